Source: an optimization exercise on an open RTL-to-GDS flow (aim: a short achievable clock period and few clock cycles). Production flows keep margins and buffers that such runs may drop.
At most, simulation tests tie the RTL to the original design; equivalence was not proved.
The runs stand in the order in which they began. Some may have run side by side, so a run need not build on the results above it, and the first need not be the original design.
Some runs may be left out. An edit can pass the tests and still lose a function that they never use.
The RTL of runs 1 to 7 was laid out without a check of its function.

==> design.v <==
module wblsm_core (
    input  wire        clk,
    input  wire        rst,
    input  wire [31:0] prog_len,
    output wire [31:0] prog_addr,
    input  wire [31:0] prog_data,
    output wire [1:0]  status,
    output wire [2:0]  cause,
    output wire [31:0] result,
    output wire [4:0]  depth
);
    localparam ST_RUN   = 2'd0;
    localparam ST_END   = 2'd1;
    localparam ST_PANIC = 2'd2;
    localparam ST_FAULT = 2'd3;
    localparam C_NONE      = 3'd0;
    localparam C_DIV_ZERO  = 3'd1;
    localparam C_MEM_RANGE = 3'd2;
    localparam C_STACK_OVF = 3'd3;
    localparam C_FRAME_OVF = 3'd4;
    localparam O_LOAD  = 0;
    localparam O_WRITE = 1;
    localparam O_LC0   = 2;
    localparam O_LC1   = 3;
    localparam O_DUP   = 4;
    localparam O_POP   = 5;
    localparam O_JUMP  = 6;
    localparam O_CALL  = 7;
    localparam O_RET   = 8;
    localparam O_PANIC = 9;
    localparam O_ADD   = 10;
    localparam O_SUB   = 11;
    localparam O_MUL   = 12;
    localparam O_DIV   = 13;
    localparam O_MOD   = 14;
    reg [31:0] pa;               
    reg [31:0] da;               
    reg        dv;               
    reg [31:0] plen_q;
    reg [31:0] ea;               
    reg        ev;               
    reg        eend;             
    reg [14:0] eop;              
    reg [1:0]  status_q;
    reg [2:0]  cause_q;
    reg [31:0] res_q;
    reg [4:0]  dep_q;
    reg [4:0]  sp;               
    reg [31:0] T;                
    reg [31:0] N;                
    reg [447:0] arr;             
    reg [3:0]  fp;               
    reg [4:0]  fb_top;           
    reg [31:0] fr_top;
    reg [34:0] fa_b;             
    reg [223:0] fa_r;
    reg [511:0] mem;             
    reg        pend;             
    reg [31:0] m_r0, m_r1, m_r2, m_r3;
    reg        dbusy;
    reg [4:0]  dcnt;
    reg [31:0] dq;               
    reg [31:0] dr;               
    reg [31:0] db1;
    reg [33:0] db3;
    reg        dmod;
    assign prog_addr = pa;
    assign status    = status_q;
    assign cause     = cause_q;
    assign result    = res_q;
    assign depth     = dep_q;
    wire        d_isop = (prog_data[31:5] == 27'd0) && (prog_data[4:0] <= 5'd14);
    wire [14:0] d_op   = d_isop ? (15'd1 << prog_data[4:0]) : 15'd0;
    wire        d_end  = (da >= plen_q);
    wire run  = (status_q == ST_RUN);
    wire has1 = (sp != 5'd0);
    wire has2 = (sp >= 5'd2);
    wire full = (sp == 5'd16);
    function [31:0] ent;         
        input [447:0] a;
        input [5:0]   i;         
        begin
            if (i[5]) ent = 32'd0;
            else      ent = a[32*i[3:0] +: 32];
        end
    endfunction
    wire [5:0]  sp6  = {1'b0, sp};
    wire [31:0] rd3  = ent(arr, sp6 - 6'd3);
    wire [31:0] rd4  = ent(arr, sp6 - 6'd4);
    wire        dup_ok  = (T[31:4] == 28'd0) && ({1'b0, T[3:0]} < sp - 5'd1);
    wire [5:0]  dup_i   = sp6 - 6'd2 - {2'b0, T[3:0]};
    wire [31:0] dup_val = !dup_ok ? 32'd0 : (T[3:0] == 4'd0) ? N : ent(arr, dup_i);
    wire        load_bad  = (T > 32'd60);
    wire        write_bad = (N > 32'd60);
    wire [31:0] load_val  = mem[8*T[5:0] +: 32];
    wire [31:0] add_val = N + T;
    wire [31:0] sub_val = N - T;
    wire        has_frm  = (fp != 4'd0);
    wire        ffull    = (fp == 4'd8);
    wire        trunc    = (sp > fb_top);
    wire [5:0]  fb6      = {1'b0, fb_top};
    wire [31:0] ret_T    = (fb6 == sp6 - 6'd1) ? N : ent(arr, fb6 - 6'd1);
    wire [31:0] ret_N    = ent(arr, fb6 - 6'd2);
    wire [2:0]  fnext    = fp[2:0] - 3'd2;       
    wire [4:0]  fb_next  = fa_b[5*fnext +: 5];
    wire [31:0] fr_next  = fa_r[32*fnext +: 32];
    wire [31:0] ea1 = ea + 32'd1;
    function [63:0] csa;         
        input [31:0] x, y, z;
        begin
            csa = {((x & y) | (x & z) | (y & z)) << 1, x ^ y ^ z};
        end
    endfunction
    reg [31:0] a0 [0:31];
    reg [31:0] a1 [0:21];
    reg [31:0] a2 [0:14];
    reg [31:0] a3 [0:9];
    reg [31:0] a4 [0:6];
    reg [31:0] a5 [0:4];
    reg [31:0] m_s0, m_s1, m_s2, m_s3;
    integer i;
    always @* begin
        for (i = 0; i < 32; i = i + 1)
            a0[i] = T[i] ? (N << i) : 32'd0;
        for (i = 0; i < 10; i = i + 1)
            {a1[2*i+1], a1[2*i]} = csa(a0[3*i], a0[3*i+1], a0[3*i+2]);
        a1[20] = a0[30]; a1[21] = a0[31];
        for (i = 0; i < 7; i = i + 1)
            {a2[2*i+1], a2[2*i]} = csa(a1[3*i], a1[3*i+1], a1[3*i+2]);
        a2[14] = a1[21];
        for (i = 0; i < 5; i = i + 1)
            {a3[2*i+1], a3[2*i]} = csa(a2[3*i], a2[3*i+1], a2[3*i+2]);
        for (i = 0; i < 3; i = i + 1)
            {a4[2*i+1], a4[2*i]} = csa(a3[3*i], a3[3*i+1], a3[3*i+2]);
        a4[6] = a3[9];
        for (i = 0; i < 2; i = i + 1)
            {a5[2*i+1], a5[2*i]} = csa(a4[3*i], a4[3*i+1], a4[3*i+2]);
        a5[4] = a4[6];
        {m_s1, m_s0} = csa(a5[0], a5[1], a5[2]);
        m_s2 = a5[3]; m_s3 = a5[4];
    end
    wire [31:0] mul_val = m_r0 + m_r1 + m_r2 + m_r3;
    wire [33:0] d_x  = {dr, dq[31:30]};
    wire [34:0] d_m1 = {1'b0, d_x} - {3'b0, db1};
    wire [34:0] d_m2 = {1'b0, d_x} - {2'b0, db1, 1'b0};
    wire [34:0] d_m3 = {1'b0, d_x} - {1'b0, db3};
    reg  [31:0] d_nr;
    reg  [1:0]  d_qd;
    always @* begin
        if (!d_m3[34])      begin d_nr = d_m3[31:0]; d_qd = 2'd3; end
        else if (!d_m2[34]) begin d_nr = d_m2[31:0]; d_qd = 2'd2; end
        else if (!d_m1[34]) begin d_nr = d_m1[31:0]; d_qd = 2'd1; end
        else                begin d_nr = d_x[31:0];  d_qd = 2'd0; end
    end
    reg        stall, redir;
    reg [31:0] tgt;
    reg [4:0]  sp_n;
    reg [31:0] T_n, N_n;
    reg        push_w;           
    reg        mem_w;
    reg        call_w, ret_w;
    reg        pend_n;
    reg [1:0]  st_n;
    reg [2:0]  ca_n;
    reg        div_start, div_step, div_done;
    wire is_push = eop[O_LC0] | eop[O_LC1];
    wire [31:0] push_c = {31'd0, eop[O_LC1]};
    always @* begin
        stall = 1'b0; redir = 1'b0; tgt = T;
        sp_n = sp; T_n = T; N_n = N;
        push_w = 1'b0; mem_w = 1'b0; call_w = 1'b0; ret_w = 1'b0;
        pend_n = 1'b0;
        st_n = ST_RUN; ca_n = C_NONE;
        div_start = 1'b0; div_step = 1'b0; div_done = 1'b0;
        if (pend) begin
            if (is_push && !full) begin
                push_w = 1'b1;
                N_n = mul_val;
                T_n = push_c;
                sp_n = sp + 5'd1;
            end else begin
                T_n = mul_val;
                stall = ev;
            end
        end else if (dbusy) begin
            if (dcnt == 5'd16) begin
                div_done = 1'b1;
                T_n = dmod ? dr : dq;
                N_n = rd3;
                sp_n = sp - 5'd1;
            end else begin
                div_step = 1'b1;
                stall = 1'b1;
            end
        end else begin
            if (eend) st_n = ST_END;
            if (eop[O_LOAD] && has1) begin
                if (load_bad) begin st_n = ST_FAULT; ca_n = C_MEM_RANGE; end
                else T_n = load_val;
            end
            if (eop[O_WRITE] && has2) begin
                if (write_bad) begin st_n = ST_FAULT; ca_n = C_MEM_RANGE; end
                else begin
                    mem_w = 1'b1;
                    T_n = rd3; N_n = rd4; sp_n = sp - 5'd2;
                end
            end
            if (is_push) begin
                if (full) begin st_n = ST_FAULT; ca_n = C_STACK_OVF; end
                else begin
                    push_w = 1'b1;
                    N_n = T; T_n = push_c; sp_n = sp + 5'd1;
                end
            end
            if (eop[O_DUP] && has1) T_n = dup_val;
            if ((eop[O_POP] || eop[O_JUMP]) && has1) begin
                T_n = N; N_n = rd3; sp_n = sp - 5'd1;
                if (eop[O_JUMP] && T != ea) begin redir = 1'b1; tgt = T; end
            end
            if (eop[O_CALL] && has1) begin
                if (ffull) begin st_n = ST_FAULT; ca_n = C_FRAME_OVF; end
                else begin
                    T_n = N; N_n = rd3; sp_n = sp - 5'd1;
                    call_w = 1'b1;
                    if (T != ea) begin redir = 1'b1; tgt = T; end
                end
            end
            if (eop[O_RET] && has_frm) begin
                ret_w = 1'b1;
                if (trunc) begin
                    sp_n = fb_top; T_n = ret_T; N_n = ret_N;
                end
                if (fr_top != ea) begin redir = 1'b1; tgt = fr_top; end
            end
            if (eop[O_PANIC]) st_n = ST_PANIC;
            if (eop[O_ADD] && has2) begin T_n = add_val; N_n = rd3; sp_n = sp - 5'd1; end
            if (eop[O_SUB] && has2) begin T_n = sub_val; N_n = rd3; sp_n = sp - 5'd1; end
            if (eop[O_MUL] && has2) begin pend_n = 1'b1; N_n = rd3; sp_n = sp - 5'd1; end
            if ((eop[O_DIV] || eop[O_MOD]) && has2) begin
                if (T == 32'd0) begin st_n = ST_FAULT; ca_n = C_DIV_ZERO; end
                else begin div_start = 1'b1; stall = 1'b1; end
            end
        end
    end
    integer k;
    always @(posedge clk) begin
        plen_q <= prog_len;
        m_r0 <= m_s0; m_r1 <= m_s1; m_r2 <= m_s2; m_r3 <= m_s3;
        if (rst) begin
            pa       <= 32'd0;
            da       <= 32'd0;
            dv       <= 1'b0;
            ev       <= 1'b0;
            eend     <= 1'b0;
            eop      <= 15'd0;
            ea       <= 32'd0;
            status_q <= ST_RUN;
            cause_q  <= C_NONE;
            res_q    <= 32'd0;
            dep_q    <= 5'd0;
            sp       <= 5'd0;
            T        <= 32'd0;
            N        <= 32'd0;
            fp       <= 4'd0;
            mem      <= 512'd0;
            pend     <= 1'b0;
            dbusy    <= 1'b0;
            dcnt     <= 5'd0;
        end else if (run) begin
            status_q <= st_n;
            cause_q  <= ca_n;
            res_q    <= T;
            dep_q    <= sp;
            sp   <= sp_n;
            T    <= T_n;
            N    <= N_n;
            pend <= pend_n;
            if (push_w && has2) arr[32*(sp[3:0] - 4'd2) +: 32] <= N;
            if (call_w) begin
                fp     <= fp + 4'd1;
                fb_top <= sp - 5'd1;
                fr_top <= ea1;
                if (has_frm) begin
                    fa_b[5*(fp[2:0] - 3'd1) +: 5]   <= fb_top;
                    fa_r[32*(fp[2:0] - 3'd1) +: 32] <= fr_top;
                end
            end
            if (ret_w) begin
                fp     <= fp - 4'd1;
                fb_top <= fb_next;
                fr_top <= fr_next;
            end
            if (mem_w)
                for (k = 0; k < 4; k = k + 1)
                    mem[8*(N[5:0] + k) +: 8] <= T[8*k +: 8];
            if (div_start) begin
                dbusy <= 1'b1;
                dcnt  <= 5'd0;
                dq    <= N;
                dr    <= 32'd0;
                db1   <= T;
                db3   <= {2'b0, T} + {1'b0, T, 1'b0};
                dmod  <= eop[O_MOD];
            end else if (div_step) begin
                dr   <= d_nr;
                dq   <= {dq[29:0], d_qd};
                dcnt <= dcnt + 5'd1;
            end else if (div_done) begin
                dbusy <= 1'b0;
            end
            da <= pa;
            if (redir) begin
                pa <= tgt;
                dv <= 1'b0;
                ev <= 1'b0;
                eop <= 15'd0;
                eend <= 1'b0;
            end else if (stall) begin
                pa <= ea1;
                dv <= 1'b0;
            end else begin
                pa   <= pa + 32'd1;
                dv   <= 1'b1;
                ev   <= dv;
                eend <= dv & d_end;
                eop  <= (dv & ~d_end) ? d_op : 15'd0;
                ea   <= da;
            end
        end
    end
endmodule
==> flow/run.sh <==
#!/bin/bash
# Standard synthesis, then the standard layout with timing repair aimed
# below the design's period (a larger setup margin).
set -euo pipefail
bash standard.sh synth > synth.log 2>&1
bash standard.sh SETUP_SLACK_MARGIN=8.5 finish > layout.log 2>&1
==> standard.sh <==
#!/bin/bash
# synth_recipe.tcl (not shown) runs the flow's synth.tcl, then flattens the netlist and writes it again
# the make line also repeats each setting of config.mk as NAME=value (left out here)
make -C /OpenROAD-flow-scripts/flow DESIGN_CONFIG=/design/flow/config.mk WORK_HOME=/design/flow/orfs CLKGATE_MAP_FILE= SYNTH_SCRIPT=/design/flow/synth_recipe.tcl "${@:-finish}"
==> config.mk <==
export PLATFORM = sky130hd
export DESIGN_NAME = wblsm_core
export DESIGN_NICKNAME = wblsm_core
export VERILOG_FILES = /design/flow/design.v
export SDC_FILE = /design/flow/constraint.sdc
export NUM_CORES = 8
export LEC_CHECK = 0
export ABC_CLOCK_PERIOD_IN_PS = 3000
export CAP_MARGIN = 20
export CORE_MARGIN = 2
export CORE_UTILIZATION = 40
export PLACE_DENSITY = 0.6
export SLEW_MARGIN = 20
==> constraint.sdc <==
create_clock -name core_clock -period 12.0 [get_ports {clk}]
set_input_delay 2.4000 -clock core_clock [delete_from_list [all_inputs] [get_ports {clk}]]
set_output_delay 2.4000 -clock core_clock [all_outputs]
set_load 0.01 [all_outputs]
==> results.json, run 1 <==
{
  "outcome": "did not finish",
  "stop_stage": "global routing (5_1_grt)",
  "stop_error": "[ERROR GRT-0232] Routing congestion too high. Check the congestion heatmap in the GUI.",
  "cts-root-buf": "clkbuf_16",
  "synth_comb_area_leader": "multiplexers",
  "placed_area_um2": 161000,
  "ys_seq_area_share_pct": 27.9,
  "cts.sinks": 1722,
  "yosysWarnings": 7,
  "muxShareOfSynthArea_pct": 22.0,
  "ys_types": 117,
  "synth-seq-cells": 1722,
  "synthAdderAreaFrac_pct": 9.07,
  "port_buffers": 139,
  "cts_buffers": 217,
  "clock_path_buffers": 4,
  "syn_inst": 16200,
  "row_count": 228,
  "synthTopCellsByArea": "edfxtp_1 (17%), mux4_2 (14%), dfxtp_1 (11%)",
  "ioPinCount": 140,
  "synthSimpleGateAreaFrac_pct": 11.8,
  "hpwl_um": 566000,
  "synth_xor_area_share_pct": 2.25,
  "synth_compound_area_share_pct": 21.2,
  "async_reset_ff_share_pct": 0,
  "overflow": 2,
  "die-height_um": 626,
  "synth_top_flop_cell": "edfxtp_1",
  "synth_area_per_cell_um2": 9.54,
  "synth_top_cell_area_share_pct": 17.0,
  "synth_edf_count": 874,
  "globalRouteTotalUtil_pct": 50.3,
  "place_congestion": 1.14,
  "syn_area_um2": 155000,
  "yosysTopAreaCell": "edfxtp_1",
  "dp_cells": 20500,
  "grt_start_max_net_pins": 167,
  "die_w_um": 626,
  "start_util_pct": 40.1,
  "htreeDepth": 4
}
## metrics by stage
stage                     utilization, %  hold WS [ns]  worst slack, ns
after floorplan                        -         0.419            0.694
after global placement              41.8         0.436             5.05
after detailed placement            41.8         0.435             5.12
after CTS                           51.3         0.452             7.23
## worst max-delay path by stage
stage | startpoint | to | slack, ns | depth (start not counted)
CTS | fp[1] | fa_b[10] | 7.23 | 21
detailed placement | fp[1] | fa_b[32] | 5.12 | 20
global placement | fp[1] | fa_b[32] | 5.05 | 20
floorplan | rst | fa_b[0] | 0.69 | 4
## metal layers
layer / GRT usage (%) / GRT overflow
met5: 21.7 / 0
met1: 52.8 / 0
met2: 62.3 / 0
met3: 36.4 / 2
met4: 47.0 / 0
## repair_timing
action	in CTS
endpoints found under the setup margin	2472
cloned	227
setup buffers	1035
pin swaps	694
hold buffers	0
gates resized for setup	3660
## cells by family after synthesis
group,after synthesis
flops,1722
mux,2090
buf+inv,2185
simple gates,4103
fa+ha+maj,868
compound gates,4870
xor+xnor,385
## synthesized netlist by cell type (all sizes together) (496+ instances only)
library cell and n:
nand2 1778, clkbuf 1056, mux2i 573, mux4 990
edfxtp 874, buf 496, dfxtp 848, inv 623
mux2 527, o21ai 1089, a21oi 1124, nor2 1111
==> inputs of run 2 (changes only) <==
--- a/design.v
+++ b/design.v
@@ -42,4 +42,5 @@
     reg        eend;             
     reg [14:0] eop;              
+    reg        epre;             
     reg [1:0]  status_q;
     reg [2:0]  cause_q;
@@ -49,10 +50,10 @@
     reg [31:0] T;                
     reg [31:0] N;                
-    reg [447:0] arr;             
+    reg [447:0] sh;              
     reg [3:0]  fp;               
     reg [4:0]  fb_top;           
     reg [31:0] fr_top;
     reg [34:0] fa_b;             
-    reg [223:0] fa_r;
+    reg [223:0] fa_r;            
     reg [511:0] mem;             
     reg        pend;             
@@ -77,21 +78,18 @@
     wire has2 = (sp >= 5'd2);
     wire full = (sp == 5'd16);
-    function [31:0] ent;         
-        input [447:0] a;
-        input [5:0]   i;         
-        begin
-            if (i[5]) ent = 32'd0;
-            else      ent = a[32*i[3:0] +: 32];
-        end
-    endfunction
-    wire [5:0]  sp6  = {1'b0, sp};
-    wire [31:0] rd3  = ent(arr, sp6 - 6'd3);
-    wire [31:0] rd4  = ent(arr, sp6 - 6'd4);
-    wire        dup_ok  = (T[31:4] == 28'd0) && ({1'b0, T[3:0]} < sp - 5'd1);
-    wire [5:0]  dup_i   = sp6 - 6'd2 - {2'b0, T[3:0]};
-    wire [31:0] dup_val = !dup_ok ? 32'd0 : (T[3:0] == 4'd0) ? N : ent(arr, dup_i);
+    wire [31:0] rd3  = sh[31:0];
+    wire [31:0] rd4  = sh[63:32];
+    wire        dup_ok  = (T[31:4] == 28'd0) && (T[3:0] != 4'd15);
+    wire [3:0]  dup_i   = T[3:0] - 4'd1;
+    wire [31:0] dup_val = !dup_ok ? 32'd0 : (T[3:0] == 4'd0) ? N : sh[32*dup_i +: 32];
     wire        load_bad  = (T > 32'd60);
     wire        write_bad = (N > 32'd60);
-    wire [31:0] load_val  = mem[8*T[5:0] +: 32];
+    wire [543:0] mem_x    = {32'd0, mem};
+    wire [31:0] ld_w0     = mem_x[32*T[5:2] +: 32];
+    wire [31:0] ld_w1     = mem_x[32*T[5:2] + 32 +: 32];
+    wire [63:0] ld_pair   = {ld_w1, ld_w0} >> {T[1:0], 3'b000};
+    wire [31:0] load_val  = ld_pair[31:0];
+    wire [63:0] st_pair   = {32'd0, T} << {N[1:0], 3'b000};
+    wire [7:0]  st_mask   = 8'b0000_1111 << N[1:0];
     wire [31:0] add_val = N + T;
     wire [31:0] sub_val = N - T;
@@ -99,11 +97,19 @@
     wire        ffull    = (fp == 4'd8);
     wire        trunc    = (sp > fb_top);
-    wire [5:0]  fb6      = {1'b0, fb_top};
-    wire [31:0] ret_T    = (fb6 == sp6 - 6'd1) ? N : ent(arr, fb6 - 6'd1);
-    wire [31:0] ret_N    = ent(arr, fb6 - 6'd2);
-    wire [2:0]  fnext    = fp[2:0] - 3'd2;       
-    wire [4:0]  fb_next  = fa_b[5*fnext +: 5];
-    wire [31:0] fr_next  = fa_r[32*fnext +: 32];
+    wire        trunc2   = (sp > fb_top + 5'd1);     
+    wire [4:0]  fb_next  = fa_b[4:0];            
+    wire [31:0] fr_next  = fa_r[31:0];
     wire [31:0] ea1 = ea + 32'd1;
+    function [4:0] lz2f;
+        input [31:0] a;
+        integer j;
+        begin
+            lz2f = 5'd16;
+            for (j = 0; j < 16; j = j + 1)
+                if (a[2*j +: 2] != 2'b00) lz2f = 5'd15 - j[4:0];
+        end
+    endfunction
+    wire [4:0]  d_lz  = lz2f(N);
+    wire [31:0] d_nsh = N << {d_lz, 1'b0};
     function [63:0] csa;         
         input [31:0] x, y, z;
@@ -157,5 +163,5 @@
     reg [4:0]  sp_n;
     reg [31:0] T_n, N_n;
-    reg        push_w;           
+    reg        sh_dn, sh_up1, sh_up2;    
     reg        mem_w;
     reg        call_w, ret_w;
@@ -169,5 +175,5 @@
         stall = 1'b0; redir = 1'b0; tgt = T;
         sp_n = sp; T_n = T; N_n = N;
-        push_w = 1'b0; mem_w = 1'b0; call_w = 1'b0; ret_w = 1'b0;
+        sh_dn = 1'b0; sh_up1 = 1'b0; sh_up2 = 1'b0; mem_w = 1'b0; call_w = 1'b0; ret_w = 1'b0;
         pend_n = 1'b0;
         st_n = ST_RUN; ca_n = C_NONE;
@@ -175,5 +181,5 @@
         if (pend) begin
             if (is_push && !full) begin
-                push_w = 1'b1;
+                sh_dn = 1'b1;
                 N_n = mul_val;
                 T_n = push_c;
@@ -187,5 +193,5 @@
                 div_done = 1'b1;
                 T_n = dmod ? dr : dq;
-                N_n = rd3;
+                N_n = rd3; sh_up1 = 1'b1;
                 sp_n = sp - 5'd1;
             end else begin
@@ -203,5 +209,5 @@
                 else begin
                     mem_w = 1'b1;
-                    T_n = rd3; N_n = rd4; sp_n = sp - 5'd2;
+                    T_n = rd3; N_n = rd4; sp_n = sp - 5'd2; sh_up2 = 1'b1;
                 end
             end
@@ -209,32 +215,37 @@
                 if (full) begin st_n = ST_FAULT; ca_n = C_STACK_OVF; end
                 else begin
-                    push_w = 1'b1;
+                    sh_dn = 1'b1;
                     N_n = T; T_n = push_c; sp_n = sp + 5'd1;
                 end
             end
             if (eop[O_DUP] && has1) T_n = dup_val;
+            if (epre) begin redir = 1'b1; tgt = ea1; end
             if ((eop[O_POP] || eop[O_JUMP]) && has1) begin
-                T_n = N; N_n = rd3; sp_n = sp - 5'd1;
-                if (eop[O_JUMP] && T != ea) begin redir = 1'b1; tgt = T; end
+                T_n = N; N_n = rd3; sp_n = sp - 5'd1; sh_up1 = 1'b1;
+                if (eop[O_JUMP] && T != ea) begin redir = !epre; tgt = T; end
             end
             if (eop[O_CALL] && has1) begin
                 if (ffull) begin st_n = ST_FAULT; ca_n = C_FRAME_OVF; end
                 else begin
-                    T_n = N; N_n = rd3; sp_n = sp - 5'd1;
+                    T_n = N; N_n = rd3; sp_n = sp - 5'd1; sh_up1 = 1'b1;
                     call_w = 1'b1;
-                    if (T != ea) begin redir = 1'b1; tgt = T; end
+                    if (T != ea) begin redir = !epre; tgt = T; end
                 end
             end
             if (eop[O_RET] && has_frm) begin
-                ret_w = 1'b1;
                 if (trunc) begin
-                    sp_n = fb_top; T_n = ret_T; N_n = ret_N;
+                    T_n = N; N_n = rd3; sp_n = sp - 5'd1; sh_up1 = 1'b1;
+                end
+                if (trunc2) begin
+                    stall = 1'b1; redir = 1'b0;
+                end else begin
+                    ret_w = 1'b1;
+                    if (fr_top != ea) begin redir = !epre; tgt = fr_top; end
                 end
-                if (fr_top != ea) begin redir = 1'b1; tgt = fr_top; end
             end
             if (eop[O_PANIC]) st_n = ST_PANIC;
-            if (eop[O_ADD] && has2) begin T_n = add_val; N_n = rd3; sp_n = sp - 5'd1; end
-            if (eop[O_SUB] && has2) begin T_n = sub_val; N_n = rd3; sp_n = sp - 5'd1; end
-            if (eop[O_MUL] && has2) begin pend_n = 1'b1; N_n = rd3; sp_n = sp - 5'd1; end
+            if (eop[O_ADD] && has2) begin T_n = add_val; N_n = rd3; sp_n = sp - 5'd1; sh_up1 = 1'b1; end
+            if (eop[O_SUB] && has2) begin T_n = sub_val; N_n = rd3; sp_n = sp - 5'd1; sh_up1 = 1'b1; end
+            if (eop[O_MUL] && has2) begin pend_n = 1'b1; N_n = rd3; sp_n = sp - 5'd1; sh_up1 = 1'b1; end
             if ((eop[O_DIV] || eop[O_MOD]) && has2) begin
                 if (T == 32'd0) begin st_n = ST_FAULT; ca_n = C_DIV_ZERO; end
@@ -243,4 +254,13 @@
         end
     end
+    wire [3:0]  fp_n   = call_w ? fp + 4'd1 : ret_w ? fp - 4'd1 : fp;
+    wire        d_xfer = dv && !d_end &&
+                         (((d_op[O_JUMP] || d_op[O_CALL]) && sp_n != 5'd0) ||
+                          (d_op[O_RET] && fp_n != 4'd0));
+    wire [31:0] fr_top_n = call_w ? ea1 : ret_w ? fr_next : fr_top;
+    wire [31:0] d_tgt  = d_op[O_RET] ? fr_top_n : T_n;
+    wire end_now = (st_n == ST_RUN) && !stall && !redir && !pend_n &&
+                   dv && d_end;
+    wire [1:0] status_n = end_now ? ST_END : st_n;
     integer k;
     always @(posedge clk) begin
@@ -254,9 +274,8 @@
             eend     <= 1'b0;
             eop      <= 15'd0;
+            epre     <= 1'b0;
             ea       <= 32'd0;
             status_q <= ST_RUN;
             cause_q  <= C_NONE;
-            res_q    <= 32'd0;
-            dep_q    <= 5'd0;
             sp       <= 5'd0;
             T        <= 32'd0;
@@ -264,25 +283,26 @@
             fp       <= 4'd0;
             mem      <= 512'd0;
+            sh       <= 448'd0;
             pend     <= 1'b0;
             dbusy    <= 1'b0;
             dcnt     <= 5'd0;
         end else if (run) begin
-            status_q <= st_n;
+            status_q <= status_n;
             cause_q  <= ca_n;
-            res_q    <= T;
-            dep_q    <= sp;
+            res_q    <= T_n;
+            dep_q    <= sp_n;
             sp   <= sp_n;
             T    <= T_n;
             N    <= N_n;
             pend <= pend_n;
-            if (push_w && has2) arr[32*(sp[3:0] - 4'd2) +: 32] <= N;
+            if (sh_dn)       sh <= {sh[415:0], N};
+            else if (sh_up1) sh <= {32'd0, sh[447:32]};
+            else if (sh_up2) sh <= {64'd0, sh[447:64]};
             if (call_w) begin
                 fp     <= fp + 4'd1;
                 fb_top <= sp - 5'd1;
                 fr_top <= ea1;
-                if (has_frm) begin
-                    fa_b[5*(fp[2:0] - 3'd1) +: 5]   <= fb_top;
-                    fa_r[32*(fp[2:0] - 3'd1) +: 32] <= fr_top;
-                end
+                fa_b <= {fa_b[29:0], fb_top};
+                fa_r <= {fa_r[191:0], fr_top};
             end
             if (ret_w) begin
@@ -290,12 +310,18 @@
                 fb_top <= fb_next;
                 fr_top <= fr_next;
+                fa_b   <= {5'd0, fa_b[34:5]};
+                fa_r   <= {32'd0, fa_r[223:32]};
             end
             if (mem_w)
-                for (k = 0; k < 4; k = k + 1)
-                    mem[8*(N[5:0] + k) +: 8] <= T[8*k +: 8];
+                for (k = 0; k < 64; k = k + 1) begin
+                    if (k[5:2] == N[5:2] && st_mask[k[1:0]])
+                        mem[8*k +: 8] <= st_pair[8*k[1:0] +: 8];
+                    if (k[5:2] == N[5:2] + 4'd1 && k[5:2] != 4'd0 && st_mask[4 + k[1:0]])
+                        mem[8*k +: 8] <= st_pair[32 + 8*k[1:0] +: 8];
+                end
             if (div_start) begin
                 dbusy <= 1'b1;
-                dcnt  <= 5'd0;
-                dq    <= N;
+                dcnt  <= d_lz;
+                dq    <= d_nsh;
                 dr    <= 32'd0;
                 db1   <= T;
@@ -316,10 +342,13 @@
                 eop <= 15'd0;
                 eend <= 1'b0;
+                epre <= 1'b0;
             end else if (stall) begin
                 pa <= ea1;
                 dv <= 1'b0;
+                epre <= 1'b0;
             end else begin
-                pa   <= pa + 32'd1;
-                dv   <= 1'b1;
+                pa   <= d_xfer ? d_tgt : pa + 32'd1;
+                dv   <= !d_xfer;
+                epre <= d_xfer;
                 ev   <= dv;
                 eend <= dv & d_end;
--- a/config.mk
+++ b/config.mk
@@ -9,5 +9,5 @@
 export CAP_MARGIN = 20
 export CORE_MARGIN = 2
-export CORE_UTILIZATION = 40
-export PLACE_DENSITY = 0.6
+export CORE_UTILIZATION = 35
+export PLACE_DENSITY = 0.55
 export SLEW_MARGIN = 20
==> run 2 against run 1 <==
Compared with the run above: now clean on timing, DRC and antenna; synthesized cell count decreased by 11%; area after synthesis decreased by 23%.
==> results.json, run 2 <==
{
  "outcome": "timing/DRC/antenna clean",
  "synth-seq-cells": 1723,
  "clk_latency_ns": 1.03,
  "num_vias": 126000,
  "layout_min_cycle_time_ns": 4.65,
  "syn_to_final_growth_pct": 33.8,
  "syn_inst": 14400,
  "globalRouteTotalUtil_pct": 34.4,
  "place_ws_ns": 5.69,
  "drtAntennaViolNets": 0,
  "core_area_um2": 339000,
  "htreeDepth": 4,
  "ys_types": 103,
  "firstDrtPassIters": 12,
  "worst_slack_ns": 7.35,
  "nNetsFinal": 16000,
  "yosysTopAreaCell": "dfxtp_1",
  "synthTopCellsByArea": "dfxtp_1 (21%), edfxtp_1 (12%), nand2_1 (8.5%)",
  "reg2regPathDepth": 20,
  "cts-root-buf": "clkbuf_16",
  "path_class": "flop to flop",
  "die-area_um2": 345000,
  "drive_above_1_share_pct": 25.0,
  "largest_reg_flops": 512,
  "cp-start-kind": "flop",
  "ys_seq_area_share_pct": 32.9,
  "hold_violations": 0,
  "min_delay_path_depth": 2,
  "finalSetupViolCount": 0,
  "yosysMostFrequentCell": "nand2_1",
  "wl_um": 623000,
  "yosysWarnings": 7,
  "grt_pass1_vias": 116000,
  "tightest_slew_ns": 1.38,
  "final_common_cell": "nand2_1",
  "mostFrequentLayoutCells": "nand2_1 (2639), nor2_1 (1687), a21oi_1 (1207)",
  "clock_path_buffers": 4,
  "crit_fanout": 5,
  "slew_headroom_pct": 8.12,
  "cts_tree": "built",
  "rsz0062_at_grt": "true",
  "row_count": 214,
  "seq_area_um2": 39400,
  "synth_edf_count": 463,
  "port_buffers": 139,
  "regMostFlops": "mem",
  "cts_buffers": 208,
  "filler_cell_count": 31900,
  "required_ns": 12.88,
  "post_drt_wl_per_cell_um": 31.4,
  "fmax_ghz": 0.215,
  "critPathCaptureType": "flop",
  "worstPathArrival_ns": 5.53,
  "synth_top_cell_area_share_pct": 21.2,
  "drv_cap": 0,
  "multi_input_area_um2": 82200,
  "hpwl_um": 348000,
  "die-height_um": 587,
  "min_path_type": "flop to flop",
  "fin_skew_ns": 0.170,
  "place_congestion": 1.08,
  "drv_slew": 0,
  "synth_area_per_cell_um2": 8.24,
  "die_w_um": 587,
  "async_reset_ff_share_pct": 0,
  "grt_start_max_net_pins": 121,
  "antenna_found_initial": 51,
  "tns_ns": 0,
  "holdBufCountCts": 0,
  "reg.largest.list": "mem: 512 flops, sh: 448 flops, fa_r: 224 flops",
  "initialDrtViolationCount": 19400,
  "drc_errors": 0,
  "fin_crit_sh_pct": 38.8,
  "synth_commonest_cells": "nand2_1 (2695), nor2_1 (1794), a21oi_1 (1447)",
  "path_clk_slew_ns": 0.07,
  "ioPinCount": 140,
  "syn_area_um2": 119000,
  "cts.sinks": 1723,
  "grt_first_pass_wirelength_um": 871000,
  "drt-vias-per-instance": 6.35,
  "start_util_pct": 35.1,
  "overflow": 0,
  "synth_top_flop_cell": "dfxtp_1"
}
-- run 2: worst paths after layout --
path | slack, ns | to | startpoint
max | 7.35 | pa[3] | T[3]
min | 0.45 | mem[447] | mem[447]
max reg2reg | 7.35 | pa[3] | T[3]
min reg2reg | 0.45 | mem[447] | mem[447]
-- run 2: layout make-up --
class                           instances  share of cell area [%]
Multi-Input combinational cell      10900                    51.6
Sequential cell                      1723                    24.7
Timing Repair Buffer                 1583                    14.0
Clock buffer                          288                    3.70
Tap cell                             4536                    3.56
Inverter                              620                    1.55
Clock inverter                         95                   0.735
Antenna cell                           31                  0.0487
Timing Repair inverter                  3                  0.0165
-- run 2: metal layers --
metal,share of wire (%),track usage [%],routed length [um]
met5,0.12,0.512,771
met4,8.8,23.0,54700
met3,15,14.0,92200
met2,39,47.5,245000
met1,37,43.7,230000
-- run 2: worst max-delay path, cell delays in order, from the launching register on --
cell and delay, ns:
dfxtp_4 0.52, buf_12 0.15, buf_6 0.09, buf_12 0.09, buf_8 0.11, buf_16 0.12, buf_12 0.12, buf_6 0.10
buf_16 0.13, mux4_2 0.50, mux2i_1 0.14, mux2_4 0.23, mux2i_4 0.15, o211ai_1 0.73, buf_4 0.35, a21oi_4 0.09
nor3_4 0.31, o21ai_4 0.13, a21o_1 0.17, a21oi_1 0.15, o32ai_1 0.09
-- run 2: cells by family (layout without fill, tap and decap cells) --
family                   Yosys count  after routing  share of synthesized area, %
other                              0             31                             0
adder cells (fa/ha/maj)          811            811                          11.2
multiplexers                     604            604                          8.32
flip-flops                      1723           1723                          32.9
XOR/XNOR                         351            351                          2.58
AND/OR/NAND/NOR                 5508           5518                          19.4
buffers and inverters           1803           2589                          5.82
AO/OA/AOI/OAI                   3649           3654                          19.9
-- run 2: per-stage QoR --
stage	util, %	hold slack, ns	cells	cell area, um^2
after floorplan	-	0.431	14400	120000
after global placement	36.8	0.440	18300	125000
after detailed placement	36.8	0.447	18300	125000
after CTS	45.6	0.455	19500	155000
after global routing	46.9	0.470	19800	159000
final	47.0	0.454	19800	159000
-- run 2: what timing repair did --
item | in CTS | in global routing
pin swaps | 478 | 270
gates resized for setup | 2838 | 489
endpoints found under the setup margin | 2042 | 1395
setup buffers | 630 | 223
cloned | 250 | 16
hold endpoints to repair | 0 | 0
Power of run 2 is not shown: the default activity estimate is doubtful for this run.
==> inputs of run 3 (changes only) <==
--- a/design.v
+++ b/design.v
@@ -49,4 +49,6 @@
     reg [4:0]  sp;               
     reg [31:0] T;                
+    reg [5:0]  Tl;               
+    reg [31:0] Tm, Nm;           
     reg [31:0] N;                
     reg [447:0] sh;              
@@ -81,12 +83,12 @@
     wire [31:0] rd4  = sh[63:32];
     wire        dup_ok  = (T[31:4] == 28'd0) && (T[3:0] != 4'd15);
-    wire [3:0]  dup_i   = T[3:0] - 4'd1;
-    wire [31:0] dup_val = !dup_ok ? 32'd0 : (T[3:0] == 4'd0) ? N : sh[32*dup_i +: 32];
+    wire [479:0] below  = {sh, N};
+    wire [31:0] dup_val = dup_ok ? below[32*Tl[3:0] +: 32] : 32'd0;
     wire        load_bad  = (T > 32'd60);
     wire        write_bad = (N > 32'd60);
     wire [543:0] mem_x    = {32'd0, mem};
-    wire [31:0] ld_w0     = mem_x[32*T[5:2] +: 32];
-    wire [31:0] ld_w1     = mem_x[32*T[5:2] + 32 +: 32];
-    wire [63:0] ld_pair   = {ld_w1, ld_w0} >> {T[1:0], 3'b000};
+    wire [31:0] ld_w0     = mem_x[32*Tl[5:2] +: 32];
+    wire [31:0] ld_w1     = mem_x[32*Tl[5:2] + 32 +: 32];
+    wire [63:0] ld_pair   = {ld_w1, ld_w0} >> {Tl[1:0], 3'b000};
     wire [31:0] load_val  = ld_pair[31:0];
     wire [63:0] st_pair   = {32'd0, T} << {N[1:0], 3'b000};
@@ -118,31 +120,37 @@
         end
     endfunction
-    reg [31:0] a0 [0:31];
-    reg [31:0] a1 [0:21];
-    reg [31:0] a2 [0:14];
-    reg [31:0] a3 [0:9];
-    reg [31:0] a4 [0:6];
-    reg [31:0] a5 [0:4];
+    reg [31:0] a0 [0:16];
+    reg [31:0] a1 [0:11];
+    reg [31:0] a2 [0:7];
+    reg [31:0] a3 [0:5];
     reg [31:0] m_s0, m_s1, m_s2, m_s3;
+    reg [2:0]  bd;
+    reg [31:0] bm;
     integer i;
     always @* begin
-        for (i = 0; i < 32; i = i + 1)
-            a0[i] = T[i] ? (N << i) : 32'd0;
-        for (i = 0; i < 10; i = i + 1)
+        a0[16] = 32'd0;
+        for (i = 0; i < 16; i = i + 1) begin
+            bd = {Tm[2*i+1], Tm[2*i], (i == 0) ? 1'b0 : Tm[2*i-1]};
+            case (bd)
+            3'b001, 3'b010: bm = Nm;
+            3'b011:         bm = Nm << 1;
+            3'b100:         bm = ~(Nm << 1);
+            3'b101, 3'b110: bm = ~Nm;
+            3'b111:         bm = 32'hFFFF_FFFF;
+            default:        bm = 32'd0;
+            endcase
+            a0[i] = bm << (2*i);
+            a0[16][2*i] = bd[2];
+        end
+        for (i = 0; i < 5; i = i + 1)
             {a1[2*i+1], a1[2*i]} = csa(a0[3*i], a0[3*i+1], a0[3*i+2]);
-        a1[20] = a0[30]; a1[21] = a0[31];
-        for (i = 0; i < 7; i = i + 1)
+        a1[10] = a0[15]; a1[11] = a0[16];
+        for (i = 0; i < 4; i = i + 1)
             {a2[2*i+1], a2[2*i]} = csa(a1[3*i], a1[3*i+1], a1[3*i+2]);
-        a2[14] = a1[21];
-        for (i = 0; i < 5; i = i + 1)
-            {a3[2*i+1], a3[2*i]} = csa(a2[3*i], a2[3*i+1], a2[3*i+2]);
-        for (i = 0; i < 3; i = i + 1)
-            {a4[2*i+1], a4[2*i]} = csa(a3[3*i], a3[3*i+1], a3[3*i+2]);
-        a4[6] = a3[9];
         for (i = 0; i < 2; i = i + 1)
-            {a5[2*i+1], a5[2*i]} = csa(a4[3*i], a4[3*i+1], a4[3*i+2]);
-        a5[4] = a4[6];
-        {m_s1, m_s0} = csa(a5[0], a5[1], a5[2]);
-        m_s2 = a5[3]; m_s3 = a5[4];
+            {a3[2*i+1], a3[2*i]} = csa(a2[3*i], a2[3*i+1], a2[3*i+2]);
+        a3[4] = a2[6]; a3[5] = a2[7];
+        {m_s1, m_s0} = csa(a3[0], a3[1], a3[2]);
+        {m_s3, m_s2} = csa(a3[3], a3[4], a3[5]);
     end
     wire [31:0] mul_val = m_r0 + m_r1 + m_r2 + m_r3;
@@ -294,4 +302,7 @@
             sp   <= sp_n;
             T    <= T_n;
+            Tl   <= T_n[5:0];
+            Tm   <= T_n;
+            Nm   <= N_n;
             N    <= N_n;
             pend <= pend_n;
--- a/config.mk
+++ b/config.mk
@@ -9,5 +9,5 @@
 export CAP_MARGIN = 20
 export CORE_MARGIN = 2
-export CORE_UTILIZATION = 35
-export PLACE_DENSITY = 0.55
+export CORE_UTILIZATION = 45
+export PLACE_DENSITY = 0.65
 export SLEW_MARGIN = 20
==> run 3 against run 2 <==
Compared with the run above: still clean; synthesized cell count rose by 7.4%; cell area rose by 3.9%; area after synthesis up 3.5%.
==> results.json, run 3 <==
{
  "fmax_ghz": 0.220,
  "die-area_um2": 278000,
  "tightest_slew_ns": 1.36,
  "min_path_type": "flop to flop",
  "dp_cells": 18200,
  "place_congestion": 1.08,
  "drive_above_1_share_pct": 26.7,
  "ioPinCount": 140,
  "die-height_um": 527,
  "slew_headroom_pct": 9.34,
  "regMostFlops": "mem",
  "grt_pass1_vias": 119000,
  "reg.largest.list": "mem: 512 flops, sh: 448 flops, fa_r: 224 flops",
  "path_clk_slew_ns": 0.06,
  "async_reset_ff_share_pct": 0,
  "mostFrequentLayoutCells": "nand2_1 (2528), nor2_1 (1962), a21oi_1 (1583)",
  "layout_min_cycle_time_ns": 4.55,
  "synth-seq-cells": 1776,
  "cts_buffers": 206,
  "syn_inst": 15500,
  "drv_cap": 0,
  "hpwl_um": 356000,
  "drt-vias-per-instance": 6.95,
  "finalSetupViolCount": 0,
  "clk_latency_ns": 1.01,
  "port_buffers": 139,
  "largest_reg_flops": 512,
  "yosysWarnings": 5,
  "holdBufCountCts": 0,
  "tns_ns": 0,
  "ys_seq_area_share_pct": 32.9,
  "syn_to_final_growth_pct": 34.3,
  "synth_top_flop_cell": "dfxtp_1",
  "grt_first_pass_wirelength_um": 859000,
  "drv_slew": 0,
  "fin_crit_sh_pct": 37.9,
  "die_w_um": 527,
  "min_delay_path_depth": 2,
  "hold_violations": 0,
  "clock_path_buffers": 4,
  "synth_top_cell_area_share_pct": 20.8,
  "synth_commonest_cells": "nand2_1 (2620), nor2_1 (2149), a21oi_1 (1782)",
  "required_ns": 12.83,
  "yosysMostFrequentCell": "nand2_1",
  "antenna_found_initial": 49,
  "post_drt_wl_per_cell_um": 33.0,
  "cp-start-kind": "flop",
  "cts_tree": "built",
  "synthTopCellsByArea": "dfxtp_1 (21%), edfxtp_1 (12%), nand2_1 (8.0%)",
  "wl_um": 655000,
  "htreeDepth": 4,
  "num_vias": 138000,
  "syn_area_um2": 123000,
  "cts.sinks": 1776,
  "nNetsFinal": 16700,
  "synth_edf_count": 495,
  "outcome": "timing/DRC/antenna clean",
  "rsz0062_at_grt": "true",
  "row_count": 192,
  "drc_errors": 0,
  "worstPathArrival_ns": 5.37,
  "crit_fanout": 8,
  "path_class": "flop to flop",
  "synth_area_per_cell_um2": 7.94,
  "firstDrtPassIters": 10,
  "drtAntennaViolNets": 0,
  "overflow": 0,
  "critPathCaptureType": "flop",
  "instances_no_fill": 19900,
  "globalRouteTotalUtil_pct": 41.5,
  "grt_start_max_net_pins": 138,
  "reg2regPathDepth": 19,
  "yosysTopAreaCell": "dfxtp_1",
  "start_util_pct": 45.1,
  "fin_skew_ns": 0.121,
  "core_area_um2": 273000,
  "initialDrtViolationCount": 23400,
  "cts-root-buf": "clkbuf_16",
  "ys_types": 106,
  "final_common_cell": "nand2_1"
}
## run 3: cell count changes after synthesis, moves of 93 or more
cell and delta:
a211oi_1 +253, a21oi_1 +335, a22oi_1 +115, and2_1 -254, clkbuf_1 +93, fa_1 -214
inv_1 -163, nor2_1 +355, o211ai_1 -139, o22ai_1 +164
## run 3: worst paths after layout
| path | from | endpoint | slack (ns) |
|---|---|---|---|
| worst max-delay path | Tl[3] | pa[20] | 7.45 |
| worst min-delay path | mem[216] | mem[216] | 0.45 |
| worst max register to register | Tl[3] | pa[20] | 7.45 |
| worst min register to register | mem[216] | mem[216] | 0.45 |
## run 3: through the flow
step | utilization, % | setup WS [ns] | area, um^2 | hold slack [ns]
6_report | 60.6 | 7.45 | 166000 | 0.446
5_1_grt | 60.6 | 7.47 | 165000 | 0.465
4_1_cts | 55.5 | 7.66 | 152000 | 0.449
3_5_place_dp | 46.5 | 5.52 | 127000 | 0.441
3_3_place_gp | 46.5 | 5.41 | 127000 | 0.435
2_1_floorplan | - | 4.24 | 123000 | 0.366
## run 3: critical path, cell delays in order, from the launching register on
cell and delay [ns]:
edfxtp_1 0.43, buf_12 0.19, buf_6 0.13, buf_6 0.11
buf_12 0.13, buf_12 0.14, buf_16 0.15, buf_6 0.12
buf_8 0.12, mux4_2 0.53, mux2_4 0.32, mux2i_2 0.16
o221ai_2 0.21, nor2_2 0.23, a211oi_4 0.07, a2111o_1 0.51
a31o_4 0.29, a21oi_4 0.27, a211o_1 0.20, a211oi_2 0.06
## run 3: logic make-up after synthesis
family                   Yosys count  share of synthesized area, %
AND/OR/NAND/NOR                 5657                          18.9
multiplexers                     628                          7.78
AO/OA/AOI/OAI                   4559                          24.1
buffers and inverters           1872                          5.97
XOR/XNOR                         381                          2.71
flip-flops                      1776                          32.9
adder cells (fa/ha/maj)          643                          7.65
## run 3: layout make-up
class                           count  area, um^2
Timing Repair inverter              5        43.8
Timing Repair Buffer             1756       24100
Antenna cell                       31        77.6
Inverter                          464        1910
Fill cell                       22400      108000
Sequential cell                  1776       40700
Tap cell                         3589        4490
Clock buffer                      299        6040
Clock inverter                     81         880
Multi-Input combinational cell  11900       87300
## run 3: routing by layer
| metal | global-route usage [%] | share of wire (%) | vias to the layer above |
|---|---|---|---|
| met5 | 1.66 | 0.17 | - |
| met4 | 29.0 | 10 | 68 |
| met3 | 16.2 | 16 | 3778 |
| met2 | 56.8 | 38 | 11800 |
| met1 | 53.1 | 35 | 65500 |
| li1 | - | - | 57000 |
## run 3: what timing repair did
item                                     CTS  global route
gates cloned                             164           180
gates resized for setup                 2474          1581
endpoints found under the hold margin      0             0
setup buffers                            565           339
pin swaps                                434           562
endpoints found under the setup margin  2192          1570
Power of run 3 is not shown: the default activity estimate is doubtful for this run.
==> inputs of run 4 (changes only) <==
--- a/design.v
+++ b/design.v
@@ -60,5 +60,5 @@
     reg [511:0] mem;             
     reg        pend;             
-    reg [31:0] m_r0, m_r1, m_r2, m_r3;
+    reg [31:0] m_r0, m_r1, m_r2, m_r3, m_r4, m_r5;
     reg        dbusy;
     reg [4:0]  dcnt;
@@ -73,6 +73,8 @@
     assign result    = res_q;
     assign depth     = dep_q;
-    wire        d_isop = (prog_data[31:5] == 27'd0) && (prog_data[4:0] <= 5'd14);
-    wire [14:0] d_op   = d_isop ? (15'd1 << prog_data[4:0]) : 15'd0;
+    wire        d_hi0  = (prog_data[31:5] == 27'd0);
+    wire [14:0] d_op   = d_hi0 ? (15'd1 << prog_data[4:0]) : 15'd0;
+    wire        d_jc   = d_hi0 && (prog_data[4:1] == 4'b0011);      
+    wire        d_rt   = d_hi0 && (prog_data[4:0] == 5'd8);         
     wire        d_end  = (da >= plen_q);
     wire run  = (status_q == ST_RUN);
@@ -124,5 +126,4 @@
     reg [31:0] a2 [0:7];
     reg [31:0] a3 [0:5];
-    reg [31:0] m_s0, m_s1, m_s2, m_s3;
     reg [2:0]  bd;
     reg [31:0] bm;
@@ -151,8 +152,11 @@
             {a3[2*i+1], a3[2*i]} = csa(a2[3*i], a2[3*i+1], a2[3*i+2]);
         a3[4] = a2[6]; a3[5] = a2[7];
-        {m_s1, m_s0} = csa(a3[0], a3[1], a3[2]);
-        {m_s3, m_s2} = csa(a3[3], a3[4], a3[5]);
     end
-    wire [31:0] mul_val = m_r0 + m_r1 + m_r2 + m_r3;
+    wire [31:0] b0, b1, b2, b3, b4, b5, b6, b7;
+    assign {b1, b0} = csa(m_r0, m_r1, m_r2);
+    assign {b3, b2} = csa(m_r3, m_r4, m_r5);
+    assign {b5, b4} = csa(b0, b1, b2);
+    assign {b7, b6} = csa(b4, b5, b3);
+    wire [31:0] mul_val = b6 + b7;
     wire [33:0] d_x  = {dr, dq[31:30]};
     wire [34:0] d_m1 = {1'b0, d_x} - {3'b0, db1};
@@ -263,9 +267,13 @@
     end
     wire [3:0]  fp_n   = call_w ? fp + 4'd1 : ret_w ? fp - 4'd1 : fp;
-    wire        d_xfer = dv && !d_end &&
-                         (((d_op[O_JUMP] || d_op[O_CALL]) && sp_n != 5'd0) ||
-                          (d_op[O_RET] && fp_n != 4'd0));
+    wire        x_ok   = dv && !d_end && !redir && !stall;
+    wire        jc_ok  = x_ok && (sp_n != 5'd0);
+    wire        rt_ok  = x_ok && (fp_n != 4'd0);
+    wire        d_xfer = (d_jc && jc_ok) || (d_rt && rt_ok);
     wire [31:0] fr_top_n = call_w ? ea1 : ret_w ? fr_next : fr_top;
-    wire [31:0] d_tgt  = d_op[O_RET] ? fr_top_n : T_n;
+    wire [31:0] d_tgt  = prog_data[3] ? fr_top_n : T_n;
+    wire [31:0] pa_base = redir ? tgt : stall ? ea1 : pa + 32'd1;
+    wire        ld_go  = !redir && !stall && dv && !d_end;
+    wire        hold   = stall && !redir;
     wire end_now = (st_n == ST_RUN) && !stall && !redir && !pend_n &&
                    dv && d_end;
@@ -274,5 +282,17 @@
     always @(posedge clk) begin
         plen_q <= prog_len;
-        m_r0 <= m_s0; m_r1 <= m_s1; m_r2 <= m_s2; m_r3 <= m_s3;
+        m_r0 <= a3[0]; m_r1 <= a3[1]; m_r2 <= a3[2];
+        m_r3 <= a3[3]; m_r4 <= a3[4]; m_r5 <= a3[5];
+        if (rst) begin
+            Tl <= 6'h3F;
+            Tm <= 32'hFFFF_FFFF;
+            Nm <= 32'hFFFF_FFFF;
+        end else begin
+            Tl <= T_n[5:0];
+            if (run) begin
+                Tm <= T_n;
+                Nm <= N_n;
+            end
+        end
         if (rst) begin
             pa       <= 32'd0;
@@ -302,7 +322,4 @@
             sp   <= sp_n;
             T    <= T_n;
-            Tl   <= T_n[5:0];
-            Tm   <= T_n;
-            Nm   <= N_n;
             N    <= N_n;
             pend <= pend_n;
@@ -347,22 +364,14 @@
             end
             da <= pa;
+            pa   <= d_xfer ? d_tgt : pa_base;
+            dv   <= !redir && !stall && !d_xfer;
+            epre <= d_xfer;
+            eop  <= (d_op & {15{ld_go}}) | (eop & {15{hold}});
             if (redir) begin
-                pa <= tgt;
-                dv <= 1'b0;
-                ev <= 1'b0;
-                eop <= 15'd0;
+                ev   <= 1'b0;
                 eend <= 1'b0;
-                epre <= 1'b0;
-            end else if (stall) begin
-                pa <= ea1;
-                dv <= 1'b0;
-                epre <= 1'b0;
-            end else begin
-                pa   <= d_xfer ? d_tgt : pa + 32'd1;
-                dv   <= !d_xfer;
-                epre <= d_xfer;
+            end else if (!stall) begin
                 ev   <= dv;
                 eend <= dv & d_end;
-                eop  <= (dv & ~d_end) ? d_op : 15'd0;
                 ea   <= da;
             end
==> run 4 against run 3 <==
Compared with the run above: still clean; core utilization down 4.3 points; fmax grew 0.39%; cell area fell by 3.9%; non-clock buffer count fell by 337; register-to-register slack improved by 0.02 ns.
==> results.json, run 4 <==
{
  "outcome": "timing/DRC/antenna clean",
  "globalRouteTotalUtil_pct": 38.5,
  "slew_headroom_pct": 9.72,
  "fin_hold_ws_ns": 0.451,
  "synth_area_per_cell_um2": 7.80,
  "synth_top_flop_cell": "dfxtp_1",
  "yosysMostFrequentCell": "nand2_1",
  "utilization_pct": 56.3,
  "clock_path_buffers": 4,
  "wl_um": 604000,
  "place_congestion": 1.10,
  "path_clk_slew_ns": 0.07,
  "finalSetupViolCount": 0,
  "nNetsFinal": 17200,
  "async_reset_ff_share_pct": 0,
  "ys_seq_area_share_pct": 32.3,
  "grt_start_max_net_pins": 121,
  "die-height_um": 538,
  "antenna_found_initial": 33,
  "largest_reg_flops": 512,
  "grt_use_met3_pct": 11.5,
  "min_delay_path_depth": 2,
  "hold_violations": 0,
  "die-area_um2": 289000,
  "layout_min_cycle_time_ns": 4.53,
  "core_area_um2": 283000,
  "synthTopCellsByArea": "dfxtp_1 (21%), edfxtp_1 (11%), nand2_1 (9.0%)",
  "worstPathArrival_ns": 5.27,
  "synth-seq-cells": 1837,
  "cts.sinks": 1837,
  "rsz0062_at_grt": "true",
  "holdBufCountCts": 0,
  "syn_to_final_growth_pct": 24.2,
  "met2_usage_pct": 54.9,
  "overflow": 0,
  "yosysWarnings": 5,
  "cp-start-kind": "flop",
  "synth_top_cell_area_share_pct": 21.5,
  "drive_above_1_share_pct": 19.3,
  "ioPinCount": 140,
  "tightest_slew_ns": 1.35,
  "initialDrtViolationCount": 20700,
  "critPathCaptureType": "flop",
  "synth_commonest_cells": "nand2_1 (3089), nor2_1 (2206), a21oi_1 (1764)",
  "synth_edf_count": 463,
  "drt-vias-per-instance": 6.61,
  "syn_area_um2": 128000,
  "seq_area_um2": 41800,
  "ys_types": 115,
  "instances_no_fill": 20500,
  "fmax_ghz": 0.221,
  "row_count": 195,
  "multi_input_area_um2": 85700,
  "final_common_cell": "nand2_1",
  "firstDrtPassIters": 10,
  "syn_inst": 16400,
  "reg2regPathDepth": 17,
  "required_ns": 12.74,
  "post_drt_wl_per_cell_um": 29.4,
  "start_util_pct": 45.3,
  "cts_buffers": 211,
  "port_buffers": 139,
  "drv_cap": 0,
  "grt_use_met1_pct": 50.4,
  "reg.largest.list": "mem: 512 flops, sh: 448 flops, fa_r: 224 flops",
  "crit_fanout": 3,
  "fin_skew_ns": 0.114,
  "min_path_type": "flop to flop",
  "yosysTopAreaCell": "dfxtp_1",
  "tns_ns": 0,
  "path_class": "flop to flop",
  "fin_crit_sh_pct": 37.7,
  "hpwl_um": 351000,
  "cts_tree": "built",
  "mostFrequentLayoutCells": "nand2_1 (3033), nor2_1 (2084), a21oi_1 (1664)",
  "grt_first_pass_wirelength_um": 835000,
  "regMostFlops": "mem",
  "drtAntennaViolNets": 0,
  "grt_pass1_vias": 118000,
  "htreeDepth": 4,
  "clk_latency_ns": 0.97,
  "drc_errors": 0,
  "dp_cells": 19200,
  "filler_cell_count": 24800,
  "cts-root-buf": "clkbuf_16",
  "drv_slew": 0,
  "die_w_um": 538,
  "num_vias": 136000,
  "grt-busiest-layer": "met2"
}
## run 4: changes by cell type after synthesis, moves of 84 or more
cell,delta
a211oi_1,-84
a221oi_1,-104
a22oi_1,-111
clkbuf_1,+102
dfxtp_1,+93
maj3_1,+151
nand2_1,+469
o211ai_1,+130
o21ai_0,+431
o31ai_1,-84
## run 4: final timing paths
| kind | slack [ns] | startpoint | endpoint |
|---|---|---|---|
| max reg2reg | 7.47 | m_r2[14] | Tm[24] |
| min reg2reg | 0.45 | mem[351] | mem[351] |
| max | 7.47 | m_r2[14] | Tm[24] |
| min | 0.45 | mem[351] | mem[351] |
## run 4: timing repair
| item | in CTS | in global routing |
|---|---|---|
| hold endpoints to repair | 0 | 0 |
| gates cloned | 110 | 85 |
| pin swaps | 352 | 288 |
| setup buffers | 499 | 236 |
| setup endpoints to repair | 2153 | 1512 |
| resized for setup | 1879 | 634 |
## run 4: metrics by stage
| stage | setup WS, ns | instance area (um^2) |
|---|---|---|
| 3_3_place_gp | 6.08 | 132000 |
| 6_report | 7.47 | 159000 |
| 5_1_grt | 7.46 | 159000 |
| 4_1_cts | 7.58 | 153000 |
| 3_5_place_dp | 6.01 | 132000 |
| 2_1_floorplan | 4.38 | 129000 |
## run 4: worst max-delay path: stages (launching register included)
cell and delay, ns:
dfxtp_2 0.32, fa_2 0.59, fa_2 0.47, ha_4 0.18
ha_4 0.21, a211oi_2 0.21, nand2_1 0.12, a2111oi_4 0.42
a211oi_2 0.14, nor2_2 0.23, o21ai_2 0.10, a21oi_4 0.19
xnor2_4 0.15, a221oi_4 0.32, o31ai_2 0.13, buf_6 0.19
nor2_4 0.27, o21ai_1 0.11
## run 4: logic make-up (layout without fill, tap and decap cells)
kind of cell	Yosys count	count (layout)	share of synthesized area, %
xor gates and xnor gates	395	395	2.70
muxes	664	664	8.22
other	0	18	0
and+or+nand+nor	6097	6108	19.3
DFF	1837	1837	32.3
adders and majority gates	796	796	8.55
AOI/OAI and AO/OA	4641	4646	22.7
buffers and inverters	2003	2303	6.19
## run 4: cell type report
| type | instances | share of cell area (%) |
|---|---|---|
| multi-input combinational | 12600 | 53.8 |
| sequential | 1837 | 26.2 |
| timing repair buffer | 1419 | 11.2 |
| clock buffer | 290 | 3.74 |
| tap | 3743 | 2.94 |
| inverter | 496 | 1.25 |
| clock inverter | 95 | 0.704 |
| antenna | 18 | 0.0283 |
| timing repair inverter | 3 | 0.0181 |
## run 4: routing by layer
metal	vias to the layer above	routed length [um]	part of all wire, %
li1	58600	-	-
met1	64500	224000	37
met2	10000	246000	41
met3	2469	84700	14
met4	26	49300	8.2
met5	-	441	0.073
Power of run 4 is not shown: the default activity estimate is doubtful for this run.
==> inputs of run 5 (changes only) <==
--- a/design.v
+++ b/design.v
@@ -218,15 +218,15 @@
             end
             if (eop[O_WRITE] && has2) begin
+                mem_w = 1'b1; N_n = rd4; sh_up2 = 1'b1;
                 if (write_bad) begin st_n = ST_FAULT; ca_n = C_MEM_RANGE; end
                 else begin
-                    mem_w = 1'b1;
-                    T_n = rd3; N_n = rd4; sp_n = sp - 5'd2; sh_up2 = 1'b1;
+                    T_n = rd3; sp_n = sp - 5'd2;
                 end
             end
             if (is_push) begin
+                sh_dn = 1'b1; N_n = T;
                 if (full) begin st_n = ST_FAULT; ca_n = C_STACK_OVF; end
                 else begin
-                    sh_dn = 1'b1;
-                    N_n = T; T_n = push_c; sp_n = sp + 5'd1;
+                    T_n = push_c; sp_n = sp + 5'd1;
                 end
             end
@@ -238,7 +238,8 @@
             end
             if (eop[O_CALL] && has1) begin
+                N_n = rd3; sh_up1 = 1'b1;
                 if (ffull) begin st_n = ST_FAULT; ca_n = C_FRAME_OVF; end
                 else begin
-                    T_n = N; N_n = rd3; sp_n = sp - 5'd1; sh_up1 = 1'b1;
+                    T_n = N; sp_n = sp - 5'd1;
                     call_w = 1'b1;
                     if (T != ea) begin redir = !epre; tgt = T; end
--- a/config.mk
+++ b/config.mk
@@ -9,5 +9,5 @@
 export CAP_MARGIN = 20
 export CORE_MARGIN = 2
-export CORE_UTILIZATION = 45
-export PLACE_DENSITY = 0.65
+export CORE_UTILIZATION = 52
+export PLACE_DENSITY = 0.7
 export SLEW_MARGIN = 20
==> run 5 against run 4 <==
Compared with the run above: via count decreased by 0.92%; still clean; first-iteration DRC count increased by 4.6%; register-to-register slack about the same; routed wire length decreased by 3.7%; die area decreased by 13%; synthesized cell count decreased by 0.46%; largest cell class unchanged; core utilization increased by 6.9 points.
==> results.json, run 5 <==
{
  "outcome": "timing/DRC/antenna clean",
  "row_count": 182,
  "place_congestion": 1.08,
  "htreeDepth": 4,
  "required_ns": 12.80,
  "async_reset_ff_share_pct": 0,
  "worstPathArrival_ns": 5.32,
  "cts.sinks": 1837,
  "crit_chain": "fa_1 > fa_1 > ha_4 > ha_4 > a21oi_4 > o311ai_2 > a21o_1 > a211oi_4 > a21oi_4 > a221oi_4 > buf_12 > buf_6 > o21ai_2 > a311o_1 > o211ai_1 > buf_6 > nor2_1 > a211oi_1",
  "dp_cells": 18600,
  "synth_top_flop_cell": "dfxtp_1",
  "finalSetupViolCount": 0,
  "clk_latency_ns": 0.94,
  "ys_types": 114,
  "yosysMostFrequentCell": "nand2_1",
  "firstDrtPassIters": 10,
  "synth_area_per_cell_um2": 7.82,
  "drv_slew": 0,
  "drt-vias-per-instance": 6.80,
  "slew_headroom_pct": 12.5,
  "hpwl_um": 343000,
  "synth_commonest_cells": "nand2_1 (2984), nor2_1 (2264), a21oi_1 (1720)",
  "critPathSlowestCell": "fa_1",
  "initialDrtViolationCount": 21600,
  "path_clk_slew_ns": 0.07,
  "die-area_um2": 250000,
  "final_common_cell": "nand2_1",
  "synthTopCellsByArea": "dfxtp_1 (21%), edfxtp_1 (11%), nand2_1 (8.8%)",
  "mostFrequentLayoutCells": "nand2_1 (2919), nor2_1 (2154), a21oi_1 (1617)",
  "rsz0062_at_grt": "true",
  "drc_errors": 0,
  "syn_to_final_growth_pct": 21.2,
  "ioPinCount": 140,
  "grt_start_max_net_pins": 136,
  "hold_violations": 0,
  "die_w_um": 500,
  "grt_first_pass_wirelength_um": 805000,
  "tns_ns": 0,
  "synth-seq-cells": 1837,
  "synth_top_cell_area_share_pct": 21.5,
  "port_buffers": 139,
  "multi_input_area_um2": 84300,
  "syn_area_um2": 128000,
  "overflow": 0,
  "instances_no_fill": 19800,
  "cp-start-kind": "flop",
  "drive_above_1_share_pct": 17.7,
  "seq_area_um2": 41700,
  "drtAntennaViolNets": 0,
  "clock_path_buffers": 3,
  "filler_cell_count": 20300,
  "nNetsFinal": 17000,
  "drv_cap": 0,
  "yosysTopAreaCell": "dfxtp_1",
  "tightest_slew_ns": 1.30,
  "grt_pass1_vias": 117000,
  "holdBufCountCts": 0,
  "syn_inst": 16400,
  "fin_crit_sh_pct": 37.7,
  "start_util_pct": 52.2,
  "antenna_found_initial": 32,
  "reg.largest.list": "mem: 512 flops, sh: 448 flops, fa_r: 224 flops",
  "fmax_ghz": 0.221,
  "critPathCaptureType": "flop",
  "cts_buffers": 206,
  "cts_tree": "built",
  "die-height_um": 500,
  "num_vias": 134000,
  "yosysWarnings": 5,
  "post_drt_wl_per_cell_um": 29.4,
  "path_class": "flop to flop",
  "utilization_pct": 63.2,
  "largest_reg_flops": 512,
  "synth_edf_count": 463,
  "ys_seq_area_share_pct": 32.4,
  "regMostFlops": "mem",
  "globalRouteTotalUtil_pct": 42.7,
  "min_path_type": "flop to flop",
  "layout_min_cycle_time_ns": 4.52,
  "crit_fanout": 4,
  "core_area_um2": 245000,
  "wl_um": 581000,
  "cts-root-buf": "clkbuf_16",
  "max_stage_delay_ns": 0.55,
  "fin_skew_ns": 0.113
}
==> run 5: cell count changes after synthesis, moves of 44 or more <==
cell and delta:
a211oi_1 -56, a21oi_1 -44, nand2_1 -105, nor2_1 +58
clkbuf_1 -50, xnor2_1 -65
==> run 5: path summary, 6_finish.rpt <==
check | startpoint | to | slack (ns) | cells after the start
max | m_r0[14] | T[31] | 7.48 | 18
min | mem[251] | mem[251] | 0.45 | 2
max reg2reg | m_r0[14] | T[31] | 7.48 | 18
min reg2reg | mem[251] | mem[251] | 0.45 | 2
==> run 5: stage by stage <==
step | hold slack, ns | area, um^2 | worst slack (ns)
2_1_floorplan | 0.329 | 129000 | 4.38
3_3_place_gp | 0.438 | 131000 | 5.98
3_5_place_dp | 0.441 | 131000 | 5.92
4_1_cts | 0.453 | 149000 | 7.58
5_1_grt | 0.468 | 155000 | 7.38
6_report | 0.454 | 155000 | 7.48
==> run 5: final cells by class <==
cell class / instances / share of cell area, %
timing repair inverter: 3 / 0.0169
clock buffer: 292 / 3.83
clock inverter: 96 / 0.820
multi-input combinational: 12500 / 54.4
inverter: 510 / 1.34
timing repair buffer: 1245 / 10.0
antenna: 29 / 0.0468
sequential: 1837 / 26.9
tap: 3220 / 2.60
==> run 5: kinds of logic after synthesis <==
family	Yosys count	share of synthesized area (%)
flip-flops	1837	32.4
buffers and inverters	1995	6.19
XOR/XNOR	371	2.55
AO/OA/AOI/OAI	4608	22.6
adder cells (fa/ha/maj)	796	8.57
multiplexers	674	8.47
AND/OR/NAND/NOR	6076	19.3
==> run 5: metal layers <==
layer	wire length, um	vias up	track usage, %
met2	234000	10200	60.1
met4	51000	28	29.0
met3	84900	2555	13.7
met5	243	-	0
li1	-	58100	-
met1	211000	63500	55.6
==> run 5: critical path, delay by kind of cell (launching register included) <==
family	cells	cell delay, ns
compound gates	10	2.03
buf+inv	3	0.49
simple gates	1	0.06
flops	1	0.32
fa+ha+maj	4	1.53
==> run 5: repair_timing <==
action / CTS / global route
gates cloned: 85 / 63
setup endpoints to repair: 2206 / 1680
pin swaps: 283 / 264
gates resized for setup: 1663 / 606
setup buffers: 396 / 210
Power of run 5 is not shown: the default activity estimate is doubtful for this run.
==> inputs of run 6 (changes only) <==
--- a/design.v
+++ b/design.v
@@ -35,4 +35,5 @@
     localparam O_MOD   = 14;
     reg [31:0] pa;               
+    reg [31:0] pa_o;             
     reg [31:0] da;               
     reg        dv;               
@@ -60,4 +61,7 @@
     reg [511:0] mem;             
     reg        pend;             
+    reg        pfix;             
+    reg        nred;             
+    reg [31:0] Nc;
     reg [31:0] m_r0, m_r1, m_r2, m_r3, m_r4, m_r5;
     reg        dbusy;
@@ -68,5 +72,5 @@
     reg [33:0] db3;
     reg        dmod;
-    assign prog_addr = pa;
+    assign prog_addr = pa_o;
     assign status    = status_q;
     assign cause     = cause_q;
@@ -158,5 +162,4 @@
     assign {b5, b4} = csa(b0, b1, b2);
     assign {b7, b6} = csa(b4, b5, b3);
-    wire [31:0] mul_val = b6 + b7;
     wire [33:0] d_x  = {dr, dq[31:30]};
     wire [34:0] d_m1 = {1'b0, d_x} - {3'b0, db1};
@@ -171,100 +174,84 @@
         else                begin d_nr = d_x[31:0];  d_qd = 2'd0; end
     end
-    reg        stall, redir;
-    reg [31:0] tgt;
-    reg [4:0]  sp_n;
-    reg [31:0] T_n, N_n;
-    reg        sh_dn, sh_up1, sh_up2;    
-    reg        mem_w;
-    reg        call_w, ret_w;
-    reg        pend_n;
-    reg [1:0]  st_n;
-    reg [2:0]  ca_n;
-    reg        div_start, div_step, div_done;
     wire is_push = eop[O_LC0] | eop[O_LC1];
     wire [31:0] push_c = {31'd0, eop[O_LC1]};
-    always @* begin
-        stall = 1'b0; redir = 1'b0; tgt = T;
-        sp_n = sp; T_n = T; N_n = N;
-        sh_dn = 1'b0; sh_up1 = 1'b0; sh_up2 = 1'b0; mem_w = 1'b0; call_w = 1'b0; ret_w = 1'b0;
-        pend_n = 1'b0;
-        st_n = ST_RUN; ca_n = C_NONE;
-        div_start = 1'b0; div_step = 1'b0; div_done = 1'b0;
-        if (pend) begin
-            if (is_push && !full) begin
-                sh_dn = 1'b1;
-                N_n = mul_val;
-                T_n = push_c;
-                sp_n = sp + 5'd1;
-            end else begin
-                T_n = mul_val;
-                stall = ev;
-            end
-        end else if (dbusy) begin
-            if (dcnt == 5'd16) begin
-                div_done = 1'b1;
-                T_n = dmod ? dr : dq;
-                N_n = rd3; sh_up1 = 1'b1;
-                sp_n = sp - 5'd1;
-            end else begin
-                div_step = 1'b1;
-                stall = 1'b1;
-            end
-        end else begin
-            if (eend) st_n = ST_END;
-            if (eop[O_LOAD] && has1) begin
-                if (load_bad) begin st_n = ST_FAULT; ca_n = C_MEM_RANGE; end
-                else T_n = load_val;
-            end
-            if (eop[O_WRITE] && has2) begin
-                mem_w = 1'b1; N_n = rd4; sh_up2 = 1'b1;
-                if (write_bad) begin st_n = ST_FAULT; ca_n = C_MEM_RANGE; end
-                else begin
-                    T_n = rd3; sp_n = sp - 5'd2;
-                end
-            end
-            if (is_push) begin
-                sh_dn = 1'b1; N_n = T;
-                if (full) begin st_n = ST_FAULT; ca_n = C_STACK_OVF; end
-                else begin
-                    T_n = push_c; sp_n = sp + 5'd1;
-                end
-            end
-            if (eop[O_DUP] && has1) T_n = dup_val;
-            if (epre) begin redir = 1'b1; tgt = ea1; end
-            if ((eop[O_POP] || eop[O_JUMP]) && has1) begin
-                T_n = N; N_n = rd3; sp_n = sp - 5'd1; sh_up1 = 1'b1;
-                if (eop[O_JUMP] && T != ea) begin redir = !epre; tgt = T; end
-            end
-            if (eop[O_CALL] && has1) begin
-                N_n = rd3; sh_up1 = 1'b1;
-                if (ffull) begin st_n = ST_FAULT; ca_n = C_FRAME_OVF; end
-                else begin
-                    T_n = N; sp_n = sp - 5'd1;
-                    call_w = 1'b1;
-                    if (T != ea) begin redir = !epre; tgt = T; end
-                end
-            end
-            if (eop[O_RET] && has_frm) begin
-                if (trunc) begin
-                    T_n = N; N_n = rd3; sp_n = sp - 5'd1; sh_up1 = 1'b1;
-                end
-                if (trunc2) begin
-                    stall = 1'b1; redir = 1'b0;
-                end else begin
-                    ret_w = 1'b1;
-                    if (fr_top != ea) begin redir = !epre; tgt = fr_top; end
-                end
-            end
-            if (eop[O_PANIC]) st_n = ST_PANIC;
-            if (eop[O_ADD] && has2) begin T_n = add_val; N_n = rd3; sp_n = sp - 5'd1; sh_up1 = 1'b1; end
-            if (eop[O_SUB] && has2) begin T_n = sub_val; N_n = rd3; sp_n = sp - 5'd1; sh_up1 = 1'b1; end
-            if (eop[O_MUL] && has2) begin pend_n = 1'b1; N_n = rd3; sp_n = sp - 5'd1; sh_up1 = 1'b1; end
-            if ((eop[O_DIV] || eop[O_MOD]) && has2) begin
-                if (T == 32'd0) begin st_n = ST_FAULT; ca_n = C_DIV_ZERO; end
-                else begin div_start = 1'b1; stall = 1'b1; end
-            end
-        end
-    end
+    wire rd_N    = (eop[O_WRITE] && has2) || is_push || (eop[O_DUP] && has1) ||
+                   ((eop[O_POP] || eop[O_JUMP] || eop[O_CALL]) && has1) ||
+                   (eop[O_RET] && has_frm && trunc) ||
+                   ((eop[O_SUB] || eop[O_MUL] || eop[O_DIV] || eop[O_MOD]) && has2);
+    wire nres    = nred && !pend && !pfix && !dbusy && rd_N;
+    wire e_run   = !pend && !pfix && !dbusy && !nres;
+    wire m_push  = pend && is_push && !full;         
+    wire m_fix   = pend && !m_push;                  
+    wire d_done  = dbusy && (dcnt == 5'd16);
+    wire f_load  = e_run && eop[O_LOAD] && has1;
+    wire f_write = e_run && eop[O_WRITE] && has2;
+    wire f_push  = (e_run && is_push) || m_push;
+    wire f_dup   = e_run && eop[O_DUP] && has1;
+    wire f_pop   = e_run && (eop[O_POP] || eop[O_JUMP]) && has1;
+    wire f_jump  = e_run && eop[O_JUMP] && has1;
+    wire f_call  = e_run && eop[O_CALL] && has1;
+    wire f_ret   = e_run && eop[O_RET] && has_frm;
+    wire f_add   = e_run && eop[O_ADD] && has2;
+    wire f_sub   = e_run && eop[O_SUB] && has2;
+    wire f_mul   = e_run && eop[O_MUL] && has2;
+    wire f_div   = e_run && (eop[O_DIV] || eop[O_MOD]) && has2;
+    wire t_zero  = (T == 32'd0);
+    wire [31:0] a3s, a3c;
+    assign {a3c, a3s} = csa(N, Nc, T);
+    wire [31:0] add3_val = a3s + a3c;                
+    wire [31:0] nres_val = N + Nc;
+    wire [31:0] pfix_val = dq + dr;
+    wire f_add2  = f_add && !nred;
+    wire f_add3  = f_add && nred;
+    wire x_load  = f_load && load_bad;
+    wire x_write = f_write && write_bad;
+    wire x_push  = f_push && full;
+    wire x_call  = f_call && ffull;
+    wire x_div   = f_div && t_zero;
+    wire sT_c    = f_push && !full;
+    wire sT_ld   = f_load && !load_bad;
+    wire sT_r3   = f_write && !write_bad;
+    wire sT_N    = f_pop || (f_call && !ffull) || (f_ret && trunc);
+    wire sT_div  = d_done;
+    wire sT_hold = !(sT_c || sT_ld || sT_r3 || f_dup || sT_N || f_add || f_sub ||
+                     pfix || sT_div);
+    wire [31:0] T_n = ({32{sT_hold}} & T)       | ({32{sT_c}}   & push_c)  |
+                      ({32{sT_ld}}   & load_val) | ({32{sT_r3}}  & rd3)     |
+                      ({32{f_dup}}   & dup_val)  | ({32{sT_N}}   & N)       |
+                      ({32{f_add2}}  & add_val)  | ({32{f_add3}} & add3_val) |
+                      ({32{f_sub}}   & sub_val)  | ({32{pfix}}   & pfix_val) |
+                      ({32{sT_div}}  & (dmod ? dr : dq));
+    wire sN_r3   = f_pop || f_call || (f_ret && trunc) || f_add || f_sub || f_mul || d_done;
+    wire sN_T    = e_run && is_push;
+    wire sN_hold = !(m_push || nres || sN_T || f_write || sN_r3);
+    wire [31:0] N_n = ({32{sN_hold}} & N)   | ({32{m_push}} & b6) |
+                      ({32{nres}}    & nres_val) |
+                      ({32{sN_T}}    & T)   | ({32{f_write}} & rd4)    |
+                      ({32{sN_r3}}   & rd3);
+    wire sh_dn  = f_push;
+    wire sh_up2 = f_write;
+    wire sh_up1 = sN_r3;
+    wire sp_inc = sT_c;
+    wire sp_dec2 = sT_r3;
+    wire sp_dec = sT_N || f_add || f_sub || f_mul || d_done;
+    wire [4:0] sp_n = sp_inc ? sp + 5'd1 : sp_dec ? sp - 5'd1 : sp_dec2 ? sp - 5'd2 : sp;
+    wire mem_w    = f_write;
+    wire call_w   = f_call && !ffull;
+    wire ret_w    = f_ret && !trunc2;        
+    wire pend_n   = f_mul;
+    wire div_start = f_div && !t_zero;
+    wire div_step = dbusy && !d_done;
+    wire div_done = d_done;
+    wire [1:0] st_n = (e_run && eend) ? ST_END :
+                      (x_load || x_write || x_push || x_call || x_div) ? ST_FAULT :
+                      (e_run && eop[O_PANIC]) ? ST_PANIC : ST_RUN;
+    wire [2:0] ca_n = (x_load || x_write) ? C_MEM_RANGE : x_push ? C_STACK_OVF :
+                      x_call ? C_FRAME_OVF : x_div ? C_DIV_ZERO : C_NONE;
+    wire taken  = (f_jump && T != ea) || (call_w && T != ea) || (ret_w && fr_top != ea);
+    wire stall  = ((m_fix || pfix) && ev) || nres || div_step || div_start ||
+                  (f_ret && trunc2);
+    wire redir  = e_run && (epre ? !(taken || (f_ret && trunc2)) : taken);
+    wire [31:0] tgt = epre ? ea1 : f_ret ? fr_top : T;
     wire [3:0]  fp_n   = call_w ? fp + 4'd1 : ret_w ? fp - 4'd1 : fp;
     wire        x_ok   = dv && !d_end && !redir && !stall;
@@ -277,5 +264,9 @@
     wire        ld_go  = !redir && !stall && dv && !d_end;
     wire        hold   = stall && !redir;
-    wire end_now = (st_n == ST_RUN) && !stall && !redir && !pend_n &&
+    wire [31:0] pa_nx  = d_xfer ? d_tgt : pa_base;
+    always @(posedge clk)
+        if (rst) pa_o <= 32'd0;
+        else     pa_o <= pa_nx;
+    wire end_now = (st_n == ST_RUN) && !stall && !redir && !pend_n && !m_fix &&
                    dv && d_end;
     wire [1:0] status_n = end_now ? ST_END : st_n;
@@ -314,4 +305,6 @@
             sh       <= 448'd0;
             pend     <= 1'b0;
+            pfix     <= 1'b0;
+            nred     <= 1'b0;
             dbusy    <= 1'b0;
             dcnt     <= 5'd0;
@@ -325,4 +318,11 @@
             N    <= N_n;
             pend <= pend_n;
+            pfix <= m_fix;
+            if (m_push) begin
+                Nc   <= b7;
+                nred <= 1'b1;
+            end else if (nres || f_add3) begin
+                nred <= 1'b0;
+            end
             if (sh_dn)       sh <= {sh[415:0], N};
             else if (sh_up1) sh <= {32'd0, sh[447:32]};
@@ -357,4 +357,7 @@
                 db3   <= {2'b0, T} + {1'b0, T, 1'b0};
                 dmod  <= eop[O_MOD];
+            end else if (m_fix) begin
+                dq   <= b6;
+                dr   <= b7;
             end else if (div_step) begin
                 dr   <= d_nr;
@@ -365,5 +368,5 @@
             end
             da <= pa;
-            pa   <= d_xfer ? d_tgt : pa_base;
+            pa   <= pa_nx;
             dv   <= !redir && !stall && !d_xfer;
             epre <= d_xfer;
--- a/config.mk
+++ b/config.mk
@@ -9,5 +9,5 @@
 export CAP_MARGIN = 20
 export CORE_MARGIN = 2
-export CORE_UTILIZATION = 52
-export PLACE_DENSITY = 0.7
+export CORE_UTILIZATION = 45
+export PLACE_DENSITY = 0.65
 export SLEW_MARGIN = 20
==> run 6 against run 5 <==
Compared with the run above: clock skew grew 0.0049 ns; fmax increased by 3.6%; synthesized cell count rose by 3.1%; area after synthesis rose by 4.0%; global-route usage shrank 0.82 points; core utilization fell by 2.7 points; worst hold slack worse by 0.0014 ns; first-iteration DRC count is 9.5% higher; sequential share of layout area down 2.6 points; largest cell class unchanged; highest routed layer unchanged.
==> results.json, run 6 <==
{
  "outcome": "timing/DRC/antenna clean",
  "tns_ns": 0,
  "synth-seq-cells": 1898,
  "ys_seq_area_share_pct": 32.2,
  "fin_hold_ws_ns": 0.453,
  "r2r-start": "T[18]",
  "required_ns": 9.60,
  "grt_first_pass_wirelength_um": 927000,
  "wl_um": 697000,
  "cts_buffers": 219,
  "reg.largest.list": "mem: 512 flops, sh: 448 flops, fa_r: 224 flops",
  "drive_above_1_share_pct": 24.2,
  "worstPathArrival_ns": 1.96,
  "crit_fanout": 1,
  "slew_headroom_pct": 5.48,
  "finalSetupViolCount": 0,
  "max_stage_delay_ns": 0.77,
  "hpwl_um": 414000,
  "overflow": 0,
  "die-height_um": 548,
  "crit_end": "depth[2]",
  "cts.sinks": 1898,
  "crit_start": "dep_q[2]",
  "initialDrtViolationCount": 23700,
  "num_vias": 146000,
  "fin_skew_ns": 0.118,
  "port_buffers": 139,
  "grt_start_max_net_pins": 131,
  "synth_top_cell_area_share_pct": 21.2,
  "async_reset_ff_share_pct": 0,
  "fin_crit_sh_pct": 36.3,
  "critPathSlowestCell": "edfxtp_1",
  "nNetsFinal": 18300,
  "die_w_um": 548,
  "row_count": 199,
  "synthTopCellsByArea": "dfxtp_1 (21%), edfxtp_1 (11%), nand2_1 (9.1%)",
  "synth_commonest_cells": "nand2_1 (3216), nor2_1 (1535), a21oi_1 (1522)",
  "yosysWarnings": 5,
  "drt-vias-per-instance": 6.72,
  "largest_reg_flops": 512,
  "path_class": "flop to output port",
  "ioPinCount": 140,
  "drtAntennaViolNets": 0,
  "syn_area_um2": 133000,
  "min_path_type": "flop to flop",
  "r2r_end": "pa[28]",
  "worst_slack_ns": 7.64,
  "cts-root-buf": "clkbuf_16",
  "reg2regPathDepth": 11,
  "grt_pass1_vias": 126000,
  "tightest_slew_ns": 1.38,
  "filler_cell_count": 24500,
  "clk_latency_ns": 1.01,
  "antenna_found_initial": 45,
  "regMostFlops": "mem",
  "grt_use_met3_pct": 14.1,
  "firstDrtPassIters": 10,
  "die-area_um2": 300000,
  "critPathCaptureType": "output port",
  "crit_cells": 1,
  "post_drt_wl_per_cell_um": 32.0,
  "core_area_um2": 294000,
  "drv_cap": 0,
  "final_common_cell": "nand2_1",
  "r2r_slack_ns": 7.72,
  "clock_path_buffers": 4,
  "yosysMostFrequentCell": "nand2_1",
  "hold_violations": 0,
  "syn_inst": 16900,
  "rsz0062_at_grt": "true",
  "htreeDepth": 4,
  "globalRouteTotalUtil_pct": 41.9,
  "crit_chain": "buf_6",
  "path_clk_slew_ns": 0.08,
  "utilization_pct": 60.6,
  "place_congestion": 1.09,
  "synth_edf_count": 490,
  "start_util_pct": 45.3,
  "crit_buf_inv": 1,
  "synth_top_flop_cell": "dfxtp_1",
  "cts_tree": "built",
  "met2_usage_pct": 58.7,
  "cp-start-kind": "flop",
  "place_ws_ns": 5.54,
  "synth_area_per_cell_um2": 7.89,
  "grt_use_met1_pct": 52.7,
  "syn_to_final_growth_pct": 33.8,
  "grt-busiest-layer": "met2",
  "fmax_ghz": 0.229,
  "cp_top_family": "flip-flops",
  "ys_types": 121,
  "drc_errors": 0,
  "mostFrequentLayoutCells": "nand2_1 (3074), nor2_1 (1343), a21oi_1 (1317)",
  "yosysTopAreaCell": "dfxtp_1",
  "drv_slew": 0,
  "layout_min_cycle_time_ns": 4.36
}
==> run 6: changes by cell type after synthesis, moves of 59 or more <==
cell,previous run,this run
mux4_2,303,244
a211oi_1,501,314
buf_2,88,168
o21ai_0,858,1009
nand3_1,227,730
a21o_1,67,137
a311oi_1,434,64
a21oi_1,1720,1522
a221oi_1,41,100
nand2_1,2984,3216
mux2i_1,319,443
xnor2_1,195,266
nor2_1,2264,1535
o211ai_1,187,657
==> run 6: layer usage <==
metal	vias to the layer above	part of all wire, %
met5	-	0.11
met3	3168	14
li1	62000	-
met4	29	10
met1	70000	36
met2	11100	40
==> run 6: cell type report <==
cell class | instances | area [um^2] | area share [%]
Multi-Input combinational cell | 13000 | 93200 | 52.3
Sequential cell | 1898 | 43200 | 24.3
Timing Repair Buffer | 1982 | 27000 | 15.2
Clock buffer | 315 | 6370 | 3.57
Tap cell | 3919 | 4900 | 2.75
Inverter | 498 | 2010 | 1.13
Clock inverter | 91 | 1180 | 0.664
Antenna cell | 40 | 100 | 0.0562
Timing Repair inverter | 4 | 37.5 | 0.0211
==> run 6: stage by stage <==
step	std cells	instance area (um^2)
floorplan	16900	133000
detailed placement	19800	137000
global placement	19800	137000
CTS	21100	165000
finish	21800	178000
global route	21700	178000
==> run 6: kinds of logic after synthesis <==
logic type,Yosys count,share of synthesized area [%]
and+or+nand+nor,6199,19.6
AOI/OAI and AO/OA,4716,22.3
buffers and inverters,1992,5.83
DFF,1898,32.2
adders and majority gates,881,9.19
muxes,750,8.00
xor gates and xnor gates,431,2.84
==> run 6: how the worst min path moves through the flow <==
stage / startpoint / cells past startpoint / endpoint
3_3_place_gp: eop[13] / 2 / eop[13]
4_1_cts: eop[13] / 2 / eop[13]
5_1_grt: mem[478] / 2 / mem[478]
3_5_place_dp: eop[13] / 2 / eop[13]
2_1_floorplan: Tm[1] / 0 / m_r4[0]
6_report: mem[319] / 2 / mem[319]
==> run 6: timing repair <==
item	4_1_cts	5_1_grt
setup buffers	729	454
pin swaps	475	710
resized for setup	2514	1574
endpoints found under the setup margin	2285	1770
hold buffers	0	0
gates cloned	161	148
Power of run 6 is not shown: the default activity estimate is doubtful for this run.
==> inputs of run 7 (changes only) <==
--- a/design.v
+++ b/design.v
@@ -83,7 +83,7 @@
     wire        d_end  = (da >= plen_q);
     wire run  = (status_q == ST_RUN);
-    wire has1 = (sp != 5'd0);
-    wire has2 = (sp >= 5'd2);
-    wire full = (sp == 5'd16);
+    reg  has1, has2, full;           
+    reg  has_frm, ffull;             
+    reg  trunc, trunc2;              
     wire [31:0] rd3  = sh[31:0];
     wire [31:0] rd4  = sh[63:32];
@@ -102,8 +102,4 @@
     wire [31:0] add_val = N + T;
     wire [31:0] sub_val = N - T;
-    wire        has_frm  = (fp != 4'd0);
-    wire        ffull    = (fp == 4'd8);
-    wire        trunc    = (sp > fb_top);
-    wire        trunc2   = (sp > fb_top + 5'd1);     
     wire [4:0]  fb_next  = fa_b[4:0];            
     wire [31:0] fr_next  = fa_r[31:0];
@@ -256,9 +252,11 @@
     wire [3:0]  fp_n   = call_w ? fp + 4'd1 : ret_w ? fp - 4'd1 : fp;
     wire        x_ok   = dv && !d_end && !redir && !stall;
-    wire        jc_ok  = x_ok && (sp_n != 5'd0);
+    wire        jc_ok  = x_ok && (sp_n != 5'd0) && (sT_hold || f_add2);
     wire        rt_ok  = x_ok && (fp_n != 4'd0);
     wire        d_xfer = (d_jc && jc_ok) || (d_rt && rt_ok);
     wire [31:0] fr_top_n = call_w ? ea1 : ret_w ? fr_next : fr_top;
-    wire [31:0] d_tgt  = prog_data[3] ? fr_top_n : T_n;
+    wire [4:0]  fb_top_n = call_w ? sp - 5'd1 : ret_w ? fb_next : fb_top;
+    wire [31:0] jc_tgt = sT_hold ? T : add_val;
+    wire [31:0] d_tgt  = prog_data[3] ? fr_top_n : jc_tgt;
     wire [31:0] pa_base = redir ? tgt : stall ? ea1 : pa + 32'd1;
     wire        ld_go  = !redir && !stall && dv && !d_end;
@@ -268,4 +266,8 @@
         if (rst) pa_o <= 32'd0;
         else     pa_o <= pa_nx;
+    always @(posedge clk) begin
+        res_q <= run ? T_n : T;
+        dep_q <= run ? sp_n : sp;
+    end
     wire end_now = (st_n == ST_RUN) && !stall && !redir && !pend_n && !m_fix &&
                    dv && d_end;
@@ -306,4 +308,11 @@
             pend     <= 1'b0;
             pfix     <= 1'b0;
+            has1     <= 1'b0;
+            has2     <= 1'b0;
+            full     <= 1'b0;
+            has_frm  <= 1'b0;
+            ffull    <= 1'b0;
+            trunc    <= 1'b0;
+            trunc2   <= 1'b0;
             nred     <= 1'b0;
             dbusy    <= 1'b0;
@@ -312,10 +321,15 @@
             status_q <= status_n;
             cause_q  <= ca_n;
-            res_q    <= T_n;
-            dep_q    <= sp_n;
             sp   <= sp_n;
             T    <= T_n;
             N    <= N_n;
             pend <= pend_n;
+            has1    <= (sp_n != 5'd0);
+            has2    <= (sp_n >= 5'd2);
+            full    <= (sp_n == 5'd16);
+            has_frm <= (fp_n != 4'd0);
+            ffull   <= (fp_n == 4'd8);
+            trunc   <= ({1'b0, sp_n} > {1'b0, fb_top_n});
+            trunc2  <= ({1'b0, sp_n} > {1'b0, fb_top_n} + 6'd1);
             pfix <= m_fix;
             if (m_push) begin
==> run 7 against run 6 <==
Compared with the run above: first-iteration DRC count fell by 13%; fmax fell by 2.3%; setup slack lost 0.10 ns; area after synthesis fell by 0.67%; synthesized cell count shrank 1.0%; worst hold slack lost 0.0040 ns; sequential share of layout area up 2.3 points; cell count down 4.1%; core utilization shrank 4.8 points; critical path depth rose by 16; die area shrank 0.67%; clock-buffer cell count is 14 lower; critical path type is now primary input to flop.
==> results.json, run 7 <==
{
  "initialDrtViolationCount": 20600,
  "cts_tree": "built",
  "clock_path_buffers": 4,
  "crit_buf_inv": 7,
  "fin_hold_ws_ns": 0.449,
  "synth_top_cell_area_share_pct": 22.0,
  "finalSetupViolCount": 0,
  "ioPinCount": 140,
  "grt_first_pass_wirelength_um": 873000,
  "port_buffers": 139,
  "cp-start-kind": "primary input",
  "overflow": 0,
  "crit_start": "prog_data[17]",
  "yosysWarnings": 5,
  "synth_commonest_cells": "nand2_1 (3394), a21oi_1 (1655), dfxtp_1 (1452)",
  "path_class": "primary input to flop",
  "drc_errors": 0,
  "place_congestion": 1.09,
  "globalRouteTotalUtil_pct": 39.2,
  "post_drt_wl_per_cell_um": 30.0,
  "mostFrequentLayoutCells": "nand2_1 (3347), a21oi_1 (1569), dfxtp_1 (1282)",
  "worstPathArrival_ns": 5.33,
  "die-area_um2": 298000,
  "hp-start": "fa_r[193]",
  "synth-seq-cells": 1905,
  "drv_cap": 0,
  "placed_area_um2": 136000,
  "syn_to_final_growth_pct": 23.1,
  "num_vias": 138000,
  "slew_headroom_pct": 20.4,
  "holdBufCountCts": 0,
  "row_count": 198,
  "drv_slew": 0,
  "syn_area_um2": 132000,
  "drtAntennaViolNets": 0,
  "critPathSlowestCell": "or4_4",
  "critPathCaptureType": "flop",
  "drt-vias-per-instance": 6.59,
  "yosysMostFrequentCell": "nand2_1",
  "die-height_um": 546,
  "r2r-start": "T[14]",
  "synth_top_flop_cell": "dfxtp_1",
  "hpwl_um": 378000,
  "drive_above_1_share_pct": 18.5,
  "layout_min_cycle_time_ns": 4.46,
  "outcome": "timing/DRC/antenna clean",
  "yosysTopAreaCell": "dfxtp_1",
  "regMostFlops": "mem",
  "wl_um": 626000,
  "final_area_um2": 163000,
  "ys_types": 102,
  "start_util_pct": 45.3,
  "required_ns": 12.87,
  "crit_fanout": 6,
  "max_stage_delay_ns": 0.48,
  "synth_area_per_cell_um2": 7.92,
  "clk_latency_ns": 0.99,
  "cts-root-buf": "clkbuf_16",
  "largest_reg_flops": 512,
  "async_reset_ff_share_pct": 0,
  "cp_top_family": "simple AND/OR/NAND/NOR gates",
  "htreeDepth": 4,
  "core_area_um2": 292000,
  "tns_ns": 0,
  "reg.largest.list": "mem: 512 flops, sh: 448 flops, fa_r: 224 flops",
  "grt_pass1_vias": 122000,
  "fin_crit_sh_pct": 37.2,
  "synthTopCellsByArea": "dfxtp_1 (22%), edfxtp_1 (10%), nand2_1 (9.6%)",
  "min_path_type": "flop to flop",
  "syn_inst": 16700,
  "cts.sinks": 1905,
  "cts_buffers": 219,
  "grt_start_max_net_pins": 142,
  "crit_top_cell": "buf_6",
  "tightest_slew_ns": 1.19,
  "die_w_um": 546,
  "fmax_ghz": 0.224,
  "ys_seq_area_share_pct": 32.3,
  "firstDrtPassIters": 9,
  "rsz0062_at_grt": "true",
  "antenna_found_initial": 46,
  "synth_edf_count": 453,
  "hold_violations": 0,
  "nNetsFinal": 17500,
  "final_common_cell": "nand2_1",
  "crit_chain": "buf_2 > nor4_1 > nand4_1 > nor2_4 > buf_12 > nand2_4 > or4_4 > buf_6 > nor4_4 > o2111ai_2 > o21ai_4 > buf_6 > buf_12 > buf_16 > buf_6 > o311a_1 > o31ai_1",
  "fin_skew_ns": 0.102,
  "path_clk_slew_ns": 0.07
}
[run 7: cell count changes after synthesis, moves of 32 or more]
| cell | previous run | this run |
|---|---|---|
| mux4_2 | 244 | 332 |
| mux2i_1 | 443 | 268 |
| buf_2 | 168 | 58 |
| nand3_1 | 730 | 644 |
| nor2_1 | 1535 | 1313 |
| dfxtp_1 | 1408 | 1452 |
| xnor2_1 | 266 | 231 |
| edfxtp_1 | 490 | 453 |
| nor2b_1 | 71 | 103 |
| o21ai_0 | 1009 | 1046 |
| a21oi_1 | 1522 | 1655 |
| clkbuf_1 | 1150 | 1250 |
| nand2_1 | 3216 | 3394 |
[run 7: per-stage QoR]
| step | setup WS [ns] | util [%] | instances |
|---|---|---|---|
| floorplan | 4.26 | - | 16700 |
| CTS | 7.68 | 53.9 | 20600 |
| detailed placement | 5.34 | 46.7 | 19600 |
| finish | 7.54 | 55.8 | 20900 |
| global route | 7.48 | 55.8 | 20900 |
| global placement | 5.37 | 46.6 | 19600 |
[run 7: kinds of logic after synthesis]
kind of cell	count (synthesis)	share of synthesized area, %
DFF	1905	32.3
and+or+nand+nor	6041	19.1
adders and majority gates	886	9.30
AOI/OAI and AO/OA	4782	22.5
buffers and inverters	1993	5.75
muxes	666	8.25
xor gates and xnor gates	418	2.77
[run 7: layout make-up]
class / count / area [um^2]
Clock inverter: 105 / 1170
Timing Repair Buffer: 1323 / 16800
Fill cell: 26100 / 129000
Multi-Input combinational cell: 12800 / 88200
Clock buffer: 301 / 6350
Timing Repair inverter: 4 / 33.8
Inverter: 501 / 2050
Sequential cell: 1905 / 43200
Antenna cell: 31 / 77.6
Tap cell: 3900 / 4880
[run 7: layer usage]
metal | wire length [um] | part of all wire (%) | vias to the layer above | track usage, %
li1 | - | - | 59800 | -
met4 | 57300 | 9.2 | 34 | 28.7
met5 | 274 | 0.044 | - | 0.256
met3 | 86500 | 14 | 2401 | 12.7
met2 | 252000 | 40 | 9620 | 55.0
met1 | 230000 | 37 | 65600 | 50.1
[run 7: timing repair]
action                                  4_1_cts  5_1_grt
setup buffers                               485      213
resized for setup                          2021      621
endpoints found under the setup margin     2116     1248
pin swaps                                   280      268
cloned                                      102       35
[run 7: worst paths after layout]
path,cells past startpoint,slack [ns],endpoint
min reg2reg,2,0.45,fa_r[161]
max,17,7.54,pa[28]
max reg2reg,13,7.68,pa_o[19]
min,2,0.45,fa_r[161]
[run 7: worst min-delay path: stages, from the launching register on]
cell,delay (ns)
edfxtp_1,0.33
nand2_1,0.05
nand2_1,0.05
Power of run 7 is not shown: the default activity estimate is doubtful for this run.
==> inputs of run 8 (changes only) <==
--- a/design.v
+++ b/design.v
@@ -254,13 +254,15 @@
     wire        jc_ok  = x_ok && (sp_n != 5'd0) && (sT_hold || f_add2);
     wire        rt_ok  = x_ok && (fp_n != 4'd0);
-    wire        d_xfer = (d_jc && jc_ok) || (d_rt && rt_ok);
+    wire        d_jcx  = d_jc && jc_ok;
+    wire        d_rtx  = d_rt && rt_ok;
+    wire        d_xfer = d_jcx || d_rtx;
     wire [31:0] fr_top_n = call_w ? ea1 : ret_w ? fr_next : fr_top;
     wire [4:0]  fb_top_n = call_w ? sp - 5'd1 : ret_w ? fb_next : fb_top;
     wire [31:0] jc_tgt = sT_hold ? T : add_val;
-    wire [31:0] d_tgt  = prog_data[3] ? fr_top_n : jc_tgt;
     wire [31:0] pa_base = redir ? tgt : stall ? ea1 : pa + 32'd1;
     wire        ld_go  = !redir && !stall && dv && !d_end;
     wire        hold   = stall && !redir;
-    wire [31:0] pa_nx  = d_xfer ? d_tgt : pa_base;
+    wire [31:0] pa_nx  = ({32{d_jcx}} & jc_tgt) | ({32{d_rtx}} & fr_top_n) |
+                         ({32{!d_xfer}} & pa_base);
     always @(posedge clk)
         if (rst) pa_o <= 32'd0;
==> run 8 against run 7 <==
Compared with the run above: critical path depth is 1 lower; routed wire length fell by 3.7%; flip-flop and latch count did not move; global-route usage decreased by 1.2 points; sequential share of layout area increased by 0.62 points; first-iteration DRC count down 1.5%; fmax up 9.0%; die area down 0.75%; worst hold slack better by 0.0033 ns; register-to-register slack improved by 0.23 ns.
==> results.json, run 8 <==
{
  "outcome": "timing/DRC/antenna clean",
  "clk_latency_ns": 1.02,
  "path_clk_slew_ns": 0.07,
  "fin_skew_ns": 0.102,
  "rsz0062_at_grt": "true",
  "hpwl_um": 369000,
  "slew_headroom_pct": 17.0,
  "worst_slack_ns": 7.91,
  "synth_top_cell_area_share_pct": 22.2,
  "synth_area_per_cell_um2": 7.90,
  "crit_fanout": 4,
  "synth_commonest_cells": "nand2_1 (3410), a21oi_1 (1733), dfxtp_1 (1452)",
  "drv_slew": 0,
  "place_ws_ns": 6.17,
  "yosysWarnings": 5,
  "fmax_ghz": 0.244,
  "filler_cell_count": 26200,
  "mostFrequentLayoutCells": "nand2_1 (3379), a21oi_1 (1659), dfxtp_1 (1307)",
  "syn_inst": 16600,
  "largest_reg_flops": 512,
  "synth-seq-cells": 1905,
  "cts.sinks": 1905,
  "tns_ns": 0,
  "worstPathArrival_ns": 4.97,
  "seq_area_um2": 43100,
  "syn_area_um2": 131000,
  "r2r-start": "Nc[4]",
  "clock_path_buffers": 4,
  "post_drt_wl_per_cell_um": 29.1,
  "yosysTopAreaCell": "dfxtp_1",
  "crit_start": "Nc[4]",
  "ys_seq_area_share_pct": 32.5,
  "synthTopCellsByArea": "dfxtp_1 (22%), edfxtp_1 (10%), nand2_1 (9.8%)",
  "antenna_found_initial": 41,
  "min_path_type": "flop to flop",
  "drtAntennaViolNets": 0,
  "drc_errors": 0,
  "required_ns": 12.88,
  "synth_top_flop_cell": "dfxtp_1",
  "reg.largest.list": "mem: 512 flops, sh: 448 flops, fa_r: 224 flops",
  "finalSetupViolCount": 0,
  "cts_tree": "built",
  "grt_pass1_vias": 119000,
  "synth_edf_count": 453,
  "die-area_um2": 296000,
  "wl_um": 603000,
  "fin_crit_sh_pct": 34.1,
  "grt_first_pass_wirelength_um": 838000,
  "ys_types": 94,
  "final_common_cell": "nand2_1",
  "tightest_slew_ns": 1.24,
  "grt_start_max_net_pins": 213,
  "holdBufCountCts": 0,
  "row_count": 198,
  "port_buffers": 139,
  "cp-start-kind": "flop",
  "num_vias": 135000,
  "path_class": "flop to flop",
  "yosysMostFrequentCell": "nand2_1",
  "initialDrtViolationCount": 20300,
  "drt-vias-per-instance": 6.52,
  "layout_min_cycle_time_ns": 4.09,
  "firstDrtPassIters": 7,
  "cts_buffers": 216,
  "nNetsFinal": 17300,
  "core_area_um2": 291000,
  "critPathCaptureType": "flop",
  "cts-root-buf": "clkbuf_16",
  "htreeDepth": 4,
  "start_util_pct": 45.1,
  "die_w_um": 544,
  "async_reset_ff_share_pct": 0,
  "regMostFlops": "mem",
  "multi_input_area_um2": 86700,
  "drv_cap": 0,
  "hp-start": "mem[509]",
  "globalRouteTotalUtil_pct": 38.0,
  "syn_to_final_growth_pct": 21.1,
  "overflow": 0,
  "drive_above_1_share_pct": 17.4,
  "die-height_um": 544,
  "place_congestion": 1.07,
  "ioPinCount": 140,
  "hold_violations": 0
}
[run 8: cell types whose count changed in the layout (fill, tap and decap cells not counted), sizes merged, moves of 33 or more]
| cell | delta |
|---|---|
| a211oi | +122 |
| a21oi | +77 |
| and2 | +41 |
| buf | -108 |
| clkbuf | +33 |
| nand3 | -42 |
| nor2 | +46 |
| o211ai | -107 |
| o21ai | -123 |
| xnor2 | +90 |
| xor2 | -58 |
[run 8: path summary, 6_finish.rpt]
kind	end	cells after the start	slack [ns]
min reg2reg	mem[509]	2	0.45
min	mem[509]	2	0.45
max	res_q[27]	16	7.91
max reg2reg	res_q[27]	16	7.91
[run 8: metal layers]
| metal | vias up | GRT usage, % | wire [um] |
|---|---|---|---|
| li1 | 59200 | - | - |
| met3 | 2123 | 11.6 | 80600 |
| met1 | 64500 | 49.1 | 224000 |
| met5 | - | 0 | 504 |
| met4 | 28 | 26.5 | 51000 |
| met2 | 9205 | 54.0 | 247000 |
[run 8: through the flow]
step / cells / instance area [um^2] / hold slack (ns) / util [%]
2_1_floorplan: 16600 / 132000 / 0.329 / -
4_1_cts: 20400 / 153000 / 0.452 / 52.8
5_1_grt: 20700 / 159000 / 0.474 / 54.6
3_5_place_dp: 19500 / 136000 / 0.443 / 46.7
3_3_place_gp: 19500 / 136000 / 0.439 / 46.6
6_report: 20700 / 159000 / 0.452 / 54.7
[run 8: layout make-up]
cell class	count	area share [%]
multi-input combinational	12700	54.6
sequential	1905	27.2
timing repair buffer	1227	9.34
clock buffer	304	3.91
tap	3900	3.07
inverter	485	1.23
clock inverter	99	0.627
antenna	27	0.0425
timing repair inverter	4	0.0213
[run 8: critical path: stages (launching register included)]
cell	delay, ns
edfxtp_1	0.47
buf_4	0.19
fa_1	0.50
ha_4	0.21
nor2_1	0.24
a21oi_4	0.12
o211a_1	0.26
o31a_1	0.35
o211ai_1	0.22
buf_4	0.17
buf_6	0.10
nand3_4	0.09
a21o_1	0.21
a21oi_2	0.17
xor2_2	0.26
o211ai_1	0.22
a21boi_2	0.22
[run 8: what timing repair did]
item / in CTS / in global routing
pin swaps: 267 / 307
setup endpoints to repair: 2094 / 1308
cloned: 86 / 39
setup buffers: 394 / 233
resized for setup: 1647 / 646
[run 8: logic make-up (layout without fill, tap and decap cells)]
kind of cell	count (synthesis)	in the layout	share of synthesized area (%)
AOI/OAI and AO/OA	4735	4738	22.4
xor gates and xnor gates	450	450	3.00
adders and majority gates	885	885	9.36
buffers and inverters	1969	2119	5.68
DFF	1905	1905	32.5
muxes	619	619	7.86
other	0	27	0
and+or+nand+nor	6044	6054	19.1
Testbench counts for the RTL of run 8, summed over its fixed seeds: cycles 579,235.
Power of run 8 is not shown: the default activity estimate is doubtful for this run.
==> inputs of run 9 (changes only) <==
--- a/design.v
+++ b/design.v
@@ -77,8 +77,4 @@
     assign result    = res_q;
     assign depth     = dep_q;
-    wire        d_hi0  = (prog_data[31:5] == 27'd0);
-    wire [14:0] d_op   = d_hi0 ? (15'd1 << prog_data[4:0]) : 15'd0;
-    wire        d_jc   = d_hi0 && (prog_data[4:1] == 4'b0011);      
-    wire        d_rt   = d_hi0 && (prog_data[4:0] == 5'd8);         
     wire        d_end  = (da >= plen_q);
     wire run  = (status_q == ST_RUN);
@@ -245,24 +241,34 @@
     wire [2:0] ca_n = (x_load || x_write) ? C_MEM_RANGE : x_push ? C_STACK_OVF :
                       x_call ? C_FRAME_OVF : x_div ? C_DIV_ZERO : C_NONE;
-    wire taken  = (f_jump && T != ea) || (call_w && T != ea) || (ret_w && fr_top != ea);
-    wire stall  = ((m_fix || pfix) && ev) || nres || div_step || div_start ||
+    wire xfer   = f_jump || call_w || ret_w;
+    wire t_eq   = (T == ea);
+    wire r_eq   = (fr_top == ea);
+    wire x_eq   = ret_w ? r_eq : t_eq;
+    wire stall  = ((m_fix || pfix) && ev) || nres || div_step || f_div ||
                   (f_ret && trunc2);
-    wire redir  = e_run && (epre ? !(taken || (f_ret && trunc2)) : taken);
-    wire [31:0] tgt = epre ? ea1 : f_ret ? fr_top : T;
+    wire redir  = e_run && (epre ? ((!xfer && !(f_ret && trunc2)) || (xfer && x_eq)) : xfer);
+    wire [31:0] tgt = (epre || x_eq) ? ea1 : f_ret ? fr_top : T;
     wire [3:0]  fp_n   = call_w ? fp + 4'd1 : ret_w ? fp - 4'd1 : fp;
-    wire        x_ok   = dv && !d_end && !redir && !stall;
-    wire        jc_ok  = x_ok && (sp_n != 5'd0) && (sT_hold || f_add2);
-    wire        rt_ok  = x_ok && (fp_n != 4'd0);
-    wire        d_jcx  = d_jc && jc_ok;
-    wire        d_rtx  = d_rt && rt_ok;
-    wire        d_xfer = d_jcx || d_rtx;
+    wire        x_ok   = dv && !d_end && e_run && !epre && !eend;
+    wire        e_none = (eop == 15'd0);
+    wire        jc_ok  = x_ok && ((eop[O_ADD] && has2 && !nred) ||
+                                  (is_push && !full) || (e_none && has1));
+    wire        rt_ok  = x_ok && has_frm &&
+                         !(eop[O_JUMP] || eop[O_CALL] || eop[O_RET] ||
+                           eop[O_DIV] || eop[O_MOD]);
     wire [31:0] fr_top_n = call_w ? ea1 : ret_w ? fr_next : fr_top;
     wire [4:0]  fb_top_n = call_w ? sp - 5'd1 : ret_w ? fb_next : fb_top;
-    wire [31:0] jc_tgt = sT_hold ? T : add_val;
+    wire [31:0] jc_tgt = eop[O_ADD] ? add_val : is_push ? push_c : T;
     wire [31:0] pa_base = redir ? tgt : stall ? ea1 : pa + 32'd1;
     wire        ld_go  = !redir && !stall && dv && !d_end;
     wire        hold   = stall && !redir;
-    wire [31:0] pa_nx  = ({32{d_jcx}} & jc_tgt) | ({32{d_rtx}} & fr_top_n) |
-                         ({32{!d_xfer}} & pa_base);
+    wire [31:0] pa_nx;
+    wire [14:0] eop_nx;
+    wire        d_xfer;
+    wblsm_fetch_sel u_fsel (
+        .prog_data(prog_data), .jc_ok(jc_ok), .rt_ok(rt_ok),
+        .jc_tgt(jc_tgt), .rt_tgt(fr_top), .pa_base(pa_base),
+        .ld_go(ld_go), .hold(hold), .eop(eop),
+        .pa_nx(pa_nx), .eop_nx(eop_nx), .d_xfer(d_xfer));
     always @(posedge clk)
         if (rst) pa_o <= 32'd0;
@@ -387,5 +393,5 @@
             dv   <= !redir && !stall && !d_xfer;
             epre <= d_xfer;
-            eop  <= (d_op & {15{ld_go}}) | (eop & {15{hold}});
+            eop  <= eop_nx;
             if (redir) begin
                 ev   <= 1'b0;
@@ -399,2 +405,25 @@
     end
 endmodule
+module wblsm_fetch_sel (
+    input  wire [31:0] prog_data,
+    input  wire        jc_ok,        
+    input  wire        rt_ok,        
+    input  wire [31:0] jc_tgt,
+    input  wire [31:0] rt_tgt,
+    input  wire [31:0] pa_base,      
+    input  wire        ld_go,        
+    input  wire        hold,         
+    input  wire [14:0] eop,
+    output wire [31:0] pa_nx,
+    output wire [14:0] eop_nx,
+    output wire        d_xfer
+);
+    wire        d_hi0 = (prog_data[31:5] == 27'd0);
+    wire [14:0] d_op  = d_hi0 ? (15'd1 << prog_data[4:0]) : 15'd0;
+    wire        d_jcx = d_hi0 && (prog_data[4:1] == 4'b0011) && jc_ok;    
+    wire        d_rtx = d_hi0 && (prog_data[4:0] == 5'd8) && rt_ok;       
+    assign d_xfer = d_jcx || d_rtx;
+    assign pa_nx  = ({32{d_jcx}} & jc_tgt) | ({32{d_rtx}} & rt_tgt) |
+                    ({32{!d_xfer}} & pa_base);
+    assign eop_nx = (d_op & {15{ld_go}}) | (eop & {15{hold}});
+endmodule
--- a/config.mk
+++ b/config.mk
@@ -12,2 +12,3 @@
 export PLACE_DENSITY = 0.65
 export SLEW_MARGIN = 20
+export SYNTH_HIERARCHICAL = 1
==> run 9 against run 8 <==
Compared with the run above: critical path depth decreased by 3; still clean; area after synthesis grew 0.60%; critical endpoint is now pa[12]; cell area is 6.5% higher; flip-flop and latch count unchanged; register-to-register slack worse by 0.62 ns; clock-buffer cell count grew 13; synthesized cell count rose by 0.58%.
==> results.json, run 9 <==
{
  "fin_hold_ws_ns": 0.451,
  "fmax_ghz": 0.212,
  "ys_seq_area_share_pct": 32.3,
  "tns_ns": 0,
  "drv_cap": 0,
  "hpwl_um": 366000,
  "cts.sinks": 1905,
  "path_class": "flop to flop",
  "hold_violations": 0,
  "async_reset_ff_share_pct": 0,
  "syn_inst": 16700,
  "r2r_slack_ns": 7.29,
  "min_path_type": "flop to flop",
  "cp-start-kind": "flop",
  "clock_path_buffers": 4,
  "synthTopCellsByArea": "dfxtp_1 (22%), edfxtp_1 (10%), nand2_1 (9.6%)",
  "antenna_found_initial": 60,
  "cts_tree": "built",
  "synth_edf_count": 453,
  "rsz0062_at_grt": "true",
  "synth_top_cell_area_share_pct": 22.0,
  "htreeDepth": 4,
  "post_drt_wl_per_cell_um": 30.5,
  "reg.largest.list": "mem: 512 flops, sh: 448 flops, fa_r: 224 flops",
  "required_ns": 12.81,
  "cts_buffers": 225,
  "synth_commonest_cells": "nand2_1 (3383), a21oi_1 (1812), dfxtp_1 (1452)",
  "synth_area_per_cell_um2": 7.90,
  "start_util_pct": 45.3,
  "yosysMostFrequentCell": "nand2_1",
  "yosysTopAreaCell": "dfxtp_1",
  "ys_types": 95,
  "tightest_slew_ns": 1.41,
  "core_area_um2": 291000,
  "dp_cells": 19600,
  "place_congestion": 1.06,
  "syn_to_final_growth_pct": 28.2,
  "grt_pass1_vias": 120000,
  "clk_latency_ns": 0.98,
  "row_count": 198,
  "syn_area_um2": 132000,
  "synth-seq-cells": 1905,
  "crit_chain": "buf_12 > ha_2 > fa_1 > nand2b_2 > a221oi_4 > nor3_2 > o31ai_1 > a221o_1 > xnor2_1 > o21ai_0 > a221o_1 > nand2_1 > a21oi_1",
  "nNetsFinal": 17800,
  "placed_area_um2": 136000,
  "globalRouteTotalUtil_pct": 37.7,
  "path_clk_slew_ns": 0.06,
  "holdBufCountCts": 0,
  "drc_errors": 0,
  "ioPinCount": 140,
  "drv_slew": 0,
  "grt_start_max_net_pins": 221,
  "die-height_um": 546,
  "grt_first_pass_wirelength_um": 844000,
  "final_area_um2": 169000,
  "largest_reg_flops": 512,
  "instances_no_fill": 21200,
  "num_vias": 142000,
  "slew_headroom_pct": 5.33,
  "synth_top_flop_cell": "dfxtp_1",
  "outcome": "timing/DRC/antenna clean",
  "regMostFlops": "mem",
  "die_w_um": 546,
  "crit_top_cell": "a221o_1",
  "critPathSlowestCell": "xnor2_1",
  "yosysWarnings": 11,
  "layout_min_cycle_time_ns": 4.71,
  "critPathCaptureType": "flop",
  "cts-root-buf": "clkbuf_16",
  "initialDrtViolationCount": 23000,
  "final_common_cell": "nand2_1",
  "overflow": 0,
  "drive_above_1_share_pct": 21.1,
  "port_buffers": 139,
  "wl_um": 645000,
  "drt-vias-per-instance": 6.71,
  "fin_skew_ns": 0.125,
  "finalSetupViolCount": 0,
  "worstPathArrival_ns": 5.52,
  "fin_crit_sh_pct": 39.3,
  "mostFrequentLayoutCells": "nand2_1 (3262), a21oi_1 (1635), dfxtp_1 (1306)",
  "drtAntennaViolNets": 0,
  "crit_fanout": 10,
  "die-area_um2": 298000,
  "max_stage_delay_ns": 0.85,
  "firstDrtPassIters": 16
}
[run 9: cell type report]
type | count | area [um^2]
fillers | 25100 | 122000
multi-input cells | 12800 | 89000
flip-flops and latches | 1905 | 43100
repair buffers | 1597 | 22200
clock buffers | 317 | 6520
well taps | 3900 | 4880
inverters | 555 | 2200
clock inverters | 95 | 1150
diodes | 31 | 77.6
repair inverters | 4 | 42.5
[run 9: layer usage]
metal	up-vias	global-route usage [%]	share of wire (%)
met3	2952	12.8	16
met2	11100	52.8	40
met5	-	0	0.17
met4	68	21.4	8.2
met1	67700	50.5	36
li1	60200	-	-
[run 9: path summary, 6_finish.rpt]
check	from	end	cells past startpoint
hold reg to reg	mem[475]	mem[475]	2
setup reg to reg	T[0]	pa[12]	13
hold / removal	mem[475]	mem[475]	2
setup / recovery	T[0]	pa[12]	13
[run 9: logic make-up after synthesis]
family	after synthesis	share of synthesized area, %
simple gates	6033	19.1
fa+ha+maj	885	9.31
xor+xnor	407	2.70
flops	1905	32.3
mux	663	8.02
buf+inv	2045	6.05
compound gates	4765	22.4
[run 9: repair_timing]
| action | 4_1_cts | 5_1_grt |
|---|---|---|
| pin swaps | 280 | 634 |
| gates cloned | 103 | 197 |
| setup buffers | 414 | 440 |
| resized for setup | 1827 | 1192 |
| endpoints found under the setup margin | 2223 | 1775 |
[run 9: stage by stage]
step	setup WS (ns)	utilization, %
after floorplan	6.93	-
after global placement	5.64	46.6
after detailed placement	5.87	46.6
after CTS	7.74	53.4
after global routing	7.49	58.0
final	7.29	58.1
[run 9: critical path: cells and delay by family (launching register included)]
family,cells,cell delay (ns)
fa+ha+maj,2,0.71
xor+xnor,1,0.85
buf+inv,1,0.18
flops,1,0.32
compound gates,6,1.88
simple gates,3,0.57
[run 9: Yosys stat by module, one instance, submodules excluded]
module,times used,flip-flops and latches,cells inside
wblsm_fetch_sel,1,0,161
wblsm_core,1,1905,16500
Testbench counts for the RTL of run 9, summed over its fixed seeds: cycles 579,335.
Power of run 9 is not shown: the default activity estimate is doubtful for this run.
==> inputs of run 10 (changes only) <==
--- a/design.v
+++ b/design.v
@@ -247,6 +247,7 @@
     wire stall  = ((m_fix || pfix) && ev) || nres || div_step || f_div ||
                   (f_ret && trunc2);
-    wire redir  = e_run && (epre ? ((!xfer && !(f_ret && trunc2)) || (xfer && x_eq)) : xfer);
-    wire [31:0] tgt = (epre || x_eq) ? ea1 : f_ret ? fr_top : T;
+    wire redir  = e_run && !epre && xfer;
+    wire x_kill = epre && xfer && x_eq;
+    wire [31:0] tgt = x_eq ? ea1 : f_ret ? fr_top : T;
     wire [3:0]  fp_n   = call_w ? fp + 4'd1 : ret_w ? fp - 4'd1 : fp;
     wire        x_ok   = dv && !d_end && e_run && !epre && !eend;
@@ -391,5 +392,5 @@
             da <= pa;
             pa   <= pa_nx;
-            dv   <= !redir && !stall && !d_xfer;
+            dv   <= !redir && !stall && !d_xfer && !x_kill;
             epre <= d_xfer;
             eop  <= eop_nx;
==> run 10 against run 9 <==
Compared with the run above: core utilization down 2.3 points; clock skew decreased by 0.045 ns; sequential share of layout area rose by 1.1 points; cell count decreased by 1.6%; fmax is 7.2% higher; cell area fell by 4.0%; setup slack gained 0.32 ns; area after synthesis about the same; global-route usage grew 1.7 points; critical endpoint is now Tm[28].
==> results.json, run 10 <==
{
  "outcome": "timing/DRC/antenna clean",
  "fin_crit_sh_pct": 36.6,
  "fin_skew_ns": 0.0801,
  "layout_min_cycle_time_ns": 4.39,
  "drv_cap": 0,
  "synth_area_per_cell_um2": 7.90,
  "yosysWarnings": 11,
  "clock_path_buffers": 4,
  "max_stage_delay_ns": 0.49,
  "critPathSlowestCell": "fa_2",
  "syn_to_final_growth_pct": 23.2,
  "grt_start_max_net_pins": 117,
  "yosysTopAreaCell": "dfxtp_1",
  "drtAntennaViolNets": 0,
  "ioPinCount": 140,
  "overflow": 0,
  "worstPathArrival_ns": 5.26,
  "cts.sinks": 1905,
  "finalSetupViolCount": 0,
  "synth_top_cell_area_share_pct": 22.0,
  "reg.largest.list": "mem: 512 flops, sh: 448 flops, fa_r: 224 flops",
  "synthTopCellsByArea": "dfxtp_1 (22%), edfxtp_1 (10%), nand2_1 (9.9%)",
  "start_util_pct": 45.3,
  "post_drt_wl_per_cell_um": 30.8,
  "num_vias": 138000,
  "die-height_um": 545,
  "synth-seq-cells": 1905,
  "die-area_um2": 297000,
  "cts-root-buf": "clkbuf_16",
  "place_congestion": 1.11,
  "synth_edf_count": 453,
  "final_common_cell": "nand2_1",
  "cts_buffers": 221,
  "syn_inst": 16700,
  "port_buffers": 139,
  "syn_area_um2": 132000,
  "min_path_type": "flop to flop",
  "antenna_found_initial": 53,
  "core_area_um2": 291000,
  "largest_reg_flops": 512,
  "hpwl_um": 393000,
  "cts_tree": "built",
  "regMostFlops": "mem",
  "ys_seq_area_share_pct": 32.4,
  "holdBufCountCts": 0,
  "async_reset_ff_share_pct": 0,
  "drv_slew": 0,
  "fmax_ghz": 0.228,
  "critPathCaptureType": "flop",
  "firstDrtPassIters": 9,
  "clk_latency_ns": 0.97,
  "globalRouteTotalUtil_pct": 39.5,
  "yosysMostFrequentCell": "nand2_1",
  "cp-start-kind": "flop",
  "rsz0062_at_grt": "true",
  "r2r_slack_ns": 7.61,
  "initialDrtViolationCount": 22400,
  "drive_above_1_share_pct": 18.2,
  "synth_commonest_cells": "nand2_1 (3485), a21oi_1 (1749), dfxtp_1 (1452)",
  "die_w_um": 545,
  "ys_types": 100,
  "drt-vias-per-instance": 6.63,
  "row_count": 198,
  "nNetsFinal": 17500,
  "path_clk_slew_ns": 0.07,
  "wl_um": 642000,
  "crit_fanout": 4,
  "path_class": "flop to flop",
  "htreeDepth": 4,
  "grt_pass1_vias": 120000,
  "hold_violations": 0,
  "tns_ns": 0,
  "crit_chain": "buf_12 > ha_4 > inv_8 > fa_2 > a211oi_2 > o21bai_2 > nor4_2 > buf_4 > o31ai_4 > a221oi_4 > o211ai_1 > a221o_2 > a2111oi_4 > a41oi_2 > o221a_4 > o21ai_1",
  "slew_headroom_pct": 12.2,
  "tightest_slew_ns": 1.30,
  "drc_errors": 0,
  "grt_first_pass_wirelength_um": 874000,
  "required_ns": 12.86,
  "synth_top_flop_cell": "dfxtp_1",
  "mostFrequentLayoutCells": "nand2_1 (3439), a21oi_1 (1619), dfxtp_1 (1294)"
}
-- run 10: changes by cell type in the layout (fill, tap and decap cells not counted), moves of 65 or more --
cell       delta
buf_6        -73
nand2_1     +177
a211oi_2     -65
o21ai_0     +122
buf_12       -81
clkbuf_16    -80
-- run 10: critical path: cells and delay by family, from the launching register on --
| family | cells | cell delay [ns] |
|---|---|---|
| AOI/OAI and AO/OA | 10 | 2.58 |
| adders and majority gates | 2 | 0.79 |
| buffers and inverters | 3 | 0.38 |
| DFF | 1 | 0.34 |
| and+or+nand+nor | 1 | 0.15 |
-- run 10: timing repair --
action,in CTS,in global routing
gates cloned,93,91
setup buffers,344,241
setup endpoints to repair,2136,1609
gates resized for setup,1854,671
pin swaps,326,251
-- run 10: per-module statistics from Yosys (local to each module, per instance) --
module | flip-flops and latches | copies in the design | area, um^2
wblsm_fetch_sel | 0 | 1 | 1170
wblsm_core | 1905 | 1 | 131000
-- run 10: cells by family after synthesis --
logic type / Yosys count / synth area share (%)
compound gates: 4772 / 22.4
xor+xnor: 411 / 2.73
fa+ha+maj: 885 / 9.32
buf+inv: 2000 / 6.00
flops: 1905 / 32.4
mux: 687 / 8.23
simple gates: 6029 / 19.0
-- run 10: cell type report --
| type | count | area (um^2) |
|---|---|---|
| sequential | 1905 | 43100 |
| fill | 26000 | 129000 |
| tap | 3900 | 4880 |
| clock buffer | 315 | 6490 |
| timing repair buffer | 1276 | 16800 |
| timing repair inverter | 4 | 35.0 |
| clock inverter | 94 | 1220 |
| inverter | 523 | 2050 |
| multi-input combinational | 12800 | 87800 |
| antenna | 37 | 92.6 |
-- run 10: path summary, 6_finish.rpt --
path / startpoint / end / cells past startpoint
worst max-delay path: T[0] / Tm[28] / 16
worst min-delay path: mem[410] / mem[410] / 2
worst max register to register: T[0] / Tm[28] / 16
worst min register to register: mem[410] / mem[410] / 2
-- run 10: layer usage --
layer	wire length, um	vias to the layer above	share of wire (%)	GRT usage (%)
met3	100000	2395	16	15.2
met2	249000	10300	39	53.4
met4	55300	36	8.6	26.6
met1	237000	66000	37	51.5
met5	711	-	0.11	0
li1	-	59400	-	-
-- run 10: through the flow --
stage	area, um^2	setup slack [ns]	hold WS, ns	cells	util [%]
floorplan	132000	4.25	0.329	16700	-
global placement	136000	5.89	0.439	19600	46.6
detailed placement	136000	5.78	0.443	19600	46.7
CTS	155000	7.92	0.451	20500	53.3
global route	162000	7.57	0.465	20800	55.7
finish	162000	7.61	0.452	20900	55.8
Testbench counts for the RTL of run 10, summed over its fixed seeds: cycles 579,335.
Power of run 10 is not shown: the default activity estimate is doubtful for this run.
==> inputs of run 11 (changes only) <==
--- a/design.v
+++ b/design.v
@@ -64,4 +64,5 @@
     reg        nred;             
     reg [31:0] Nc;
+    reg        tc;               
     reg [31:0] m_r0, m_r1, m_r2, m_r3, m_r4, m_r5;
     reg        dbusy;
@@ -169,4 +170,5 @@
     wire [31:0] push_c = {31'd0, eop[O_LC1]};
     wire rd_N    = (eop[O_WRITE] && has2) || is_push || (eop[O_DUP] && has1) ||
+                   (eop[O_ADD] && has2 && !tc) ||
                    ((eop[O_POP] || eop[O_JUMP] || eop[O_CALL]) && has1) ||
                    (eop[O_RET] && has_frm && trunc) ||
@@ -190,7 +192,6 @@
     wire f_div   = e_run && (eop[O_DIV] || eop[O_MOD]) && has2;
     wire t_zero  = (T == 32'd0);
-    wire [31:0] a3s, a3c;
-    assign {a3c, a3s} = csa(N, Nc, T);
-    wire [31:0] add3_val = a3s + a3c;                
+    wire [32:0] add3_w   = {N, 1'b1} + {Nc, T[0]};   
+    wire [31:0] add3_val = add3_w[32:1];
     wire [31:0] nres_val = N + Nc;
     wire [31:0] pfix_val = dq + dr;
@@ -325,4 +326,13 @@
             trunc2   <= 1'b0;
             nred     <= 1'b0;
+            tc       <= 1'b0;
+            Nc       <= 32'd0;
+            dq       <= 32'd0;       
+            dr       <= 32'd0;       
+            db1      <= 32'd0;
+            db3      <= 34'd0;
+            ea       <= 32'd0;
+            fb_top   <= 5'd0;
+            fr_top   <= 32'd0;
             dbusy    <= 1'b0;
             dcnt     <= 5'd0;
@@ -342,4 +352,5 @@
             trunc2  <= ({1'b0, sp_n} > {1'b0, fb_top_n} + 6'd1);
             pfix <= m_fix;
+            tc   <= m_push || (tc && sT_hold);
             if (m_push) begin
                 Nc   <= b7;
==> run 11 against run 10 <==
Compared with the run above: die area is 0.61% higher; core utilization is 1.3 points lower; routed wire length is 2.3% higher; critical path depth is 2 higher; fmax is 8.5% higher; synthesized cell count is 3.5% higher; worst hold slack better by 0.0017 ns; setup slack better by 0.34 ns; first-iteration DRC count is 5.6% lower; flip-flop and latch count is 1 higher; cell count is 1.8% higher; non-clock buffer count is 111 lower; critical path type unchanged; largest cell class unchanged.
==> results.json, run 11 <==
{
  "outcome": "timing/DRC/antenna clean",
  "largest_reg_flops": 512,
  "required_ns": 12.85,
  "synth_top_cell_area_share_pct": 24.8,
  "place_congestion": 1.09,
  "grt_first_pass_wirelength_um": 910000,
  "cts_buffers": 220,
  "critPathSlowestCell": "dfxtp_4",
  "mostFrequentLayoutCells": "nand2_1 (3612), a21oi_1 (1730), dfxtp_1 (1452)",
  "r2r_end": "pa[31]",
  "yosysTopAreaCell": "dfxtp_1",
  "die_w_um": 547,
  "synth_commonest_cells": "nand2_1 (3651), a21oi_1 (1815), dfxtp_1 (1646)",
  "critPathCaptureType": "flop",
  "die-area_um2": 299000,
  "globalRouteTotalUtil_pct": 40.9,
  "fin_crit_sh_pct": 33.7,
  "min_delay_path_depth": 2,
  "crit_chain": "buf_12 > ha_4 > buf_4 > nand2b_1 > a221oi_2 > o211a_1 > nand3b_1 > a211oi_2 > buf_4 > o21ai_2 > a31oi_2 > xnor2_2 > buf_4 > a21oi_1 > o22ai_1 > a221o_1 > nand2_1 > a21oi_1",
  "row_count": 199,
  "grt_start_max_net_pins": 178,
  "reg2regPathDepth": 18,
  "synth_area_per_cell_um2": 7.68,
  "seq_area_um2": 41300,
  "grt_pass1_vias": 125000,
  "slew_headroom_pct": 8.07,
  "path_clk_slew_ns": 0.07,
  "wl_um": 657000,
  "fmax_ghz": 0.247,
  "filler_cell_count": 27000,
  "drv_slew": 0,
  "hpwl_um": 417000,
  "fin_skew_ns": 0.100,
  "drtAntennaViolNets": 0,
  "drv_cap": 0,
  "cp-start-kind": "flop",
  "synth_top_flop_cell": "dfxtp_1",
  "r2r_slack_ns": 7.95,
  "finalSetupViolCount": 0,
  "overflow": 0,
  "tightest_slew_ns": 1.34,
  "regMostFlops": "mem",
  "layout_min_cycle_time_ns": 4.05,
  "cts.sinks": 1906,
  "multi_input_area_um2": 89300,
  "ioPinCount": 140,
  "yosysWarnings": 11,
  "cts_tree": "built",
  "syn_inst": 17300,
  "ys_types": 103,
  "hold_violations": 0,
  "min_path_type": "flop to flop",
  "hp-start": "db3[28]",
  "syn_area_um2": 133000,
  "path_class": "flop to flop",
  "htreeDepth": 4,
  "start_util_pct": 45.2,
  "num_vias": 140000,
  "reg.largest.list": "mem: 512 flops, sh: 448 flops, fa_r: 224 flops",
  "firstDrtPassIters": 14,
  "die-height_um": 547,
  "crit_fanout": 4,
  "synth_edf_count": 260,
  "rsz0062_at_grt": "true",
  "synth-seq-cells": 1906,
  "synthTopCellsByArea": "dfxtp_1 (25%), nand2_1 (10%), a21oi_1 (6.8%)",
  "r2r-start": "N[0]",
  "syn_to_final_growth_pct": 20.4,
  "worstPathArrival_ns": 4.90,
  "clk_latency_ns": 0.98,
  "ys_seq_area_share_pct": 30.7,
  "core_area_um2": 294000,
  "initialDrtViolationCount": 21100,
  "drive_above_1_share_pct": 17.0,
  "tns_ns": 0,
  "async_reset_ff_share_pct": 0,
  "cts-root-buf": "clkbuf_16",
  "antenna_found_initial": 52,
  "post_drt_wl_per_cell_um": 31.0,
  "nNetsFinal": 17800,
  "clock_path_buffers": 4,
  "final_common_cell": "nand2_1",
  "yosysMostFrequentCell": "nand2_1",
  "drt-vias-per-instance": 6.61,
  "max_stage_delay_ns": 0.37,
  "crit_top_cell": "buf_4",
  "drc_errors": 0,
  "hold_end": "db3[28]",
  "port_buffers": 139
}
[run 11: changes by cell type after synthesis, moves of 63 or more]
cell,change
nor2b_1,-63
nor2_1,+139
nand2_1,+166
clkbuf_1,+143
edfxtp_1,-193
a21oi_1,+66
dfxtp_1,+194
[run 11: layer usage]
| metal | GRT usage (%) | wire (um) | up-vias |
|---|---|---|---|
| met4 | 30.3 | 60500 | 36 |
| met3 | 12.0 | 85800 | 2387 |
| met5 | 0.0475 | 428 | - |
| met1 | 52.4 | 244000 | 67000 |
| met2 | 58.1 | 266000 | 9735 |
| li1 | - | - | 61100 |
[run 11: layout make-up]
class / count / area share [%]
clock inverter: 94 / 0.657
clock buffer: 314 / 4.06
inverter: 528 / 1.29
sequential: 1906 / 25.8
timing repair inverter: 5 / 0.0266
tap: 3919 / 3.07
antenna: 27 / 0.0423
multi-input combinational: 13300 / 55.9
timing repair buffer: 1165 / 9.14
[run 11: modules after synthesis (local to each module, per instance)]
| module | cells inside | copies in the design |
|---|---|---|
| wblsm_fetch_sel | 161 | 1 |
| wblsm_core | 17100 | 1 |
[run 11: logic make-up after synthesis]
kind of cell	Yosys count	share of synthesized area [%]
AND/OR/NAND/NOR	6355	19.8
adder cells (fa/ha/maj)	827	8.56
AO/OA/AOI/OAI	4958	23.3
flip-flops	1906	30.7
XOR/XNOR	420	2.77
buffers and inverters	2109	6.25
multiplexers	696	8.56
[run 11: timing repair]
action	in CTS	in global routing
gates resized for setup	1692	623
setup endpoints to repair	1853	1052
pin swaps	247	220
hold buffers	0	0
setup buffers	313	226
gates cloned	72	44
[run 11: metrics by stage]
step | setup slack (ns) | utilization [%] | instance area [um^2] | hold slack, ns | instances
floorplan | 4.79 | - | 133000 | 0.329 | 17300
global placement | 6.49 | 46.4 | 136000 | 0.439 | 20100
detailed placement | 6.45 | 46.5 | 136000 | 0.443 | 20100
CTS | 8.10 | 52.5 | 154000 | 0.451 | 20900
global route | 7.91 | 54.4 | 160000 | 0.469 | 21200
finish | 7.95 | 54.4 | 160000 | 0.454 | 21200
[run 11: worst max-delay path by stage]
stage                         from        end  slack, ns  cells past startpoint
after floorplan                rst    fa_b[0]       4.79                      5
after global placement         rst    sh[415]       6.49                      6
after detailed placement       rst    sh[415]       6.45                      6
after CTS                 res_q[1]  result[1]       8.10                      1
after global routing        eop[5]     pa[28]       7.91                     18
final                         N[0]     pa[31]       7.95                     18
[run 11: worst max-delay path, delay by kind of cell, from the launching register on]
| kind | cells | cell delay (ns) |
|---|---|---|
| xor gates and xnor gates | 1 | 0.14 |
| buffers and inverters | 4 | 0.76 |
| AOI/OAI and AO/OA | 9 | 2.03 |
| and+or+nand+nor | 3 | 0.40 |
| adders and majority gates | 1 | 0.22 |
| DFF | 1 | 0.37 |
Testbench counts for the RTL of run 11, summed over its fixed seeds: cycles 579,335.
Power of run 11 is not shown: the default activity estimate is doubtful for this run.
==> inputs of run 12 (changes only) <==
--- a/design.v
+++ b/design.v
@@ -38,5 +38,5 @@
     reg [31:0] da;               
     reg        dv;               
-    reg [31:0] plen_q;
+    reg        d_end;            
     reg [31:0] ea;               
     reg        ev;               
@@ -78,5 +78,4 @@
     assign result    = res_q;
     assign depth     = dep_q;
-    wire        d_end  = (da >= plen_q);
     wire run  = (status_q == ST_RUN);
     reg  has1, has2, full;           
@@ -169,10 +168,5 @@
     wire is_push = eop[O_LC0] | eop[O_LC1];
     wire [31:0] push_c = {31'd0, eop[O_LC1]};
-    wire rd_N    = (eop[O_WRITE] && has2) || is_push || (eop[O_DUP] && has1) ||
-                   (eop[O_ADD] && has2 && !tc) ||
-                   ((eop[O_POP] || eop[O_JUMP] || eop[O_CALL]) && has1) ||
-                   (eop[O_RET] && has_frm && trunc) ||
-                   ((eop[O_SUB] || eop[O_MUL] || eop[O_DIV] || eop[O_MOD]) && has2);
-    wire nres    = nred && !pend && !pfix && !dbusy && rd_N;
+    wire nres    = nred && !(eop[O_ADD] && has2 && tc);
     wire e_run   = !pend && !pfix && !dbusy && !nres;
     wire m_push  = pend && is_push && !full;         
@@ -246,5 +240,5 @@
     wire r_eq   = (fr_top == ea);
     wire x_eq   = ret_w ? r_eq : t_eq;
-    wire stall  = ((m_fix || pfix) && ev) || nres || div_step || f_div ||
+    wire stall  = ((m_fix || pfix || nres) && ev) || div_step || f_div ||
                   (f_ret && trunc2);
     wire redir  = e_run && !epre && xfer;
@@ -254,6 +248,7 @@
     wire        x_ok   = dv && !d_end && e_run && !epre && !eend;
     wire        e_none = (eop == 15'd0);
-    wire        jc_ok  = x_ok && ((eop[O_ADD] && has2 && !nred) ||
-                                  (is_push && !full) || (e_none && has1));
+    wire        jc_add = x_ok && eop[O_ADD] && has2 && !nred;    
+    wire        jc_psh = x_ok && is_push && !full;               
+    wire        jc_non = x_ok && e_none && has1;                 
     wire        rt_ok  = x_ok && has_frm &&
                          !(eop[O_JUMP] || eop[O_CALL] || eop[O_RET] ||
@@ -261,6 +256,21 @@
     wire [31:0] fr_top_n = call_w ? ea1 : ret_w ? fr_next : fr_top;
     wire [4:0]  fb_top_n = call_w ? sp - 5'd1 : ret_w ? fb_next : fb_top;
-    wire [31:0] jc_tgt = eop[O_ADD] ? add_val : is_push ? push_c : T;
+    function [4:0] spf;          
+        input [5:0] v;           
+        input [5:0] b;           
+        begin
+            spf = {v != 6'd0, v >= 6'd2, v == 6'd16, v > b, v > b + 6'd1};
+        end
+    endfunction
+    wire [5:0] spx = {1'b0, sp};
+    wire [5:0] fbx = {1'b0, fb_top};
+    wire [5:0] fnx = {1'b0, fb_next};
+    wire [4:0] sp_flags = call_w  ? spf(spx - 6'd1, spx - 6'd1) :
+                          ret_w   ? (trunc ? spf(spx - 6'd1, fnx) : spf(spx, fnx)) :
+                          sp_inc  ? spf(spx + 6'd1, fbx) :
+                          sp_dec  ? spf(spx - 6'd1, fbx) :
+                          sp_dec2 ? spf(spx - 6'd2, fbx) : spf(spx, fbx);
     wire [31:0] pa_base = redir ? tgt : stall ? ea1 : pa + 32'd1;
+    wire [31:0] pa_add  = Nm + Tm;   
     wire        ld_go  = !redir && !stall && dv && !d_end;
     wire        hold   = stall && !redir;
@@ -269,6 +279,7 @@
     wire        d_xfer;
     wblsm_fetch_sel u_fsel (
-        .prog_data(prog_data), .jc_ok(jc_ok), .rt_ok(rt_ok),
-        .jc_tgt(jc_tgt), .rt_tgt(fr_top), .pa_base(pa_base),
+        .prog_data(prog_data), .jc_add(jc_add), .jc_psh(jc_psh), .jc_non(jc_non),
+        .rt_ok(rt_ok), .add_val(pa_add), .push_c(push_c), .T(Tm),
+        .rt_tgt(fr_top), .pa_base(pa_base),
         .ld_go(ld_go), .hold(hold), .eop(eop),
         .pa_nx(pa_nx), .eop_nx(eop_nx), .d_xfer(d_xfer));
@@ -285,5 +296,5 @@
     integer k;
     always @(posedge clk) begin
-        plen_q <= prog_len;
+        d_end  <= (pa >= prog_len);      
         m_r0 <= a3[0]; m_r1 <= a3[1]; m_r2 <= a3[2];
         m_r3 <= a3[3]; m_r4 <= a3[4]; m_r5 <= a3[5];
@@ -344,11 +355,7 @@
             N    <= N_n;
             pend <= pend_n;
-            has1    <= (sp_n != 5'd0);
-            has2    <= (sp_n >= 5'd2);
-            full    <= (sp_n == 5'd16);
+            {has1, has2, full, trunc, trunc2} <= sp_flags;
             has_frm <= (fp_n != 4'd0);
             ffull   <= (fp_n == 4'd8);
-            trunc   <= ({1'b0, sp_n} > {1'b0, fb_top_n});
-            trunc2  <= ({1'b0, sp_n} > {1'b0, fb_top_n} + 6'd1);
             pfix <= m_fix;
             tc   <= m_push || (tc && sT_hold);
@@ -419,7 +426,11 @@
 module wblsm_fetch_sel (
     input  wire [31:0] prog_data,
-    input  wire        jc_ok,        
+    input  wire        jc_add,       
+    input  wire        jc_psh,       
+    input  wire        jc_non,
     input  wire        rt_ok,        
-    input  wire [31:0] jc_tgt,
+    input  wire [31:0] add_val,
+    input  wire [31:0] push_c,
+    input  wire [31:0] T,
     input  wire [31:0] rt_tgt,
     input  wire [31:0] pa_base,      
@@ -433,8 +444,13 @@
     wire        d_hi0 = (prog_data[31:5] == 27'd0);
     wire [14:0] d_op  = d_hi0 ? (15'd1 << prog_data[4:0]) : 15'd0;
-    wire        d_jcx = d_hi0 && (prog_data[4:1] == 4'b0011) && jc_ok;    
+    wire        d_jc  = d_hi0 && (prog_data[4:1] == 4'b0011);             
+    wire        d_jca = d_jc && jc_add;
+    wire        d_jcp = d_jc && jc_psh;
+    wire        d_jcn = d_jc && jc_non;
+    wire        d_jcx = d_jca || d_jcp || d_jcn;
     wire        d_rtx = d_hi0 && (prog_data[4:0] == 5'd8) && rt_ok;       
     assign d_xfer = d_jcx || d_rtx;
-    assign pa_nx  = ({32{d_jcx}} & jc_tgt) | ({32{d_rtx}} & rt_tgt) |
+    assign pa_nx  = ({32{d_jca}} & add_val) | ({32{d_jcp}} & push_c) |
+                    ({32{d_jcn}} & T) | ({32{d_rtx}} & rt_tgt) |
                     ({32{!d_xfer}} & pa_base);
     assign eop_nx = (d_op & {15{ld_go}}) | (eop & {15{hold}});
==> run 12 against run 11 <==
Compared with the run above: fmax increased by 2.1%; register-to-register slack improved by 0.08 ns; cell area decreased by 0.16%; synthesized cell count increased by 1.5%; critical path type unchanged; critical path depth decreased by 2; highest routed layer unchanged.
==> results.json, run 12 <==
{
  "wl_met2_um": 251000,
  "ioPinCount": 140,
  "firstDrtPassIters": 10,
  "outcome": "timing/DRC/antenna clean",
  "min_delay_path_depth": 2,
  "final_common_cell": "nand2_1",
  "synth_edf_count": 260,
  "wl_um": 638000,
  "syn_area_um2": 133000,
  "cts_tree": "built",
  "place_congestion": 1.14,
  "row_count": 199,
  "globalRouteTotalUtil_pct": 39.9,
  "hpwl_um": 400000,
  "slew_headroom_pct": 18.7,
  "hp-start": "da[5]",
  "die-height_um": 548,
  "path_class": "flop to flop",
  "ys_types": 95,
  "cts.sinks": 1875,
  "die-area_um2": 301000,
  "cp-start-kind": "flop",
  "clk_latency_ns": 0.95,
  "fin_skew_ns": 0.0751,
  "critPathCaptureType": "flop",
  "worstPathArrival_ns": 4.78,
  "yosysWarnings": 11,
  "regMostFlops": "mem",
  "rsz0062_at_grt": "true",
  "yosysMostFrequentCell": "nand2_1",
  "drv_cap": 0,
  "min_path_type": "flop to flop",
  "fin_crit_sh_pct": 33.1,
  "reg2regPathDepth": 16,
  "mostFrequentLayoutCells": "nand2_1 (3657), a21oi_1 (1819), dfxtp_1 (1427)",
  "r2r-start": "pend",
  "tns_ns": 0,
  "start_util_pct": 45.3,
  "port_buffers": 139,
  "async_reset_ff_share_pct": 0,
  "synthTopCellsByArea": "dfxtp_1 (24%), nand2_1 (10%), a21oi_1 (7.1%)",
  "instances_no_fill": 21500,
  "cts-root-buf": "clkbuf_16",
  "hold_violations": 0,
  "initialDrtViolationCount": 23000,
  "grt_start_max_net_pins": 190,
  "met1Wirelength_um": 237000,
  "synth_commonest_cells": "nand2_1 (3711), a21oi_1 (1894), dfxtp_1 (1615)",
  "overflow": 0,
  "core_area_um2": 294000,
  "synth-seq-cells": 1875,
  "yosysTopAreaCell": "dfxtp_1",
  "r2r_end": "pa_o[1]",
  "grt_first_pass_wirelength_um": 892000,
  "largest_reg_flops": 512,
  "wl_met3_um": 98100,
  "fmax_ghz": 0.252,
  "r2r_slack_ns": 8.03,
  "syn_to_final_growth_pct": 19.6,
  "tightest_slew_ns": 1.22,
  "antenna_found_initial": 49,
  "dp_cells": 20400,
  "syn_inst": 17500,
  "synth_top_cell_area_share_pct": 24.2,
  "grt_pass1_vias": 124000,
  "post_drt_wl_per_cell_um": 29.7,
  "cts_buffers": 220,
  "die_w_um": 548,
  "top_layer": "met5",
  "num_vias": 142000,
  "drt-vias-per-instance": 6.61,
  "drv_slew": 0,
  "ys_seq_area_share_pct": 30.1,
  "path_clk_slew_ns": 0.07,
  "htreeDepth": 4,
  "nNetsFinal": 18100,
  "reg.largest.list": "mem: 512 flops, sh: 448 flops, fa_r: 224 flops",
  "hold_end": "ea[5]",
  "required_ns": 12.81,
  "drtAntennaViolNets": 0,
  "synth_top_flop_cell": "dfxtp_1",
  "drive_above_1_share_pct": 16.0,
  "synth_area_per_cell_um2": 7.61,
  "finalSetupViolCount": 0,
  "layout_min_cycle_time_ns": 3.97,
  "clock_path_buffers": 4,
  "drc_errors": 0,
  "crit_fanout": 7
}
==> run 12: cell types whose count changed after synthesis, moves of 49 or more <==
cell      change
nor3_1       +50
a311oi_1     -76
a21oi_1      +79
a211oi_1    +126
nand2_1      +60
nor2_1       -72
ha_1         +88
buf_2        -64
o211ai_1     -49
==> run 12: cell type report <==
cell class              instances  area [um^2]
clock inverters                89         1150
multi-input cells           13600        90500
well taps                    3919         4900
flip-flops and latches       1875        40700
repair inverters                4         35.0
fillers                     27200       135000
clock buffers                 307         6330
inverters                     496         2020
repair buffers               1108        13700
diodes                         30         75.1
==> run 12: per-module statistics from Yosys (local to each module, per instance) <==
module	times used	cell area [um^2]	flip-flops and latches	cells
wblsm_fetch_sel	1	1490	0	252
wblsm_core	1	132000	1875	17300
==> run 12: per-stage QoR <==
step                hold slack [ns]  setup slack [ns]  util [%]  cell area, um^2
floorplan                     0.367              4.78         -           134000
global placement              0.438              6.23      46.7           137000
detailed placement            0.443              6.17      46.7           137000
CTS                           0.423              8.07      52.5           155000
global route                  0.428              7.97      54.2           159000
finish                        0.444              8.03      54.2           159000
==> run 12: cells by family (layout without fill, tap and decap cells) <==
logic type               after synthesis  after routing  share of synthesized area, %
buffers and inverters               2062           2004                          5.94
AND/OR/NAND/NOR                     6454           6461                          20.1
XOR/XNOR                             431            431                          2.83
multiplexers                         680            680                          8.06
adder cells (fa/ha/maj)              918            918                          9.37
AO/OA/AOI/OAI                       5107           5109                          23.6
flip-flops                          1875           1875                          30.1
other                                  1             61                       0.00281
==> run 12: critical path, stage by stage, from the launching register on <==
cell and delay, ns:
dfxtp_4 0.35, or2_4 0.28, a211o_4 0.31, or3_4 0.44, buf_16 0.17, buf_16 0.14
mux2i_2 0.15, xnor2_1 0.17, nor4_1 0.31, nand4_1 0.25, buf_4 0.21, buf_4 0.15
o21ai_4 0.16, nor3_2 0.06, a221o_1 0.29, a22o_1 0.24, nor2b_1 0.13
==> run 12: what timing repair did <==
| action | in CTS | in global routing |
|---|---|---|
| setup endpoints to repair | 1959 | 1071 |
| gates cloned | 77 | 27 |
| setup buffers | 310 | 176 |
| pin swaps | 267 | 248 |
| resized for setup | 1639 | 631 |
| hold buffers | 0 | 0 |
==> run 12: how the worst max path moves through the flow <==
stage	start	endpoint	slack, ns
2_1_floorplan	rst	fa_b[0]	4.78
3_3_place_gp	pfix	pa[28]	6.23
3_5_place_dp	pfix	pa[28]	6.17
4_1_cts	res_q[14]	result[14]	8.07
5_1_grt	pend	pa[7]	7.97
6_report	pend	pa_o[1]	8.03
==> run 12: metal layers <==
| layer | vias to the layer above | track usage (%) |
|---|---|---|
| met3 | 2370 | 15.3 |
| li1 | 61800 | - |
| met4 | 44 | 25.4 |
| met1 | 67600 | 51.8 |
| met5 | - | 0.491 |
| met2 | 10100 | 54.8 |
Testbench counts for the RTL of run 12, summed over its fixed seeds: cycles 579,335.
Power of run 12 is not shown: the default activity estimate is doubtful for this run.
==> inputs of run 13 (changes only) <==
--- a/config.mk
+++ b/config.mk
@@ -10,4 +10,6 @@
 export CORE_MARGIN = 2
 export CORE_UTILIZATION = 45
+export CTS_CLUSTER_DIAMETER = 200
+export CTS_CLUSTER_SIZE = 16
 export PLACE_DENSITY = 0.65
 export SLEW_MARGIN = 20
==> run 13 against run 12 <==
Compared with the run above: still clean; largest cell class unchanged; sequential share of layout area is 0.65 points higher; area after synthesis stayed put; non-clock buffer count is 13 lower; synthesized cell count stayed put.
==> results.json, run 13 <==
{
  "outcome": "timing/DRC/antenna clean",
  "syn_inst": 17500,
  "grt_start_max_net_pins": 190,
  "reg.largest.list": "mem: 512 flops, sh: 448 flops, fa_r: 224 flops",
  "drv_slew": 0,
  "crit_end": "result[14]",
  "post_drt_wl_per_cell_um": 30.2,
  "clock_path_buffers": 4,
  "synth_top_cell_area_share_pct": 24.2,
  "critPathSlowestCell": "dfxtp_4",
  "die-height_um": 548,
  "required_ns": 9.60,
  "ys_seq_area_share_pct": 30.1,
  "grt_pass1_vias": 123000,
  "synth-seq-cells": 1875,
  "drive_above_1_share_pct": 14.7,
  "finalSetupViolCount": 0,
  "row_count": 199,
  "yosysTopAreaCell": "dfxtp_1",
  "hold_violations": 0,
  "drc_errors": 0,
  "reg2regPathDepth": 17,
  "drtAntennaViolNets": 0,
  "layout_min_cycle_time_ns": 3.97,
  "async_reset_ff_share_pct": 0,
  "seq_area_um2": 40700,
  "syn_area_um2": 133000,
  "cts.sinks": 1875,
  "die_w_um": 548,
  "ys_types": 95,
  "drv_cap": 0,
  "worst_slack_ns": 8.03,
  "multi_input_area_um2": 90200,
  "start_util_pct": 45.3,
  "r2r_end": "pa[25]",
  "r2r-start": "dbusy",
  "synth_edf_count": 260,
  "worstPathArrival_ns": 1.57,
  "slew_headroom_pct": 5.13,
  "mostFrequentLayoutCells": "nand2_1 (3659), a21oi_1 (1823), dfxtp_1 (1420)",
  "tns_ns": 0,
  "tightest_slew_ns": 1.41,
  "globalRouteTotalUtil_pct": 39.5,
  "holdBufCountCts": 0,
  "cts_buffers": 139,
  "antenna_found_initial": 57,
  "core_area_um2": 294000,
  "filler_cell_count": 27600,
  "nNetsFinal": 18000,
  "cts_tree": "built",
  "htreeDepth": 4,
  "wl_um": 641000,
  "crit_chain": "buf_6",
  "crit_buf_inv": 1,
  "crit_cells": 1,
  "crit_start": "res_q[14]",
  "fmax_ghz": 0.252,
  "yosysMostFrequentCell": "nand2_1",
  "synth_area_per_cell_um2": 7.61,
  "ioPinCount": 140,
  "rsz0062_at_grt": "true",
  "final_common_cell": "nand2_1",
  "critPathCaptureType": "output port",
  "regMostFlops": "mem",
  "place_congestion": 1.14,
  "hpwl_um": 400000,
  "die-area_um2": 301000,
  "clk_latency_ns": 0.95,
  "cp-start-kind": "flop",
  "synth_top_flop_cell": "dfxtp_1",
  "overflow": 0,
  "yosysWarnings": 11,
  "drt-vias-per-instance": 6.64,
  "min_path_type": "flop to flop",
  "synth_commonest_cells": "nand2_1 (3711), a21oi_1 (1894), dfxtp_1 (1615)",
  "synthTopCellsByArea": "dfxtp_1 (24%), nand2_1 (10%), a21oi_1 (7.1%)",
  "firstDrtPassIters": 10,
  "fin_crit_sh_pct": 33.1,
  "utilization_pct": 52.8,
  "port_buffers": 139,
  "crit_fanout": 1,
  "syn_to_final_growth_pct": 16.6,
  "grt_first_pass_wirelength_um": 884000,
  "max_stage_delay_ns": 0.49,
  "place_ws_ns": 6.17,
  "path_clk_slew_ns": 0.10,
  "path_class": "flop to output port",
  "num_vias": 141000,
  "cp_top_family": "flip-flops",
  "largest_reg_flops": 512,
  "r2r_slack_ns": 8.06,
  "fin_skew_ns": 0.0925,
  "initialDrtViolationCount": 22700,
  "cts-root-buf": "clkbuf_16"
}
-- run 13: cell counts after synthesis --
Identical to the previous run, type by type.
-- run 13: repair_timing --
| action | in CTS | in global routing |
|---|---|---|
| gates cloned | 78 | 42 |
| hold endpoints to repair | 0 | 0 |
| resized for setup | 1564 | 629 |
| setup endpoints to repair | 1962 | 1059 |
| pin swaps | 212 | 256 |
| setup buffers | 277 | 181 |
-- run 13: layer usage --
metal	GRT usage [%]	vias to the layer above	routed length (um)
met5	0.111	-	788
met4	25.4	60	52200
met3	15.6	2468	98300
met2	54.0	10100	252000
met1	51.2	66900	238000
li1	-	61500	-
-- run 13: kinds of logic (layout without fill, tap and decap cells) --
kind of cell / after synthesis / after routing / share of synthesized area, %
muxes: 680 / 680 / 8.06
other: 1 / 73 / 0.00281
and+or+nand+nor: 6454 / 6461 / 20.1
xor gates and xnor gates: 431 / 431 / 2.83
DFF: 1875 / 1875 / 30.1
buffers and inverters: 2062 / 1773 / 5.94
adders and majority gates: 918 / 918 / 9.37
AOI/OAI and AO/OA: 5107 / 5109 / 23.6
-- run 13: how the worst min path moves through the flow --
stage                     slack (ns)  cells after the start        to     start
after floorplan                 0.37                      0  m_r4[14]    Tm[15]
after global placement          0.44                      2    ea[28]    da[28]
after detailed placement        0.44                      2  mem[154]  mem[154]
after CTS                       0.41                      0  m_r4[18]    Tm[19]
after global routing            0.43                      0  m_r4[18]    Tm[19]
final                           0.44                      0  m_r4[18]    Tm[19]
-- run 13: through the flow --
stage | hold slack [ns] | area, um^2 | cells
after global routing | 0.425 | 155000 | 21200
after detailed placement | 0.443 | 137000 | 20400
after global placement | 0.438 | 137000 | 20400
after floorplan | 0.367 | 134000 | 17600
after CTS | 0.413 | 150000 | 21000
final | 0.437 | 155000 | 21200
-- run 13: layout make-up --
cell class | count | area share, %
clock buffer | 170 | 2.34
clock inverter | 8 | 0.0708
sequential | 1875 | 26.2
timing repair inverter | 4 | 0.0225
antenna | 42 | 0.0676
timing repair buffer | 1095 | 8.84
multi-input combinational | 13600 | 58.0
tap | 3919 | 3.15
inverter | 496 | 1.29
-- run 13: per-module statistics from Yosys, one instance, submodules excluded --
module / cells / times used / cell area (um^2) / flops+latches
wblsm_fetch_sel: 252 / 1 / 1490 / 0
wblsm_core: 17300 / 1 / 132000 / 1875
Power of run 13 is not shown: the default activity estimate is doubtful for this run.
==> inputs of run 14 (changes only) <==
--- a/design.v
+++ b/design.v
@@ -239,10 +239,12 @@
     wire t_eq   = (T == ea);
     wire r_eq   = (fr_top == ea);
-    wire x_eq   = ret_w ? r_eq : t_eq;
+    wire x_eq   = eop[O_RET] ? r_eq : t_eq;         
     wire stall  = ((m_fix || pfix || nres) && ev) || div_step || f_div ||
                   (f_ret && trunc2);
     wire redir  = e_run && !epre && xfer;
     wire x_kill = epre && xfer && x_eq;
-    wire [31:0] tgt = x_eq ? ea1 : f_ret ? fr_top : T;
+    wire [31:0] tgt_j = t_eq ? ea1 : T;
+    wire [31:0] tgt_r = r_eq ? ea1 : fr_top;
+    wire [31:0] tgt = eop[O_RET] ? tgt_r : tgt_j;
     wire [3:0]  fp_n   = call_w ? fp + 4'd1 : ret_w ? fp - 4'd1 : fp;
     wire        x_ok   = dv && !d_end && e_run && !epre && !eend;
==> run 14 against run 13 <==
Compared with the run above: via count fell by 1.4%; sequential share of layout area hardly changed; die area grew 0.56%; synthesized cell count increased by 0.26%; core utilization down 0.45 points; clock-buffer cell count increased by 5; critical path depth is the same; flip-flop and latch count unchanged; first-iteration DRC count decreased by 11%; largest cell class unchanged; highest routed layer unchanged.
==> results.json, run 14 <==
{
  "outcome": "timing/DRC/antenna clean",
  "globalRouteTotalUtil_pct": 39.4,
  "hold_violations": 0,
  "firstDrtPassIters": 12,
  "crit_chain": "buf_6",
  "tns_ns": 0,
  "start_util_pct": 45.2,
  "die_w_um": 550,
  "r2r-start": "Tl[2]",
  "wl_um": 636000,
  "syn_area_um2": 134000,
  "top_layer": "met5",
  "cts_buffers": 139,
  "drive_above_1_share_pct": 15.0,
  "rsz0062_at_grt": "true",
  "ys_seq_area_share_pct": 29.9,
  "drv_cap": 0,
  "grt_start_max_net_pins": 189,
  "overflow": 0,
  "synthTopCellsByArea": "dfxtp_1 (24%), nand2_1 (10%), a21oi_1 (6.9%)",
  "core_area_um2": 297000,
  "crit_start": "res_q[19]",
  "async_reset_ff_share_pct": 0,
  "met1Wirelength_um": 246000,
  "ys_types": 111,
  "ioPinCount": 140,
  "wl_met2_um": 257000,
  "initialDrtViolationCount": 20200,
  "grt_pass1_vias": 122000,
  "tightest_slew_ns": 1.32,
  "cts.sinks": 1875,
  "layout_min_cycle_time_ns": 3.97,
  "die-area_um2": 302000,
  "post_drt_wl_per_cell_um": 30.0,
  "nNetsFinal": 18000,
  "yosysTopAreaCell": "dfxtp_1",
  "path_clk_slew_ns": 0.09,
  "critPathCaptureType": "output port",
  "antenna_found_initial": 57,
  "largest_reg_flops": 512,
  "die-height_um": 550,
  "holdBufCountCts": 0,
  "synth-seq-cells": 1875,
  "fin_skew_ns": 0.0951,
  "fin_crit_sh_pct": 33.1,
  "cp-start-kind": "flop",
  "yosysWarnings": 11,
  "hpwl_um": 407000,
  "slew_headroom_pct": 9.44,
  "fmax_ghz": 0.252,
  "htreeDepth": 4,
  "num_vias": 139000,
  "required_ns": 9.60,
  "max_stage_delay_ns": 0.49,
  "syn_to_final_growth_pct": 15.9,
  "regMostFlops": "mem",
  "min_path_type": "flop to flop",
  "clock_path_buffers": 4,
  "synth_edf_count": 260,
  "place_congestion": 1.08,
  "syn_inst": 17600,
  "drtAntennaViolNets": 0,
  "drv_slew": 0,
  "finalSetupViolCount": 0,
  "filler_cell_count": 28100,
  "wl_met3_um": 75400,
  "synth_commonest_cells": "nand2_1 (3694), a21oi_1 (1853), dfxtp_1 (1615)",
  "worstPathArrival_ns": 1.57,
  "grt_first_pass_wirelength_um": 883000,
  "cts_tree": "built",
  "seq_area_um2": 40700,
  "multi_input_area_um2": 90800,
  "port_buffers": 139,
  "crit_fanout": 1,
  "final_common_cell": "nand2_1",
  "reg.largest.list": "mem: 512 flops, sh: 448 flops, fa_r: 224 flops",
  "hp-start": "da[25]",
  "mostFrequentLayoutCells": "nand2_1 (3661), a21oi_1 (1788), dfxtp_1 (1426)",
  "synth_top_flop_cell": "dfxtp_1",
  "row_count": 200,
  "cp_top_family": "flip-flops",
  "synth_area_per_cell_um2": 7.63,
  "clk_latency_ns": 0.93,
  "critPathSlowestCell": "dfxtp_4",
  "path_class": "flop to output port",
  "yosysMostFrequentCell": "nand2_1",
  "crit_buf_inv": 1,
  "drt-vias-per-instance": 6.55,
  "cts-root-buf": "clkbuf_16",
  "drc_errors": 0,
  "synth_top_cell_area_share_pct": 24.1
}
[run 14: cell count changes in the layout (fill, tap and decap cells not counted), moves of 24 or more]
cell and delta:
nor3_1 -39, a211oi_1 -26, a21oi_1 -35, o21ai_1 -24
mux2_2 +32, o21ai_0 -55, nand2_2 -26, mux2i_1 -71
o211ai_1 +33, nand3_1 +68, nor2b_1 -26, xnor2_1 +34
a311oi_1 +36, nor2_1 +41
[run 14: area by class of cell]
| type | count | area share (%) |
|---|---|---|
| Clock inverter | 12 | 0.115 |
| Antenna cell | 26 | 0.0418 |
| Sequential cell | 1875 | 26.2 |
| Clock buffer | 175 | 2.34 |
| Inverter | 487 | 1.25 |
| Tap cell | 3939 | 3.17 |
| Multi-Input combinational cell | 13600 | 58.4 |
| Timing Repair Buffer | 1085 | 8.50 |
[run 14: path summary, 6_finish.rpt]
check / end / cells past startpoint / slack, ns
worst max-delay path: result[19] / 1 / 8.03
worst min-delay path: ea[25] / 2 / 0.44
worst max register to register: res_q[24] / 11 / 8.08
worst min register to register: ea[25] / 2 / 0.44
[run 14: what timing repair did]
| item | in CTS | in global routing |
|---|---|---|
| endpoints found under the setup margin | 1987 | 1294 |
| gates resized for setup | 1521 | 644 |
| setup buffers | 205 | 229 |
| cloned | 66 | 37 |
| pin swaps | 159 | 265 |
[run 14: cell families after synthesis]
kind of cell | Yosys count | synth area share [%]
flops | 1875 | 29.9
simple gates | 6522 | 20.2
mux | 637 | 7.79
fa+ha+maj | 918 | 9.32
compound gates | 5085 | 23.7
other cells | 1 | 0.00280
buf+inv | 2091 | 6.13
xor+xnor | 445 | 2.91
[run 14: Yosys stat by module (local to each module, per instance)]
module,cells,area (um^2),flip-flops and latches
wblsm_core,17300,133000,1875
wblsm_fetch_sel,252,1490,0
[run 14: worst min-delay path, delay by kind of cell, from the launching register on]
| family | cells | cell delay [ns] |
|---|---|---|
| AND/OR/NAND/NOR | 1 | 0.05 |
| flip-flops | 1 | 0.32 |
| AO/OA/AOI/OAI | 1 | 0.05 |
[run 14: metal layers]
metal,up-vias,GRT usage (%)
li1,61700,-
met5,-,0
met2,8824,55.0
met1,66400,51.9
met3,2120,9.70
met4,22,30.6
[run 14: per-stage QoR]
stage	hold slack, ns	cell area [um^2]	worst slack [ns]	instances	util (%)
floorplan	0.367	134000	4.79	17600	-
global placement	0.437	138000	5.64	20500	46.5
detailed placement	0.443	138000	5.61	20500	46.5
CTS	0.428	150000	8.04	21000	50.6
global route	0.466	155000	8.08	21200	52.4
finish	0.440	155000	8.03	21200	52.4
Testbench counts for the RTL of run 14, summed over its fixed seeds: cycles 579,335.
Power of run 14 is not shown: the default activity estimate is doubtful for this run.
==> inputs of run 15 (changes only) <==
--- a/config.mk
+++ b/config.mk
@@ -9,8 +9,8 @@
 export CAP_MARGIN = 20
 export CORE_MARGIN = 2
-export CORE_UTILIZATION = 45
+export CORE_UTILIZATION = 52
 export CTS_CLUSTER_DIAMETER = 200
 export CTS_CLUSTER_SIZE = 16
-export PLACE_DENSITY = 0.65
+export PLACE_DENSITY = 0.72
 export SLEW_MARGIN = 20
 export SYNTH_HIERARCHICAL = 1
==> run 15 against run 14 <==
Compared with the run above: sequential share of layout area is 0.050 points lower; global-route usage is 5.5 points higher; cell count is 2.4% lower; critical endpoint unchanged; flip-flop and latch count stayed put; via count is 2.4% higher; clock-buffer cell count is 7 lower; die area is 13% lower; highest routed layer unchanged.
==> results.json, run 15 <==
{
  "outcome": "timing/DRC/antenna clean",
  "drive_above_1_share_pct": 15.0,
  "die-area_um2": 262000,
  "fmax_ghz": 0.256,
  "syn_area_um2": 134000,
  "wl_um": 631000,
  "num_vias": 142000,
  "post_drt_wl_per_cell_um": 30.5,
  "synth_area_per_cell_um2": 7.63,
  "cts_buffers": 135,
  "syn_to_final_growth_pct": 16.1,
  "antenna_found_initial": 54,
  "drt-vias-per-instance": 6.87,
  "path_clk_slew_ns": 0.08,
  "synth_top_flop_cell": "dfxtp_1",
  "cp_top_family": "flip-flops",
  "grt_start_max_net_pins": 229,
  "drv_cap": 0,
  "synth_edf_count": 260,
  "seq_area_um2": 40600,
  "start_util_pct": 52.2,
  "ys_seq_area_share_pct": 29.9,
  "clk_latency_ns": 0.93,
  "required_ns": 9.60,
  "drc_errors": 0,
  "filler_cell_count": 22500,
  "row_count": 186,
  "path_class": "flop to output port",
  "holdBufCountCts": 0,
  "multi_input_area_um2": 90900,
  "grt_pass1_vias": 125000,
  "mostFrequentLayoutCells": "nand2_1 (3668), a21oi_1 (1775), dfxtp_1 (1433)",
  "hpwl_um": 392000,
  "largest_reg_flops": 512,
  "yosysMostFrequentCell": "nand2_1",
  "htreeDepth": 4,
  "reg.largest.list": "mem: 512 flops, sh: 448 flops, fa_r: 224 flops",
  "fin_skew_ns": 0.0754,
  "critPathCaptureType": "output port",
  "yosysWarnings": 11,
  "finalSetupViolCount": 0,
  "drv_slew": 0,
  "crit_chain": "buf_6",
  "hold_violations": 0,
  "cts-root-buf": "clkbuf_16",
  "max_stage_delay_ns": 0.46,
  "slew_headroom_pct": 14.0,
  "synth-seq-cells": 1875,
  "cts.sinks": 1875,
  "place_congestion": 1.12,
  "cp-start-kind": "flop",
  "cts_tree": "built",
  "crit_fanout": 1,
  "synth_top_cell_area_share_pct": 24.1,
  "yosysTopAreaCell": "dfxtp_1",
  "worstPathArrival_ns": 1.51,
  "async_reset_ff_share_pct": 0,
  "tightest_slew_ns": 1.29,
  "fin_crit_sh_pct": 32.6,
  "nNetsFinal": 18000,
  "tns_ns": 0,
  "ys_types": 111,
  "grt_first_pass_wirelength_um": 878000,
  "synth_commonest_cells": "nand2_1 (3694), a21oi_1 (1853), dfxtp_1 (1615)",
  "syn_inst": 17600,
  "final_common_cell": "nand2_1",
  "initialDrtViolationCount": 24600,
  "critPathSlowestCell": "dfxtp_4",
  "clock_path_buffers": 3,
  "synthTopCellsByArea": "dfxtp_1 (24%), nand2_1 (10%), a21oi_1 (6.9%)",
  "core_area_um2": 257000,
  "crit_buf_inv": 1,
  "rsz0062_at_grt": "true",
  "min_path_type": "flop to flop",
  "port_buffers": 139,
  "ioPinCount": 140,
  "layout_min_cycle_time_ns": 3.91,
  "drtAntennaViolNets": 0,
  "die_w_um": 512,
  "globalRouteTotalUtil_pct": 44.9,
  "overflow": 0,
  "regMostFlops": "mem",
  "die-height_um": 512,
  "firstDrtPassIters": 22
}
[run 15: cell families (layout without fill, tap and decap cells)]
group / Yosys count / count (layout) / share of synthesized area [%]
AOI/OAI and AO/OA: 5085 / 5089 / 23.7
muxes: 637 / 637 / 7.79
xor gates and xnor gates: 445 / 445 / 2.91
DFF: 1875 / 1875 / 29.9
buffers and inverters: 2091 / 1785 / 6.13
and+or+nand+nor: 6522 / 6526 / 20.2
adders and majority gates: 918 / 918 / 9.32
other: 1 / 78 / 0.00280
[run 15: path summary, 6_finish.rpt]
kind,startpoint,end,slack (ns),cells past startpoint
max,res_q[19],result[19],8.09,1
min,da[31],ea[31],0.45,2
max reg2reg,Tl[2],res_q[9],8.15,15
min reg2reg,da[31],ea[31],0.45,2
[run 15: through the flow]
stage	utilization [%]	hold slack [ns]	cell area, um^2	setup WS [ns]	instances
after floorplan	-	0.367	134000	4.79	17600
after global placement	53.4	0.437	137000	5.85	19900
after detailed placement	53.4	0.443	137000	6.31	19900
after CTS	58.3	0.448	150000	8.10	20400
after global routing	60.6	0.471	156000	8.13	20700
final	60.6	0.450	156000	8.09	20700
[run 15: repair_timing]
item | in CTS | in global routing
hold endpoints to repair | 0 | 0
setup buffers | 226 | 263
endpoints found under the setup margin | 2062 | 1361
resized for setup | 1474 | 683
gates cloned | 68 | 38
pin swaps | 157 | 261
[run 15: layout make-up]
cell class | count | area share, %
Multi-Input combinational cell | 13600 | 58.4
Sequential cell | 1875 | 26.1
Timing Repair Buffer | 1114 | 8.96
Tap cell | 3384 | 2.72
Clock buffer | 168 | 2.26
Inverter | 487 | 1.25
Clock inverter | 16 | 0.211
Antenna cell | 47 | 0.0756
[run 15: modules after synthesis (local to each module, per instance)]
module	times used	cells inside
wblsm_fetch_sel	1	252
wblsm_core	1	17300
[run 15: routing by layer]
layer | vias up | GRT usage [%] | part of all wire, % | wire (um)
met3 | 2818 | 15.5 | 15 | 91800
met2 | 10800 | 61.8 | 39 | 249000
met1 | 67000 | 57.4 | 36 | 229000
li1 | 61800 | - | - | -
met5 | - | 0.767 | 0.13 | 811
met4 | 41 | 34.3 | 9.7 | 61100
Power of run 15 is not shown: the default activity estimate is doubtful for this run.
==> inputs of run 16 (changes only) <==
--- a/design.v
+++ b/design.v
@@ -62,4 +62,5 @@
     reg        pend;             
     reg        pfix;             
+    reg        pfix2;            
     reg        nred;             
     reg [31:0] Nc;
@@ -169,5 +170,5 @@
     wire [31:0] push_c = {31'd0, eop[O_LC1]};
     wire nres    = nred && !(eop[O_ADD] && has2 && tc);
-    wire e_run   = !pend && !pfix && !dbusy && !nres;
+    wire e_run   = !pend && !pfix && !pfix2 && !dbusy && !nres;
     wire m_push  = pend && is_push && !full;         
     wire m_fix   = pend && !m_push;                  
@@ -189,5 +190,5 @@
     wire [31:0] add3_val = add3_w[32:1];
     wire [31:0] nres_val = N + Nc;
-    wire [31:0] pfix_val = dq + dr;
+    wire [31:0] pfix_val = dq + dr;                  
     wire f_add2  = f_add && !nred;
     wire f_add3  = f_add && nred;
@@ -203,10 +204,10 @@
     wire sT_div  = d_done;
     wire sT_hold = !(sT_c || sT_ld || sT_r3 || f_dup || sT_N || f_add || f_sub ||
-                     pfix || sT_div);
+                     pfix2 || sT_div);
     wire [31:0] T_n = ({32{sT_hold}} & T)       | ({32{sT_c}}   & push_c)  |
                       ({32{sT_ld}}   & load_val) | ({32{sT_r3}}  & rd3)     |
                       ({32{f_dup}}   & dup_val)  | ({32{sT_N}}   & N)       |
                       ({32{f_add2}}  & add_val)  | ({32{f_add3}} & add3_val) |
-                      ({32{f_sub}}   & sub_val)  | ({32{pfix}}   & pfix_val) |
+                      ({32{f_sub}}   & sub_val)  | ({32{pfix2}}  & dq) |
                       ({32{sT_div}}  & (dmod ? dr : dq));
     wire sN_r3   = f_pop || f_call || (f_ret && trunc) || f_add || f_sub || f_mul || d_done;
@@ -240,5 +241,5 @@
     wire r_eq   = (fr_top == ea);
     wire x_eq   = eop[O_RET] ? r_eq : t_eq;         
-    wire stall  = ((m_fix || pfix || nres) && ev) || div_step || f_div ||
+    wire stall  = ((m_fix || pfix || pfix2 || nres) && ev) || div_step || f_div ||
                   (f_ret && trunc2);
     wire redir  = e_run && !epre && xfer;
@@ -293,5 +294,5 @@
         dep_q <= run ? sp_n : sp;
     end
-    wire end_now = (st_n == ST_RUN) && !stall && !redir && !pend_n && !m_fix &&
+    wire end_now = (st_n == ST_RUN) && !stall && !redir && !pend_n && !m_fix && !pfix &&
                    dv && d_end;
     wire [1:0] status_n = end_now ? ST_END : st_n;
@@ -331,4 +332,5 @@
             pend     <= 1'b0;
             pfix     <= 1'b0;
+            pfix2    <= 1'b0;
             has1     <= 1'b0;
             has2     <= 1'b0;
@@ -361,4 +363,5 @@
             ffull   <= (fp_n == 4'd8);
             pfix <= m_fix;
+            pfix2 <= pfix;
             tc   <= m_push || (tc && sT_hold);
             if (m_push) begin
@@ -403,4 +406,6 @@
                 dq   <= b6;
                 dr   <= b7;
+            end else if (pfix) begin
+                dq   <= pfix_val;
             end else if (div_step) begin
                 dr   <= d_nr;
--- a/config.mk
+++ b/config.mk
@@ -9,8 +9,8 @@
 export CAP_MARGIN = 20
 export CORE_MARGIN = 2
-export CORE_UTILIZATION = 52
+export CORE_UTILIZATION = 45
 export CTS_CLUSTER_DIAMETER = 200
 export CTS_CLUSTER_SIZE = 16
-export PLACE_DENSITY = 0.72
+export PLACE_DENSITY = 0.65
 export SLEW_MARGIN = 20
 export SYNTH_HIERARCHICAL = 1
==> run 16 against run 15 <==
Compared with the run above: die area grew 16%; fmax shrank 3.0%; critical path depth is the same; synthesized cell count grew 0.14%; global-route usage shrank 6.1 points; worst hold slack gained 0.0047 ns; clock-buffer cell count grew 7; core utilization shrank 7.7 points; sequential share of layout area shrank 0.26 points; flip-flop and latch count grew 1; first-iteration DRC count shrank 5.3%; via count shrank 0.41%; highest routed layer unchanged.
==> results.json, run 16 <==
{
  "die-area_um2": 303000,
  "post_drt_wl_per_cell_um": 29.6,
  "synth_comb_area_leader": "compound AO/OA/AOI/OAI gates",
  "synthSimpleGateAreaFrac_pct": 20.2,
  "firstDrtPassIters": 9,
  "synthTopCellsByArea": "dfxtp_1 (24%), nand2_1 (10%), a21oi_1 (6.9%)",
  "outcome": "timing/DRC/antenna clean",
  "mostFrequentLayoutCells": "nand2_1 (3644), a21oi_1 (1757), dfxtp_1 (1434)",
  "clk_latency_ns": 0.93,
  "overflow": 0,
  "layout_min_cycle_time_ns": 4.03,
  "yosysTopAreaCell": "dfxtp_1",
  "ys_types": 106,
  "drv_cap": 0,
  "tns_ns": 0,
  "clock_path_buffers": 4,
  "largest_reg_flops": 512,
  "hold_violations": 0,
  "wl_um": 631000,
  "final_common_cell": "nand2_1",
  "yosysMostFrequentCell": "nand2_1",
  "cts_tree": "built",
  "drt-vias-per-instance": 6.65,
  "holdBufCountCts": 0,
  "yosysWarnings": 11,
  "crit_buf_inv": 1,
  "required_ns": 9.60,
  "grt_first_pass_wirelength_um": 877000,
  "ys_seq_area_share_pct": 29.9,
  "async_reset_ff_share_pct": 0,
  "synth_area_per_cell_um2": 7.64,
  "drtAntennaViolNets": 0,
  "fin_crit_sh_pct": 33.6,
  "critPathSlowestCell": "dfxtp_4",
  "drive_above_1_share_pct": 15.2,
  "worstPathArrival_ns": 1.63,
  "syn_to_final_growth_pct": 16.9,
  "crit_fanout": 2,
  "grt_pass1_vias": 124000,
  "row_count": 200,
  "place_congestion": 1.11,
  "num_vias": 142000,
  "die_w_um": 551,
  "min_path_type": "flop to flop",
  "crit_chain": "buf_6",
  "cts_buffers": 139,
  "synth-seq-cells": 1876,
  "synth_top_flop_cell": "dfxtp_1",
  "cts.sinks": 1876,
  "fmax_ghz": 0.248,
  "cp-start-kind": "flop",
  "muxShareOfSynthArea_pct": 7.48,
  "die-height_um": 551,
  "critPathCaptureType": "output port",
  "drv_slew": 0,
  "htreeDepth": 4,
  "syn_inst": 17600,
  "globalRouteTotalUtil_pct": 38.8,
  "hpwl_um": 393000,
  "cp_top_family": "flip-flops",
  "finalSetupViolCount": 0,
  "slew_headroom_pct": 11.7,
  "start_util_pct": 45.3,
  "synth_edf_count": 260,
  "regMostFlops": "mem",
  "drc_errors": 0,
  "max_stage_delay_ns": 0.55,
  "synthAdderAreaFrac_pct": 9.30,
  "synth_compound_area_share_pct": 24.0,
  "initialDrtViolationCount": 23300,
  "grt_start_max_net_pins": 195,
  "reg.largest.list": "mem: 512 flops, sh: 448 flops, fa_r: 224 flops",
  "rsz0062_at_grt": "true",
  "synth_top_cell_area_share_pct": 24.1,
  "cts-root-buf": "clkbuf_16",
  "nNetsFinal": 18100,
  "tightest_slew_ns": 1.32,
  "filler_cell_count": 27500,
  "antenna_found_initial": 51,
  "path_class": "flop to output port",
  "ioPinCount": 140,
  "syn_area_um2": 134000,
  "core_area_um2": 297000,
  "port_buffers": 139,
  "fin_skew_ns": 0.104,
  "path_clk_slew_ns": 0.08,
  "synth_commonest_cells": "nand2_1 (3680), a21oi_1 (1843), dfxtp_1 (1616)",
  "synth_xor_area_share_pct": 2.93
}
-- run 16: logic make-up after synthesis --
group                      count (synthesis)
xor gates and xnor gates                 450
AOI/OAI and AO/OA                       5149
muxes                                    612
buffers and inverters                   2087
adders and majority gates                918
other                                      1
and+or+nand+nor                         6506
DFF                                     1876
-- run 16: what timing repair did --
item / in CTS / in global routing
gates resized for setup: 1491 / 807
setup endpoints to repair: 2043 / 1297
pin swaps: 199 / 326
cloned: 72 / 50
setup buffers: 249 / 231
endpoints found under the hold margin: 0 / 0
-- run 16: cell type report --
| class | count | area (um^2) | share of cell area [%] |
|---|---|---|---|
| repair buffers | 1111 | 14300 | 9.10 |
| multi-input cells | 13700 | 91400 | 58.2 |
| flip-flops and latches | 1876 | 40600 | 25.8 |
| diodes | 47 | 118 | 0.0748 |
| clock buffers | 175 | 3680 | 2.34 |
| clock inverters | 9 | 131 | 0.0836 |
| well taps | 3939 | 4930 | 3.14 |
| inverters | 493 | 1980 | 1.26 |
-- run 16: worst reg2reg max path: cells and delay by family, from the launching register on --
family                   cells  cell delay, ns
AO/OA/AOI/OAI                9            2.44
adder cells (fa/ha/maj)      1            0.43
buffers and inverters        1            0.23
flip-flops                   1            0.44
AND/OR/NAND/NOR              1            0.17
-- run 16: through the flow --
stage	std cells	cell area (um^2)	hold WS, ns	setup slack [ns]	util [%]
6_report	21300	157000	0.454	7.97	52.9
5_1_grt	21300	157000	0.472	8.01	52.9
4_1_cts	21000	151000	0.454	8.04	50.7
3_5_place_dp	20500	138000	0.443	5.60	46.4
3_3_place_gp	20500	138000	0.440	5.59	46.4
2_1_floorplan	17600	135000	0.367	4.78	-
-- run 16: layer usage --
metal	GRT usage (%)	up-vias	wire length, um
li1	-	61900	-
met1	49.7	67100	232000
met2	53.2	10300	246000
met3	15.0	2562	96600
met4	27.0	46	55700
met5	0.172	-	782
-- run 16: final timing paths --
check	startpoint	endpoint	slack, ns	cells past startpoint
worst max-delay path	res_q[22]	result[22]	7.97	1
worst min-delay path	mem[254]	mem[254]	0.45	2
worst max register to register	N[1]	T[26]	8.17	12
worst min register to register	mem[254]	mem[254]	0.45	2
-- run 16: modules after synthesis, one instance, submodules excluded --
module / flip-flops and latches / copies in the design / cell area [um^2] / cells inside
wblsm_core: 1876 / 1 / 133000 / 17300
wblsm_fetch_sel: 0 / 1 / 1490 / 252
Testbench counts for the RTL of run 16, summed over its fixed seeds: cycles 579,690.
Power of run 16 is not shown: the default activity estimate is doubtful for this run.
==> inputs of run 17 (changes only) <==
--- a/design.v
+++ b/design.v
@@ -51,4 +51,5 @@
     reg [31:0] T;                
     reg [5:0]  Tl;               
+    reg [3:0]  Td;               
     reg [31:0] Tm, Nm;           
     reg [31:0] N;                
@@ -87,5 +88,5 @@
     wire        dup_ok  = (T[31:4] == 28'd0) && (T[3:0] != 4'd15);
     wire [479:0] below  = {sh, N};
-    wire [31:0] dup_val = dup_ok ? below[32*Tl[3:0] +: 32] : 32'd0;
+    wire [31:0] dup_val = dup_ok ? below[32*Td +: 32] : 32'd0;
     wire        load_bad  = (T > 32'd60);
     wire        write_bad = (N > 32'd60);
@@ -308,4 +309,7 @@
         end else begin
             Tl <= T_n[5:0];
+        end
+        Td <= T_n[3:0];
+        if (!rst) begin
             if (run) begin
                 Tm <= T_n;
==> run 17 against run 16 <==
Compared with the run above: cell count shrank 7.1%; critical path depth rose by 11; critical path type is now flop to flop; critical endpoint is now T[4]; non-clock buffer count shrank 92.
==> results.json, run 17 <==
{
  "outcome": "timing/DRC/antenna clean",
  "cts-root-buf": "clkbuf_16",
  "antenna_found_initial": 43,
  "syn_to_final_growth_pct": 16.3,
  "cts_tree": "built",
  "wl_um": 609000,
  "reg.largest.list": "mem: 512 flops, sh: 448 flops, fa_r: 224 flops",
  "fin_crit_sh_pct": 34.8,
  "die-area_um2": 294000,
  "tns_ns": 0,
  "crit_chain": "clkinvlp_4 > ha_1 > nand4_1 > nor3_4 > and3_1 > buf_6 > a22oi_2 > nand4_1 > a211o_1 > or2_4 > a21boi_2 > and2_1",
  "required_ns": 12.75,
  "fin_skew_ns": 0.0908,
  "nNetsFinal": 16700,
  "rsz0062_at_grt": "true",
  "start_util_pct": 45.3,
  "ys_types": 106,
  "drive_above_1_share_pct": 15.3,
  "min_path_type": "flop to flop",
  "path_clk_slew_ns": 0.09,
  "cp-start-kind": "flop",
  "tightest_slew_ns": 1.28,
  "cts_buffers": 139,
  "place_congestion": 1.08,
  "yosysWarnings": 11,
  "drv_cap": 0,
  "crit_top_cell": "nand4_1",
  "path_class": "flop to flop",
  "holdBufCountCts": 0,
  "regMostFlops": "mem",
  "hpwl_um": 387000,
  "yosysTopAreaCell": "dfxtp_1",
  "drt-vias-per-instance": 6.69,
  "drc_errors": 0,
  "grt_first_pass_wirelength_um": 861000,
  "critPathSlowestCell": "nand4_1",
  "synth-seq-cells": 1880,
  "placed_area_um2": 134000,
  "async_reset_ff_share_pct": 0,
  "grt_pass1_vias": 119000,
  "hold_violations": 0,
  "post_drt_wl_per_cell_um": 30.8,
  "yosysMostFrequentCell": "nand2_1",
  "clk_latency_ns": 0.91,
  "synth_top_cell_area_share_pct": 24.9,
  "synth_top_flop_cell": "dfxtp_1",
  "mostFrequentLayoutCells": "nand2_1 (2758), a21oi_1 (1711), dfxtp_1 (1446)",
  "synthTopCellsByArea": "dfxtp_1 (25%), nand2_1 (8.0%), a21oi_1 (6.9%)",
  "drv_slew": 0,
  "critPathCaptureType": "flop",
  "final_common_cell": "nand2_1",
  "syn_area_um2": 130000,
  "max_stage_delay_ns": 0.62,
  "finalSetupViolCount": 0,
  "die-height_um": 542,
  "largest_reg_flops": 512,
  "synth_edf_count": 260,
  "firstDrtPassIters": 10,
  "overflow": 0,
  "ys_seq_area_share_pct": 30.9,
  "final_area_um2": 152000,
  "grt_start_max_net_pins": 182,
  "clock_path_buffers": 4,
  "synth_commonest_cells": "nand2_1 (2793), a21oi_1 (1790), dfxtp_1 (1620)",
  "worstPathArrival_ns": 4.92,
  "crit_fanout": 26,
  "row_count": 197,
  "layout_min_cycle_time_ns": 4.17,
  "synth_area_per_cell_um2": 8.05,
  "port_buffers": 139,
  "die_w_um": 542,
  "htreeDepth": 4,
  "num_vias": 132000,
  "slew_headroom_pct": 14.1,
  "fmax_ghz": 0.240,
  "initialDrtViolationCount": 20000,
  "drtAntennaViolNets": 0,
  "syn_inst": 16200,
  "filler_cell_count": 26800,
  "globalRouteTotalUtil_pct": 39.4,
  "core_area_um2": 288000,
  "ioPinCount": 140,
  "cts.sinks": 1880
}
==> run 17: cell count changes after synthesis, sizes merged, moves of 75 or more <==
cell | before | now
o211ai | 571 | 495
nor3 | 141 | 216
a221oi | 111 | 235
nand2 | 3680 | 2793
mux2i | 257 | 682
maj3 | 219 | 0
o21ai | 976 | 708
a211oi | 533 | 453
a22oi | 62 | 164
buf | 442 | 326
nand3 | 669 | 284
==> run 17: final cells by class <==
type                            count  area (um^2)  area share, %
Tap cell                         3781         4730           3.12
Timing Repair inverter              1         8.76        0.00577
Clock buffer                      174         3690           2.44
Clock inverter                      9          120         0.0792
Antenna cell                       36         90.1         0.0594
Timing Repair Buffer             1019        13000           8.55
Inverter                          488         1960           1.29
Multi-Input combinational cell  12400        87500           57.6
Sequential cell                  1880        40700           26.8
==> run 17: critical path, delay by kind of cell (launching register included) <==
kind                       cells  cell delay [ns]
and+or+nand+nor                6             1.48
AOI/OAI and AO/OA              3             1.03
buffers and inverters          2             0.59
DFF                            1             0.53
adders and majority gates      1             0.31
==> run 17: Yosys stat by module (local to each module, per instance) <==
module,cells inside,flops+latches,area [um^2]
wblsm_core,15900,1880,129000
wblsm_fetch_sel,252,0,1490
==> run 17: metrics by stage <==
stage / setup WS, ns / cells / hold WS [ns] / utilization, %
floorplan: 4.78 / 16200 / 0.367 / -
global placement: 6.48 / 19100 / 0.438 / 46.6
detailed placement: 6.37 / 19100 / 0.443 / 46.6
CTS: 8.05 / 19600 / 0.444 / 51.3
global route: 8.02 / 19800 / 0.470 / 52.6
finish: 7.83 / 19800 / 0.452 / 52.6
==> run 17: layer usage <==
layer / global-route usage [%] / routed length [um]
met3: 11.0 / 74400
met1: 50.0 / 227000
met2: 56.3 / 249000
met5: 0 / 98
met4: 30.6 / 58300
==> run 17: kinds of logic after synthesis <==
group | share of synthesized area (%)
xor+xnor | 2.88
compound gates | 23.8
simple gates | 17.3
buf+inv | 5.93
fa+ha+maj | 7.90
mux | 11.3
other cells | 0.00288
flops | 30.9
==> run 17: final timing paths <==
check                start        to  slack, ns  cells after the start
setup / recovery     T[15]      T[4]       7.83                     12
hold / removal    mem[317]  mem[317]       0.45                      2
setup reg to reg     T[15]      T[4]       7.83                     12
hold reg to reg   mem[317]  mem[317]       0.45                      2
==> run 17: timing repair <==
item,4_1_cts,5_1_grt
endpoints found under the setup margin,1996,1168
gates resized for setup,1559,528
setup buffers,279,141
gates cloned,82,21
pin swaps,201,200
endpoints found under the hold margin,0,0
Testbench counts for the RTL of run 17, summed over its fixed seeds: cycles 579,690.
Power of run 17 is not shown: the default activity estimate is doubtful for this run.
==> inputs of run 18 (changes only) <==
--- a/design.v
+++ b/design.v
@@ -51,5 +51,4 @@
     reg [31:0] T;                
     reg [5:0]  Tl;               
-    reg [3:0]  Td;               
     reg [31:0] Tm, Nm;           
     reg [31:0] N;                
@@ -88,5 +87,5 @@
     wire        dup_ok  = (T[31:4] == 28'd0) && (T[3:0] != 4'd15);
     wire [479:0] below  = {sh, N};
-    wire [31:0] dup_val = dup_ok ? below[32*Td +: 32] : 32'd0;
+    wire [31:0] dup_val = dup_ok ? below[32*Tl[3:0] +: 32] : 32'd0;
     wire        load_bad  = (T > 32'd60);
     wire        write_bad = (N > 32'd60);
@@ -309,7 +308,4 @@
         end else begin
             Tl <= T_n[5:0];
-        end
-        Td <= T_n[3:0];
-        if (!rst) begin
             if (run) begin
                 Tm <= T_n;
--- a/config.mk
+++ b/config.mk
@@ -9,8 +9,8 @@
 export CAP_MARGIN = 20
 export CORE_MARGIN = 2
-export CORE_UTILIZATION = 45
+export CORE_UTILIZATION = 52
 export CTS_CLUSTER_DIAMETER = 200
 export CTS_CLUSTER_SIZE = 16
-export PLACE_DENSITY = 0.65
+export PLACE_DENSITY = 0.72
 export SLEW_MARGIN = 20
 export SYNTH_HIERARCHICAL = 1
==> run 18 against run 17 <==
Compared with the run above: sequential share of layout area down 0.41 points; synthesized cell count increased by 8.6%; cell area rose by 1.6%; register-to-register slack gained 0.34 ns; cell count grew 4.1%; setup slack improved by 0.22 ns; critical path depth decreased by 11.
==> results.json, run 18 <==
{
  "outcome": "timing/DRC/antenna clean",
  "critPathSlowestCell": "dfxtp_4",
  "required_ns": 9.60,
  "grt_start_max_net_pins": 250,
  "overflow": 0,
  "num_vias": 142000,
  "hpwl_um": 392000,
  "yosysTopAreaCell": "dfxtp_1",
  "rsz0062_at_grt": "true",
  "reg.largest.list": "mem: 512 flops, sh: 448 flops, fa_r: 224 flops",
  "fmax_ghz": 0.253,
  "cts.sinks": 1876,
  "synth_commonest_cells": "nand2_1 (3680), a21oi_1 (1843), dfxtp_1 (1616)",
  "port_buffers": 139,
  "drtAntennaViolNets": 0,
  "globalRouteTotalUtil_pct": 44.2,
  "mostFrequentLayoutCells": "nand2_1 (3663), a21oi_1 (1761), dfxtp_1 (1433)",
  "die_w_um": 512,
  "regMostFlops": "mem",
  "utilization_pct": 60.0,
  "cts-root-buf": "clkbuf_16",
  "drive_above_1_share_pct": 14.0,
  "syn_area_um2": 134000,
  "layout_min_cycle_time_ns": 3.95,
  "cts_tree": "built",
  "placed_area_um2": 137000,
  "synth_top_cell_area_share_pct": 24.1,
  "yosysMostFrequentCell": "nand2_1",
  "largest_reg_flops": 512,
  "die-height_um": 512,
  "ys_types": 106,
  "dp_cells": 19900,
  "cts_buffers": 135,
  "grt_pass1_vias": 124000,
  "wl_um": 622000,
  "clk_latency_ns": 0.94,
  "antenna_found_initial": 67,
  "syn_inst": 17600,
  "path_class": "flop to output port",
  "grt-busiest-layer": "met2",
  "synth-seq-cells": 1876,
  "row_count": 186,
  "async_reset_ff_share_pct": 0,
  "yosysWarnings": 11,
  "met2_usage_pct": 60.4,
  "nNetsFinal": 17900,
  "tightest_slew_ns": 1.23,
  "die-area_um2": 263000,
  "grt_use_met3_pct": 16.9,
  "hold_violations": 0,
  "synth_edf_count": 260,
  "crit_fanout": 1,
  "synthTopCellsByArea": "dfxtp_1 (24%), nand2_1 (10%), a21oi_1 (6.9%)",
  "filler_cell_count": 22700,
  "synth_area_per_cell_um2": 7.64,
  "syn_to_final_growth_pct": 14.6,
  "ioPinCount": 140,
  "initialDrtViolationCount": 23400,
  "clock_path_buffers": 3,
  "worstPathArrival_ns": 1.55,
  "drv_slew": 0,
  "path_clk_slew_ns": 0.09,
  "cp-start-kind": "flop",
  "crit_chain": "buf_6",
  "cp_top_family": "flip-flops",
  "synth_top_flop_cell": "dfxtp_1",
  "instances_no_fill": 20600,
  "slew_headroom_pct": 17.9,
  "crit_buf_inv": 1,
  "fin_crit_sh_pct": 32.9,
  "core_area_um2": 257000,
  "final_common_cell": "nand2_1",
  "final_area_um2": 154000,
  "htreeDepth": 4,
  "drc_errors": 0,
  "start_util_pct": 52.3,
  "critPathCaptureType": "output port",
  "finalSetupViolCount": 0,
  "drt-vias-per-instance": 6.87,
  "ys_seq_area_share_pct": 29.9,
  "post_drt_wl_per_cell_um": 30.1,
  "fin_skew_ns": 0.0953,
  "grt_first_pass_wirelength_um": 868000,
  "max_stage_delay_ns": 0.49,
  "drv_cap": 0,
  "tns_ns": 0,
  "grt_use_met1_pct": 56.8,
  "place_congestion": 1.13,
  "firstDrtPassIters": 15,
  "min_path_type": "flop to flop"
}
## run 18: changes by cell type after synthesis, sizes merged, moves of 116 or more
cell / delta
mux2i: -425
a221oi: -124
buf: +116
o21ai: +268
nand2: +887
maj3: +219
nand3: +385
## run 18: timing repair
action	in CTS	in global routing
resized for setup	1415	690
setup buffers	216	174
pin swaps	183	296
endpoints found under the setup margin	2038	1074
hold buffers	0	0
cloned	59	38
## run 18: area by class of cell
type	instances	area [um^2]	share of cell area [%]
Antenna cell	37	92.6	0.0601
Sequential cell	1876	40700	26.4
Tap cell	3384	4230	2.75
Clock inverter	16	425	0.276
Timing Repair Buffer	972	12300	7.97
Clock buffer	172	3520	2.28
Inverter	493	1970	1.28
Multi-Input combinational cell	13700	90900	59.0
## run 18: stage by stage
stage	setup slack (ns)	hold WS, ns
floorplan	4.78	0.367
finish	8.05	0.432
global route	8.02	0.442
CTS	8.09	0.426
global placement	6.56	0.436
detailed placement	6.51	0.445
## run 18: routing by layer
metal / wire [um] / share of wire (%)
met1: 228000 / 37
met2: 243000 / 39
met3: 94500 / 15
met4: 56000 / 9.0
met5: 520 / 0.084
## run 18: cells by family (layout without fill, tap and decap cells)
kind of cell / after synthesis / in the layout / share of synthesized area, %
flops: 1876 / 1876 / 29.9
fa+ha+maj: 918 / 918 / 9.30
other cells: 1 / 68 / 0.00279
buf+inv: 2087 / 1653 / 6.16
compound gates: 5149 / 5152 / 24.0
simple gates: 6506 / 6510 / 20.2
mux: 612 / 612 / 7.48
xor+xnor: 450 / 450 / 2.93
## run 18: final timing paths
kind	startpoint	to	slack [ns]	depth (start not counted)
setup / recovery	res_q[2]	result[2]	8.05	1
hold / removal	da[12]	ea[12]	0.43	2
setup reg to reg	Tm[1]	pa_o[30]	8.17	20
hold reg to reg	da[12]	ea[12]	0.43	2
## run 18: modules after synthesis, one instance, submodules excluded
module / copies in the design / flip-flops and latches
wblsm_core: 1 / 1876
wblsm_fetch_sel: 1 / 0
Testbench counts for the RTL of run 18, summed over its fixed seeds: cycles 579,690.
Power of run 18 is not shown: the default activity estimate is doubtful for this run.
==> inputs of run 19 (changes only) <==
--- a/design.v
+++ b/design.v
@@ -51,4 +51,5 @@
     reg [31:0] T;                
     reg [5:0]  Tl;               
+    reg [3:0]  Td;               
     reg [31:0] Tm, Nm;           
     reg [31:0] N;                
@@ -75,8 +76,19 @@
     reg        dmod;
     assign prog_addr = pa_o;
-    assign status    = status_q;
-    assign cause     = cause_q;
-    assign result    = res_q;
-    assign depth     = dep_q;
+    reg [1:0]  o2_status;
+    reg [2:0]  o2_cause;
+    reg [31:0] o2_result;
+    reg [4:0]  o2_depth;
+    always @(posedge clk) begin
+        if (rst) o2_status <= ST_RUN;
+        else     o2_status <= status_q;
+        o2_cause  <= cause_q;
+        o2_result <= res_q;
+        o2_depth  <= dep_q;
+    end
+    assign status    = o2_status;
+    assign cause     = o2_cause;
+    assign result    = o2_result;
+    assign depth     = o2_depth;
     wire run  = (status_q == ST_RUN);
     reg  has1, has2, full;           
@@ -87,5 +99,5 @@
     wire        dup_ok  = (T[31:4] == 28'd0) && (T[3:0] != 4'd15);
     wire [479:0] below  = {sh, N};
-    wire [31:0] dup_val = dup_ok ? below[32*Tl[3:0] +: 32] : 32'd0;
+    wire [31:0] dup_val = dup_ok ? below[32*Td +: 32] : 32'd0;
     wire        load_bad  = (T > 32'd60);
     wire        write_bad = (N > 32'd60);
@@ -308,4 +320,7 @@
         end else begin
             Tl <= T_n[5:0];
+        end
+        Td <= T_n[3:0];
+        if (!rst) begin
             if (run) begin
                 Tm <= T_n;
==> flow/run.sh (replaced) <==
#!/bin/bash
# Standard synthesis, then the standard layout with timing repair aimed
# below the design's period (a larger setup margin); before detailed
# placement, flip-flops that only drive an output buffer are moved to it (port registers o2_* only).
set -euo pipefail
bash standard.sh synth > synth.log 2>&1
bash standard.sh SETUP_SLACK_MARGIN=8.5 PRE_DETAIL_PLACE_TCL=$PWD/flow/pull_outputs.tcl finish > layout.log 2>&1
==> flow/pull_outputs.tcl (new file) <==
# Before detailed placement: place each port register (o2_*) that drives only an output
# port's buffer at that buffer, so that the wire from flip-flop to buffer is
# short; detailed placement then legalizes it nearby.
set block [ord::get_db_block]
set moved 0
foreach bterm [$block getBTerms] {
  if {[$bterm getIoType] != "OUTPUT"} { continue }
  set net [$bterm getNet]
  if {$net == "NULL"} { continue }
  set buf ""
  foreach it [$net getITerms] {
    if {[$it isOutputSignal]} { set buf [$it getInst] }
  }
  if {$buf == ""} { continue }
  set in_net ""
  foreach it [$buf getITerms] {
    if {[$it isInputSignal] && [$it getNet] != "NULL"} { set in_net [$it getNet] }
  }
  if {$in_net == ""} { continue }
  set drv ""
  set loads 0
  foreach it [$in_net getITerms] {
    if {[$it isOutputSignal]} { set drv [$it getInst] } else { incr loads }
  }
  if {$drv == "" || $loads != 1} { continue }
  if {![string match "*df*" [[$drv getMaster] getName]]} { continue }
  if {![string match "o2_*" [$drv getName]]} { continue }
  set loc [$buf getLocation]
  $drv setLocation [lindex $loc 0] [lindex $loc 1]
  incr moved
}
puts "pull_outputs: moved $moved flip-flops next to their output buffers"
==> run 19 against run 18 <==
Compared with the run above: still clean; clock-buffer cell count decreased by 2; first-iteration DRC count decreased by 2.4%; largest cell class unchanged; routed wire length increased by 0.69%; non-clock buffer count increased by 93; flip-flop and latch count increased by 46; clock skew decreased by 0.016 ns; cell count decreased by 3.0%; worst hold slack got worse by 0.10 ns; setup slack improved by 0.13 ns.
==> results.json, run 19 <==
{
  "worstPathArrival_ns": 4.59,
  "fin_crit_sh_pct": 31.8,
  "place_congestion": 1.10,
  "firstDrtPassIters": 17,
  "tns_ns": 0,
  "muxShareOfSynthArea_pct": 7.60,
  "yosysWarnings": 11,
  "instances_no_fill": 20000,
  "path_class": "flop to flop",
  "wl_met3_um": 89000,
  "cts_tree": "built",
  "drt-vias-per-instance": 6.93,
  "hpwl_um": 393000,
  "cts.sinks": 1922,
  "synth_top_flop_cell": "dfxtp_1",
  "drc_errors": 0,
  "wl_um": 626000,
  "regMostFlops": "mem",
  "seq_area_um2": 41400,
  "synthSimpleGateAreaFrac_pct": 19.8,
  "synth-seq-cells": 1922,
  "fin_skew_ns": 0.0797,
  "htreeDepth": 4,
  "drv_cap": 0,
  "synth_area_per_cell_um2": 7.76,
  "antenna_found_initial": 52,
  "die-area_um2": 255000,
  "path_clk_slew_ns": 0.09,
  "nNetsFinal": 17300,
  "core_area_um2": 250000,
  "cts_buffers": 138,
  "tightest_slew_ns": 1.38,
  "num_vias": 139000,
  "met1Wirelength_um": 223000,
  "post_drt_wl_per_cell_um": 31.3,
  "slew_headroom_pct": 8.25,
  "clock_path_buffers": 3,
  "reg.largest.list": "mem: 512 flops, sh: 448 flops, fa_r: 224 flops",
  "overflow": 0,
  "min_delay_path_depth": 0,
  "multi_input_area_um2": 87600,
  "ioPinCount": 140,
  "crit_fanout": 14,
  "hold_violations": 0,
  "synthAdderAreaFrac_pct": 7.89,
  "syn_inst": 16800,
  "ys_types": 95,
  "critPathCaptureType": "flop",
  "r2r_slack_ns": 8.18,
  "cp-start-kind": "flop",
  "synthTopCellsByArea": "dfxtp_1 (25%), nand2_1 (9.2%), a21oi_1 (7.3%)",
  "rsz0062_at_grt": "true",
  "ys_seq_area_share_pct": 31.4,
  "required_ns": 12.77,
  "synth_commonest_cells": "nand2_1 (3209), a21oi_1 (1905), dfxtp_1 (1662)",
  "outcome": "timing/DRC/antenna clean",
  "synth_compound_area_share_pct": 24.6,
  "grt_start_max_net_pins": 222,
  "synth_top_cell_area_share_pct": 25.5,
  "clk_latency_ns": 0.92,
  "layout_min_cycle_time_ns": 3.82,
  "reg2regPathDepth": 10,
  "dp_cells": 19200,
  "start_util_pct": 52.2,
  "grt_pass1_vias": 123000,
  "syn_area_um2": 131000,
  "grt_first_pass_wirelength_um": 871000,
  "async_reset_ff_share_pct": 0,
  "yosysTopAreaCell": "dfxtp_1",
  "row_count": 184,
  "syn_to_final_growth_pct": 17.1,
  "drtAntennaViolNets": 0,
  "hp-start": "dep_q[3]",
  "wl_met2_um": 252000,
  "final_common_cell": "nand2_1",
  "hold_end": "o2_depth[3]",
  "finalSetupViolCount": 0,
  "synth_edf_count": 260,
  "drive_above_1_share_pct": 15.5,
  "filler_cell_count": 22200,
  "synth_xor_area_share_pct": 2.73,
  "synth_comb_area_leader": "compound AO/OA/AOI/OAI gates",
  "drv_slew": 0,
  "die_w_um": 505,
  "r2r_end": "Tm[29]",
  "mostFrequentLayoutCells": "nand2_1 (3162), a21oi_1 (1829), dfxtp_1 (1500)",
  "min_path_type": "flop to flop",
  "initialDrtViolationCount": 22800,
  "top_layer": "met5",
  "cts-root-buf": "clkbuf_16",
  "port_buffers": 139,
  "die-height_um": 505,
  "r2r-start": "T[28]",
  "globalRouteTotalUtil_pct": 45.8,
  "fmax_ghz": 0.262,
  "largest_reg_flops": 512,
  "yosysMostFrequentCell": "nand2_1"
}
## run 19: cell types whose count changed in the layout (fill, tap and decap cells not counted), sizes merged, moves of 68 or more
| cell | delta |
|---|---|
| a221oi | +105 |
| a22oi | +95 |
| buf | +87 |
| maj3 | -219 |
| nand2 | -469 |
| o211ai | -70 |
| o21ai | -300 |
| o22ai | +68 |
## run 19: cell families (layout without fill, tap and decap cells)
group | after synthesis | after routing
other cells | 1 | 84
flops | 1922 | 1922
buf+inv | 2026 | 1761
mux | 587 | 587
xor+xnor | 407 | 407
simple gates | 6147 | 6158
compound gates | 5035 | 5038
fa+ha+maj | 699 | 699
## run 19: critical path: stages, from the launching register on
cell        delay (ns)
dfxtp_1           0.39
clkinvlp_4        0.34
ha_2              0.63
nand2b_1          0.19
o22ai_1           0.12
a222oi_1          0.65
nand4_1           0.31
a221o_1           0.44
a2111oi_4         0.34
buf_4             0.22
o21ai_0           0.09
## run 19: layout make-up
cell class | count | area share [%]
diodes | 53 | 0.0867
clock buffers | 170 | 2.34
clock inverters | 16 | 0.274
inverters | 509 | 1.33
multi-input cells | 12900 | 57.3
flip-flops and latches | 1922 | 27.1
well taps | 3348 | 2.74
repair buffers | 1065 | 8.86
repair inverters | 1 | 0.00572
## run 19: modules after synthesis (local to each module, per instance)
| module | cells inside | flip-flops and latches | cell area, um^2 | times used |
|---|---|---|---|---|
| wblsm_core | 16600 | 1922 | 129000 | 1 |
| wblsm_fetch_sel | 252 | 0 | 1490 | 1 |
## run 19: through the flow
step | hold WS (ns) | setup WS (ns) | cell area, um^2 | util, %
6_report | 0.329 | 8.18 | 153000 | 61.1
5_1_grt | 0.331 | 8.19 | 153000 | 61.0
4_1_cts | 0.330 | 8.17 | 148000 | 58.9
3_5_place_dp | 0.314 | 5.95 | 134000 | 53.5
3_3_place_gp | 0.314 | 6.04 | 134000 | 53.5
2_1_floorplan | 0.310 | 4.79 | 131000 | -
## run 19: what timing repair did
action / 4_1_cts / 5_1_grt
hold endpoints to repair: 0 / 0
pin swaps: 197 / 277
setup endpoints to repair: 2149 / 1120
hold buffers: 0 / 0
cloned: 79 / 38
setup buffers: 255 / 176
resized for setup: 1631 / 675
## run 19: worst max path at each step
stage                         end  cells past startpoint  startpoint
floorplan                 fa_b[0]                      5         rst
global placement         fa_r[49]                     10        has2
detailed placement      fa_r[121]                     10        has2
CTS                  prog_addr[0]                      1     pa_o[0]
global route        prog_addr[30]                      1    pa_o[30]
finish                     Tm[29]                     10       T[28]
## run 19: metal layers
metal	global-route usage, %	vias to the layer above
li1	-	59700
met1	56.9	65600
met2	64.3	10500
met3	16.9	2797
met4	34.5	42
met5	0.788	-
Testbench counts for the RTL of run 19, summed over its fixed seeds: cycles 580,970.
Power of run 19 is not shown: the default activity estimate is doubtful for this run.
==> inputs of run 20 (changes only) <==
--- a/design.v
+++ b/design.v
@@ -51,5 +51,4 @@
     reg [31:0] T;                
     reg [5:0]  Tl;               
-    reg [3:0]  Td;               
     reg [31:0] Tm, Nm;           
     reg [31:0] N;                
@@ -76,19 +75,8 @@
     reg        dmod;
     assign prog_addr = pa_o;
-    reg [1:0]  o2_status;
-    reg [2:0]  o2_cause;
-    reg [31:0] o2_result;
-    reg [4:0]  o2_depth;
-    always @(posedge clk) begin
-        if (rst) o2_status <= ST_RUN;
-        else     o2_status <= status_q;
-        o2_cause  <= cause_q;
-        o2_result <= res_q;
-        o2_depth  <= dep_q;
-    end
-    assign status    = o2_status;
-    assign cause     = o2_cause;
-    assign result    = o2_result;
-    assign depth     = o2_depth;
+    assign status    = status_q;
+    assign cause     = cause_q;
+    assign result    = res_q;
+    assign depth     = dep_q;
     wire run  = (status_q == ST_RUN);
     reg  has1, has2, full;           
@@ -99,5 +87,5 @@
     wire        dup_ok  = (T[31:4] == 28'd0) && (T[3:0] != 4'd15);
     wire [479:0] below  = {sh, N};
-    wire [31:0] dup_val = dup_ok ? below[32*Td +: 32] : 32'd0;
+    wire [31:0] dup_val = dup_ok ? below[32*Tl[3:0] +: 32] : 32'd0;
     wire        load_bad  = (T > 32'd60);
     wire        write_bad = (N > 32'd60);
@@ -320,7 +308,4 @@
         end else begin
             Tl <= T_n[5:0];
-        end
-        Td <= T_n[3:0];
-        if (!rst) begin
             if (run) begin
                 Tm <= T_n;
==> flow/run.sh (replaced) <==
#!/bin/bash
# Standard synthesis, then the standard layout with timing repair aimed
# below the design's period (a larger setup margin).
set -euo pipefail
bash standard.sh synth > synth.log 2>&1
bash standard.sh SETUP_SLACK_MARGIN=8.5 finish > layout.log 2>&1
--- a/config.mk
+++ b/config.mk
@@ -7,5 +7,5 @@
 export LEC_CHECK = 0
 export ABC_CLOCK_PERIOD_IN_PS = 3000
-export CAP_MARGIN = 20
+export CAP_MARGIN = 50
 export CORE_MARGIN = 2
 export CORE_UTILIZATION = 52
@@ -13,4 +13,4 @@
 export CTS_CLUSTER_SIZE = 16
 export PLACE_DENSITY = 0.72
-export SLEW_MARGIN = 20
+export SLEW_MARGIN = 70
 export SYNTH_HIERARCHICAL = 1
removed: flow/pull_outputs.tcl
==> run 20 against run 19 <==
Compared with the run above: still clean on timing, DRC and antenna; cell area increased by 5.0%; critical path depth shrank 9; register-to-register slack better by 0.13 ns; clock-buffer cell count grew 3; clock skew decreased by 0.0049 ns; cell count up 4.5%; global-route usage decreased by 2.0 points; critical path type is now flop to output port; critical endpoint is now result[2].
==> results.json, run 20 <==
{
  "outcome": "timing/DRC/antenna clean",
  "htreeDepth": 4,
  "r2r_slack_ns": 8.31,
  "core_area_um2": 257000,
  "async_reset_ff_share_pct": 0,
  "synthTopCellsByArea": "dfxtp_1 (24%), nand2_1 (10%), a21oi_1 (6.9%)",
  "rsz0062_at_grt": "true",
  "ys_types": 106,
  "die-area_um2": 263000,
  "synth_comb_area_leader": "compound AO/OA/AOI/OAI gates",
  "slew_headroom_pct": 54.0,
  "synthSimpleGateAreaFrac_pct": 20.2,
  "firstDrtPassIters": 11,
  "hpwl_um": 411000,
  "start_util_pct": 52.3,
  "clk_latency_ns": 0.91,
  "port_buffers": 139,
  "grt_pass1_vias": 125000,
  "final_common_cell": "nand2_1",
  "drc_errors": 0,
  "grt_first_pass_wirelength_um": 866000,
  "syn_area_um2": 134000,
  "max_stage_delay_ns": 0.48,
  "finalSetupViolCount": 0,
  "initialDrtViolationCount": 22400,
  "synth_xor_area_share_pct": 2.93,
  "holdBufCountCts": 0,
  "ys_seq_area_share_pct": 29.9,
  "cp_top_family": "flip-flops",
  "tightest_slew_ns": 0.684,
  "fin_crit_sh_pct": 32.7,
  "cts_buffers": 135,
  "drtAntennaViolNets": 0,
  "yosysWarnings": 11,
  "synth_top_flop_cell": "dfxtp_1",
  "path_class": "flop to output port",
  "ioPinCount": 140,
  "num_vias": 143000,
  "drive_above_1_share_pct": 16.7,
  "critPathSlowestCell": "dfxtp_4",
  "synth_top_cell_area_share_pct": 24.1,
  "critPathCaptureType": "output port",
  "cts_tree": "built",
  "clock_path_buffers": 3,
  "regMostFlops": "mem",
  "syn_to_final_growth_pct": 19.5,
  "die_w_um": 512,
  "path_clk_slew_ns": 0.09,
  "yosysMostFrequentCell": "nand2_1",
  "synth_compound_area_share_pct": 24.0,
  "fmax_ghz": 0.255,
  "crit_chain": "buf_6",
  "overflow": 0,
  "required_ns": 9.60,
  "post_drt_wl_per_cell_um": 29.6,
  "syn_inst": 17600,
  "place_congestion": 1.13,
  "synth_edf_count": 260,
  "antenna_found_initial": 60,
  "drv_slew": 0,
  "row_count": 186,
  "synthAdderAreaFrac_pct": 9.30,
  "mostFrequentLayoutCells": "nand2_1 (3634), a21oi_1 (1761), dfxtp_1 (1396)",
  "globalRouteTotalUtil_pct": 43.8,
  "nNetsFinal": 18200,
  "cts.sinks": 1876,
  "cp-start-kind": "flop",
  "crit_fanout": 1,
  "min_path_type": "flop to flop",
  "synth_commonest_cells": "nand2_1 (3680), a21oi_1 (1843), dfxtp_1 (1616)",
  "muxShareOfSynthArea_pct": 7.48,
  "synth_area_per_cell_um2": 7.64,
  "hold_violations": 0,
  "drt-vias-per-instance": 6.84,
  "drv_cap": 0,
  "grt_start_max_net_pins": 83,
  "tns_ns": 0,
  "largest_reg_flops": 512,
  "synth-seq-cells": 1876,
  "cts-root-buf": "clkbuf_16",
  "reg.largest.list": "mem: 512 flops, sh: 448 flops, fa_r: 224 flops",
  "worstPathArrival_ns": 1.53,
  "yosysTopAreaCell": "dfxtp_1",
  "fin_skew_ns": 0.0748,
  "layout_min_cycle_time_ns": 3.93,
  "wl_um": 618000,
  "die-height_um": 512,
  "crit_buf_inv": 1
}
-- run 20: cell types whose count changed after synthesis, sizes merged, moves of 46 or more --
cell	delta
o21ai	+300
o22ai	-68
a211oi	+62
maj3	+219
a22oi	-95
a21oi	-62
dfxtp	-46
and2	+48
buf	+223
a221oi	-105
nand2	+471
clkbuf	-146
o211ai	+70
-- run 20: kinds of logic after synthesis --
kind of cell,count (synthesis)
simple gates,6506
compound gates,5149
buf+inv,2087
flops,1876
fa+ha+maj,918
mux,612
xor+xnor,450
other cells,1
-- run 20: cell type report --
class / count / area (um^2)
fill: 21800 / 96300
multi-input combinational: 13700 / 92400
sequential: 1876 / 40700
timing repair buffer: 1255 / 17300
tap: 3384 / 4230
clock buffer: 173 / 3540
inverter: 493 / 1990
clock inverter: 15 / 365
antenna: 38 / 95.1
timing repair inverter: 4 / 35.0
-- run 20: layer usage --
| layer | wire, um | GRT usage, % | share of wire [%] |
|---|---|---|---|
| met5 | 727 | 0.548 | 0.12 |
| met4 | 53700 | 29.2 | 8.7 |
| met3 | 92300 | 15.6 | 15 |
| met2 | 244000 | 60.7 | 39 |
| met1 | 228000 | 56.7 | 37 |
-- run 20: through the flow --
stage               utilization [%]  hold slack [ns]  instances  instance area [um^2]  worst slack, ns
floorplan                         -            0.367      17600                135000             4.78
global placement               53.4            0.436      19900                137000             6.56
detailed placement             56.2            0.441      20200                144000             6.72
CTS                            60.2            0.446      20600                155000             8.11
global route                   62.5            0.463      20900                161000             8.08
finish                         62.5            0.448      20900                161000             8.07
-- run 20: modules after synthesis (local to each module, per instance) --
| module | cells inside | copies in the design |
|---|---|---|
| wblsm_core | 17300 | 1 |
| wblsm_fetch_sel | 252 | 1 |
-- run 20: worst paths after layout --
| path | startpoint | end | cells past startpoint |
|---|---|---|---|
| setup / recovery | res_q[2] | result[2] | 1 |
| hold / removal | da[17] | ea[17] | 2 |
| setup reg to reg | dq[30] | dr[9] | 17 |
| hold reg to reg | da[17] | ea[17] | 2 |
-- run 20: repair_timing --
item	4_1_cts	5_1_grt
gates resized for setup	1079	584
setup buffers	179	170
pin swaps	170	232
endpoints found under the setup margin	1315	835
cloned	69	46
Testbench counts for the RTL of run 20, summed over its fixed seeds: cycles 579,690.
Power of run 20 is not shown: the default activity estimate is doubtful for this run.
==> inputs of run 21 (changes only) <==
--- a/design.v
+++ b/design.v
@@ -51,4 +51,5 @@
     reg [31:0] T;                
     reg [5:0]  Tl;               
+    reg [3:0]  Td;               
     reg [31:0] Tm, Nm;           
     reg [31:0] N;                
@@ -75,8 +76,19 @@
     reg        dmod;
     assign prog_addr = pa_o;
-    assign status    = status_q;
-    assign cause     = cause_q;
-    assign result    = res_q;
-    assign depth     = dep_q;
+    reg [1:0]  o2_status;
+    reg [2:0]  o2_cause;
+    reg [31:0] o2_result;
+    reg [4:0]  o2_depth;
+    always @(posedge clk) begin
+        if (rst) o2_status <= ST_RUN;
+        else     o2_status <= status_q;
+        o2_cause  <= cause_q;
+        o2_result <= res_q;
+        o2_depth  <= dep_q;
+    end
+    assign status    = o2_status;
+    assign cause     = o2_cause;
+    assign result    = o2_result;
+    assign depth     = o2_depth;
     wire run  = (status_q == ST_RUN);
     reg  has1, has2, full;           
@@ -87,5 +99,5 @@
     wire        dup_ok  = (T[31:4] == 28'd0) && (T[3:0] != 4'd15);
     wire [479:0] below  = {sh, N};
-    wire [31:0] dup_val = dup_ok ? below[32*Tl[3:0] +: 32] : 32'd0;
+    wire [31:0] dup_val = dup_ok ? below[32*Td +: 32] : 32'd0;
     wire        load_bad  = (T > 32'd60);
     wire        write_bad = (N > 32'd60);
@@ -308,4 +320,7 @@
         end else begin
             Tl <= T_n[5:0];
+        end
+        Td <= T_n[3:0];
+        if (!rst) begin
             if (run) begin
                 Tm <= T_n;
==> flow/run.sh (replaced) <==
#!/bin/bash
# Standard synthesis, then the standard layout with timing repair aimed
# below the design's period (a larger setup margin); before detailed
# placement, flip-flops that only drive an output buffer are moved to it (port registers o2_* only).
set -euo pipefail
bash standard.sh synth > synth.log 2>&1
bash standard.sh SETUP_SLACK_MARGIN=8.5 PRE_DETAIL_PLACE_TCL=$PWD/flow/pull_outputs.tcl finish > layout.log 2>&1
==> flow/pull_outputs.tcl (new file) <==
# Before detailed placement: place each port register (o2_*) that drives only an output
# port's buffer at that buffer, so that the wire from flip-flop to buffer is
# short; detailed placement then legalizes it nearby.
set block [ord::get_db_block]
set moved 0
foreach bterm [$block getBTerms] {
  if {[$bterm getIoType] != "OUTPUT"} { continue }
  set net [$bterm getNet]
  if {$net == "NULL"} { continue }
  set buf ""
  foreach it [$net getITerms] {
    if {[$it isOutputSignal]} { set buf [$it getInst] }
  }
  if {$buf == ""} { continue }
  set in_net ""
  foreach it [$buf getITerms] {
    if {[$it isInputSignal] && [$it getNet] != "NULL"} { set in_net [$it getNet] }
  }
  if {$in_net == ""} { continue }
  set drv ""
  set loads 0
  foreach it [$in_net getITerms] {
    if {[$it isOutputSignal]} { set drv [$it getInst] } else { incr loads }
  }
  if {$drv == "" || $loads != 1} { continue }
  if {![string match "*df*" [[$drv getMaster] getName]]} { continue }
  if {![string match "o2_*" [$drv getName]]} { continue }
  set loc [$buf getLocation]
  $drv setLocation [lindex $loc 0] [lindex $loc 1]
  incr moved
}
puts "pull_outputs: moved $moved flip-flops next to their output buffers"
==> run 21 against run 20 <==
Compared with the run above: first-iteration DRC count is 4.0% lower; flip-flop and latch count increased by 46; area after synthesis fell by 2.8%; register-to-register slack got worse by 0.13 ns; clock-buffer cell count decreased by 1; worst hold slack worse by 0.12 ns; die area shrank 2.8%; cell area is 1.0% lower; synthesized cell count shrank 4.4%; clock skew down 0.0068 ns; global-route usage increased by 2.2 points.
==> results.json, run 21 <==
{
  "regMostFlops": "mem",
  "ys_types": 95,
  "core_area_um2": 250000,
  "r2r-start": "T[0]",
  "slew_headroom_pct": 58.2,
  "drt-vias-per-instance": 6.91,
  "wl_um": 625000,
  "hold_end": "o2_depth[3]",
  "antenna_found_initial": 59,
  "rsz0062_at_grt": "true",
  "post_drt_wl_per_cell_um": 30.8,
  "min_delay_path_depth": 0,
  "fin_skew_ns": 0.0680,
  "clk_latency_ns": 0.91,
  "worstPathArrival_ns": 4.59,
  "cts-root-buf": "clkbuf_16",
  "drive_above_1_share_pct": 18.2,
  "grt_first_pass_wirelength_um": 878000,
  "utilization_pct": 63.5,
  "overflow": 0,
  "async_reset_ff_share_pct": 0,
  "path_clk_slew_ns": 0.10,
  "cts_buffers": 138,
  "tightest_slew_ns": 0.627,
  "outcome": "timing/DRC/antenna clean",
  "hpwl_um": 407000,
  "drtAntennaViolNets": 0,
  "synth-seq-cells": 1922,
  "r2r_end": "Tm[30]",
  "port_buffers": 139,
  "layout_min_cycle_time_ns": 3.82,
  "crit_fanout": 4,
  "holdBufCountCts": 0,
  "place_congestion": 1.10,
  "drv_slew": 0,
  "required_ns": 12.76,
  "clock_path_buffers": 3,
  "die_w_um": 505,
  "reg2regPathDepth": 17,
  "globalRouteTotalUtil_pct": 46.0,
  "largest_reg_flops": 512,
  "multi_input_area_um2": 89000,
  "syn_area_um2": 131000,
  "hp-start": "dep_q[3]",
  "ys_seq_area_share_pct": 31.4,
  "initialDrtViolationCount": 21600,
  "firstDrtPassIters": 14,
  "r2r_slack_ns": 8.18,
  "die-area_um2": 255000,
  "syn_to_final_growth_pct": 21.7,
  "fmax_ghz": 0.262,
  "path_class": "flop to flop",
  "synth_commonest_cells": "nand2_1 (3209), a21oi_1 (1905), dfxtp_1 (1662)",
  "hold_violations": 0,
  "crit_start": "T[0]",
  "ioPinCount": 140,
  "synth_area_per_cell_um2": 7.76,
  "syn_inst": 16800,
  "seq_area_um2": 41500,
  "critPathCaptureType": "flop",
  "final_common_cell": "nand2_1",
  "grt_start_max_net_pins": 79,
  "tns_ns": 0,
  "row_count": 184,
  "reg.largest.list": "mem: 512 flops, sh: 448 flops, fa_r: 224 flops",
  "synth_top_flop_cell": "dfxtp_1",
  "fin_crit_sh_pct": 31.9,
  "cts.sinks": 1922,
  "yosysTopAreaCell": "dfxtp_1",
  "min_path_type": "flop to flop",
  "yosysMostFrequentCell": "nand2_1",
  "start_util_pct": 52.2,
  "filler_cell_count": 21100,
  "die-height_um": 505,
  "htreeDepth": 4,
  "nNetsFinal": 17600,
  "synthTopCellsByArea": "dfxtp_1 (25%), nand2_1 (9.2%), a21oi_1 (7.3%)",
  "finalSetupViolCount": 0,
  "instances_no_fill": 20300,
  "grt_pass1_vias": 126000,
  "dp_cells": 19400,
  "synth_top_cell_area_share_pct": 25.5,
  "mostFrequentLayoutCells": "nand2_1 (3147), a21oi_1 (1830), dfxtp_1 (1444)",
  "cp-start-kind": "flop",
  "cts_tree": "built",
  "num_vias": 140000,
  "drv_cap": 0,
  "drc_errors": 0,
  "synth_edf_count": 260,
  "yosysWarnings": 11
}
[run 21: changes by cell type in the layout (fill, tap and decap cells not counted), moves of 55 or more]
cell / delta
dfxtp_4: -55
a22oi_1: +101
a221oi_1: +76
nand2_1: -487
o21ai_0: -303
o22ai_1: +82
buf_4: +101
and2_1: -63
o211ai_1: -70
a21oi_1: +69
xor2_1: -57
maj3_1: -209
[run 21: cells by family (layout without fill, tap and decap cells)]
group	after synthesis	after routing	synth area share, %
adders and majority gates	699	699	7.89
DFF	1922	1922	31.4
AOI/OAI and AO/OA	5035	5036	24.6
other	1	103	0.00287
buffers and inverters	2026	2069	5.93
xor gates and xnor gates	407	407	2.73
and+or+nand+nor	6147	6152	19.8
muxes	587	587	7.60
[run 21: per-module statistics from Yosys, one instance, submodules excluded]
| module | flops+latches | area, um^2 | cells inside | times used |
|---|---|---|---|---|
| wblsm_core | 1922 | 129000 | 16600 | 1 |
| wblsm_fetch_sel | 0 | 1490 | 252 | 1 |
[run 21: area by class of cell]
cell class	instances	share of cell area, %
timing repair buffer	1371	11.4
clock inverter	16	0.253
inverter	509	1.28
sequential	1922	26.1
tap	3348	2.63
antenna	72	0.113
clock buffer	172	2.26
multi-input combinational	12900	56.0
timing repair inverter	1	0.00708
[run 21: timing repair]
action / 4_1_cts / 5_1_grt
setup buffers: 284 / 194
endpoints found under the setup margin: 1672 / 752
resized for setup: 1193 / 548
cloned: 93 / 33
pin swaps: 192 / 247
[run 21: worst max-delay path by stage]
| stage | endpoint | slack [ns] | cells after the start |
|---|---|---|---|
| final | Tm[30] | 8.18 | 17 |
| after CTS | prog_addr[0] | 8.23 | 1 |
| after detailed placement | mem[356] | 6.99 | 10 |
| after global placement | fa_r[49] | 6.04 | 10 |
| after global routing | Tm[30] | 8.18 | 18 |
| after floorplan | fa_b[0] | 4.79 | 5 |
[run 21: stage by stage]
step                      hold slack (ns)  area [um^2]  worst slack, ns
final                               0.330       159000             8.18
after CTS                           0.330       153000             8.23
after global placement              0.314       134000             6.04
after global routing                0.333       159000             8.18
after detailed placement            0.315       141000             6.99
after floorplan                     0.310       131000             4.79
[run 21: worst max-delay path, stage by stage, from the launching register on]
cell	delay (ns)
dfxtp_4	0.40
ha_4	0.17
inv_1	0.10
fa_2	0.45
a211oi_4	0.35
nor2_4	0.07
a211oi_4	0.24
buf_6	0.16
o41a_1	0.22
o211ai_1	0.10
buf_2	0.15
buf_6	0.13
a2111oi_4	0.32
or4_4	0.22
o2111ai_4	0.13
a211oi_4	0.24
buf_12	0.17
o21ai_2	0.05
[run 21: metal layers]
layer / global-route usage, % / wire (um) / up-vias
li1: - / - / 60300
met2: 65.1 / 252000 / 10500
met1: 56.9 / 222000 / 66400
met3: 16.6 / 88200 / 3021
met5: 0.544 / 1490 / -
met4: 34.6 / 61500 / 56
Testbench counts for the RTL of run 21, summed over its fixed seeds: cycles 580,970.
Power of run 21 is not shown: the default activity estimate is doubtful for this run.
==> inputs of run 22 (changes only) <==
--- a/config.mk
+++ b/config.mk
@@ -12,5 +12,5 @@
 export CTS_CLUSTER_DIAMETER = 200
 export CTS_CLUSTER_SIZE = 16
-export PLACE_DENSITY = 0.72
+export PLACE_DENSITY = 0.78
 export SLEW_MARGIN = 70
 export SYNTH_HIERARCHICAL = 1
==> run 22 against run 21 <==
Compared with the run above: still clean on timing, DRC and antenna; routed wire length is 4.0% lower; critical path depth is 4 lower; fmax is 3.1% lower; die area stayed put; cell area is 0.82% lower; area after synthesis stayed put; synthesized cell count stayed put; non-clock buffer count is 115 lower; critical path type unchanged.
==> results.json, run 22 <==
{
  "globalRouteTotalUtil_pct": 43.5,
  "clock_path_buffers": 3,
  "die-height_um": 505,
  "syn_inst": 16800,
  "yosysWarnings": 11,
  "synth_area_per_cell_um2": 7.76,
  "start_util_pct": 52.2,
  "r2r_end": "T[5]",
  "worstPathArrival_ns": 4.72,
  "htreeDepth": 4,
  "synthTopCellsByArea": "dfxtp_1 (25%), nand2_1 (9.2%), a21oi_1 (7.3%)",
  "drt-vias-per-instance": 6.98,
  "largest_reg_flops": 512,
  "min_path_type": "flop to flop",
  "synth_top_flop_cell": "dfxtp_1",
  "hold_violations": 0,
  "cp-start-kind": "flop",
  "path_clk_slew_ns": 0.08,
  "drv_slew": 0,
  "core_area_um2": 250000,
  "synth-seq-cells": 1922,
  "critPathCaptureType": "flop",
  "row_count": 184,
  "syn_to_final_growth_pct": 20.7,
  "cts-root-buf": "clkbuf_16",
  "outcome": "timing/DRC/antenna clean",
  "die-area_um2": 255000,
  "layout_min_cycle_time_ns": 3.95,
  "drive_above_1_share_pct": 17.2,
  "regMostFlops": "mem",
  "drtAntennaViolNets": 0,
  "yosysTopAreaCell": "dfxtp_1",
  "die_w_um": 505,
  "synth_edf_count": 260,
  "firstDrtPassIters": 14,
  "antenna_found_initial": 51,
  "critPathSlowestCell": "a2111o_1",
  "drc_errors": 0,
  "syn_area_um2": 131000,
  "final_common_cell": "nand2_1",
  "num_vias": 141000,
  "wl_um": 600000,
  "ys_seq_area_share_pct": 31.4,
  "async_reset_ff_share_pct": 0,
  "crit_chain": "clkinvlp_4 > ha_2 > nand4_1 > buf_4 > nor4_4 > and4_1 > buf_8 > nand2_2 > nand4_1 > a2111o_1 > or2_4 > a21boi_1 > and2_1",
  "drv_cap": 0,
  "crit_top_cell": "nand4_1",
  "hpwl_um": 385000,
  "fin_crit_sh_pct": 32.9,
  "rsz0062_at_grt": "true",
  "grt_start_max_net_pins": 81,
  "tightest_slew_ns": 0.650,
  "clk_latency_ns": 0.92,
  "cts_tree": "built",
  "required_ns": 12.78,
  "slew_headroom_pct": 56.3,
  "overflow": 0,
  "cp_top_family": "simple AND/OR/NAND/NOR gates",
  "nNetsFinal": 17500,
  "reg2regPathDepth": 13,
  "r2r_slack_ns": 8.05,
  "hold_end": "o2_result[13]",
  "ioPinCount": 140,
  "mostFrequentLayoutCells": "nand2_1 (3142), a21oi_1 (1828), dfxtp_1 (1469)",
  "cts.sinks": 1922,
  "yosysMostFrequentCell": "nand2_1",
  "hp-start": "res_q[13]",
  "place_congestion": 1.11,
  "min_delay_path_depth": 0,
  "post_drt_wl_per_cell_um": 29.7,
  "r2r-start": "T[30]",
  "port_buffers": 139,
  "fin_skew_ns": 0.0638,
  "cts_buffers": 138,
  "finalSetupViolCount": 0,
  "crit_buf_inv": 3,
  "tns_ns": 0,
  "grt_pass1_vias": 125000,
  "max_stage_delay_ns": 0.64,
  "grt_first_pass_wirelength_um": 843000,
  "synth_top_cell_area_share_pct": 25.5,
  "path_class": "flop to flop",
  "synth_commonest_cells": "nand2_1 (3209), a21oi_1 (1905), dfxtp_1 (1662)",
  "ys_types": 95,
  "fmax_ghz": 0.253,
  "initialDrtViolationCount": 24300,
  "reg.largest.list": "mem: 512 flops, sh: 448 flops, fa_r: 224 flops",
  "crit_fanout": 29
}
-- run 22: cell counts after synthesis --
No cell type changed its count.
-- run 22: per-stage QoR --
| stage | std cells | setup WS [ns] | cell area, um^2 | utilization (%) | hold slack [ns] |
|---|---|---|---|---|---|
| finish | 20200 | 8.05 | 158000 | 63.0 | 0.330 |
| global route | 20200 | 8.16 | 158000 | 62.9 | 0.338 |
| CTS | 19800 | 8.18 | 151000 | 60.3 | 0.333 |
| detailed placement | 19400 | 6.60 | 140000 | 55.9 | 0.312 |
| global placement | 19200 | 6.14 | 134000 | 53.4 | 0.310 |
| floorplan | 16900 | 4.79 | 131000 | - | 0.310 |
-- run 22: how the worst max path moves through the flow --
stage                  start             to  slack (ns)  cells past startpoint
floorplan                rst        fa_b[0]        4.79                      5
global placement        has2       fa_r[90]        6.14                     10
detailed placement      has2       fa_r[26]        6.60                     15
CTS                 pa_o[31]  prog_addr[31]        8.18                      1
global route            N[2]           T[5]        8.16                     12
finish                 T[30]           T[5]        8.05                     13
-- run 22: cell families after synthesis --
group,after synthesis,synth area share [%]
AOI/OAI and AO/OA,5035,24.6
adders and majority gates,699,7.89
buffers and inverters,2026,5.93
and+or+nand+nor,6147,19.8
xor gates and xnor gates,407,2.73
muxes,587,7.60
other,1,0.00287
DFF,1922,31.4
-- run 22: final cells by class --
cell class	instances	area, um^2
fillers	20500	92700
flip-flops and latches	1922	41500
clock buffers	174	3650
diodes	88	220
repair buffers	1256	17700
repair inverters	4	42.5
inverters	509	2050
clock inverters	13	203
multi-input cells	12900	88300
well taps	3348	4190
-- run 22: routing by layer --
layer	track usage [%]	share of wire, %	vias up
met4	32.8	9.9	37
li1	-	-	60200
met5	0.563	0.10	-
met3	16.3	15	3162
met2	60.9	40	11500
met1	54.0	35	66300
-- run 22: modules after synthesis (local to each module, per instance) --
module           flops+latches  copies in the design  cells  area [um^2]
wblsm_fetch_sel              0                     1    252         1490
wblsm_core                1922                     1  16600       129000
-- run 22: what timing repair did --
item | CTS | global route
pin swaps | 171 | 236
hold buffers | 0 | 0
hold endpoints to repair | 0 | 0
setup buffers | 187 | 200
resized for setup | 1096 | 563
endpoints found under the setup margin | 1855 | 788
gates cloned | 90 | 58
Power of run 22 is not shown: the default activity estimate is doubtful for this run.
==> inputs of run 23 (changes only) <==
--- a/flow/run.sh
+++ b/flow/run.sh
@@ -5,3 +5,3 @@
 set -euo pipefail
 bash standard.sh synth > synth.log 2>&1
-bash standard.sh SETUP_SLACK_MARGIN=8.5 PRE_DETAIL_PLACE_TCL=$PWD/flow/pull_outputs.tcl finish > layout.log 2>&1
+bash standard.sh SETUP_SLACK_MARGIN=9.0 PRE_DETAIL_PLACE_TCL=$PWD/flow/pull_outputs.tcl finish > layout.log 2>&1
--- a/config.mk
+++ b/config.mk
@@ -12,5 +12,5 @@
 export CTS_CLUSTER_DIAMETER = 200
 export CTS_CLUSTER_SIZE = 16
-export PLACE_DENSITY = 0.78
+export PLACE_DENSITY = 0.72
 export SLEW_MARGIN = 70
 export SYNTH_HIERARCHICAL = 1
==> run 23 against run 22 <==
Compared with the run above: the flow now stops in global routing (5_1_grt); synthesized cell count unchanged; area after synthesis is the same.
==> results.json, run 23 <==
{
  "outcome": "did not finish",
  "stop_stage": "global routing (5_1_grt)",
  "stop_error": "[ERROR GRT-0232] Routing congestion too high. Check the congestion heatmap in the GUI.",
  "ys_seq_area_share_pct": 31.4,
  "yosysMostFrequentCell": "nand2_1",
  "clock_path_buffers": 3,
  "cts-root-buf": "clkbuf_16",
  "die_w_um": 505,
  "yosysWarnings": 11,
  "async_reset_ff_share_pct": 0,
  "yosysTopAreaCell": "dfxtp_1",
  "dp_cells": 19400,
  "globalRouteTotalUtil_pct": 65.6,
  "synth_top_flop_cell": "dfxtp_1",
  "start_util_pct": 52.2,
  "syn_area_um2": 131000,
  "htreeDepth": 4,
  "synth_area_per_cell_um2": 7.76,
  "synth_edf_count": 260,
  "row_count": 184,
  "synthTopCellsByArea": "dfxtp_1 (25%), nand2_1 (9.2%), a21oi_1 (7.3%)",
  "endpoint_type": "sequential cell input",
  "synth-seq-cells": 1922,
  "cts.sinks": 1922,
  "grt_start_max_net_pins": 79,
  "holdBufCountCts": 0,
  "port_buffers": 139,
  "syn_inst": 16800,
  "hpwl_um": 394000,
  "synth_top_cell_area_share_pct": 25.5,
  "postGrtWorstEndpoint": "Tm[29]$_DFF_P_/D",
  "place_ws_ns": 6.68,
  "ioPinCount": 140,
  "cts_buffers": 138,
  "die-height_um": 505,
  "overflow": 4,
  "antenna_found_initial": 106,
  "synth_commonest_cells": "nand2_1 (3209), a21oi_1 (1905), dfxtp_1 (1662)",
  "place_congestion": 1.12,
  "ys_types": 95
}
[run 23: through the flow]
step | utilization [%] | cell area, um^2 | hold WS [ns]
4_1_cts | 69.7 | 175000 | 0.330
2_1_floorplan | - | 131000 | 0.310
3_3_place_gp | 53.5 | 134000 | 0.311
3_5_place_dp | 56.3 | 141000 | 0.316
[run 23: worst max-delay path by stage]
| stage | to | cells past startpoint | startpoint | slack [ns] |
|---|---|---|---|---|
| floorplan | fa_b[0] | 5 | rst | 4.79 |
| global placement | sh[199] | 11 | has2 | 5.62 |
| detailed placement | mem[355] | 11 | rst | 6.68 |
| CTS | prog_addr[0] | 1 | pa_o[0] | 8.22 |
[run 23: logic make-up after synthesis]
family | after synthesis | share of synthesized area (%)
adders and majority gates | 699 | 7.89
other | 1 | 0.00287
DFF | 1922 | 31.4
muxes | 587 | 7.60
xor gates and xnor gates | 407 | 2.73
buffers and inverters | 2026 | 5.93
and+or+nand+nor | 6147 | 19.8
AOI/OAI and AO/OA | 5035 | 24.6
[run 23: repair_timing]
action,CTS
pin swaps,826
endpoints found under the setup margin,2156
endpoints found under the hold margin,0
setup buffers,861
gates resized for setup,3281
gates cloned,411
[run 23: Yosys stat by module, one instance, submodules excluded]
module,times used,flip-flops and latches,cells inside
wblsm_core,1,1922,16600
wblsm_fetch_sel,1,0,252
[run 23: routing by layer]
| layer | GRT overflow | GRT usage [%] |
|---|---|---|
| met1 | 0 | 67.1 |
| met2 | 1 | 82.2 |
| met3 | 1 | 48.7 |
| met4 | 2 | 62.4 |
| met5 | 0 | 26.1 |
==> inputs of run 24 (changes only) <==
--- a/flow/run.sh
+++ b/flow/run.sh
@@ -5,3 +5,3 @@
 set -euo pipefail
 bash standard.sh synth > synth.log 2>&1
-bash standard.sh SETUP_SLACK_MARGIN=9.0 PRE_DETAIL_PLACE_TCL=$PWD/flow/pull_outputs.tcl finish > layout.log 2>&1
+bash standard.sh SETUP_SLACK_MARGIN=8.5 PRE_DETAIL_PLACE_TCL=$PWD/flow/pull_outputs.tcl finish > layout.log 2>&1
--- a/config.mk
+++ b/config.mk
@@ -7,10 +7,10 @@
 export LEC_CHECK = 0
 export ABC_CLOCK_PERIOD_IN_PS = 3000
-export CAP_MARGIN = 50
+export CAP_MARGIN = 60
 export CORE_MARGIN = 2
-export CORE_UTILIZATION = 52
+export CORE_UTILIZATION = 50
 export CTS_CLUSTER_DIAMETER = 200
 export CTS_CLUSTER_SIZE = 16
-export PLACE_DENSITY = 0.72
-export SLEW_MARGIN = 70
+export PLACE_DENSITY = 0.7
+export SLEW_MARGIN = 78
 export SYNTH_HIERARCHICAL = 1
==> run 24 against run 23 <==
Compared with the run above: synthesized cell count stayed put; area after synthesis unchanged; now clean on timing, DRC and antenna.
==> results.json, run 24 <==
{
  "yosysMostFrequentCell": "nand2_1",
  "cp_top_family": "buffers and inverters",
  "grt_pass1_vias": 130000,
  "slew_headroom_pct": 63.8,
  "row_count": 187,
  "synth_commonest_cells": "nand2_1 (3209), a21oi_1 (1905), dfxtp_1 (1662)",
  "filler_cell_count": 20600,
  "async_reset_ff_share_pct": 0,
  "max_stage_delay_ns": 0.57,
  "place_congestion": 1.09,
  "grt_start_max_net_pins": 58,
  "outcome": "timing/DRC/antenna clean",
  "nNetsFinal": 18200,
  "drv_cap": 0,
  "synth-seq-cells": 1922,
  "rsz0062_at_grt": "true",
  "tns_ns": 0,
  "crit_buf_inv": 11,
  "wl_um": 642000,
  "reg.largest.list": "mem: 512 flops, sh: 448 flops, fa_r: 224 flops",
  "drtAntennaViolNets": 0,
  "crit_chain": "buf_12 > buf_12 > buf_16 > buf_12 > buf_16 > buf_12 > buf_4 > buf_8 > mux4_2 > mux4_2 > nand2_2 > nand4_1 > buf_6 > buf_6 > buf_6 > a2111o_1 > or2_4 > a21boi_4 > and2_1",
  "fin_crit_sh_pct": 32.6,
  "hold_violations": 0,
  "crit_top_cell": "buf_12",
  "htreeDepth": 4,
  "ys_seq_area_share_pct": 31.4,
  "port_buffers": 139,
  "syn_inst": 16800,
  "crit_fanout": 5,
  "tightest_slew_ns": 0.540,
  "die-height_um": 515,
  "firstDrtPassIters": 33,
  "synthTopCellsByArea": "dfxtp_1 (25%), nand2_1 (9.2%), a21oi_1 (7.3%)",
  "finalSetupViolCount": 0,
  "cts_tree": "built",
  "min_path_type": "flop to flop",
  "path_clk_slew_ns": 0.10,
  "grt_first_pass_wirelength_um": 895000,
  "utilization_pct": 65.3,
  "clock_path_buffers": 4,
  "cts-root-buf": "clkbuf_16",
  "cp-start-kind": "flop",
  "critPathCaptureType": "flop",
  "final_common_cell": "nand2_1",
  "synth_edf_count": 260,
  "cts_buffers": 146,
  "fin_hold_ws_ns": 0.325,
  "layout_min_cycle_time_ns": 3.91,
  "critPathSlowestCell": "mux4_2",
  "worst_slack_ns": 8.09,
  "syn_to_final_growth_pct": 29.9,
  "num_vias": 145000,
  "initialDrtViolationCount": 24200,
  "required_ns": 12.85,
  "start_util_pct": 50.3,
  "path_class": "flop to flop",
  "cts.sinks": 1922,
  "syn_area_um2": 131000,
  "holdBufCountCts": 0,
  "drv_slew": 0,
  "antenna_found_initial": 72,
  "drive_above_1_share_pct": 23.5,
  "post_drt_wl_per_cell_um": 30.6,
  "die-area_um2": 265000,
  "drc_errors": 0,
  "die_w_um": 515,
  "synth_top_cell_area_share_pct": 25.5,
  "regMostFlops": "mem",
  "overflow": 0,
  "largest_reg_flops": 512,
  "place_ws_ns": 6.85,
  "synth_area_per_cell_um2": 7.76,
  "core_area_um2": 260000,
  "fmax_ghz": 0.256,
  "synth_top_flop_cell": "dfxtp_1",
  "hpwl_um": 422000,
  "ioPinCount": 140,
  "worstPathArrival_ns": 4.75,
  "clk_latency_ns": 0.94,
  "drt-vias-per-instance": 6.92,
  "mostFrequentLayoutCells": "nand2_1 (3105), a21oi_1 (1796), dfxtp_1 (1351)",
  "ys_types": 95,
  "yosysWarnings": 11,
  "globalRouteTotalUtil_pct": 45.1,
  "yosysTopAreaCell": "dfxtp_1",
  "fin_skew_ns": 0.0545
}
==> run 24: cell counts after synthesis <==
Identical to the previous run, type by type.
==> run 24: final cells by class <==
class	count	area, um^2	share of cell area [%]
sequential	1922	41700	24.6
antenna	68	170	0.100
multi-input combinational	12900	91800	54.1
timing repair buffer	1964	25700	15.1
clock inverter	7	90.1	0.0531
inverter	509	2070	1.22
tap	3402	4260	2.51
clock buffer	187	3850	2.27
==> run 24: path summary, 6_finish.rpt <==
path / startpoint / end / slack (ns) / cells after the start
worst max-delay path: Td[1] / T[5] / 8.09 / 19
worst min-delay path: res_q[18] / o2_result[18] / 0.32 / 0
worst max register to register: Td[1] / T[5] / 8.09 / 19
worst min register to register: res_q[18] / o2_result[18] / 0.32 / 0
==> run 24: layer usage <==
layer	routed length [um]	GRT usage [%]
met5	1410	1.52
met4	69200	36.1
met3	94100	17.5
met2	254000	62.9
met1	223000	54.9
==> run 24: repair_timing <==
action / 4_1_cts / 5_1_grt
resized for setup: 1287 / 773
hold endpoints to repair: 0 / 0
cloned: 102 / 42
endpoints found under the setup margin: 1884 / 722
pin swaps: 228 / 381
setup buffers: 321 / 286
==> run 24: worst reg2reg max path, cell delays in order (launching register included) <==
cell and delay (ns):
dfxtp_4 0.36, buf_12 0.13, buf_12 0.13, buf_16 0.13
buf_12 0.12, buf_16 0.12, buf_12 0.12, buf_4 0.13
buf_8 0.12, mux4_2 0.29, mux4_2 0.57, nand2_2 0.15
nand4_1 0.12, buf_6 0.16, buf_6 0.12, buf_6 0.13
a2111o_1 0.33, or2_4 0.28, a21boi_4 0.15, and2_1 0.14
==> run 24: per-stage QoR <==
step           area (um^2)  instances
2_1_floorplan       131000      16900
3_3_place_gp        134000      19300
3_5_place_dp        149000      19900
4_1_cts             162000      20500
5_1_grt             170000      20900
6_report            170000      21000
==> run 24: cells by family (layout without fill, tap and decap cells) <==
logic type | after synthesis | after routing | synth area share (%)
and+or+nand+nor | 6147 | 6152 | 19.8
other | 1 | 99 | 0.00287
DFF | 1922 | 1922 | 31.4
xor gates and xnor gates | 407 | 407 | 2.73
muxes | 587 | 587 | 7.60
buffers and inverters | 2026 | 2667 | 5.93
AOI/OAI and AO/OA | 5035 | 5035 | 24.6
adders and majority gates | 699 | 699 | 7.89
==> run 24: per-module statistics from Yosys, one instance, submodules excluded <==
module | copies in the design | cell area (um^2) | cells
wblsm_fetch_sel | 1 | 1490 | 252
wblsm_core | 1 | 129000 | 16600
Power of run 24 is not shown: the default activity estimate is doubtful for this run.

-- afterwards: timing with drivers on the ports --
The results above use ideal ports. As a check the final layouts listed here were re-extracted and re-timed, cells and wires unchanged. Step 1, drivers: a clkbuf_16 drives clk and a buf_2 each remaining input, both assumed. Step 2 adds t to the input delays and takes it off the output delays; t is the mean of the earliest and latest rising clock arrival at the registers after step 1. Input paths then give back, and output paths get back, about the clock's delay inside the block. Slacks: no drivers / after step 1 / after step 2; pairs: no drivers / after step 1.
run	shift t [ns]	slack for setup (ns)	worst setup path at the end	slew at the worst register clock pin (ns)	worst slew at a driven data input, ns
run 2	1.047	7.348 / 7.348 / 6.900	input to register	0.08 / 0.08	0.06
run 3	1.054	7.455 / 7.394 / 6.667	input to register	0.07 / 0.07	0.06
run 4	1.014	7.472 / 7.472 / 7.098	input to register	0.07 / 0.07	0.09
run 5	0.979	7.482 / 7.482 / 6.963	input to register	0.07 / 0.07	0.08
run 6	1.058	7.641 / 7.530 / 6.765	input to register	0.08 / 0.08	0.40
run 7	1.052	7.540 / 7.616 / 6.565	input to register	0.07 / 0.07	0.21
run 8	1.065	7.906 / 7.906 / 6.977	input to register	0.07 / 0.07	0.14
run 9	1.022	7.289 / 7.289 / 7.077	input to register	0.08 / 0.08	0.15
run 10	1.051	7.606 / 7.606 / 7.198	input to register	0.08 / 0.08	0.12
run 11	1.039	7.951 / 7.951 / 7.214	input to register	0.08 / 0.08	0.13
run 12	1.039	8.032 / 7.963 / 7.322	input to register	0.07 / 0.07	0.15
run 13	0.992	8.032 / 7.937 / 7.358	input to register	0.10 / 0.10	0.15
run 14	0.987	8.028 / 7.930 / 7.574	input to register	0.11 / 0.11	0.13
run 15	0.984	8.091 / 7.995 / 7.579	input to register	0.11 / 0.11	0.11
run 16	0.974	7.971 / 7.880 / 7.588	input to register	0.10 / 0.10	0.06
run 17	0.980	7.829 / 7.829 / 7.489	input to register	0.11 / 0.11	0.13
run 18	0.994	8.052 / 7.949 / 7.267	input to register	0.10 / 0.10	0.24
run 19	0.984	8.179 / 8.098 / 7.475	input to register	0.10 / 0.10	0.15
run 20	0.971	8.072 / 7.972 / 7.383	input to register	0.10 / 0.10	0.22
run 21	0.985	8.177 / 8.124 / 7.498	input to register	0.10 / 0.10	0.14
run 22	0.986	8.054 / 8.054 / 7.529	input to register	0.10 / 0.10	0.11
run 24	1.002	8.093 / 8.091 / 7.550	input to register	0.10 / 0.10	0.19
After both steps setup and hold are still met in every run listed. The setup slack of run 7, which loses most, moves by +0.076 ns with the drivers and by -0.975 ns with both steps.
